Source: an optimization exercise on an open RTL-to-GDS flow (aim: small area, a short achievable clock period and few clock cycles per item). Production flows keep margins and buffers that such runs may drop.
In this exercise RTL edits were held to simulation tests only and were not proved equivalent to the original.
The runs stand in the order in which they began. Some may have run side by side, so a run need not build on the results above it, and the first need not be the original design.
The series may have gaps, and a smaller design here may also do less where the tests do not look.
No activity file was given, so power comes from the tool's default toggle rates.

## flow/run.sh

```bash
#!/bin/bash
# synth_recipe.tcl (not shown) runs the flow's synth.tcl, then flattens the netlist and writes it again
# the make line also repeats each setting of config.mk as NAME=value (left out here)
make -C /OpenROAD-flow-scripts/flow DESIGN_CONFIG=/design/flow/config.mk WORK_HOME=/design/flow/orfs CLKGATE_MAP_FILE= SYNTH_SCRIPT=/design/flow/synth_recipe.tcl finish
```

## flow/config.mk

```make
export PLATFORM = sky130hd
export DESIGN_NAME = bse
export DESIGN_NICKNAME = bse
export VERILOG_FILES = /design/flow/design.v
export SDC_FILE = /design/flow/constraint.sdc
export NUM_CORES = 8
export LEC_CHECK = 0
export CAP_MARGIN = 20
export CORE_MARGIN = 2
export CORE_UTILIZATION = 30
export PLACE_DENSITY = 0.45
export SLEW_MARGIN = 20
```

## flow/constraint.sdc

```tcl
create_clock -name core_clock -period 15.0 [get_ports {clk}]
set_input_delay 3.0000 -clock core_clock [delete_from_list [all_inputs] [get_ports {clk}]]
set_output_delay 3.0000 -clock core_clock [all_outputs]
set_load 0.01 [all_outputs]
```

## flow/design.v

```verilog
module bse (
    input  wire        clk,
    input  wire        rst,
    input  wire        cmd_valid,
    output wire        cmd_ready,
    input  wire [31:0] cmd,
    input  wire [63:0] a0,
    input  wire [63:0] a1,
    input  wire [63:0] a2,
    input  wire [63:0] a3,
    output reg         done,
    output reg  [63:0] r0,
    output reg  [63:0] r1,
    output reg  [2:0]  err,
    output reg  [6:0]  sticky
);
    localparam [7:0] OP_INIT   = 8'h01, OP_INITC  = 8'h02, OP_CLOSE  = 8'h03,
                     OP_STATUS = 8'h04, OP_GETPOS = 8'h10, OP_SETPOS = 8'h11,
                     OP_GETLEN = 8'h12, OP_GETL8  = 8'h13, OP_GETL16 = 8'h14,
                     OP_GETL32 = 8'h15, OP_GETL64 = 8'h16, OP_GETCAP = 8'h17,
                     OP_WR     = 8'h20, OP_WRR    = 8'h21, OP_RD     = 8'h22,
                     OP_RDR    = 8'h23, OP_WRA    = 8'h24, OP_RDA    = 8'h25,
                     OP_RDBYTE = 8'h26, OP_AND    = 8'h30, OP_OR     = 8'h31,
                     OP_XOR    = 8'h32, OP_NOT    = 8'h33, OP_SHL    = 8'h40,
                     OP_SHR    = 8'h41;
    localparam [2:0] E_OK = 3'd0, E_ILLEGAL = 3'd1, E_DISPOSED = 3'd2,
                     E_INVALID = 3'd3, E_RANGE = 3'd4, E_TMEM = 3'd5,
                     E_CAP = 3'd6;
    localparam [2:0] S_IDLE = 3'd0, S_DEC = 3'd1, S_WENG = 3'd2,
                     S_RENG = 3'd3, S_BUILD = 3'd4, S_COMMIT = 3'd5;
    reg  [1023:0] store;           
    reg  [3:0]    open_q;
    reg  [3:0]    nw_q  [0:3];     
    reg  [8:0]    len_q [0:3];     
    reg  [8:0]    pos_q [0:3];     
    reg  [2:0]  state;
    reg  [31:0] c_cmd;
    reg  [63:0] c_a0, c_a1, c_a2, c_a3;
    reg  [1:0]  e_slot;
    reg  [6:0]  e_rem;             
    reg  [63:0] e_field;           
    reg  [63:0] e_acc;             
    reg  [6:0]  e_dst;             
    reg  [6:0]  e_k;               
    reg         e_rdbyte;
    reg  [2:0]  e_i;               
    reg  [255:0] tbuf;
    assign cmd_ready = (state == S_IDLE);
    wire [7:0] opc = c_cmd[7:0];
    wire [3:0] sd  = c_cmd[11:8];
    wire [3:0] sa  = c_cmd[15:12];
    wire [3:0] sb  = c_cmd[19:16];
    wire [2:0] wid = c_cmd[22:20];
    wire form_s   = (opc == OP_INIT) || (opc == OP_INITC) || (opc == OP_CLOSE) ||
                    (opc == OP_STATUS) || (opc == OP_RDBYTE) ||
                    ((opc >= OP_GETPOS) && (opc <= OP_GETCAP));
    wire form_sw  = (opc >= OP_WR) && (opc <= OP_RDA);
    wire form_dab = (opc == OP_AND) || (opc == OP_OR) || (opc == OP_XOR);
    wire form_da  = (opc == OP_NOT) || (opc == OP_SHL) || (opc == OP_SHR);
    wire legal = (form_s   && c_cmd[31:12] == 20'd0 && sd < 4) ||
                 (form_sw  && c_cmd[31:23] == 9'd0 && c_cmd[19:12] == 8'd0 &&
                  wid <= 3'd4 && sd < 4) ||
                 (form_dab && c_cmd[31:20] == 12'd0 && sd < 4 && sa < 4 && sb < 4) ||
                 (form_da  && c_cmd[31:16] == 16'd0 && sd < 4 && sa < 4);
    wire [1:0] d  = sd[1:0];
    wire [1:0] s_a = sa[1:0];
    wire [1:0] s_b = sb[1:0];
    wire [8:0] d_len = len_q[d];
    wire [8:0] d_pos = pos_q[d];
    wire [3:0] d_nw  = nw_q[d];
    reg [6:0]  width;
    reg [63:0] wmask;
    always @(*) begin
        case (wid)
            3'd0:    begin width = 7'd1;  wmask = 64'h1; end
            3'd1:    begin width = 7'd8;  wmask = 64'hFF; end
            3'd2:    begin width = 7'd16; wmask = 64'hFFFF; end
            3'd3:    begin width = 7'd32; wmask = 64'hFFFF_FFFF; end
            default: begin width = 7'd64; wmask = 64'hFFFF_FFFF_FFFF_FFFF; end
        endcase
    end
    wire        rng_neg  = c_a1[63] | c_a2[63];
    wire        rng_big  = (|c_a1[62:7]) | (|c_a2[62:7]);
    wire [7:0]  rng_sum  = {1'b0, c_a1[6:0]} + {1'b0, c_a2[6:0]};
    wire        rng_bad  = rng_neg || rng_big || (rng_sum > {1'b0, width});
    wire [64:0] arr_end  = {1'b0, c_a2} + {1'b0, c_a3};
    wire        arr_bad  = c_a2[63] || c_a3[63] || c_a1[63] || (arr_end > {1'b0, c_a1});
    wire        arr_tmem = (c_a0 != 64'd0) || (c_a1 != 64'd0);
    wire        is_sub   = (opc == OP_WRR) || (opc == OP_RDR);
    wire [6:0]  t_b      = is_sub ? c_a1[6:0] : 7'd0;
    wire [6:0]  t_c      = (opc == OP_RDBYTE) ? 7'd8 :
                           (opc == OP_WRA || opc == OP_RDA) ? 7'd0 :
                           is_sub ? c_a2[6:0] : width;
    wire [9:0]  res_end = {1'b0, d_pos} + {3'b0, t_c};
    reg  [7:0]  res_n;
    integer     ri;
    always @(*) begin
        res_n = {4'd0, d_nw};
        for (ri = 0; ri < 4; ri = ri + 1)
            if ({res_n, 5'd0} < {3'd0, res_end})
                res_n = {res_n[6:0], 1'b0};
    end
    wire res_bad = (res_n > 8'd8) || ({res_n, 5'd0} < {3'd0, res_end});
    wire        initc_big = (|c_a0[62:9]) || (c_a0[8:0] > 9'd256);
    wire [8:0]  initc_sum = c_a0[8:0] + 9'd31;
    wire [3:0]  initc_nw  = (c_a0[8:0] == 9'd0) ? 4'd1 : initc_sum[8:5];
    wire        setpos_bad = c_a0[63] || (|c_a0[62:9]) || (c_a0[8:0] > d_len);
    reg [2:0] dec_err;
    always @(*) begin
        dec_err = E_OK;
        if (!legal)
            dec_err = E_ILLEGAL;
        else if ((form_s || form_sw) && opc != OP_INIT && opc != OP_INITC &&
                 opc != OP_STATUS && !open_q[d])
            dec_err = E_DISPOSED;
        else if ((form_da || form_dab) && !open_q[s_a])
            dec_err = E_DISPOSED;
        else if (form_dab && !open_q[s_b])
            dec_err = E_DISPOSED;
        else if (opc == OP_INITC && c_a0[63])
            dec_err = E_INVALID;
        else if (is_sub && rng_bad)
            dec_err = E_INVALID;
        else if ((opc == OP_WRA || opc == OP_RDA) && arr_bad)
            dec_err = E_INVALID;
        else if (form_dab && len_q[s_a] != len_q[s_b])
            dec_err = E_INVALID;
        else if ((opc == OP_SHL || opc == OP_SHR) && c_a0[63])
            dec_err = E_INVALID;
        else if (opc == OP_SETPOS && setpos_bad)
            dec_err = E_RANGE;
        else if ((opc == OP_WRA || opc == OP_RDA) && arr_tmem)
            dec_err = E_TMEM;
        else if (opc == OP_INITC && initc_big)
            dec_err = E_CAP;
        else if ((opc == OP_WR || opc == OP_WRR) && res_bad)
            dec_err = E_CAP;
    end
    wire [8:0] rd_avail = d_len - d_pos;
    wire [6:0] rd_k     = ({2'b0, t_c} < rd_avail) ? t_c : rd_avail[6:0];
    wire [8:0]  e_p     = pos_q[e_slot];
    wire [4:0]  e_j     = e_p[4:0];
    wire [2:0]  e_w     = e_p[7:5];
    wire [31:0] e_word;                          
    wire [6:0]  e_free  = 7'd32 - {2'b0, e_j};
    wire [6:0]  e_n     = (e_rem < e_free) ? e_rem : e_free;
    wire [31:0] e_mask  = (e_n >= 7'd32) ? 32'hFFFF_FFFF : ((32'd1 << e_n[4:0]) - 32'd1);
    wire [31:0] e_wnew  = (e_word & ~(e_mask << e_j)) | ((e_field[31:0] & e_mask) << e_j);
    wire [31:0] e_rbits = (e_word >> e_j) & e_mask;
    wire [8:0]  e_pnext = e_p + {2'b0, e_n};
    wire [8:0]  sh_n  = (|c_a0[62:9] || c_a0[8:0] > 9'd256) ? 9'd256 : c_a0[8:0];
    wire [3:0]  sh_wo = sh_n[8:5];
    wire [4:0]  sh_nb = sh_n[4:0];
    function [31:0] slot_word;
        input [1023:0] st;
        input [1:0]    s;
        input [4:0]    w;           
        begin
            if (w[4] || w[3])
                slot_word = 32'd0;
            else
                slot_word = st[{s, w[2:0], 5'd0} +: 32];
        end
    endfunction
    wire [4:0]  shl_i1 = {2'b0, e_i} + {1'b0, sh_wo};
    wire [4:0]  shl_i2 = shl_i1 + 5'd1;
    wire [5:0]  shr_d1 = {3'b0, e_i} - {2'b0, sh_wo};
    wire [5:0]  shr_d2 = shr_d1 - 6'd1;
    reg  [1:0]  pa_s, pb_s;
    reg  [4:0]  pa_w, pb_w;
    reg         pa_z, pb_z;
    always @(*) begin
        pa_s = s_a;  pa_w = {2'b0, e_i};  pa_z = 1'b0;
        pb_s = s_b;  pb_w = {2'b0, e_i};  pb_z = 1'b0;
        if (state == S_WENG || state == S_RENG) begin
            pa_s = e_slot;  pa_w = {2'b0, e_w};
        end else if (opc == OP_SHL) begin
            pa_w = shl_i1;                           
            pb_s = s_a;  pb_w = shl_i2;              
        end else if (opc == OP_SHR) begin
            pa_w = shr_d1[4:0];  pa_z = shr_d1[5];   
            pb_s = s_a;  pb_w = shr_d2[4:0];  pb_z = shr_d2[5];   
        end
    end
    wire [31:0] port_a = pa_z ? 32'd0 : slot_word(store, pa_s, pa_w);
    wire [31:0] port_b = pb_z ? 32'd0 : slot_word(store, pb_s, pb_w);
    assign e_word = port_a;
    wire [63:0] shl_cat = {port_b, port_a} >> sh_nb;
    wire [63:0] shr_cat = {port_a, port_b} << sh_nb;
    wire [31:0] src_a   = port_a;
    wire [31:0] src_b   = port_b;
    wire [8:0]  b_len   = len_q[s_a];
    wire [8:0]  b_base  = {1'b0, e_i, 5'd0};
    wire [8:0]  b_rel   = b_len - b_base;
    wire [31:0] b_mask  = (b_len <= b_base)     ? 32'd0 :
                          (b_rel >= 9'd32)      ? 32'hFFFF_FFFF :
                          ((32'd1 << b_rel[4:0]) - 32'd1);
    reg [31:0] b_word;
    always @(*) begin
        case (opc)
            OP_AND:  b_word = src_a & src_b;
            OP_OR:   b_word = src_a | src_b;
            OP_XOR:  b_word = src_a ^ src_b;
            OP_NOT:  b_word = ~src_a;
            OP_SHL:  b_word = shl_cat[31:0];
            default: b_word = shr_cat[63:32];
        endcase
    end
    integer k;
    always @(posedge clk) begin
        if (rst) begin
            state    <= S_IDLE;
            done     <= 1'b0;
            r0       <= 64'd0;
            r1       <= 64'd0;
            err      <= 3'd0;
            sticky   <= 7'd0;
            store    <= 1024'd0;
            open_q   <= 4'hF;
            for (k = 0; k < 4; k = k + 1) begin
                nw_q[k]  <= 4'd1;
                len_q[k] <= 9'd0;
                pos_q[k] <= 9'd0;
            end
            c_cmd    <= 32'd0;
            c_a0     <= 64'd0;
            c_a1     <= 64'd0;
            c_a2     <= 64'd0;
            c_a3     <= 64'd0;
            e_slot   <= 2'd0;
            e_rem    <= 7'd0;
            e_field  <= 64'd0;
            e_acc    <= 64'd0;
            e_dst    <= 7'd0;
            e_k      <= 7'd0;
            e_rdbyte <= 1'b0;
            e_i      <= 3'd0;
            tbuf     <= 256'd0;
        end else begin
            done <= 1'b0;
            case (state)
                S_IDLE: begin
                    if (cmd_valid) begin
                        c_cmd <= cmd;
                        c_a0  <= a0;
                        c_a1  <= a1;
                        c_a2  <= a2;
                        c_a3  <= a3;
                        state <= S_DEC;
                    end
                end
                S_DEC: begin
                    if (dec_err != E_OK) begin
                        err            <= dec_err;
                        sticky[dec_err] <= 1'b1;
                        done           <= 1'b1;
                        state          <= S_IDLE;
                    end else begin
                        err   <= E_OK;
                        state <= S_IDLE;
                        case (opc)
                            OP_INIT, OP_INITC: begin
                                store[{d, 8'd0} +: 256] <= 256'd0;
                                open_q[d] <= 1'b1;
                                nw_q[d]   <= (opc == OP_INITC) ? initc_nw : 4'd1;
                                len_q[d]  <= 9'd0;
                                pos_q[d]  <= 9'd0;
                                done      <= 1'b1;
                            end
                            OP_CLOSE: begin
                                open_q[d] <= 1'b0;
                                done      <= 1'b1;
                            end
                            OP_STATUS: begin
                                r0   <= open_q[d] ? 64'd3 : 64'd0;
                                done <= 1'b1;
                            end
                            OP_GETPOS: begin
                                r0   <= {55'd0, d_pos};
                                done <= 1'b1;
                            end
                            OP_SETPOS: begin
                                pos_q[d] <= c_a0[8:0];
                                done     <= 1'b1;
                            end
                            OP_GETLEN: begin
                                r0   <= {55'd0, d_len};
                                done <= 1'b1;
                            end
                            OP_GETL8: begin
                                r0   <= {54'd0, ({1'b0, d_len} + 10'd7) >> 3};
                                done <= 1'b1;
                            end
                            OP_GETL16: begin
                                r0   <= {54'd0, ({1'b0, d_len} + 10'd15) >> 4};
                                done <= 1'b1;
                            end
                            OP_GETL32: begin
                                r0   <= {54'd0, ({1'b0, d_len} + 10'd31) >> 5};
                                done <= 1'b1;
                            end
                            OP_GETL64: begin
                                r0   <= {54'd0, ({1'b0, d_len} + 10'd63) >> 6};
                                done <= 1'b1;
                            end
                            OP_GETCAP: begin
                                r0   <= {55'd0, d_nw, 5'd0};
                                done <= 1'b1;
                            end
                            OP_WRA: begin
                                done <= 1'b1;
                            end
                            OP_RDA: begin
                                r1   <= 64'd0;
                                done <= 1'b1;
                            end
                            OP_WR, OP_WRR: begin
                                e_slot  <= d;
                                e_rem   <= t_c;
                                e_field <= (c_a0 & wmask) >> t_b;
                                if (t_c == 7'd0)
                                    done <= 1'b1;
                                else
                                    state <= S_WENG;
                            end
                            OP_RD, OP_RDR, OP_RDBYTE: begin
                                e_slot   <= d;
                                e_rem    <= rd_k;
                                e_k      <= rd_k;
                                e_acc    <= 64'd0;
                                e_dst    <= t_b;
                                e_rdbyte <= (opc == OP_RDBYTE);
                                if (rd_k == 7'd0) begin
                                    r0   <= (opc == OP_RDBYTE) ? 64'hFFFF_FFFF_FFFF_FFFF : 64'd0;
                                    r1   <= 64'd0;
                                    done <= 1'b1;
                                end else begin
                                    state <= S_RENG;
                                end
                            end
                            default: begin    
                                e_i   <= 3'd0;
                                state <= S_BUILD;
                            end
                        endcase
                    end
                end
                S_WENG: begin
                    if ({1'b0, e_w} == nw_q[e_slot])
                        nw_q[e_slot] <= {nw_q[e_slot][2:0], 1'b0};
                    store[{e_slot, e_w, 5'd0} +: 32] <= e_wnew;
                    pos_q[e_slot] <= e_pnext;
                    if (e_pnext > len_q[e_slot])
                        len_q[e_slot] <= e_pnext;
                    e_field <= e_field >> e_n;
                    e_rem   <= e_rem - e_n;
                    if (e_rem == e_n) begin
                        done  <= 1'b1;
                        state <= S_IDLE;
                    end
                end
                S_RENG: begin
                    pos_q[e_slot] <= e_pnext;
                    e_acc <= e_acc | ({32'd0, e_rbits} << e_dst);
                    e_dst <= e_dst + e_n;
                    e_rem <= e_rem - e_n;
                    if (e_rem == e_n) begin
                        r0    <= e_acc | ({32'd0, e_rbits} << e_dst);
                        r1    <= {57'd0, e_k};
                        done  <= 1'b1;
                        state <= S_IDLE;
                    end
                end
                S_BUILD: begin
                    tbuf[{e_i, 5'd0} +: 32] <= b_word & b_mask;
                    e_i <= e_i + 3'd1;
                    if (e_i == 3'd7)
                        state <= S_COMMIT;
                end
                S_COMMIT: begin
                    store[{d, 8'd0} +: 256] <= tbuf;
                    open_q[d] <= 1'b1;
                    nw_q[d]   <= nw_q[s_a];
                    len_q[d]  <= len_q[s_a];
                    pos_q[d]  <= 9'd0;
                    done      <= 1'b1;
                    state     <= S_IDLE;
                end
                default: state <= S_IDLE;
            endcase
        end
    end
endmodule
```

==> out/metrics.csv, run 1 <==
metric,value,unit
nets,17800,
Worst-Skew Late Latency,1090,ps
# hold bufs at CTS,0,
top-area cell type share of the netlist area,26.9,%
Cells after Synth,17500,
overall power,14.8,mW
"area leader, netlist",dfxtp_1,
synth top area cells,"dfxtp_1 (27%), nand2_1 (7.6%), mux2i_1 (5.1%), a21oi_1 (4.9%), mux4_2 (4.2%)",
layout cell share with drive strength beyond 1,11.7,%
core area,449000,um2
Register Area,39100,um2
max-cap viol count,0,
CP max-delay cell,nor2_1,
CTS Sinks,1907,
remaining antenna violation count,0,
"Hold Vio Cnt, Final",0,
via count,163000,
Clock Tree Root,clkbuf_16,
GRT Overall Usage,38.0,%
VDD IR max,121,uV
DRC Markers,0,
Setup-failing EPs final,0,
Top delay family on crit path,compound AO/OA/AOI/OAI gates,
distinct cell type count after synthesis,122,
"Data required, critical path",15910,ps
Final Max Slew Viols,0,
Die X,676,um
most common cell in the netlist,nand2_1,
antenna violations before repair,118,
vias in the first global route,144000,
slew margin rel.,5.67,%
total die area,457000,um2
Cells after DPL,22900,
LEAKAGE,53.9,nW
largest net degree at the start of global routing,178,
Non-Filler Instances,23500,
"EDFF count, synth",88,
Place WS,419,ps
Worst-path clk slew,60,ps
CTS tree,built,
final instance area,156000,um2
Tightest Pin Transition,1410,ps
HPWL after DPL,625000,um
total iterations of the first detailed-routing run,11,
Routed wire per std cell,39.1,um
hold crit path type,reg -> reg,
Total Wirelength,916000,um
Synth Warn #,1,
fin worst setup slack,737,ps
CP endpoint kind,register,
P&R area growth vs syn,14.9,%
"FF+latch count, synth",1907,
TritonCTS Buffers,240,
CP peak stage delay,910,ps
Max H-tree Level,4,
Worst Skew,170,ps
number of buffers and inverters on the critical path,8,
cell area after synthesis,135000,um2
first-pass GRT wire length,1230000,um
area of the multi-input gates,89300,um2
"Async S/R FF share, synth",0,%
total gr overflow,0,
worst-path fanout max,14,
placed inst area,147000,um2
Initial Util,30.1,%
Ports,431,
final RePlAce weighted congestion,1.06,
PD cells,94.9,nW/um2
port bufs,373,
status,no timing/DRC/antenna violations,
Mapped Avg Cell Area,7.72,um2
initial drt markers,29200,
top_reg_cell synth,dfxtp_1,
Worst EP arrival,15180,ps
row count,246,
f_max,70.1,MHz
Via density,6.93,
period utilization,95.1,%
Clock Tree Buf Depth,4,
sequential fraction of the synthesis area,28.8,%
# fillers,47900,
chip height,676,um
startpoint types,register,
final setup TNS,0,ps
fin crit period,14260,ps
Post-synth top cells,"nand2_1 (2749), dfxtp_1 (1819), nor2_1 (1445), clkbuf_1 (1374), a21oi_1 (1333)",
critical path type,reg -> reg,
## cells by family after synthesis
group / share of synthesized area [%]
and+or+nand+nor: 18.2
AOI/OAI and AO/OA: 32.3
muxes: 10.2
DFF: 28.8
adders and majority gates: 3.10
buffers and inverters: 6.51
xor gates and xnor gates: 0.847
other: 0.00277
## state kept, by name, summed over array words and instances (netlist names), 16 cells and up, named ones only
register	count
store	1024
tbuf	256
c_a0	64
c_a1	64
c_a2	64
c_a3	64
e_acc	64
e_field	64
r0	64
len_q	36
pos_q	36
c_cmd	32
nw_q	16
## cell usage in the layout (no fill, tap or decap), types with 53 or more instances in the layout
cell / n
o221ai_1: 134
nand4_1: 103
a311oi_1: 205
clkdlybuf4s50_1: 372
buf_4: 665
nor2_1: 1381
conb_1: 58
nand3_1: 579
nand2_1: 2723
o221a_2: 234
clkbuf_8: 54
a31oi_1: 110
inv_1: 447
a211oi_1: 520
dfxtp_1: 1815
edfxtp_1: 88
a221oi_1: 621
clkbuf_16: 248
nor4_1: 99
o31ai_1: 72
a2111oi_0: 103
a221o_1: 151
xnor2_1: 87
o211ai_1: 181
mux2i_1: 689
a21o_1: 133
a222oi_1: 88
nor3_1: 338
mux4_2: 249
ha_1: 321
o21ai_0: 843
o22ai_1: 370
mux2_2: 103
clkinv_2: 53
a21oi_1: 1306
a311o_1: 60
and3_1: 84
a22oi_1: 415
diode_2: 116
## worst paths after layout
path,slack (ps),endpoint,startpoint,depth (start not counted)
max,740,store[1],c_cmd[6],67
min,450,e_acc[57],e_acc[57],2
max reg2reg,740,store[1],c_cmd[6],67
min reg2reg,450,e_acc[57],e_acc[57],2
## layer usage
| layer | up-vias | global-route usage [%] | part of all wire, % | wire length (um) |
|---|---|---|---|---|
| li1 | 66000 | - | - | - |
| met1 | 80400 | 49.9 | 39 | 362000 |
| met2 | 13200 | 50.5 | 39 | 353000 |
| met3 | 2971 | 14.9 | 14 | 129000 |
| met4 | 50 | 25.6 | 7.8 | 71700 |
| met5 | - | 0.431 | 0.044 | 402 |
## per-stage QoR
step	utilization (%)	hold WS, ps
after floorplan	-	425
after global placement	32.7	437
after detailed placement	32.7	445
after CTS	34.5	456
after global routing	34.6	468
final	34.7	453
## worst min-delay path: stages, from the launching register on
cell     delay, ps
dfxtp_1        330
nand2_1         40
o21ai_0         50
## power by group
part	internal, mW	switching [mW]	leakage, nW	total, mW
clock network	3.55	2.68	4.00	6.23
logic	0.918	2.28	34.3	3.20
registers	5.22	0.137	15.6	5.35
total	9.68	5.10	53.9	14.8
## cell type report
type,count,area share [%]
clock buffers,350,4.54
diodes,116,0.186
multi-input cells,13500,57.4
repair buffers,1088,6.22
flip-flops and latches,1907,25.1
well taps,5952,4.78
inverters,472,1.15
clock inverters,88,0.650
## repair_timing
action	in CTS	in global routing
resized for setup	0	19
setup buffers	0	5
endpoints found under the setup margin	0	1177
Testbench counts, summed over its fixed seeds: cycles 94,334, cmds 32,000.
==> inputs of run 2 (changes only) <==
==> flow/design.v (replaced) <==
module bse (
    input  wire        clk,
    input  wire        rst,
    input  wire        cmd_valid,
    output wire        cmd_ready,
    input  wire [31:0] cmd,
    input  wire [63:0] a0,
    input  wire [63:0] a1,
    input  wire [63:0] a2,
    input  wire [63:0] a3,
    output reg         done,
    output reg  [63:0] r0,
    output wire [63:0] r1,
    output reg  [2:0]  err,
    output reg  [6:0]  sticky
);
    localparam [7:0] OP_INIT   = 8'h01, OP_INITC  = 8'h02, OP_CLOSE  = 8'h03,
                     OP_STATUS = 8'h04, OP_GETPOS = 8'h10, OP_SETPOS = 8'h11,
                     OP_GETLEN = 8'h12, OP_GETL8  = 8'h13, OP_GETL16 = 8'h14,
                     OP_GETL32 = 8'h15, OP_GETL64 = 8'h16, OP_GETCAP = 8'h17,
                     OP_WR     = 8'h20, OP_WRR    = 8'h21, OP_RD     = 8'h22,
                     OP_RDR    = 8'h23, OP_WRA    = 8'h24, OP_RDA    = 8'h25,
                     OP_RDBYTE = 8'h26, OP_AND    = 8'h30, OP_OR     = 8'h31,
                     OP_XOR    = 8'h32, OP_NOT    = 8'h33, OP_SHL    = 8'h40,
                     OP_SHR    = 8'h41;
    localparam [2:0] V_X = 3'd0, V_NOT = 3'd1, V_AND = 3'd2, V_OR = 3'd3, V_XOR = 3'd4;
    wire [7:0] c_opc = cmd[7:0];
    wire [3:0] c_sd  = cmd[11:8];
    wire [3:0] c_sa  = cmd[15:12];
    wire [3:0] c_sb  = cmd[19:16];
    wire [2:0] c_wid = cmd[22:20];
    wire c_form_s   = (c_opc == OP_INIT) || (c_opc == OP_INITC) || (c_opc == OP_CLOSE) ||
                      (c_opc == OP_STATUS) || (c_opc == OP_RDBYTE) ||
                      ((c_opc >= OP_GETPOS) && (c_opc <= OP_GETCAP));
    wire c_form_sw  = (c_opc >= OP_WR) && (c_opc <= OP_RDA);
    wire c_form_dab = (c_opc == OP_AND) || (c_opc == OP_OR) || (c_opc == OP_XOR);
    wire c_form_da  = (c_opc == OP_NOT) || (c_opc == OP_SHL) || (c_opc == OP_SHR);
    wire c_legal = (c_form_s   && cmd[31:12] == 20'd0 && c_sd < 4) ||
                   (c_form_sw  && cmd[31:23] == 9'd0 && cmd[19:12] == 8'd0 &&
                    c_wid <= 3'd4 && c_sd < 4) ||
                   (c_form_dab && cmd[31:20] == 12'd0 && c_sd < 4 && c_sa < 4 && c_sb < 4) ||
                   (c_form_da  && cmd[31:16] == 16'd0 && c_sd < 4 && c_sa < 4);
    reg [6:0] c_w;
    always @(*) begin
        case (c_wid)
            3'd0:    c_w = 7'd1;
            3'd1:    c_w = 7'd8;
            3'd2:    c_w = 7'd16;
            3'd3:    c_w = 7'd32;
            default: c_w = 7'd64;
        endcase
    end
    wire        c_sub     = (c_opc == OP_WRR) || (c_opc == OP_RDR);
    wire        c_rdbyte  = (c_opc == OP_RDBYTE);
    wire        c_rngflag = a1[63] || a2[63] || (|a1[62:7]) || (|a2[62:7]);
    wire        c_arrtmem = (|a0) || (|a1);
    wire        c_a0big   = |a0[62:9];
    wire        c_ndp     = (c_opc >= OP_WR && c_opc <= OP_RDR) || c_rdbyte ||
                            c_form_dab || c_form_da;
    wire [65:0] ax = {3'b000, a1[62:0]};
    wire [65:0] ay = {3'b111, ~a2[62:0]};
    wire [65:0] az = {3'b111, ~a3[62:0]};
    wire [65:0] cs = ax ^ ay ^ az;
    wire [65:0] cc = {(ax[64:0] & ay[64:0]) | (ax[64:0] & az[64:0]) | (ay[64:0] & az[64:0]), 1'b1};
    wire [63:0] g0 = (cs[63:0] & cc[63:0]) | 64'd1;      
    wire [63:0] p0 = cs[63:0] ^ cc[63:0];
    reg  [3:0]  c_bg, c_bp;
    integer bi, bl, ti;
    reg  [15:0] tg, tp, ng, np;
    always @(*) begin
        for (bi = 0; bi < 4; bi = bi + 1) begin
            tg = g0[bi*16 +: 16];
            tp = p0[bi*16 +: 16];
            for (bl = 0; bl < 4; bl = bl + 1) begin
                ng = 16'd0; np = 16'd0;
                for (ti = 0; ti < 8; ti = ti + 1) begin
                    ng[ti] = tg[2*ti+1] | (tp[2*ti+1] & tg[2*ti]);
                    np[ti] = tp[2*ti+1] & tp[2*ti];
                end
                tg = ng; tp = np;
            end
            c_bg[bi] = tg[0];
            c_bp[bi] = tp[0];
        end
    end
    wire        c_g64 = cs[64] & cc[64];
    wire        c_p64 = cs[64] ^ cc[64];
    wire        c_p65 = cs[65] ^ cc[65];
    wire        c_aneg = a1[63] || a2[63] || a3[63];
    reg         i_v;
    reg         i_legal;
    reg  [7:0]  i_opc;
    reg  [1:0]  i_sd, i_sa, i_sb;
    reg  [63:0] i_a0;
    reg         i_a0neg, i_a0big;
    reg  [6:0]  i_b, i_c, i_w;
    reg         i_rngflag, i_arrtmem, i_aneg;
    reg  [3:0]  i_bg, i_bp;
    reg         i_g64, i_p64, i_p65;
    reg         i_build, i_ndp;
    reg         stall;               
    reg         rdy_q;               
    assign cmd_ready = rdy_q;
    always @(posedge clk) begin
        if (rst)
            i_v <= 1'b0;
        else if (!stall)
            i_v <= cmd_valid;
        if (!stall) begin
            i_legal   <= c_legal;
            i_opc     <= c_opc;
            i_sd      <= c_sd[1:0];
            i_sa      <= c_sa[1:0];
            i_sb      <= c_sb[1:0];
            i_a0      <= a0;
            i_a0neg   <= a0[63];
            i_a0big   <= c_a0big;
            i_b       <= c_sub ? a1[6:0] : 7'd0;
            i_c       <= c_sub ? a2[6:0] : c_rdbyte ? 7'd8 : c_w;
            i_w       <= c_w;
            i_rngflag <= c_rngflag;
            i_arrtmem <= c_arrtmem;
            i_aneg    <= c_aneg;
            i_bg      <= c_bg;
            i_bp      <= c_bp;
            i_g64     <= c_g64;
            i_p64     <= c_p64;
            i_p65     <= c_p65;
            i_build   <= c_form_dab || c_form_da;
            i_ndp     <= c_ndp;
        end
    end
    reg  [3:0] open_q;
    reg  [3:0] nw_q  [0:3];
    reg  [8:0] len_q [0:3];
    reg  [8:0] pos_q [0:3];
    wire [7:0] opc = i_opc;
    wire [1:0] d   = i_sd;
    wire       go  = i_v && !stall;
    wire g0x = !opc[6] && !opc[5] && !opc[4];
    wire g1x = !opc[6] && !opc[5] &&  opc[4];
    wire g2x = !opc[6] &&  opc[5] && !opc[4];
    wire g3x =  opc[5] &&  opc[4];
    wire g4x =  opc[6];
    wire op_init   = g0x && !opc[2] && !opc[1];
    wire op_initc  = g0x && opc[1] && !opc[0];
    wire op_close  = g0x && opc[1] && opc[0];
    wire op_status = g0x && opc[2];
    wire op_getpos = g1x && opc[2:0] == 3'd0;
    wire op_setpos = g1x && opc[2:0] == 3'd1;
    wire op_getlen = g1x && opc[2:0] == 3'd2;
    wire op_getl8  = g1x && opc[2:0] == 3'd3;
    wire op_getl16 = g1x && opc[2:0] == 3'd4;
    wire op_getl32 = g1x && opc[2:0] == 3'd5;
    wire op_getl64 = g1x && opc[2:0] == 3'd6;
    wire op_getcap = g1x && opc[2:0] == 3'd7;
    wire op_wr     = g2x && !opc[2] && !opc[1];
    wire op_rd     = g2x && ((!opc[2] && opc[1]) || (opc[2] && opc[1]));
    wire op_sub    = g2x && !opc[2] && opc[0];
    wire op_arr    = g2x && opc[2] && !opc[1];
    wire op_rda    = g2x && opc[2] && !opc[1] && opc[0];
    wire op_rdbyte = g2x && opc[2] && opc[1];
    wire op_and    = g3x && opc[1:0] == 2'd0;
    wire op_or     = g3x && opc[1:0] == 2'd1;
    wire op_dab    = g3x && !(opc[1] && opc[0]);
    wire op_not    = g3x && opc[1] && opc[0];
    wire op_shl    = g4x && !opc[0];
    wire op_shr    = g4x && opc[0];
    wire op_da     = op_not || g4x;
    wire op_query  = op_status || (g1x && opc[2:0] != 3'd1);
    wire need_d    = (g0x && !op_init && !op_initc && !op_status) || g1x || g2x;
    wire need_a    = g3x || g4x;
    wire [3:0] dsel = 4'b0001 << d;
    wire [3:0] asel = 4'b0001 << i_sa;
    wire [3:0] bsl  = 4'b0001 << i_sb;
    wire [3:0]  s_capbad, s_short, s_spbad;
    wire [9:0]  s_wend  [0:3];
    wire [3:0]  s_wrnw  [0:3];
    wire [8:0]  s_avail [0:3];
    wire [10:0] s_st    [0:3];
    genvar gs;
    generate
        for (gs = 0; gs < 4; gs = gs + 1) begin : M
            wire [8:0]  p  = pos_q[gs];
            wire [3:0]  nw = nw_q[gs];
            wire [9:0]  we = {1'b0, p} + {3'd0, i_c};
            reg [3:0] lim;
            always @(*) begin
                case (nw)
                    4'd3:    lim = 4'd6;
                    4'd5:    lim = 4'd5;
                    4'd6:    lim = 4'd6;
                    4'd7:    lim = 4'd7;
                    default: lim = 4'd8;
                endcase
            end
            wire [10:0] room = {2'd0, lim, 5'd0} - {2'd0, p} - {4'd0, i_c};
            wire ok1 = ({1'b0, nw, 5'd0} >= we);
            wire ok2 = ({1'b0, nw, 6'd0} >= {1'b0, we});
            wire ok3 = ({1'b0, nw, 7'd0} >= {2'b0, we});
            assign s_wend[gs]   = we;
            assign s_capbad[gs] = room[10];
            assign s_wrnw[gs]   = ok1 ? nw : ok2 ? {nw[2:0], 1'b0} : ok3 ? {nw[1:0], 2'b0} :
                                  {nw[0], 3'b0};
            assign s_avail[gs]  = len_q[gs] - p;
            assign s_short[gs]  = ({2'b0, i_c} >= s_avail[gs]);
            assign s_st[gs]     = {2'b0, p} - {4'b0, i_b};
            assign s_spbad[gs]  = (i_a0[8:0] > len_q[gs]);
        end
    endgenerate
    wire [8:0]  P     = pos_q[d];
    wire [8:0]  L     = len_q[d];
    wire [3:0]  NW    = nw_q[d];
    wire [8:0]  LA    = len_q[i_sa];
    wire [8:0]  LB    = len_q[i_sb];
    wire [9:0]  wend  = s_wend[d];
    wire [9:0]  wlast = wend - 10'd1;
    wire        cap_bad = |(dsel & s_capbad);
    wire [3:0]  wr_nw = s_wrnw[d];
    wire [8:0]  avail = s_avail[d];
    wire        rd_short = |(dsel & s_short);
    wire [6:0]  rd_k  = rd_short ? avail[6:0] : i_c;
    wire [8:0]  rd_np = rd_short ? L : wend[8:0];
    wire [10:0] n_st  = s_st[d];
    wire [8:0] initc_sum = i_a0[8:0] + 9'd31;
    wire [3:0] initc_nw  = (i_a0[8:0] == 9'd0) ? 4'd1 : initc_sum[8:5];
    wire       initc_big = i_a0big || (i_a0[8:0] > 9'd256);
    wire setpos_bad = i_a0neg || i_a0big || |(dsel & s_spbad);
    wire rng_bad    = i_rngflag || ({1'b0, i_b} + {1'b0, i_c} > {1'b0, i_w});
    wire arr_c64    = i_bg[3] | (i_bp[3] & (i_bg[2] | (i_bp[2] & (i_bg[1] | (i_bp[1] & i_bg[0])))));
    wire arr_c65    = i_g64 | (i_p64 & arr_c64);
    wire arr_bad    = i_aneg || (i_p65 ^ arr_c65);
    wire open_d = |(dsel & open_q);
    wire open_a = |(asel & open_q);
    wire open_b = |(bsl & open_q);
    wire e1 = !i_legal;
    wire e2 = (need_d && !open_d) || (need_a && !open_a) || (op_dab && !open_b);
    wire e3 = (op_initc && i_a0neg) || (op_sub && rng_bad) || (op_arr && arr_bad) ||
              (op_dab && LA != LB) || (g4x && i_a0neg);
    wire e4 = op_setpos && setpos_bad;
    wire e5 = op_arr && i_arrtmem;
    wire e6 = (op_initc && initc_big) || (op_wr && cap_bad);
    wire ex_ok = !(e1 || e2 || e3 || e4 || e5 || e6);
    wire [2:0] ex_err = e1 ? 3'd1 : e2 ? 3'd2 : e3 ? 3'd3 : e4 ? 3'd4 : e5 ? 3'd5 :
                        e6 ? 3'd6 : 3'd0;
    wire ok = go && ex_ok;
    reg [9:0] ex_q;
    always @(*) begin
        ex_q = 10'd0;
        if (op_status) ex_q = open_d ? 10'd3 : 10'd0;
        if (op_getpos) ex_q = {1'b0, P};
        if (op_getlen) ex_q = {1'b0, L};
        if (op_getl8)  ex_q = ({1'b0, L} + 10'd7) >> 3;
        if (op_getl16) ex_q = ({1'b0, L} + 10'd15) >> 4;
        if (op_getl32) ex_q = ({1'b0, L} + 10'd31) >> 5;
        if (op_getl64) ex_q = ({1'b0, L} + 10'd63) >> 6;
        if (op_getcap) ex_q = {1'b0, NW, 5'd0};
    end
    reg         bact;                
    reg         b_last;              
    reg         b_bin, b_shl, b_shr;
    reg  [2:0]  b_op;
    reg  [1:0]  b_sa, b_sb, b_sd;
    reg  [10:0] b_off;               
    reg  [8:0]  b_len;
    reg  [3:0]  b_step;
    wire        b_more = bact && !b_last;
    wire [8:0]  ncap   = initc_big ? 9'd256 : i_a0[8:0];
    wire        x_bin  = b_more ? b_bin : op_dab;
    wire        x_shl  = b_more ? b_shl : op_shl;
    wire        x_shr  = b_more ? b_shr : op_shr;
    wire [2:0]  x_op   = b_more ? b_op  : op_not ? V_NOT : op_da ? V_X :
                                          op_and ? V_AND : op_or ? V_OR : V_XOR;
    wire [1:0]  x_sa   = b_more ? b_sa  : i_sa;
    wire [1:0]  x_sb   = b_more ? b_sb  : i_sb;
    wire [1:0]  x_sd   = b_more ? b_sd  : d;
    wire [10:0] x_off  = b_more ? b_off : op_shl ? {2'b0, ncap} :
                                          op_shr ? (11'd0 - {2'b0, ncap}) : 11'd0;
    wire [8:0]  x_len  = b_more ? b_len : LA;
    wire [3:0]  x_step = b_more ? b_step + 4'd1 : 4'd0;
    wire        x_last = x_bin ? (x_step == 4'd8) : (x_step == 4'd4);
    wire        x_run  = b_more || (ok && i_build);
    wire        x_rd   = x_bin ? !x_step[3] : !x_step[2];
    wire [1:0]  x_cr   = x_bin ? x_step[2:1] : x_shr ? 2'd3 - x_step[1:0] : x_step[1:0];
    wire        x_wr   = x_bin ? (x_step[0] == 1'b0 && x_step != 4'd0) : (x_step != 4'd0);
    wire [1:0]  x_cw   = x_bin ? x_step[2:1] - 2'd1 :
                         x_shr ? 2'd0 - x_step[1:0] : x_step[1:0] - 2'd1;
    wire [10:0] x_st   = {3'd0, x_cr, 6'd0} + (x_bin ? 11'd0 : x_off);
    wire [1:0]  x_rs   = (x_bin && x_step[0]) ? x_sb : x_sa;
    wire [2:0]  x_vop  = x_bin ? (x_step[0] ? x_op : V_X) : x_op;
    wire [11:0] shl_hi_s = {3'b0, x_len} - {x_st[10], x_st};
    wire [6:0]  shl_hi   = shl_hi_s[11] ? 7'd0 : (shl_hi_s >= 12'd64) ? 7'd64 : shl_hi_s[6:0];
    wire [11:0] shr_lo_s = 12'd0 - {x_st[10], x_st};
    wire [6:0]  shr_lo   = shr_lo_s[11] ? 7'd0 : (shr_lo_s >= 12'd64) ? 7'd64 : shr_lo_s[6:0];
    wire n_iv    = stall ? i_v : cmd_valid;
    wire n_indp  = stall ? i_ndp : c_ndp;
    wire n_stall = !rst && n_iv && n_indp && x_run && !x_last;
    function [3:0] hkof;
        input [2:0] w0;
        begin
            hkof[0] = w0[2] ^ (w0[1:0] != 2'd0);
            hkof[1] = w0[2] ^ (w0[1:0] > 2'd1);
            hkof[2] = w0[2] ^ (w0[1:0] > 2'd2);
            hkof[3] = w0[2];
        end
    endfunction
    wire [2:0]  wf = P[7:5];
    wire [2:0]  wl = wlast[7:5];
    wire [7:0]  n_words = (8'hFF << wf) & ~(8'hFE << wl);
    wire        bsel    = b_more || i_build;
    wire [1:0]  u_rs    = bsel ? x_rs : d;
    wire [10:0] u_st    = bsel ? x_st : n_st;
    reg  [31:0] dc_bsel;             
    reg  [11:0] dc_rot;              
    reg  [4:0]  dc_sh;               
    reg  [6:0]  dc_rlo, dc_rhi;      
    reg  [3:0]  dc_wsoh;             
    reg  [7:0]  dc_words;            
    reg  [11:0] dc_plc;              
    reg  [4:0]  dc_shw;
    reg  [3:0]  dc_mlo, dc_mhi;      
    reg  [4:0]  dc_plo, dc_phi;      
    reg  [63:0] dc_val;              
    reg         dc_bupd;             
    reg  [2:0]  dc_vop;
    wire [3:0]  u_hk  = hkof(u_st[7:5]);
    wire [3:0]  u_oh  = 4'b0001 << u_st[6:5];
    wire [3:0]  u_r0  = u_oh;
    wire [3:0]  u_r1  = {u_oh[2:0], u_oh[3]};
    wire [3:0]  u_r2  = {u_oh[1:0], u_oh[3:2]};
    wire [3:0]  u_rsoh = 4'b0001 << u_rs;
    reg  [31:0] u_bsel;
    reg  [11:0] n_plc;
    integer kk, mm;
    always @(*) begin
        for (kk = 0; kk < 4; kk = kk + 1) begin
            u_bsel[kk*8 +: 4]     = u_rsoh & {4{!u_hk[kk]}};
            u_bsel[kk*8 + 4 +: 4] = u_rsoh & {4{ u_hk[kk]}};
            for (mm = 0; mm < 3; mm = mm + 1)
                n_plc[kk*3 + mm] = (n_st[6:5] + mm[1:0] == kk[1:0]);
        end
    end
    wire [11:0] x_plc = x_cw[0] ? 12'b000_000_000_000 | (12'b1 << 6) | (12'b1 << 10)
                                : 12'b000_000_000_000 | (12'b1 << 0) | (12'b1 << 4);
    wire [63:0] bd;
    always @(posedge clk) begin
        dc_bsel <= u_bsel;
        dc_rot  <= {u_r2, u_r1, u_r0};
        dc_sh   <= u_st[4:0];
        if (bsel) begin
            dc_rlo   <= x_shr ? shr_lo : 7'd0;
            dc_rhi   <= x_shl ? shl_hi : 7'd64;
            dc_wsoh  <= (x_run && x_wr) ? (4'b0001 << x_sd) : 4'd0;
            dc_words <= 8'b11 << {x_cw, 1'b0};
            dc_plc   <= x_plc;
            dc_shw   <= 5'd0;
            dc_mlo   <= 4'd0;
            dc_mhi   <= 4'd0;
            dc_vop   <= x_vop;
        end else begin
            dc_rlo   <= i_b;
            dc_rhi   <= i_b + rd_k;
            dc_wsoh  <= (ok && op_wr && i_c != 7'd0) ? dsel : 4'd0;
            dc_words <= n_words;
            dc_plc   <= n_plc;
            dc_shw   <= n_st[4:0];
            dc_mlo   <= 4'b0001 << wf[1:0];
            dc_mhi   <= 4'b0001 << wl[1:0];
            dc_vop   <= V_X;
        end
        dc_bupd <= x_run && x_rd;
        dc_plo  <= P[4:0];
        dc_phi  <= wlast[4:0];
        dc_val  <= dc_bupd ? bd : i_a0;
    end
    reg        da_v;
    reg  [2:0] da_err;
    reg        da_r0w, da_r0x, da_rdff;
    reg  [9:0] da_q;
    reg        da_r1w;
    reg  [6:0] da_r1;
    always @(posedge clk) begin
        da_v    <= go && !rst;
        da_err  <= ex_err;
        da_r0w  <= ok && (op_query || op_rd) && !rst;
        da_r0x  <= op_rd;
        da_rdff <= op_rdbyte && (rd_k == 7'd0);
        da_q    <= ex_q;
        da_r1w  <= ok && (op_rd || op_rda) && !rst;
        da_r1   <= op_rd ? rd_k : 7'd0;
    end
    integer k;
    always @(posedge clk) begin
        stall <= n_stall;
        rdy_q <= !n_stall;
        if (rst) begin
            open_q <= 4'hF;
            for (k = 0; k < 4; k = k + 1) begin
                nw_q[k]  <= 4'd1;
                len_q[k] <= 9'd0;
                pos_q[k] <= 9'd0;
            end
            bact   <= 1'b0;
        end else begin
            if (ok) begin
                if (op_init || op_initc) begin
                    open_q[d] <= 1'b1;
                    nw_q[d]   <= op_initc ? initc_nw : 4'd1;
                    len_q[d]  <= 9'd0;
                    pos_q[d]  <= 9'd0;
                end
                if (op_close)
                    open_q[d] <= 1'b0;
                if (op_setpos)
                    pos_q[d] <= i_a0[8:0];
                if (op_wr) begin
                    pos_q[d] <= wend[8:0];
                    if (wend[8:0] > L)
                        len_q[d] <= wend[8:0];
                    nw_q[d]  <= wr_nw;
                end
                if (op_rd)
                    pos_q[d] <= rd_np;
                if (op_dab || op_da) begin
                    open_q[d] <= 1'b1;
                    nw_q[d]   <= nw_q[i_sa];
                    len_q[d]  <= LA;
                    pos_q[d]  <= 9'd0;
                end
            end
            bact <= x_run;
        end
        b_last <= x_last;
        b_bin  <= x_bin;
        b_shl  <= x_shl;
        b_shr  <= x_shr;
        b_op   <= x_op;
        b_sa   <= x_sa;
        b_sb   <= x_sb;
        b_sd   <= x_sd;
        b_off  <= x_off;
        b_len  <= x_len;
        b_step <= x_step;
    end
    wire [127:0]  bus;
    wire [1023:0] mq;                
    genvar gj;
    generate
        for (gs = 0; gs < 4; gs = gs + 1) begin : S
            for (gj = 0; gj < 8; gj = gj + 1) begin : J
                reg [31:0] q;
                wire en = dc_wsoh[gs] && dc_words[gj];
                always @(posedge clk)
                    if (en)
                        q <= bus[(gj%4)*32 +: 32];
                assign mq[(gs*8+gj)*32 +: 32] = q;
            end
        end
    endgenerate
    wire [127:0] banks;
    genvar gk;
    generate
        for (gk = 0; gk < 4; gk = gk + 1) begin : B
            reg [31:0] acc;
            integer s, h;
            always @(*) begin
                acc = 32'd0;
                for (h = 0; h < 2; h = h + 1)
                    for (s = 0; s < 4; s = s + 1)
                        acc = acc | ({32{dc_bsel[gk*8 + h*4 + s]}} & mq[(s*8 + h*4 + gk)*32 +: 32]);
            end
            assign banks[gk*32 +: 32] = acc;
        end
    endgenerate
    function [31:0] sel4;
        input [3:0]  oh;
        input [127:0] b;
        begin
            sel4 = ({32{oh[0]}} & b[31:0])  | ({32{oh[1]}} & b[63:32]) |
                   ({32{oh[2]}} & b[95:64]) | ({32{oh[3]}} & b[127:96]);
        end
    endfunction
    wire [95:0] win = {sel4(dc_rot[11:8], banks), sel4(dc_rot[7:4], banks),
                       sel4(dc_rot[3:0], banks)};
    wire [95:0] win_sh = win >> dc_sh;
    wire [63:0] rmask  = (~64'd0 << dc_rlo) & ~(~64'd0 << dc_rhi);
    wire [63:0] X      = win_sh[63:0] & rmask;
    reg [63:0] bdr;
    always @(*) begin
        case (dc_vop)
            V_NOT:   bdr = ~X;
            V_AND:   bdr = dc_val & X;
            V_OR:    bdr = dc_val | X;
            V_XOR:   bdr = dc_val ^ X;
            default: bdr = X;
        endcase
    end
    assign bd = bdr;
    wire [95:0] y   = {32'd0, dc_val} << dc_shw;
    wire [31:0] tlo = ~32'd0 << dc_plo;
    wire [31:0] thi = ~(~32'd0 << dc_phi) | (32'd1 << dc_phi);
    generate
        for (gk = 0; gk < 4; gk = gk + 1) begin : K
            wire [31:0] yk = ({32{dc_plc[gk*3 + 0]}} & y[31:0]) |
                             ({32{dc_plc[gk*3 + 1]}} & y[63:32]) |
                             ({32{dc_plc[gk*3 + 2]}} & y[95:64]);
            wire [31:0] mk = (dc_mlo[gk] ? tlo : ~32'd0) & (dc_mhi[gk] ? thi : ~32'd0);
            assign bus[gk*32 +: 32] = (yk & mk) | (banks[gk*32 +: 32] & ~mk);
        end
    endgenerate
    reg [6:0] r1_q;
    assign r1 = {57'd0, r1_q};
    always @(posedge clk) begin
        if (rst) begin
            done   <= 1'b0;
            r0     <= 64'd0;
            r1_q   <= 7'd0;
            err    <= 3'd0;
            sticky <= 7'd0;
        end else begin
            done <= da_v;
            if (da_v) begin
                err <= da_err;
                if (da_err != 3'd0)
                    sticky[da_err] <= 1'b1;
            end
            if (da_r0w)
                r0 <= da_r0x ? (da_rdff ? 64'hFFFF_FFFF_FFFF_FFFF : X) : {54'd0, da_q};
            if (da_r1w)
                r1_q <= da_r1;
        end
    end
endmodule
==> flow/config.mk (replaced) <==
export PLATFORM = sky130hd
export DESIGN_NAME = bse
export DESIGN_NICKNAME = bse
export VERILOG_FILES = /design/flow/design.v
export SDC_FILE = /design/flow/constraint.sdc
export NUM_CORES = 8
export LEC_CHECK = 0
export ABC_AREA = 1
export CAP_MARGIN = 20
export CORE_MARGIN = 2
export CORE_UTILIZATION = 50
export PLACE_DENSITY = 0.6
export SLEW_MARGIN = 20
==> out/metrics.csv, run 2 <==
metric,value,unit
R2R depth,24,
nets,12700,
"commonest cells after routing, fill and taps aside","nand2_1 (3814), edfxtp_1 (1220), inv_1 (1066)",
port bufs,373,
status,no timing/DRC/antenna violations,
startpoint types,register,
Cells after Synth,11700,
Post-CTS Repair Setup Buffers,0,
worst-path fanout max,36,
"Data required, critical path",15790,ps
Reg with most FFs,S.J.q,
vias in the first global route,83100,
most common cell in the netlist,nand2_1,
CP dominant cell by count,nor2_1,
Final Max Slew Viols,0,
f_max,167,MHz
period utilization,39.9,%
CP max-delay cell,xnor2_1,
CP Launch Point,i_sd[1],
layout cell share with drive strength beyond 1,4.60,%
CP peak stage delay,890,ps
"Async S/R FF share, synth",0,%
total die area,192000,um2
overall power,14.4,mW
DRC Markers,0,
CTS Sinks,1542,
slew margin rel.,7.12,%
hold crit path type,reg -> reg,
Clock Tree Root,clkbuf_16,
Setup-failing EPs final,0,
sequential fraction of the synthesis area,45.8,%
placed inst area,100000,um2
top_reg_cell synth,edfxtp_1,
Clock Tree Buf Depth,3,
cell area after synthesis,94200,um2
top-area cell type share of the netlist area,38.9,%
VDD IR max,156,uV
Regs by FF count,"S.J.q (1024), dc_val (64), r0 (64)",
"EDFF count, synth",1220,
row count,159,
final instance area,106000,um2
max-cap viol count,0,
Top delay family on crit path,buffers and inverters,
total iterations of the first detailed-routing run,8,
Ports,431,
Post-synth top cells,"nand2_1 (3814), edfxtp_1 (1220), inv_1 (1073), nand3_1 (839), nor2_1 (811)",
final RePlAce weighted congestion,1.09,
"commonest non-fill, non-tap cell in the layout",nand2_1,
"FF+latch count, synth",1542,
GRT Overall Usage,41.9,%
Mapped Avg Cell Area,8.05,um2
HPWL after DPL,312000,um
hold path endpoint,dc_val[60],
final setup TNS,0,ps
RR Startpoint,i_sd[1],
PD cells,137,nW/um2
hold path startpoint,i_a0[60],
Routed wire per std cell,28.4,um
distinct cell type count after synthesis,70,
Worst-Skew Late Latency,890,ps
largest net degree at the start of global routing,94,
synth top area cells,"edfxtp_1 (39%), nand2_1 (15%), dfxtp_1 (6.8%), ha_1 (6.1%), nand3_1 (4.5%)",
Total Wirelength,412000,um
CTS tree,built,
Hold Path Depth,2,
reg2reg end,dc_bsel[5],
number of buffers and inverters on the critical path,6,
Via density,6.11,
P&R area growth vs syn,12.1,%
via count,88700,
initial drt markers,11500,
Die X,438,um
Tightest Pin Transition,1350,ps
antenna violations before repair,22,
RSZ-0062 raised after global routing,no,
TritonCTS Buffers,156,
Worst EP arrival,6780,ps
Synth Warn #,1,
core area,187000,um2
critical path type,reg -> reg,
Worst-path clk slew,60,ps
FF-to-FF setup slack,9010,ps
LEAKAGE,45.9,nW
remaining antenna violation count,0,
first-pass GRT wire length,581000,um
total gr overflow,0,
"Core Util, Final",56.3,%
Largest register FFs,1024,
CP Cell Sequence,"inv_2, nor2_2, buf_4, inv_1, buf_4, o221ai_1, o21ai_0, inv_1, ha_1, a21oi_1, nor2_1, nor2_1, nor2_1, nor2_1, o21bai_1, nand2_1, nand2_1, a21oi_1, xnor2_1, nand2_1, nand2_1, xnor2_1, inv_1, nor2_1",
CP endpoint kind,register,
fin crit period,5990,ps
Max H-tree Level,4,
CTS resizes,0,
"area leader, netlist",edfxtp_1,
chip height,438,um
"Hold Vio Cnt, Final",0,
# hold bufs at CTS,0,
Worst Skew,82.7,ps
Initial Util,50.2,%
run 2: cell count changes after synthesis, moves of 479 or more:
cell | before | now
mux2i_1 | 696 | 90
clkbuf_1 | 1374 | 416
nor2_1 | 1445 | 811
a21oi_1 | 1333 | 599
inv_1 | 460 | 1073
a221oi_1 | 622 | 90
dfxtp_1 | 1819 | 322
nand2_1 | 2749 | 3814
a211oi_1 | 526 | 47
edfxtp_1 | 88 | 1220
run 2: worst reg2reg max path, cell delays in order, from the launching register on:
cell	delay (ps)
edfxtp_1	530
inv_2	410
nor2_2	50
buf_4	280
inv_1	190
buf_4	480
o221ai_1	290
o21ai_0	260
inv_1	180
ha_1	330
a21oi_1	80
nor2_1	90
nor2_1	60
nor2_1	230
nor2_1	80
o21bai_1	190
nand2_1	80
nand2_1	60
a21oi_1	70
xnor2_1	160
nand2_1	80
nand2_1	450
xnor2_1	900
inv_1	210
nor2_1	170
run 2: power breakdown:
group,internal (mW),leakage (nW),switching (mW)
sequential,5.07,14.0,0.155
clock,2.18,2.52,1.79
combinational,1.20,29.3,4.00
run 2: per-layer routing:
metal	track usage, %	vias up	wire (um)
met5	0	-	120
met4	29.5	18	35300
met3	9.05	1159	41500
met2	64.9	5498	182000
met1	52.1	42200	153000
li1	-	39900	-
run 2: worst max-delay path by stage:
stage	endpoint	slack (ps)	cells after the start
floorplan	dc_rhi[6]	10110	36
global placement	i_arrtmem	9170	6
detailed placement	i_arrtmem	9170	6
CTS	dc_bsel[5]	9230	26
global route	dc_bsel[5]	8840	24
finish	dc_bsel[5]	9010	24
run 2: final cells by class:
type | instances | area [um2]
Fill cell | 16700 | 81900
Clock inverter | 99 | 1090
Inverter | 1107 | 4160
Tap cell | 2495 | 3120
Antenna cell | 11 | 27.5
Sequential cell | 1542 | 43100
Clock buffer | 190 | 4140
Timing Repair Buffer | 559 | 5120
Multi-Input combinational cell | 8520 | 44700
run 2: cells by family (layout without fill, tap and decap cells):
group / after synthesis / count (layout) / synth area share (%)
buffers and inverters: 1686 / 1955 / 7.02
adders and majority gates: 534 / 534 / 7.69
xor gates and xnor gates: 94 / 94 / 0.874
AOI/OAI and AO/OA: 1882 / 1882 / 12.1
muxes: 90 / 90 / 0.957
other: 1 / 68 / 0.00398
and+or+nand+nor: 5863 / 5863 / 25.6
DFF: 1542 / 1542 / 45.8
run 2: through the flow:
| step | instances | hold WS (ps) | worst slack [ps] |
|---|---|---|---|
| floorplan | 11700 | 419 | 10110 |
| global placement | 14200 | 424 | 9170 |
| detailed placement | 14200 | 432 | 9170 |
| CTS | 14500 | 443 | 9230 |
| global route | 14500 | 458 | 8840 |
| finish | 14500 | 439 | 9010 |
Testbench counts for the RTL of run 2, summed over its fixed seeds: cycles 38,886, cmds 32,000.
==> inputs of run 3 (changes only) <==
==> flow/flow/run.sh (new file) <==
#!/bin/bash
# Own layout flow: the standard flow (standard.sh, which runs ORFS from
# the standard synthesis to the final layout), unchanged except that the
# timing repair after floorplan, CTS and global route aims for a setup slack
# of SETUP_SLACK_MARGIN ns instead of 0. The clock period, the SDC and every
# other setting are the design's and config.mk's.
set -euo pipefail
echo "export SETUP_SLACK_MARGIN = 11" >> config.mk
bash standard.sh > standard.log 2>&1
==> flow/standard.sh (new file) <==
#!/bin/bash
# synth_recipe.tcl (not shown) runs the flow's synth.tcl, then flattens the netlist and writes it again
# the make line also repeats each setting of config.mk as NAME=value (left out here)
make -C /OpenROAD-flow-scripts/flow DESIGN_CONFIG=/design/flow/config.mk WORK_HOME=/design/flow/orfs CLKGATE_MAP_FILE= SYNTH_SCRIPT=/design/flow/synth_recipe.tcl "${@:-finish}"
--- a/flow/config.mk
+++ b/flow/config.mk
@@ -11,3 +11,4 @@
 export CORE_UTILIZATION = 50
 export PLACE_DENSITY = 0.6
 export SLEW_MARGIN = 20
+export SETUP_SLACK_MARGIN = 11
removed: flow/run.sh
==> out/metrics.csv, run 3 <==
metric,value,unit
Die X,438,um
"FF+latch count, synth",1542,
CP peak stage delay,460,ps
placed inst area,100000,um2
max-cap viol count,0,
Largest register FFs,1024,
top_reg_cell synth,edfxtp_1,
final RePlAce weighted congestion,1.14,
Ports,431,
TritonCTS Buffers,160,
top-area cell type share of the netlist area,38.9,%
P&R area growth vs syn,20.5,%
Mapped Avg Cell Area,8.05,um2
CTS Sinks,1542,
total iterations of the first detailed-routing run,9,
Regs by FF count,"S.J.q (1024), dc_val (64), r0 (64)",
LEAKAGE,49.2,nW
worst-path fanout max,6,
Setup-failing EPs final,0,
Tightest Pin Transition,1180,ps
"commonest non-fill, non-tap cell in the layout",nand2_1,
initial drt markers,12600,
CTS tree,built,
Final Max Slew Viols,0,
largest net degree at the start of global routing,96,
"Async S/R FF share, synth",0,%
Reg with most FFs,S.J.q,
DRC Markers,0,
Top delay family on crit path,simple AND/OR/NAND/NOR gates,
f_max,197,MHz
Clock Tree Root,clkbuf_16,
Worst-path clk slew,60,ps
"Hold Vio Cnt, Final",0,
VDD IR max,122,uV
sequential fraction of the synthesis area,45.8,%
critical path type,reg -> reg,
fin crit period,5080,ps
row count,159,
total gr overflow,0,
fin worst setup slack,9920,ps
Cells after DPL,14200,
PD cells,133,nW/um2
Via density,6.13,
"commonest cells after routing, fill and taps aside","nand2_1 (3647), edfxtp_1 (1220), inv_1 (956)",
Routed wire per std cell,28.0,um
HPWL after DPL,303000,um
synth top area cells,"edfxtp_1 (39%), nand2_1 (15%), dfxtp_1 (6.8%), ha_1 (6.1%), nand3_1 (4.5%)",
"EDFF count, synth",1220,
vias in the first global route,84300,
GRT Overall Usage,41.9,%
chip height,438,um
startpoint types,register,
CP max-delay cell,edfxtp_1,
overall power,15.0,mW
Worst EP arrival,5850,ps
final hold slack,434,ps
status,no timing/DRC/antenna violations,
number of buffers and inverters on the critical path,4,
antenna violations before repair,26,
Worst Skew,84.6,ps
Place WS,9070,ps
distinct cell type count after synthesis,70,
Cells after Synth,11700,
CP endpoint kind,register,
Max H-tree Level,4,
via count,91100,
"Core Util, Final",60.5,%
core area,187000,um2
most common cell in the netlist,nand2_1,
nets,13000,
Non-Filler Instances,14900,
slew margin rel.,20.4,%
RSZ-0062 raised after global routing,yes,
final instance area,113000,um2
Total Wirelength,416000,um
hold crit path type,reg -> reg,
"area leader, netlist",edfxtp_1,
Clock Tree Buf Depth,3,
final setup TNS,0,ps
Worst-Skew Late Latency,860,ps
Synth Warn #,1,
port bufs,373,
first-pass GRT wire length,584000,um
Post-synth top cells,"nand2_1 (3814), edfxtp_1 (1220), inv_1 (1073), nand3_1 (839), nor2_1 (811)",
layout cell share with drive strength beyond 1,15.8,%
period utilization,33.9,%
cell area after synthesis,94200,um2
Initial Util,50.2,%
total die area,192000,um2
"Data required, critical path",15770,ps
remaining antenna violation count,0,
run 3: cell counts after synthesis:
Identical to the previous run, type by type.
run 3: tightest hold or removal path, stage by stage, from the launching register on:
cell,delay (ps)
edfxtp_1,330
nand2_1,50
nand2_1,60
run 3: area by class of cell:
cell class              count  area, um2
multi-input cells        8528      49200
flip-flops and latches   1542      43300
clock inverters            86       1080
clock buffers             209       4350
well taps                2495       3120
fillers                 16300      73900
repair buffers            870       8160
repair inverters            1       5.00
diodes                     16       40.0
inverters                1107       4230
run 3: metal layers:
metal / part of all wire, % / vias up / GRT usage, %
li1: - / 40500 / -
met1: 37 / 43200 / 52.8
met2: 43 / 5917 / 63.5
met3: 11 / 1342 / 11.0
met4: 8.3 / 24 / 27.8
met5: 0.047 / - / 0
run 3: final timing paths:
kind / endpoint / depth (start not counted) / from / slack, ps
worst min register to register: dc_val[61] / 2 / i_a0[61] / 430
worst max register to register: dc_rhi[6] / 34 / len_q[3][0] / 9920
worst min-delay path: dc_val[61] / 2 / i_a0[61] / 430
worst max-delay path: dc_rhi[6] / 34 / len_q[3][0] / 9920
run 3: where the power goes:
part / internal [mW] / switching [mW] / leakage [nW]
sequential: 5.07 / 0.238 / 14.1
combinational: 1.53 / 4.12 / 32.5
clock: 2.30 / 1.79 / 2.63
total: 8.89 / 6.15 / 49.2
run 3: what timing repair did:
action / 4_1_cts / 5_1_grt
gates resized for setup: 1533 / 596
cloned: 9 / 0
endpoints found under the setup margin: 1482 / 930
hold buffers: 0 / 0
setup buffers: 241 / 95
pin swaps: 281 / 211
run 3: kinds of logic after synthesis:
logic type,synth area share (%)
AND/OR/NAND/NOR,25.6
AO/OA/AOI/OAI,12.1
buffers and inverters,7.02
flip-flops,45.8
adder cells (fa/ha/maj),7.69
XOR/XNOR,0.874
multiplexers,0.957
other,0.00398
==> inputs of run 4 (changes only) <==
--- a/flow/design.v
+++ b/flow/design.v
@@ -52,7 +52,9 @@
     end
     wire        c_sub     = (c_opc == OP_WRR) || (c_opc == OP_RDR);
     wire        c_rdbyte  = (c_opc == OP_RDBYTE);
-    wire        c_rngflag = a1[63] || a2[63] || (|a1[62:7]) || (|a2[62:7]);
+    wire [7:0]  c_bc      = {1'b0, a1[6:0]} + {1'b0, a2[6:0]};
+    wire        c_rngbad  = a1[63] || a2[63] || (|a1[62:7]) || (|a2[62:7]) ||
+                            (c_bc > {1'b0, c_w});
     wire        c_arrtmem = (|a0) || (|a1);
     wire        c_a0big   = |a0[62:9];
     wire        c_ndp     = (c_opc >= OP_WR && c_opc <= OP_RDR) || c_rdbyte ||
@@ -63,7 +65,7 @@
     wire [65:0] cs = ax ^ ay ^ az;
     wire [65:0] cc = {(ax[64:0] & ay[64:0]) | (ax[64:0] & az[64:0]) | (ay[64:0] & az[64:0]), 1'b1};
     wire [63:0] g0 = (cs[63:0] & cc[63:0]) | 64'd1;      
-    wire [63:0] p0 = cs[63:0] ^ cc[63:0];
+    wire [63:0] p0 = cs[63:0] | cc[63:0];               
     reg  [3:0]  c_bg, c_bp;
     integer bi, bl, ti;
     reg  [15:0] tg, tp, ng, np;
@@ -84,7 +86,7 @@
         end
     end
     wire        c_g64 = cs[64] & cc[64];
-    wire        c_p64 = cs[64] ^ cc[64];
+    wire        c_p64 = cs[64] | cc[64];
     wire        c_p65 = cs[65] ^ cc[65];
     wire        c_aneg = a1[63] || a2[63] || a3[63];
     reg         i_v;
@@ -93,8 +95,8 @@
     reg  [1:0]  i_sd, i_sa, i_sb;
     reg  [63:0] i_a0;
     reg         i_a0neg, i_a0big;
-    reg  [6:0]  i_b, i_c, i_w;
-    reg         i_rngflag, i_arrtmem, i_aneg;
+    reg  [6:0]  i_b, i_c;
+    reg         i_rngbad, i_arrtmem, i_aneg;
     reg  [3:0]  i_bg, i_bp;
     reg         i_g64, i_p64, i_p65;
     reg         i_build, i_ndp;
@@ -117,8 +119,7 @@
             i_a0big   <= c_a0big;
             i_b       <= c_sub ? a1[6:0] : 7'd0;
             i_c       <= c_sub ? a2[6:0] : c_rdbyte ? 7'd8 : c_w;
-            i_w       <= c_w;
-            i_rngflag <= c_rngflag;
+            i_rngbad  <= c_rngbad;
             i_arrtmem <= c_arrtmem;
             i_aneg    <= c_aneg;
             i_bg      <= c_bg;
@@ -173,9 +174,8 @@
     wire [3:0] dsel = 4'b0001 << d;
     wire [3:0] asel = 4'b0001 << i_sa;
     wire [3:0] bsl  = 4'b0001 << i_sb;
-    wire [3:0]  s_capbad, s_short, s_spbad;
+    wire [3:0]  s_capbad, s_short;
     wire [9:0]  s_wend  [0:3];
-    wire [3:0]  s_wrnw  [0:3];
     wire [8:0]  s_avail [0:3];
     wire [10:0] s_st    [0:3];
     genvar gs;
@@ -195,17 +195,11 @@
                 endcase
             end
             wire [10:0] room = {2'd0, lim, 5'd0} - {2'd0, p} - {4'd0, i_c};
-            wire ok1 = ({1'b0, nw, 5'd0} >= we);
-            wire ok2 = ({1'b0, nw, 6'd0} >= {1'b0, we});
-            wire ok3 = ({1'b0, nw, 7'd0} >= {2'b0, we});
             assign s_wend[gs]   = we;
             assign s_capbad[gs] = room[10];
-            assign s_wrnw[gs]   = ok1 ? nw : ok2 ? {nw[2:0], 1'b0} : ok3 ? {nw[1:0], 2'b0} :
-                                  {nw[0], 3'b0};
             assign s_avail[gs]  = len_q[gs] - p;
             assign s_short[gs]  = ({2'b0, i_c} >= s_avail[gs]);
             assign s_st[gs]     = {2'b0, p} - {4'b0, i_b};
-            assign s_spbad[gs]  = (i_a0[8:0] > len_q[gs]);
         end
     endgenerate
     wire [8:0]  P     = pos_q[d];
@@ -216,7 +210,11 @@
     wire [9:0]  wend  = s_wend[d];
     wire [9:0]  wlast = wend - 10'd1;
     wire        cap_bad = |(dsel & s_capbad);
-    wire [3:0]  wr_nw = s_wrnw[d];
+    wire        nw_ok1 = ({1'b0, NW, 5'd0} >= wend);
+    wire        nw_ok2 = ({1'b0, NW, 6'd0} >= {1'b0, wend});
+    wire        nw_ok3 = ({1'b0, NW, 7'd0} >= {2'b0, wend});
+    wire [3:0]  wr_nw = nw_ok1 ? NW : nw_ok2 ? {NW[2:0], 1'b0} : nw_ok3 ? {NW[1:0], 2'b0} :
+                        {NW[0], 3'b0};
     wire [8:0]  avail = s_avail[d];
     wire        rd_short = |(dsel & s_short);
     wire [6:0]  rd_k  = rd_short ? avail[6:0] : i_c;
@@ -225,8 +223,8 @@
     wire [8:0] initc_sum = i_a0[8:0] + 9'd31;
     wire [3:0] initc_nw  = (i_a0[8:0] == 9'd0) ? 4'd1 : initc_sum[8:5];
     wire       initc_big = i_a0big || (i_a0[8:0] > 9'd256);
-    wire setpos_bad = i_a0neg || i_a0big || |(dsel & s_spbad);
-    wire rng_bad    = i_rngflag || ({1'b0, i_b} + {1'b0, i_c} > {1'b0, i_w});
+    wire setpos_bad = i_a0neg || i_a0big || (i_a0[8:0] > L);
+    wire rng_bad    = i_rngbad;
     wire arr_c64    = i_bg[3] | (i_bp[3] & (i_bg[2] | (i_bp[2] & (i_bg[1] | (i_bp[1] & i_bg[0])))));
     wire arr_c65    = i_g64 | (i_p64 & arr_c64);
     wire arr_bad    = i_aneg || (i_p65 ^ arr_c65);
@@ -278,16 +276,15 @@
                                           op_shr ? (11'd0 - {2'b0, ncap}) : 11'd0;
     wire [8:0]  x_len  = b_more ? b_len : LA;
     wire [3:0]  x_step = b_more ? b_step + 4'd1 : 4'd0;
-    wire        x_last = x_bin ? (x_step == 4'd8) : (x_step == 4'd4);
+    wire        x_last = x_bin ? (x_step == 4'd7) : (x_step == 4'd3);
     wire        x_run  = b_more || (ok && i_build);
-    wire        x_rd   = x_bin ? !x_step[3] : !x_step[2];
+    wire        x_rd   = x_bin && !x_step[0];       
     wire [1:0]  x_cr   = x_bin ? x_step[2:1] : x_shr ? 2'd3 - x_step[1:0] : x_step[1:0];
-    wire        x_wr   = x_bin ? (x_step[0] == 1'b0 && x_step != 4'd0) : (x_step != 4'd0);
-    wire [1:0]  x_cw   = x_bin ? x_step[2:1] - 2'd1 :
-                         x_shr ? 2'd0 - x_step[1:0] : x_step[1:0] - 2'd1;
+    wire        x_wr   = x_bin ? x_step[0] : 1'b1;
+    wire [1:0]  x_cw   = x_cr;
     wire [10:0] x_st   = {3'd0, x_cr, 6'd0} + (x_bin ? 11'd0 : x_off);
     wire [1:0]  x_rs   = (x_bin && x_step[0]) ? x_sb : x_sa;
-    wire [2:0]  x_vop  = x_bin ? (x_step[0] ? x_op : V_X) : x_op;
+    wire [2:0]  x_vop  = x_op;
     wire [11:0] shl_hi_s = {3'b0, x_len} - {x_st[10], x_st};
     wire [6:0]  shl_hi   = shl_hi_s[11] ? 7'd0 : (shl_hi_s >= 12'd64) ? 7'd64 : shl_hi_s[6:0];
     wire [11:0] shr_lo_s = 12'd0 - {x_st[10], x_st};
@@ -313,15 +310,16 @@
     reg  [31:0] dc_bsel;             
     reg  [11:0] dc_rot;              
     reg  [4:0]  dc_sh;               
-    reg  [6:0]  dc_rlo, dc_rhi;      
+    reg  [6:0]  dc_rlo, dc_rk;       
     reg  [3:0]  dc_wsoh;             
     reg  [7:0]  dc_words;            
     reg  [11:0] dc_plc;              
-    reg  [4:0]  dc_shw;
+    reg         dc_wrn;              
     reg  [3:0]  dc_mlo, dc_mhi;      
     reg  [4:0]  dc_plo, dc_phi;      
     reg  [63:0] dc_val;              
     reg         dc_bupd;             
+    reg         dc_bld;              
     reg  [2:0]  dc_vop;
     wire [3:0]  u_hk  = hkof(u_st[7:5]);
     wire [3:0]  u_oh  = 4'b0001 << u_st[6:5];
@@ -340,8 +338,6 @@
                 n_plc[kk*3 + mm] = (n_st[6:5] + mm[1:0] == kk[1:0]);
         end
     end
-    wire [11:0] x_plc = x_cw[0] ? 12'b000_000_000_000 | (12'b1 << 6) | (12'b1 << 10)
-                                : 12'b000_000_000_000 | (12'b1 << 0) | (12'b1 << 4);
     wire [63:0] bd;
     always @(posedge clk) begin
         dc_bsel <= u_bsel;
@@ -349,29 +345,26 @@
         dc_sh   <= u_st[4:0];
         if (bsel) begin
             dc_rlo   <= x_shr ? shr_lo : 7'd0;
-            dc_rhi   <= x_shl ? shl_hi : 7'd64;
+            dc_rk    <= x_shl ? shl_hi : x_shr ? 7'd64 - shr_lo : 7'd64;
             dc_wsoh  <= (x_run && x_wr) ? (4'b0001 << x_sd) : 4'd0;
             dc_words <= 8'b11 << {x_cw, 1'b0};
-            dc_plc   <= x_plc;
-            dc_shw   <= 5'd0;
-            dc_mlo   <= 4'd0;
-            dc_mhi   <= 4'd0;
             dc_vop   <= x_vop;
         end else begin
             dc_rlo   <= i_b;
-            dc_rhi   <= i_b + rd_k;
+            dc_rk    <= rd_k;
             dc_wsoh  <= (ok && op_wr && i_c != 7'd0) ? dsel : 4'd0;
             dc_words <= n_words;
-            dc_plc   <= n_plc;
-            dc_shw   <= n_st[4:0];
-            dc_mlo   <= 4'b0001 << wf[1:0];
-            dc_mhi   <= 4'b0001 << wl[1:0];
             dc_vop   <= V_X;
         end
+        dc_plc  <= bsel ? 12'd0 : n_plc;
+        dc_wrn  <= !bsel && op_wr;
+        dc_mlo  <= bsel ? 4'd0 : 4'b0001 << wf[1:0];
+        dc_mhi  <= bsel ? 4'd0 : 4'b0001 << wl[1:0];
         dc_bupd <= x_run && x_rd;
+        dc_bld  <= bsel;
         dc_plo  <= P[4:0];
         dc_phi  <= wlast[4:0];
-        dc_val  <= dc_bupd ? bd : i_a0;
+        dc_val  <= dc_bupd ? X : i_a0;
     end
     reg        da_v;
     reg  [2:0] da_err;
@@ -472,6 +465,22 @@
             assign banks[gk*32 +: 32] = acc;
         end
     endgenerate
+    function [63:0] therm;
+        input [6:0] r;
+        reg   [8:0] gt, eq;
+        reg   [7:0] ge;
+        integer j;
+        begin
+            for (j = 0; j < 9; j = j + 1) begin
+                gt[j] = (j > r[6:3]);
+                eq[j] = (j == r[6:3]);
+            end
+            for (j = 0; j < 8; j = j + 1)
+                ge[j] = (j >= r[2:0]);
+            for (j = 0; j < 64; j = j + 1)
+                therm[j] = gt[j/8] | (eq[j/8] & ge[j%8]);
+        end
+    endfunction
     function [31:0] sel4;
         input [3:0]  oh;
         input [127:0] b;
@@ -482,8 +491,17 @@
     endfunction
     wire [95:0] win = {sel4(dc_rot[11:8], banks), sel4(dc_rot[7:4], banks),
                        sel4(dc_rot[3:0], banks)};
-    wire [95:0] win_sh = win >> dc_sh;
-    wire [63:0] rmask  = (~64'd0 << dc_rlo) & ~(~64'd0 << dc_rhi);
+    wire [63:0] vrev;
+    genvar gv;
+    generate
+        for (gv = 0; gv < 64; gv = gv + 1) begin : VR
+            assign vrev[gv] = dc_val[63 - gv];
+        end
+    endgenerate
+    wire [95:0] sin    = dc_wrn ? {vrev, 32'd0} : win;
+    wire [95:0] win_sh = sin >> dc_sh;
+    wire [6:0]  rhi    = dc_rlo + dc_rk;
+    wire [63:0] rmask  = therm(dc_rlo) & ~therm(rhi);
     wire [63:0] X      = win_sh[63:0] & rmask;
     reg [63:0] bdr;
     always @(*) begin
@@ -496,14 +514,20 @@
         endcase
     end
     assign bd = bdr;
-    wire [95:0] y   = {32'd0, dc_val} << dc_shw;
+    wire [95:0] y;
+    generate
+        for (gv = 0; gv < 96; gv = gv + 1) begin : YR
+            assign y[gv] = win_sh[95 - gv];
+        end
+    endgenerate
     wire [31:0] tlo = ~32'd0 << dc_plo;
     wire [31:0] thi = ~(~32'd0 << dc_phi) | (32'd1 << dc_phi);
     generate
         for (gk = 0; gk < 4; gk = gk + 1) begin : K
             wire [31:0] yk = ({32{dc_plc[gk*3 + 0]}} & y[31:0]) |
                              ({32{dc_plc[gk*3 + 1]}} & y[63:32]) |
-                             ({32{dc_plc[gk*3 + 2]}} & y[95:64]);
+                             ({32{dc_plc[gk*3 + 2]}} & y[95:64]) |
+                             ({32{dc_bld}} & bd[(gk%2)*32 +: 32]);
             wire [31:0] mk = (dc_mlo[gk] ? tlo : ~32'd0) & (dc_mhi[gk] ? thi : ~32'd0);
             assign bus[gk*32 +: 32] = (yk & mk) | (banks[gk*32 +: 32] & ~mk);
         end
--- a/flow/flow/run.sh
+++ b/flow/flow/run.sh
@@ -5,5 +5,5 @@
 # of SETUP_SLACK_MARGIN ns instead of 0. The clock period, the SDC and every
 # other setting are the design's and config.mk's.
 set -euo pipefail
-echo "export SETUP_SLACK_MARGIN = 11" >> config.mk
+echo "export SETUP_SLACK_MARGIN = 10" >> config.mk
 bash standard.sh > standard.log 2>&1
--- a/flow/config.mk
+++ b/flow/config.mk
@@ -11,4 +11,4 @@
 export CORE_UTILIZATION = 50
 export PLACE_DENSITY = 0.6
 export SLEW_MARGIN = 20
-export SETUP_SLACK_MARGIN = 11
+export SETUP_SLACK_MARGIN = 10
==> out/metrics.csv, run 4 <==
metric,value,unit
status,no timing/DRC/antenna violations,
Via density,6.78,
initial drt markers,16900,
Worst Skew,82.0,ps
Ports,431,
startpoint types,register,
Initial Util,50.4,%
"FF+latch count, synth",1532,
Max Used Layer,met5,
"Data required, critical path",15630,ps
Regs by FF count,"S.J.q (1024), dc_val (64), r0 (64)",
most common cell in the netlist,nand2_1,
Hold Path Depth,2,
Tightest Pin Transition,1270,ps
FF-to-FF setup slack,9680,ps
RR Startpoint,dc_bsel[2],
Routed wire per std cell,35.8,um
hold path startpoint,i_a0[24],
CTS Sinks,1532,
via count,91000,
VDD IR max,122,uV
CP endpoint kind,register,
CP peak stage delay,520,ps
GRT Overall Usage,50.3,%
worst-path fanout max,18,
"Hold Vio Cnt, Final",0,
"Core Util, Final",60.5,%
CP dominant cell by count,nand2_1,
"Async S/R FF share, synth",0,%
Worst EP arrival,5950,ps
"commonest non-fill, non-tap cell in the layout",nand2_1,
CP Launch Point,dc_bsel[2],
final hold slack,449,ps
DRC Markers,0,
"area leader, netlist",edfxtp_1,
final setup TNS,0,ps
"commonest cells after routing, fill and taps aside","nand2_1 (2579), edfxtp_1 (1215), inv_1 (1009)",
hold path endpoint,dc_val[24],
Clock Tree Buf Depth,3,
antenna violations before repair,41,
Post-synth top cells,"nand2_1 (2723), edfxtp_1 (1215), inv_1 (1035), nand3_1 (936), nor2_1 (791)",
first-pass GRT wire length,633000,um
Final Max Slew Viols,0,
row count,153,
Synth Warn #,1,
remaining antenna violation count,0,
Cells after Synth,10500,
CP Cell Sequence,"buf_6, nand2_1, nand2_1, a221oi_1, nand2_2, nand2_1, nand4_1, nand3_1, nand2_1, nand2_1, o21ai_0, nand2_1, nand2_1, nand2_1, nand3_2, nand3_2, inv_1, ha_1, inv_1, o22ai_1, a31oi_1, nand3_1, nand2_2, a21oi_4",
RSZ-0062 raised after global routing,yes,
layout cell share with drive strength beyond 1,11.7,%
total iterations of the first detailed-routing run,12,
final instance area,105000,um2
Worst-path clk slew,80,ps
Max H-tree Level,4,
f_max,188,MHz
DR WL met3,75300,um
synth top area cells,"edfxtp_1 (42%), nand2_1 (12%), dfxtp_1 (7.2%), nand3_1 (5.3%), ha_1 (4.6%)",
M1 WL,158000,um
total gr overflow,0,
top_reg_cell synth,edfxtp_1,
placed inst area,93400,um2
nets,11600,
hold crit path type,reg -> reg,
routed length on met2,195000,um
Mapped Avg Cell Area,8.37,um2
TritonCTS Buffers,156,
LEAKAGE,42.3,nW
total die area,179000,um2
Clock Tree Root,clkbuf_16,
Total Wirelength,480000,um
Die X,423,um
CP max-delay cell,a221oi_1,
fin crit period,5320,ps
max-cap viol count,0,
Worst-Skew Late Latency,920,ps
vias in the first global route,83200,
Setup-failing EPs final,0,
chip height,423,um
R2R depth,24,
slew margin rel.,14.5,%
Reg with most FFs,S.J.q,
period utilization,35.5,%
port bufs,373,
sequential fraction of the synthesis area,48.9,%
final RePlAce weighted congestion,1.18,
largest net degree at the start of global routing,102,
PD cells,159,nW/um2
P&R area growth vs syn,20.1,%
"EDFF count, synth",1215,
top-area cell type share of the netlist area,41.6,%
cell area after synthesis,87600,um2
HPWL after DPL,332000,um
reg2reg end,S[2].J[6].q[9],
distinct cell type count after synthesis,70,
critical path type,reg -> reg,
core area,174000,um2
CTS tree,built,
Largest register FFs,1024,
-- run 4: worst max path at each step --
stage                      endpoint  slack, ps  depth (start not counted)
floorplan                  i_rngbad       9770                         15
global placement     S[0].J[4].q[3]       8470                         22
detailed placement  S[2].J[3].q[21]       8380                         21
CTS                 S[0].J[7].q[12]       9980                         24
global route         S[1].J[0].q[9]       9700                         24
finish               S[2].J[6].q[9]       9680                         24
-- run 4: repair_timing --
| item | CTS | global route |
|---|---|---|
| setup buffers | 127 | 133 |
| hold buffers | 0 | 0 |
| setup endpoints to repair | 1288 | 1233 |
| pin swaps | 93 | 120 |
| gates cloned | 3 | 0 |
| resized for setup | 496 | 377 |
-- run 4: cells by family (layout without fill, tap and decap cells) --
logic type,after synthesis,count (layout),share of synthesized area (%)
compound gates,1920,1920,12.9
xor+xnor,95,95,0.949
fa+ha+maj,391,391,6.20
buf+inv,1611,2152,7.38
flops,1532,1532,48.9
mux,2,2,0.0228
other cells,1,81,0.00428
simple gates,4913,4914,23.7
-- run 4: routing by layer --
layer / vias to the layer above / track usage, %
li1: 36800 / -
met1: 42700 / 60.3
met2: 8815 / 73.1
met3: 2591 / 19.0
met4: 32 / 38.4
met5: - / 0
-- run 4: where the power goes --
group	internal, mW	leakage, nW	total [mW]	switching, mW
registers	5.14	13.9	5.34	0.198
logic	1.84	25.8	7.23	5.39
clock network	2.26	2.56	4.20	1.94
-- run 4: layout make-up --
type	count	area, um2
clock inverters	106	1200
diodes	24	60.1
flip-flops and latches	1532	42900
clock buffers	185	4150
repair inverters	1	6.26
well taps	2325	2910
fillers	14200	68800
repair buffers	798	7860
inverters	1062	4040
multi-input cells	7379	42100
-- run 4: critical path, delay by kind of cell, from the launching register on --
kind | cells | cell delay (ps)
fa+ha+maj | 1 | 190
compound gates | 5 | 1060
flops | 1 | 420
buf+inv | 3 | 370
simple gates | 15 | 2980
-- run 4: metrics by stage --
stage               total power [mW]  worst slack, ps  instances
global placement                10.8             8470      12800
floorplan                       8.07             9770      10500
global route                    16.8             9700      13400
CTS                             15.5             9980      13300
detailed placement              10.9             8380      12800
finish                          16.8             9680      13400
Testbench counts for the RTL of run 4, summed over its fixed seeds: cycles 37,297, cmds 32,000.
==> inputs of run 5 (changes only) <==
--- a/flow/design.v
+++ b/flow/design.v
@@ -262,6 +262,7 @@
     reg  [10:0] b_off;               
     reg  [8:0]  b_len;
     reg  [3:0]  b_step;
+    reg  [2:0]  b_np;
     wire        b_more = bact && !b_last;
     wire [8:0]  ncap   = initc_big ? 9'd256 : i_a0[8:0];
     wire        x_bin  = b_more ? b_bin : op_dab;
@@ -275,11 +276,15 @@
     wire [10:0] x_off  = b_more ? b_off : op_shl ? {2'b0, ncap} :
                                           op_shr ? (11'd0 - {2'b0, ncap}) : 11'd0;
     wire [8:0]  x_len  = b_more ? b_len : LA;
+    wire [2:0]  np0    = LA[8:6] + {2'd0, LA[5:0] != 6'd0};
+    wire [2:0]  x_np   = b_more ? b_np : np0;
     wire [3:0]  x_step = b_more ? b_step + 4'd1 : 4'd0;
-    wire        x_last = x_bin ? (x_step == 4'd7) : (x_step == 4'd3);
-    wire        x_run  = b_more || (ok && i_build);
+    wire [3:0]  x_nst  = x_bin ? {x_np, 1'b0} : {1'b0, x_np};    
+    wire        x_last = (x_step == x_nst - 4'd1);
+    wire        x_run  = b_more || (ok && i_build && np0 != 3'd0);
     wire        x_rd   = x_bin && !x_step[0];       
-    wire [1:0]  x_cr   = x_bin ? x_step[2:1] : x_shr ? 2'd3 - x_step[1:0] : x_step[1:0];
+    wire [1:0]  x_npm1 = x_np[1:0] - 2'd1;
+    wire [1:0]  x_cr   = x_bin ? x_step[2:1] : x_shr ? x_npm1 - x_step[1:0] : x_step[1:0];
     wire        x_wr   = x_bin ? x_step[0] : 1'b1;
     wire [1:0]  x_cw   = x_cr;
     wire [10:0] x_st   = {3'd0, x_cr, 6'd0} + (x_bin ? 11'd0 : x_off);
@@ -434,6 +439,7 @@
         b_off  <= x_off;
         b_len  <= x_len;
         b_step <= x_step;
+        b_np   <= x_np;
     end
     wire [127:0]  bus;
     wire [1023:0] mq;                
==> out/metrics.csv, run 5 <==
metric,value,unit
status,no timing/DRC/antenna violations,
"Core Util, Final",60.1,%
CP endpoint kind,register,
R2R depth,21,
CP dominant cell by count,nand2_1,
Mapped Avg Cell Area,8.45,um2
"Hold Vio Cnt, Final",0,
CP peak stage delay,670,ps
RR Startpoint,dc_rot[6],
P&R area growth vs syn,19.2,%
Max H-tree Level,4,
core area,174000,um2
Cells after DPL,12800,
"area leader, netlist",edfxtp_1,
vias in the first global route,78400,
Reg with most FFs,S.J.q,
Clock Tree Root,clkbuf_16,
hold crit path type,reg -> reg,
most common cell in the netlist,nand2_1,
Routed wire per std cell,32.4,um
cell area after synthesis,87700,um2
# hold bufs at CTS,0,
via count,85800,
sequential fraction of the synthesis area,48.9,%
fin worst setup slack,9730,ps
total iterations of the first detailed-routing run,11,
Hold Path Depth,2,
hold path endpoint,dc_val[56],
total gr overflow,0,
number of buffers and inverters on the critical path,4,
Synth Warn #,1,
f_max,190,MHz
nets,11500,
RSZ-0062 raised after global routing,yes,
antenna violations before repair,29,
final RePlAce weighted congestion,1.22,
FF-to-FF setup slack,9730,ps
"Async S/R FF share, synth",0,%
largest net degree at the start of global routing,97,
Total Wirelength,429000,um
# fillers,15000,
"Data required, critical path",15590,ps
PD cells,156,nW/um2
port bufs,373,
reg2reg end,S[1].J[1].q[8],
period utilization,35.1,%
Setup-failing EPs final,0,
fin crit period,5270,ps
top-area cell type share of the netlist area,41.6,%
Non-Filler Instances,13300,
"FF+latch count, synth",1535,
mux cell area share after synthesis,0.0342,%
CP max-delay cell,dfxtp_4,
Place WS,8470,ps
Adder-Cell Fraction of Synth Area,6.28,%
initial drt markers,13900,
xor/xnor share of the synthesized area,1.01,%
Regs by FF count,"S.J.q (1024), dc_val (64), r0 (64)",
max-cap viol count,0,
remaining antenna violation count,0,
top_reg_cell synth,edfxtp_1,
distinct cell type count after synthesis,70,
area of the multi-input gates,42100,um2
"commonest non-fill, non-tap cell in the layout",nand2_1,
Worst-Skew Late Latency,910,ps
LEAKAGE,42.0,nW
TritonCTS Buffers,158,
Cells after Synth,10400,
Top delay family on crit path,simple AND/OR/NAND/NOR gates,
"commonest cells after routing, fill and taps aside","nand2_1 (2396), edfxtp_1 (1215), inv_1 (990)",
slew margin rel.,14.9,%
Largest register FFs,1024,
Worst Skew,138,ps
layout cell share with drive strength beyond 1,11.6,%
row count,153,
post-synthesis compound-gate area fraction,13.5,%
CP Cell Sequence,"buf_6, nand2_1, nand4_1, o21ai_1, inv_1, nand2_1, nand3_1, and2_1, nand2_1, nand3_1, nand3_1, o21ai_2, nand2_1, inv_1, ha_1, inv_1, o22ai_1, a311oi_1, nand2_1, nand2_2, a21oi_4",
synth top area cells,"edfxtp_1 (42%), nand2_1 (11%), dfxtp_1 (7.3%), nand3_1 (5.5%), ha_1 (4.6%)",
"EDFF count, synth",1215,
CTS Sinks,1535,
VDD IR max,100,uV
hold path startpoint,i_a0[56],
Post-synth top cells,"nand2_1 (2576), edfxtp_1 (1215), inv_1 (1018), nand3_1 (969), nor2_1 (815)",
total die area,179000,um2
post-synthesis simple-gate area fraction,23.0,%
startpoint types,register,
combinational family with the most area after synthesis,simple AND/OR/NAND/NOR gates,
Register Area,43000,um2
HPWL after DPL,314000,um
DRC Markers,0,
Via density,6.47,
final setup TNS,0,ps
Final Max Slew Viols,0,
worst-path fanout max,58,
critical path type,reg -> reg,
Worst EP arrival,5860,ps
Initial Util,50.4,%
Die X,423,um
chip height,423,um
Worst-path clk slew,70,ps
first-pass GRT wire length,587000,um
Clock Tree Buf Depth,3,
Ports,431,
CTS tree,built,
Tightest Pin Transition,1280,ps
GRT Overall Usage,46.4,%
==> run 5: cell types whose count changed after synthesis, moves of 12 or more <==
cell | previous run | this run
inv_1 | 1035 | 1018
clkbuf_1 | 291 | 307
o21ai_1 | 13 | 33
a22o_1 | 43 | 89
nand2_1 | 2723 | 2576
o211ai_1 | 37 | 52
o21ai_0 | 558 | 523
buf_1 | 77 | 62
nand4_1 | 229 | 183
nand3_1 | 936 | 969
o21a_1 | 39 | 27
nor2_1 | 791 | 815
==> run 5: worst max path at each step <==
stage / start / endpoint / slack, ps / cells past startpoint
floorplan: a2[2] / i_rngbad / 10010 / 15
global placement: dc_bsel[4] / S[0].J[7].q[29] / 8540 / 22
detailed placement: dc_bsel[4] / S[0].J[7].q[29] / 8470 / 22
CTS: i_sd[1] / len_q[0][8] / 9970 / 27
global route: register / dc_rk[6] / 9850 / 35
finish: dc_rot[6] / S[1].J[1].q[8] / 9730 / 21
==> run 5: repair_timing <==
item | in CTS | in global routing
setup endpoints to repair | 1226 | 1202
setup buffers | 80 | 106
gates cloned | 1 | 1
gates resized for setup | 460 | 405
pin swaps | 64 | 144
==> run 5: where the power goes <==
group / leakage (nW) / switching (mW) / internal [mW]
Sequential: 13.9 / 0.214 / 5.18
Combinational: 25.5 / 5.13 / 1.79
Clock: 2.57 / 1.76 / 2.27
==> run 5: final cells by class <==
cell class	count	area share (%)
multi-input combinational	7312	40.3
sequential	1535	41.1
clock inverter	88	1.04
antenna	13	0.0311
timing repair buffer	724	6.87
tap	2325	2.78
inverter	1049	3.80
clock buffer	206	4.07
==> run 5: worst min-delay path: stages, from the launching register on <==
cell,delay [ps]
edfxtp_1,320
nand2_1,50
o21ai_0,60
==> run 5: metrics by stage <==
step	hold WS, ps	total power, mW	area [um2]
after global placement	433	10.9	93400
after floorplan	421	8.21	87900
after detailed placement	433	10.9	93500
final	414	16.3	105000
after global routing	460	16.6	104000
after CTS	425	15.4	102000
==> run 5: metal layers <==
layer  vias to the layer above  wire length (um)  track usage, %
met3                      1665             60500            18.5
met1                     40900            150000            55.9
met4                        22             40400            33.8
li1                      36500                 -               -
met5                         -               222            1.40
met2                      6620            178000            66.8
==> run 5: kinds of logic (layout without fill, tap and decap cells) <==
logic type / count (synthesis) / count (layout)
AO/OA/AOI/OAI: 1980 / 1980
XOR/XNOR: 101 / 101
adder cells (fa/ha/maj): 397 / 397
buffers and inverters: 1592 / 2067
flip-flops: 1535 / 1535
multiplexers: 3 / 3
other: 1 / 70
AND/OR/NAND/NOR: 4774 / 4774
Testbench counts for the RTL of run 5, summed over its fixed seeds: cycles 33,253, cmds 32,000.
==> inputs of run 6 (changes only) <==
==> flow/flow/run.sh (replaced) <==
#!/bin/bash
# Own layout flow: the standard flow (standard.sh, which runs ORFS from
# the standard synthesis to the final layout), unchanged except that
#  - the timing repair after floorplan, CTS and global route aims for a setup
#    slack of SETUP_SLACK_MARGIN ns instead of 0, and
#  - clock tree synthesis inserts no dummy loads.
# The clock period, the SDC and every other setting are the design's and
# config.mk's.
set -euo pipefail
cat >> config.mk <<'CFG'
export SETUP_SLACK_MARGIN = 10
export CTS_ARGS = -sink_clustering_enable -repair_clock_nets -dont_use_dummy_load
CFG
bash standard.sh > standard.log 2>&1
--- a/flow/config.mk
+++ b/flow/config.mk
@@ -12,3 +12,4 @@
 export PLACE_DENSITY = 0.6
 export SLEW_MARGIN = 20
 export SETUP_SLACK_MARGIN = 10
+export CTS_ARGS = -sink_clustering_enable -repair_clock_nets -dont_use_dummy_load
==> out/metrics.csv, run 6 <==
metric,value,unit
f_max,192,MHz
FF-to-FF setup slack,9790,ps
GRT Overall Usage,46.1,%
"Async S/R FF share, synth",0,%
distinct cell type count after synthesis,70,
"area leader, netlist",edfxtp_1,
"Data required, critical path",15540,ps
Clock Tree Buf Depth,3,
RSZ-0062 raised after global routing,yes,
Worst-path clk slew,60,ps
Place WS,8470,ps
DRC Markers,0,
P_sw,6.82,mW
final hold slack,427,ps
total gr overflow,0,
LEAKAGE,41.3,nW
slew margin rel.,3.51,%
CP dominant cell by count,nand2_1,
total iterations of the first detailed-routing run,12,
remaining antenna violation count,0,
Power Internal,8.80,mW
critical path type,reg -> reg,
via count,85600,
Sequential Power Share,34.5,%
row count,153,
Mapped Avg Cell Area,8.45,um2
"Hold Vio Cnt, Final",0,
Max H-tree Level,4,
Die X,423,um
Clock Tree Root,clkbuf_16,
Worst Skew,132,ps
cell area after synthesis,87700,um2
switching share of power,43.7,%
Post-synth top cells,"nand2_1 (2576), edfxtp_1 (1215), inv_1 (1018), nand3_1 (969), nor2_1 (815)",
Routed wire per std cell,32.6,um
# hold bufs at CTS,0,
top-area cell type share of the netlist area,41.6,%
fin worst setup slack,9790,ps
PD cells,151,nW/um2
max-cap viol count,0,
CP max-delay cell,dfxtp_4,
worst-path fanout max,18,
port bufs,373,
top_reg_cell synth,edfxtp_1,
Initial Util,50.4,%
startpoint types,register,
Via density,6.52,
chip height,423,um
Comb pwr share,44.0,%
TritonCTS Buffers,158,
initial drt markers,14100,
core area,174000,um2
"FF+latch count, synth",1535,
Cells after Synth,10400,
Synth Warn #,1,
Tightest Pin Transition,1450,ps
Worst-Skew Late Latency,880,ps
CP peak stage delay,430,ps
fin crit period,5210,ps
most common cell in the netlist,nand2_1,
area of the multi-input gates,42100,um2
"Core Util, Final",59.3,%
"commonest cells after routing, fill and taps aside","nand2_1 (2408), edfxtp_1 (1215), inv_1 (989)",
CP endpoint kind,register,
largest net degree at the start of global routing,97,
HPWL after DPL,314000,um
total die area,179000,um2
Total Wirelength,428000,um
Reg with most FFs,S.J.q,
CTS tree,built,
hold crit path type,reg -> reg,
final RePlAce weighted congestion,1.22,
"EDFF count, synth",1215,
Clock Power Share,21.4,%
vias in the first global route,78300,
first-pass GRT wire length,585000,um
status,no timing/DRC/antenna violations,
Setup-failing EPs final,0,
Largest register FFs,1024,
Register Area,43000,um2
period utilization,34.7,%
CTS Sinks,1535,
Ports,431,
# fillers,15100,
final setup TNS,0,ps
sequential fraction of the synthesis area,48.9,%
Worst EP arrival,5740,ps
P&R area growth vs syn,17.7,%
layout cell share with drive strength beyond 1,11.1,%
"commonest non-fill, non-tap cell in the layout",nand2_1,
Final Max Slew Viols,0,
synth top area cells,"edfxtp_1 (42%), nand2_1 (11%), dfxtp_1 (7.3%), nand3_1 (5.5%), ha_1 (4.6%)",
antenna violations before repair,27,
VDD IR max,124,uV
Regs by FF count,"S.J.q (1024), dc_val (64), r0 (64)",
nets,11500,
## run 6: cell types whose count changed in the layout (fill, tap and decap cells not counted), moves of 6 or more
cell,before,now
clkinv_1,26,5
bufinv_16,13,0
a21oi_4,86,95
clkinv_16,10,0
clkinv_2,26,1
clkbuf_1,39,0
clkinvlp_4,9,2
nand2_1,2396,2408
buf_4,271,280
o21ai_2,20,13
nand2_2,120,114
## run 6: cells by family (layout without fill, tap and decap cells)
logic type / Yosys count / in the layout / share of synthesized area (%)
mux: 3 / 3 / 0.0342
other cells: 1 / 73 / 0.00428
flops: 1535 / 1535 / 48.9
compound gates: 1980 / 1980 / 13.5
buf+inv: 1592 / 1942 / 7.27
xor+xnor: 101 / 101 / 1.01
fa+ha+maj: 397 / 397 / 6.28
simple gates: 4774 / 4776 / 23.0
## run 6: cell type report
class,count,area share [%]
flip-flops and latches,1535,41.6
multi-input cells,7314,40.8
repair buffers,735,7.03
inverters,1049,3.85
clock buffers,158,3.83
well taps,2325,2.82
diodes,16,0.0388
## run 6: what timing repair did
item	CTS	global route
endpoints found under the setup margin	1227	1206
gates resized for setup	463	398
gates cloned	2	4
pin swaps	66	126
setup buffers	82	114
## run 6: worst paths after layout
path,end,start,depth (start not counted)
setup / recovery,S[1].J[2].q[15],dc_bsel[7],25
hold / removal,dc_val[53],i_a0[53],2
setup reg to reg,S[1].J[2].q[15],dc_bsel[7],25
hold reg to reg,dc_val[53],i_a0[53],2
## run 6: worst max-delay path, delay by kind of cell (launching register included)
family | cells | cell delay, ps
AOI/OAI and AO/OA | 6 | 1080
adders and majority gates | 1 | 190
buffers and inverters | 4 | 620
DFF | 1 | 430
and+or+nand+nor | 14 | 2510
## run 6: metrics by stage
stage          total power, mW  cell area (um2)  cells
2_1_floorplan             8.21            87900  10400
3_3_place_gp              10.9            93400  12800
3_5_place_dp              10.9            93500  12800
4_1_cts                   14.7           100000  13000
5_1_grt                   15.8           103000  13100
6_report                  15.6           103000  13100
## run 6: per-layer routing
metal / GRT usage, % / vias up / part of all wire (%)
met5: 0.941 / - / 0.086
met2: 66.6 / 6525 / 41
li1: - / 36500 / -
met4: 33.3 / 24 / 9.3
met3: 18.0 / 1674 / 14
met1: 56.0 / 40900 / 35
## run 6: power by group through the flow
stage / Clock (mW) / Combinational (mW) / Sequential, mW
3_5_place_dp: 0 / 5.46 / 5.49
5_1_grt: 3.51 / 6.94 / 5.39
2_1_floorplan: 0 / 2.90 / 5.31
4_1_cts: 3.36 / 5.98 / 5.39
3_3_place_gp: 0 / 5.39 / 5.49
6_report: 3.35 / 6.88 / 5.40
==> inputs of run 7 (changes only) <==
--- a/flow/design.v
+++ b/flow/design.v
@@ -346,7 +346,7 @@
     wire [63:0] bd;
     always @(posedge clk) begin
         dc_bsel <= u_bsel;
-        dc_rot  <= {u_r2, u_r1, u_r0};
+        dc_rot  <= (!bsel && op_wr) ? 12'd0 : {u_r2, u_r1, u_r0};
         dc_sh   <= u_st[4:0];
         if (bsel) begin
             dc_rlo   <= x_shr ? shr_lo : 7'd0;
@@ -504,22 +504,22 @@
             assign vrev[gv] = dc_val[63 - gv];
         end
     endgenerate
-    wire [95:0] sin    = dc_wrn ? {vrev, 32'd0} : win;
+    wire [95:0] sin    = win | ({96{dc_wrn}} & {vrev, 32'd0});
     wire [95:0] win_sh = sin >> dc_sh;
     wire [6:0]  rhi    = dc_rlo + dc_rk;
     wire [63:0] rmask  = therm(dc_rlo) & ~therm(rhi);
     wire [63:0] X      = win_sh[63:0] & rmask;
-    reg [63:0] bdr;
+    reg [63:0] bd1, bd0;
     always @(*) begin
         case (dc_vop)
-            V_NOT:   bdr = ~X;
-            V_AND:   bdr = dc_val & X;
-            V_OR:    bdr = dc_val | X;
-            V_XOR:   bdr = dc_val ^ X;
-            default: bdr = X;
+            V_NOT:   begin bd1 = 64'd0;   bd0 = ~64'd0;  end
+            V_AND:   begin bd1 = dc_val;  bd0 = 64'd0;   end
+            V_OR:    begin bd1 = ~64'd0;  bd0 = dc_val;  end
+            V_XOR:   begin bd1 = ~dc_val; bd0 = dc_val;  end
+            default: begin bd1 = ~64'd0;  bd0 = 64'd0;   end
         endcase
     end
-    assign bd = bdr;
+    assign bd = (X & bd1) | (~X & bd0);
     wire [95:0] y;
     generate
         for (gv = 0; gv < 96; gv = gv + 1) begin : YR
==> out/metrics.csv, run 7 <==
metric,value,unit
Setup-failing EPs final,0,
Synth Warn #,1,
CP Launch Point,dc_bsel[13],
P_sw,7.03,mW
final RePlAce weighted congestion,1.17,
Ports,431,
cell area after synthesis,85200,um2
"EDFF count, synth",1215,
startpoint types,register,
Power Internal,8.48,mW
Worst Skew,126,ps
total die area,174000,um2
layout cell share with drive strength beyond 1,11.1,%
"Core Util, Final",59.2,%
Critical Path Sink,S[2].J[3].q[15],
Die X,417,um
worst-path fanout max,32,
port bufs,373,
P&R area growth vs syn,17.6,%
Clock Tree Buf Depth,3,
Max H-tree Level,4,
Initial Util,50.3,%
VDD IR max,133,uV
"Async S/R FF share, synth",0,%
DRC Markers,0,
remaining antenna violation count,0,
GRT Overall Usage,53.0,%
R2R depth,15,
antenna violations before repair,59,
# hold bufs at CTS,0,
HPWL after DPL,343000,um
initial drt markers,17100,
Clock Power Share,22.2,%
top_reg_cell synth,edfxtp_1,
Worst EP arrival,6310,ps
Worst-Skew Late Latency,890,ps
nets,11000,
core area,169000,um2
hold crit path type,reg -> reg,
routed length on met2,193000,um
"commonest non-fill, non-tap cell in the layout",nand2_1,
TritonCTS Buffers,154,
synth top area cells,"edfxtp_1 (43%), nand2_1 (11%), dfxtp_1 (7.5%), nand3_1 (6.1%), nor2_1 (3.9%)",
Largest register FFs,1024,
via count,89300,
# fillers,13800,
FF-to-FF setup slack,9260,ps
DR WL met3,77900,um
final hold slack,440,ps
final setup TNS,0,ps
most common cell in the netlist,nand2_1,
fin worst setup slack,9260,ps
total iterations of the first detailed-routing run,21,
Final Max Slew Viols,0,
status,no timing/DRC/antenna violations,
period utilization,38.3,%
LEAKAGE,40.1,nW
Total Wirelength,483000,um
CTS Sinks,1535,
CTS tree,built,
vias in the first global route,81800,
Post-synth top cells,"nand2_1 (2407), edfxtp_1 (1215), nand3_1 (1037), nor2_1 (875), inv_1 (825)",
Regs by FF count,"S.J.q (1024), dc_val (64), r0 (64)",
placed inst area,91600,um2
first-pass GRT wire length,642000,um
Worst-path clk slew,70,ps
row count,151,
Routed wire per std cell,38.1,um
"Data required, critical path",15570,ps
Comb pwr share,43.5,%
Clock Tree Root,clkbuf_16,
chip height,417,um
Place WS,8490,ps
Sequential Power Share,34.3,%
critical path type,reg -> reg,
final instance area,100000,um2
Via density,7.03,
CP endpoint kind,register,
"Hold Vio Cnt, Final",0,
sequential fraction of the synthesis area,50.4,%
Cells after Synth,9934,
Tightest Pin Transition,1280,ps
fin crit period,5740,ps
total gr overflow,0,
distinct cell type count after synthesis,80,
top-area cell type share of the netlist area,42.8,%
RR Startpoint,dc_bsel[13],
slew margin rel.,13.9,%
"commonest cells after routing, fill and taps aside","nand2_1 (2345), edfxtp_1 (1215), nand3_1 (973)",
largest net degree at the start of global routing,89,
PD cells,155,nW/um2
Reg with most FFs,S.J.q,
Mapped Avg Cell Area,8.57,um2
"area leader, netlist",edfxtp_1,
"FF+latch count, synth",1535,
switching share of power,45.3,%
max-cap viol count,0,
Max Used Layer,met5,
M1 WL,158000,um
reg2reg end,S[2].J[3].q[15],
RSZ-0062 raised after global routing,yes,
f_max,174,MHz
run 7: cell types whose count changed in the layout (fill, tap and decap cells not counted), sizes merged, moves of 49 or more:
| cell | delta |
|---|---|
| nand2 | -156 |
| ha | -129 |
| inv | -193 |
| a21oi | -166 |
| buf | +49 |
| nand3 | +75 |
| nor2 | +67 |
| nor3 | +52 |
run 7: kinds of logic after synthesis:
group | count (synthesis) | share of synthesized area (%)
adder cells (fa/ha/maj) | 268 | 4.57
buffers and inverters | 1372 | 6.43
flip-flops | 1535 | 50.4
XOR/XNOR | 100 | 1.03
multiplexers | 6 | 0.0705
AO/OA/AOI/OAI | 1858 | 13.5
AND/OR/NAND/NOR | 4794 | 24.1
other | 1 | 0.00440
run 7: power groups by stage:
stage	Sequential (mW)	Clock (mW)	Combinational [mW]
floorplan	5.30	0	2.64
global placement	5.40	0	5.36
detailed placement	5.40	0	5.44
CTS	5.30	3.34	5.76
global route	5.31	3.50	6.60
finish	5.32	3.44	6.74
run 7: how the worst min path moves through the flow:
stage	from	end	slack, ps	cells past startpoint
finish	i_a0[49]	dc_val[49]	440	2
global route	i_a0[28]	dc_val[28]	480	2
CTS	i_a0[49]	dc_val[49]	440	2
detailed placement	b_off[0]	b_off[0]	440	2
global placement	i_a0[31]	dc_val[31]	430	2
floorplan	b_off[6]	b_off[6]	420	2
run 7: critical path: stages (launching register included):
cell	delay [ps]
dfxtp_1	320
buf_4	280
nand2_1	180
nand4_1	190
nor2_2	360
inv_1	560
nand2_1	240
nand4_1	610
nand3_1	440
nand3_1	160
nand3_1	190
nand3_2	370
nand3_1	440
o211ai_1	150
buf_4	240
a21oi_4	630
run 7: final cells by class:
class,instances,area [um2],area share [%]
inverter,860,3270,3.26
clock buffer,154,3850,3.85
multi-input combinational,7092,40000,39.9
sequential,1535,42900,42.8
timing repair buffer,783,7230,7.22
timing repair inverter,1,5.00,0.00500
tap,2218,2780,2.77
antenna,54,135,0.135
run 7: timing repair:
item | CTS | global route
gates cloned | 8 | 6
gates resized for setup | 321 | 329
endpoints found under the setup margin | 1227 | 1241
pin swaps | 59 | 96
setup buffers | 75 | 90
run 7: per-layer routing:
metal / track usage (%) / up-vias
met5: 1.47 / -
met4: 41.6 / 16
met3: 22.6 / 2771
met2: 75.8 / 9316
met1: 62.2 / 41700
li1: - / 35500
run 7: stage by stage:
step / power, mW / instances
global placement: 10.8 / 12300
detailed placement: 10.8 / 12300
global route: 15.4 / 12700
CTS: 14.4 / 12500
finish: 15.5 / 12700
floorplan: 7.94 / 9990
Testbench counts for the RTL of run 7, summed over its fixed seeds: cycles 33,253, cmds 32,000.
==> inputs of run 8 (changes only) <==
--- a/flow/design.v
+++ b/flow/design.v
@@ -52,9 +52,7 @@
     end
     wire        c_sub     = (c_opc == OP_WRR) || (c_opc == OP_RDR);
     wire        c_rdbyte  = (c_opc == OP_RDBYTE);
-    wire [7:0]  c_bc      = {1'b0, a1[6:0]} + {1'b0, a2[6:0]};
-    wire        c_rngbad  = a1[63] || a2[63] || (|a1[62:7]) || (|a2[62:7]) ||
-                            (c_bc > {1'b0, c_w});
+    wire        c_rngflag = a1[63] || a2[63] || (|a1[62:7]) || (|a2[62:7]);
     wire        c_arrtmem = (|a0) || (|a1);
     wire        c_a0big   = |a0[62:9];
     wire        c_ndp     = (c_opc >= OP_WR && c_opc <= OP_RDR) || c_rdbyte ||
@@ -96,7 +94,8 @@
     reg  [63:0] i_a0;
     reg         i_a0neg, i_a0big;
     reg  [6:0]  i_b, i_c;
-    reg         i_rngbad, i_arrtmem, i_aneg;
+    reg  [2:0]  i_wid;
+    reg         i_rngflag, i_arrtmem, i_aneg;
     reg  [3:0]  i_bg, i_bp;
     reg         i_g64, i_p64, i_p65;
     reg         i_build, i_ndp;
@@ -119,7 +118,8 @@
             i_a0big   <= c_a0big;
             i_b       <= c_sub ? a1[6:0] : 7'd0;
             i_c       <= c_sub ? a2[6:0] : c_rdbyte ? 7'd8 : c_w;
-            i_rngbad  <= c_rngbad;
+            i_wid     <= c_wid;
+            i_rngflag <= c_rngflag;
             i_arrtmem <= c_arrtmem;
             i_aneg    <= c_aneg;
             i_bg      <= c_bg;
@@ -210,9 +210,10 @@
     wire [9:0]  wend  = s_wend[d];
     wire [9:0]  wlast = wend - 10'd1;
     wire        cap_bad = |(dsel & s_capbad);
-    wire        nw_ok1 = ({1'b0, NW, 5'd0} >= wend);
-    wire        nw_ok2 = ({1'b0, NW, 6'd0} >= {1'b0, wend});
-    wire        nw_ok3 = ({1'b0, NW, 7'd0} >= {2'b0, wend});
+    wire [4:0]  need   = wend[9:5] + {4'd0, wend[4:0] != 5'd0};
+    wire        nw_ok1 = ({1'b0, NW} >= need);
+    wire        nw_ok2 = ({NW, 1'b0} >= need);
+    wire        nw_ok3 = ({NW[3:0], 2'b0} >= {1'b0, need}) || NW[3];
     wire [3:0]  wr_nw = nw_ok1 ? NW : nw_ok2 ? {NW[2:0], 1'b0} : nw_ok3 ? {NW[1:0], 2'b0} :
                         {NW[0], 3'b0};
     wire [8:0]  avail = s_avail[d];
@@ -224,7 +225,17 @@
     wire [3:0] initc_nw  = (i_a0[8:0] == 9'd0) ? 4'd1 : initc_sum[8:5];
     wire       initc_big = i_a0big || (i_a0[8:0] > 9'd256);
     wire setpos_bad = i_a0neg || i_a0big || (i_a0[8:0] > L);
-    wire rng_bad    = i_rngbad;
+    reg  [6:0] ex_w;
+    always @(*) begin
+        case (i_wid)
+            3'd0:    ex_w = 7'd1;
+            3'd1:    ex_w = 7'd8;
+            3'd2:    ex_w = 7'd16;
+            3'd3:    ex_w = 7'd32;
+            default: ex_w = 7'd64;
+        endcase
+    end
+    wire rng_bad    = i_rngflag || ({1'b0, i_b} + {1'b0, i_c} > {1'b0, ex_w});
     wire arr_c64    = i_bg[3] | (i_bp[3] & (i_bg[2] | (i_bp[2] & (i_bg[1] | (i_bp[1] & i_bg[0])))));
     wire arr_c65    = i_g64 | (i_p64 & arr_c64);
     wire arr_bad    = i_aneg || (i_p65 ^ arr_c65);
@@ -260,7 +271,7 @@
     reg  [2:0]  b_op;
     reg  [1:0]  b_sa, b_sb, b_sd;
     reg  [10:0] b_off;               
-    reg  [8:0]  b_len;
+    reg  [9:0]  b_e;                 
     reg  [3:0]  b_step;
     reg  [2:0]  b_np;
     wire        b_more = bact && !b_last;
@@ -275,7 +286,8 @@
     wire [1:0]  x_sd   = b_more ? b_sd  : d;
     wire [10:0] x_off  = b_more ? b_off : op_shl ? {2'b0, ncap} :
                                           op_shr ? (11'd0 - {2'b0, ncap}) : 11'd0;
-    wire [8:0]  x_len  = b_more ? b_len : LA;
+    wire [9:0]  e0     = op_shl ? {1'b0, LA} - {1'b0, ncap} : {1'b0, ncap};
+    wire [9:0]  x_e    = b_more ? b_e : e0;
     wire [2:0]  np0    = LA[8:6] + {2'd0, LA[5:0] != 6'd0};
     wire [2:0]  x_np   = b_more ? b_np : np0;
     wire [3:0]  x_step = b_more ? b_step + 4'd1 : 4'd0;
@@ -290,10 +302,8 @@
     wire [10:0] x_st   = {3'd0, x_cr, 6'd0} + (x_bin ? 11'd0 : x_off);
     wire [1:0]  x_rs   = (x_bin && x_step[0]) ? x_sb : x_sa;
     wire [2:0]  x_vop  = x_op;
-    wire [11:0] shl_hi_s = {3'b0, x_len} - {x_st[10], x_st};
-    wire [6:0]  shl_hi   = shl_hi_s[11] ? 7'd0 : (shl_hi_s >= 12'd64) ? 7'd64 : shl_hi_s[6:0];
-    wire [11:0] shr_lo_s = 12'd0 - {x_st[10], x_st};
-    wire [6:0]  shr_lo   = shr_lo_s[11] ? 7'd0 : (shr_lo_s >= 12'd64) ? 7'd64 : shr_lo_s[6:0];
+    wire [3:0]  x_th   = x_e[9:6] - {2'd0, x_cr};
+    wire [6:0]  x_tc   = x_th[3] ? 7'd0 : (x_th[2:0] != 3'd0) ? 7'd64 : {1'b0, x_e[5:0]};
     wire n_iv    = stall ? i_v : cmd_valid;
     wire n_indp  = stall ? i_ndp : c_ndp;
     wire n_stall = !rst && n_iv && n_indp && x_run && !x_last;
@@ -316,6 +326,7 @@
     reg  [11:0] dc_rot;              
     reg  [4:0]  dc_sh;               
     reg  [6:0]  dc_rlo, dc_rk;       
+    reg         dc_rfull;
     reg  [3:0]  dc_wsoh;             
     reg  [7:0]  dc_words;            
     reg  [11:0] dc_plc;              
@@ -349,14 +360,16 @@
         dc_rot  <= (!bsel && op_wr) ? 12'd0 : {u_r2, u_r1, u_r0};
         dc_sh   <= u_st[4:0];
         if (bsel) begin
-            dc_rlo   <= x_shr ? shr_lo : 7'd0;
-            dc_rk    <= x_shl ? shl_hi : x_shr ? 7'd64 - shr_lo : 7'd64;
+            dc_rlo   <= x_shr ? x_tc : 7'd0;
+            dc_rk    <= x_tc;
+            dc_rfull <= !x_shl;
             dc_wsoh  <= (x_run && x_wr) ? (4'b0001 << x_sd) : 4'd0;
             dc_words <= 8'b11 << {x_cw, 1'b0};
             dc_vop   <= x_vop;
         end else begin
             dc_rlo   <= i_b;
             dc_rk    <= rd_k;
+            dc_rfull <= 1'b0;
             dc_wsoh  <= (ok && op_wr && i_c != 7'd0) ? dsel : 4'd0;
             dc_words <= n_words;
             dc_vop   <= V_X;
@@ -413,7 +426,7 @@
                     pos_q[d] <= i_a0[8:0];
                 if (op_wr) begin
                     pos_q[d] <= wend[8:0];
-                    if (wend[8:0] > L)
+                    if (rd_short)                
                         len_q[d] <= wend[8:0];
                     nw_q[d]  <= wr_nw;
                 end
@@ -437,7 +450,7 @@
         b_sb   <= x_sb;
         b_sd   <= x_sd;
         b_off  <= x_off;
-        b_len  <= x_len;
+        b_e    <= x_e;
         b_step <= x_step;
         b_np   <= x_np;
     end
@@ -506,7 +519,7 @@
     endgenerate
     wire [95:0] sin    = win | ({96{dc_wrn}} & {vrev, 32'd0});
     wire [95:0] win_sh = sin >> dc_sh;
-    wire [6:0]  rhi    = dc_rlo + dc_rk;
+    wire [6:0]  rhi    = dc_rfull ? 7'd64 : dc_rlo + dc_rk;
     wire [63:0] rmask  = therm(dc_rlo) & ~therm(rhi);
     wire [63:0] X      = win_sh[63:0] & rmask;
     reg [63:0] bd1, bd0;
==> out/metrics.csv, run 8 <==
metric,value,unit
Place WS,9090,ps
hold crit path type,reg -> reg,
LEAKAGE,42.3,nW
period utilization,35.6,%
chip height,422,um
Reg with most FFs,S.J.q,
DRC Markers,0,
Via density,6.72,
cell area after synthesis,87500,um2
Worst-path clk slew,60,ps
final instance area,100000,um2
Routed wire per std cell,36.2,um
post-synthesis compound-gate area fraction,8.76,%
# hold bufs at CTS,0,
Synth Warn #,1,
Worst EP arrival,5950,ps
Regs by FF count,"S.J.q (1024), dc_val (64), r0 (64)",
initial drt markers,17200,
post-synthesis simple-gate area fraction,30.9,%
f_max,187,MHz
fin worst setup slack,9660,ps
CTS tree,built,
fin crit period,5340,ps
xor/xnor share of the synthesized area,0.781,%
Cells after DPL,13500,
max-cap viol count,0,
PD cells,154,nW/um2
top-area cell type share of the netlist area,41.8,%
Die X,422,um
nets,12000,
"commonest non-fill, non-tap cell in the layout",nand2_1,
HPWL after DPL,373000,um
Initial Util,50.3,%
TritonCTS Buffers,157,
GRT Overall Usage,54.0,%
"Hold Vio Cnt, Final",0,
port bufs,373,
CP endpoint kind,register,
distinct cell type count after synthesis,67,
slew margin rel.,11.8,%
"Core Util, Final",57.7,%
worst-path fanout max,32,
"area leader, netlist",edfxtp_1,
first-pass GRT wire length,669000,um
"Data required, critical path",15610,ps
largest net degree at the start of global routing,112,
Total Wirelength,499000,um
antenna violations before repair,47,
Tightest Pin Transition,1310,ps
"FF+latch count, synth",1537,
Cells after Synth,11100,
FF-to-FF setup slack,9660,ps
top_reg_cell synth,edfxtp_1,
total gr overflow,0,
placed inst area,93900,um2
RSZ-0062 raised after global routing,yes,
CTS Sinks,1537,
most common cell in the netlist,nand2_1,
final setup TNS,0,ps
status,no timing/DRC/antenna violations,
core area,174000,um2
total iterations of the first detailed-routing run,17,
Worst Skew,147,ps
startpoint types,register,
Ports,431,
final RePlAce weighted congestion,1.20,
Clock Tree Root,clkbuf_16,
P&R area growth vs syn,14.6,%
row count,153,
"EDFF count, synth",1218,
combinational family with the most area after synthesis,simple AND/OR/NAND/NOR gates,
Non-Filler Instances,13800,
total die area,178000,um2
layout cell share with drive strength beyond 1,7.27,%
"Async S/R FF share, synth",0,%
Setup-failing EPs final,0,
Max H-tree Level,4,
Post-synth top cells,"nand2_1 (3455), nand3_1 (1504), edfxtp_1 (1218), nor2_1 (1173), inv_1 (830)",
VDD IR max,125,uV
Clock Tree Buf Depth,3,
Worst-Skew Late Latency,910,ps
vias in the first global route,85500,
"commonest cells after routing, fill and taps aside","nand2_1 (3413), nand3_1 (1464), edfxtp_1 (1218)",
Adder-Cell Fraction of Synth Area,4.23,%
synth top area cells,"edfxtp_1 (42%), nand2_1 (15%), nand3_1 (8.6%), dfxtp_1 (7.3%), nor2_1 (5.0%)",
critical path type,reg -> reg,
remaining antenna violation count,0,
Final Max Slew Viols,0,
Mapped Avg Cell Area,7.90,um2
sequential fraction of the synthesis area,49.1,%
via count,92700,
mux cell area share after synthesis,0.0114,%
Largest register FFs,1024,
==> run 8: cell types whose count changed after synthesis, moves of 75 or more <==
cell,change
nand2_1,+1048
o21ai_0,-141
a221oi_1,-114
nor2_1,+298
nand3_1,+467
a21oi_1,+99
nor3_1,-75
==> run 8: cells by family after synthesis <==
kind of cell / Yosys count
and+or+nand+nor: 6467
DFF: 1537
buffers and inverters: 1375
AOI/OAI and AO/OA: 1367
adders and majority gates: 253
xor gates and xnor gates: 78
other: 1
muxes: 1
==> run 8: area by class of cell <==
| type | instances | area (um2) |
|---|---|---|
| antenna | 32 | 80.1 |
| fill | 15100 | 73600 |
| sequential | 1537 | 43000 |
| tap | 2325 | 2910 |
| multi-input combinational | 8225 | 41000 |
| clock buffer | 157 | 3930 |
| timing repair buffer | 665 | 6130 |
| inverter | 848 | 3210 |
==> run 8: stage by stage <==
stage | total power, mW | hold slack [ps]
finish | 15.4 | 404
global route | 15.4 | 433
CTS | 14.5 | 402
detailed placement | 11.2 | 443
global placement | 11.1 | 429
floorplan | 8.03 | 416
==> run 8: timing repair <==
action                                  4_1_cts  5_1_grt
pin swaps                                     3       29
hold endpoints to repair                      0        0
setup buffers                                20       47
endpoints found under the setup margin      755     1189
gates resized for setup                     144      261
cloned                                        0        3
==> run 8: critical path, cell delays in order, from the launching register on <==
cell	delay, ps
dfxtp_1	300
buf_4	290
nand2_1	150
nand2_1	60
nor2_1	520
nand2_1	450
nand2_1	170
nand2_1	60
nor2_1	550
nand2_1	150
nand3_1	150
nand3_1	120
nand3_1	100
nand3_1	500
nand4_1	250
nand3_1	580
a21oi_4	590
==> run 8: worst paths after layout <==
path,end,cells past startpoint,startpoint
max,S[1].J[4].q[3],16,dc_bsel[20]
min,dc_val[18],2,i_a0[18]
max reg2reg,S[1].J[4].q[3],16,dc_bsel[20]
min reg2reg,dc_val[18],2,i_a0[18]
==> run 8: layer usage <==
metal  track usage [%]  up-vias  part of all wire [%]
met1              62.9    43600                    33
li1                  -    37900                     -
met4              43.8       42                    11
met2              76.0     8843                    40
met5              1.51        -                  0.17
met3              24.6     2350                    16
==> run 8: power by group <==
group	switching, mW	internal, mW
sequential	0.143	5.19
clock	1.57	1.83
combinational	5.34	1.35
total	7.05	8.36
Testbench counts for the RTL of run 8, summed over its fixed seeds: cycles 33,253, cmds 32,000.
==> inputs of run 9 (changes only) <==
--- a/flow/design.v
+++ b/flow/design.v
@@ -137,7 +137,8 @@
     reg  [8:0] pos_q [0:3];
     wire [7:0] opc = i_opc;
     wire [1:0] d   = i_sd;
-    wire       go  = i_v && !stall;
+    reg        go_q;                 
+    wire       go  = go_q;
     wire g0x = !opc[6] && !opc[5] && !opc[4];
     wire g1x = !opc[6] && !opc[5] &&  opc[4];
     wire g2x = !opc[6] &&  opc[5] && !opc[4];
@@ -404,6 +405,7 @@
     always @(posedge clk) begin
         stall <= n_stall;
         rdy_q <= !n_stall;
+        go_q  <= !rst && n_iv && !n_stall;
         if (rst) begin
             open_q <= 4'hF;
             for (k = 0; k < 4; k = k + 1) begin
--- a/flow/config.mk
+++ b/flow/config.mk
@@ -8,8 +8,8 @@
 export ABC_AREA = 1
 export CAP_MARGIN = 20
 export CORE_MARGIN = 2
-export CORE_UTILIZATION = 50
-export PLACE_DENSITY = 0.6
+export CORE_UTILIZATION = 45
+export PLACE_DENSITY = 0.55
 export SLEW_MARGIN = 20
 export SETUP_SLACK_MARGIN = 10
 export CTS_ARGS = -sink_clustering_enable -repair_clock_nets -dont_use_dummy_load
==> out/metrics.csv, run 9 <==
metric,value,unit
status,no timing/DRC/antenna violations,
Sequential Power Share,35.8,%
Comb pwr share,40.8,%
Worst-path clk slew,60,ps
top-area cell type share of the netlist area,41.9,%
RSZ-0062 raised after global routing,yes,
critical path depth in cells,15,
Ports,431,
chip height,445,um
nets,11900,
"FF+latch count, synth",1538,
remaining antenna violation count,0,
Synth Warn #,1,
critical path type,reg -> reg,
sequential fraction of the synthesis area,49.2,%
first-pass GRT wire length,608000,um
P_sw,6.42,mW
CP peak stage delay,800,ps
total die area,198000,um2
Largest register FFs,1024,
Final Max Slew Viols,0,
"Hold Vio Cnt, Final",0,
"commonest non-fill, non-tap cell in the layout",nand2_1,
synth top area cells,"edfxtp_1 (42%), nand2_1 (15%), nand3_1 (8.3%), dfxtp_1 (7.3%), nor2_1 (5.4%)",
R2R depth,15,
Total Wirelength,447000,um
antenna violations before repair,35,
Routed wire per std cell,32.2,um
CP Cell Sequence,"buf_4, nand2_1, nand2_1, nor2_1, nand2_1, a22oi_1, nand3_1, nand3_1, nand3_1, nand3_1, nand3_1, nand3_1, nand2_1, nand3_1, a21oi_2",
final setup TNS,0,ps
Max H-tree Level,4,
Initial Util,45.3,%
Tightest Pin Transition,1190,ps
Setup-failing EPs final,0,
FF-to-FF setup slack,9360,ps
Post-synth top cells,"nand2_1 (3428), nand3_1 (1445), nor2_1 (1262), edfxtp_1 (1218), inv_1 (789)",
VDD IR max,98.2,uV
Worst EP arrival,6190,ps
Die X,445,um
CTS Sinks,1538,
largest net degree at the start of global routing,98,
Worst-Skew Late Latency,880,ps
CP dominant cell by count,nand3_1,
Reg with most FFs,S.J.q,
period utilization,37.6,%
Mapped Avg Cell Area,7.90,um2
Cells after Synth,11100,
"EDFF count, synth",1218,
Via density,6.22,
Clock Tree Buf Depth,3,
Regs by FF count,"S.J.q (1024), dc_val (64), r0 (64)",
LEAKAGE,42.0,nW
Clock Tree Root,clkbuf_16,
# fillers,18200,
switching share of power,43.5,%
cell area after synthesis,87400,um2
final RePlAce weighted congestion,1.19,
initial drt markers,13000,
CP endpoint kind,register,
core area,193000,um2
Hold Path Depth,2,
CP max-delay cell,nand3_1,
"Async S/R FF share, synth",0,%
Non-Filler Instances,13900,
Clock Power Share,23.4,%
Cells after DPL,13700,
PD cells,148,nW/um2
Power Internal,8.35,mW
f_max,177,MHz
row count,161,
DRC Markers,0,
port bufs,373,
"area leader, netlist",edfxtp_1,
number of buffers and inverters on the critical path,1,
GRT Overall Usage,43.8,%
total gr overflow,0,
most common cell in the netlist,nand2_1,
Worst Skew,110,ps
worst-path fanout max,20,
HPWL after DPL,338000,um
TritonCTS Buffers,164,
Top delay family on crit path,simple AND/OR/NAND/NOR gates,
layout cell share with drive strength beyond 1,6.52,%
startpoint types,register,
P&R area growth vs syn,14.2,%
top_reg_cell synth,edfxtp_1,
CTS tree,built,
via count,86400,
hold crit path type,reg -> reg,
"commonest cells after routing, fill and taps aside","nand2_1 (3394), nand3_1 (1420), nor2_1 (1239)",
distinct cell type count after synthesis,61,
max-cap viol count,0,
fin crit period,5640,ps
slew margin rel.,19.5,%
"Data required, critical path",15550,ps
total iterations of the first detailed-routing run,12,
vias in the first global route,78500,
## run 9: cell count changes in the layout (fill, tap and decap cells not counted), moves of 15 or more
cell / change
nor2_1: +104
buf_4: -64
inv_1: -54
nand3_1: -44
a21oi_1: -38
a22oi_1: +33
nand4_1: +28
nor3_1: +26
nand2_1: -19
nand3_2: -15
## run 9: power groups by stage
stage | logic, mW | registers, mW | clock network (mW)
finish | 6.03 | 5.28 | 3.46
global route | 6.07 | 5.28 | 3.63
CTS | 5.40 | 5.27 | 3.48
detailed placement | 5.30 | 5.37 | 0
global placement | 5.25 | 5.37 | 0
floorplan | 2.67 | 5.29 | 0
## run 9: kinds of logic (layout without fill, tap and decap cells)
group | count (synthesis) | after routing | synth area share (%)
simple gates | 6492 | 6493 | 30.9
flops | 1538 | 1538 | 49.2
compound gates | 1356 | 1356 | 8.80
buf+inv | 1340 | 1568 | 6.05
fa+ha+maj | 253 | 253 | 4.23
xor+xnor | 76 | 76 | 0.762
other cells | 1 | 76 | 0.00429
mux | 1 | 1 | 0.0115
## run 9: worst min-delay path, stage by stage, from the launching register on
cell	delay, ps
edfxtp_1	320
nand2_1	50
o21ai_0	50
## run 9: final timing paths
| path | from | endpoint |
|---|---|---|
| setup / recovery | dc_bsel[24] | S[0].J[5].q[15] |
| hold / removal | i_a0[23] | dc_val[23] |
| setup reg to reg | dc_bsel[24] | S[0].J[5].q[15] |
| hold reg to reg | i_a0[23] | dc_val[23] |
## run 9: final cells by class
type,count,area (um2),area share (%)
antenna,19,47.5,0.0476
clock buffer,164,4100,4.11
inverter,809,3070,3.08
multi-input combinational,8236,40800,40.9
sequential,1538,43000,43.1
tap,2526,3160,3.17
timing repair buffer,594,5540,5.55
timing repair inverter,1,5.00,0.00502
## run 9: per-stage QoR
stage	hold WS, ps	util, %	power (mW)	area (um2)	setup WS (ps)
floorplan	410	-	7.95	87600	10180
global placement	432	48.6	10.6	93600	8990
detailed placement	435	48.6	10.7	93600	8940
CTS	449	51.0	14.2	98400	9850
global route	471	51.7	15.0	99800	9690
finish	449	51.8	14.8	99800	9360
## run 9: timing repair
| item | 4_1_cts | 5_1_grt |
|---|---|---|
| pin swaps | 4 | 38 |
| gates cloned | 0 | 2 |
| endpoints found under the setup margin | 943 | 1153 |
| setup buffers | 13 | 28 |
| hold buffers | 0 | 0 |
| gates resized for setup | 148 | 243 |
## run 9: metal layers
metal	vias up	global-route usage, %	wire, um
met5	-	0.0977	344
li1	37700	-	-
met4	30	29.9	37900
met3	1394	16.9	60400
met2	6075	62.8	183000
met1	41200	54.5	165000
Testbench counts for the RTL of run 9, summed over its fixed seeds: cycles 33,253, cmds 32,000.
==> inputs of run 10 (changes only) <==
--- a/flow/design.v
+++ b/flow/design.v
@@ -358,7 +358,7 @@
     wire [63:0] bd;
     always @(posedge clk) begin
         dc_bsel <= u_bsel;
-        dc_rot  <= (!bsel && op_wr) ? 12'd0 : {u_r2, u_r1, u_r0};
+        dc_rot  <= {u_r2, u_r1, u_r0};
         dc_sh   <= u_st[4:0];
         if (bsel) begin
             dc_rlo   <= x_shr ? x_tc : 7'd0;
@@ -519,7 +519,7 @@
             assign vrev[gv] = dc_val[63 - gv];
         end
     endgenerate
-    wire [95:0] sin    = win | ({96{dc_wrn}} & {vrev, 32'd0});
+    wire [95:0] sin    = dc_wrn ? {vrev, 32'd0} : win;
     wire [95:0] win_sh = sin >> dc_sh;
     wire [6:0]  rhi    = dc_rfull ? 7'd64 : dc_rlo + dc_rk;
     wire [63:0] rmask  = therm(dc_rlo) & ~therm(rhi);
--- a/flow/config.mk
+++ b/flow/config.mk
@@ -8,8 +8,8 @@
 export ABC_AREA = 1
 export CAP_MARGIN = 20
 export CORE_MARGIN = 2
-export CORE_UTILIZATION = 45
-export PLACE_DENSITY = 0.55
+export CORE_UTILIZATION = 50
+export PLACE_DENSITY = 0.6
 export SLEW_MARGIN = 20
 export SETUP_SLACK_MARGIN = 10
 export CTS_ARGS = -sink_clustering_enable -repair_clock_nets -dont_use_dummy_load
==> out/metrics.csv, run 10 <==
metric,value,unit
Setup-failing EPs final,0,
Reg with most FFs,S.J.q,
fin crit period,5430,ps
Synth Warn #,1,
final instance area,100000,um2
total die area,179000,um2
nets,12000,
Clock Tree Buf Depth,3,
vias in the first global route,79100,
period utilization,36.2,%
top-area cell type share of the netlist area,41.7,%
CTS tree,built,
Via density,6.32,
overall power,15.3,mW
total iterations of the first detailed-routing run,10,
synth top area cells,"edfxtp_1 (42%), nand2_1 (16%), nand3_1 (7.5%), dfxtp_1 (7.3%), nor2_1 (4.9%)",
"EDFF count, synth",1218,
Largest register FFs,1024,
Routed wire per std cell,32.1,um
Final Max Slew Viols,0,
final setup TNS,0,ps
GRT Overall Usage,48.1,%
startpoint types,register,
"Data required, critical path",15590,ps
PD cells,153,nW/um2
# fillers,15200,
"Async S/R FF share, synth",0,%
top_reg_cell synth,edfxtp_1,
Worst-path clk slew,60,ps
P&R area growth vs syn,14.2,%
RSZ-0062 raised after global routing,yes,
HPWL after DPL,333000,um
Worst Skew,123,ps
CTS Sinks,1538,
Ports,431,
slew margin rel.,15.2,%
CP endpoint kind,register,
total gr overflow,0,
Post-synth top cells,"nand2_1 (3701), nand3_1 (1315), edfxtp_1 (1218), nor2_1 (1134), inv_1 (822)",
"Hold Vio Cnt, Final",0,
Total Wirelength,442000,um
Mapped Avg Cell Area,7.87,um2
critical path type,reg -> reg,
hold crit path type,reg -> reg,
first-pass GRT wire length,602000,um
TritonCTS Buffers,157,
"FF+latch count, synth",1538,
antenna violations before repair,33,
port bufs,373,
Worst-Skew Late Latency,880,ps
via count,87100,
initial drt markers,14300,
core area,174000,um2
LEAKAGE,42.5,nW
placed inst area,93500,um2
"commonest cells after routing, fill and taps aside","nand2_1 (3634), nand3_1 (1292), edfxtp_1 (1218)",
Clock Tree Root,clkbuf_16,
final RePlAce weighted congestion,1.16,
"commonest non-fill, non-tap cell in the layout",nand2_1,
Max H-tree Level,4,
Worst EP arrival,6020,ps
row count,153,
sequential fraction of the synthesis area,49.0,%
cell area after synthesis,87700,um2
DRC Markers,0,
Tightest Pin Transition,1270,ps
area of the multi-input gates,41200,um2
chip height,423,um
"area leader, netlist",edfxtp_1,
Regs by FF count,"S.J.q (1024), dc_val (64), r0 (64)",
Initial Util,50.4,%
max-cap viol count,0,
remaining antenna violation count,0,
VDD IR max,120,uV
worst-path fanout max,28,
Die X,423,um
distinct cell type count after synthesis,67,
f_max,184,MHz
Register Area,43000,um2
layout cell share with drive strength beyond 1,7.18,%
status,no timing/DRC/antenna violations,
most common cell in the netlist,nand2_1,
largest net degree at the start of global routing,105,
Cells after Synth,11100,
## run 10: power breakdown
part / internal [mW] / leakage [nW] / total, mW / switching (mW)
logic: 1.42 / 26.6 / 6.58 / 5.16
registers: 5.20 / 13.9 / 5.35 / 0.155
clock network: 1.82 / 1.93 / 3.34 / 1.51
total: 8.44 / 42.5 / 15.3 / 6.83
## run 10: final timing paths
kind / from / end / slack [ps] / cells past startpoint
setup / recovery: dc_bsel[26] / S[3].J[2].q[30] / 9570 / 19
hold / removal: i_a0[42] / dc_val[42] / 440 / 2
setup reg to reg: dc_bsel[26] / S[3].J[2].q[30] / 9570 / 19
hold reg to reg: i_a0[42] / dc_val[42] / 440 / 2
## run 10: routing by layer
layer | GRT usage (%) | up-vias | part of all wire (%)
met3 | 17.0 | 1423 | 14
met1 | 59.8 | 41100 | 35
met5 | 0 | - | 0.0059
met4 | 37.9 | 4 | 10
li1 | - | 37700 | -
met2 | 67.6 | 6855 | 40
## run 10: critical path, cell delays in order (launching register included)
cell,delay (ps)
dfxtp_1,390
buf_4,400
nand2_1,140
nand2_1,110
nor2_1,40
nand2_1,520
nand2_1,120
nand2_1,100
inv_1,40
nand2_1,250
nand3_1,180
nand3_1,180
nand3_1,120
nand3_1,170
nand3_1,490
nand2_4,470
nand2_1,210
nand2_1,100
nand3_1,520
a21oi_4,520
## run 10: cell type report
type                       count  share of cell area (%)
antenna                       28                  0.0700
clock buffer                 157                    3.92
inverter                     857                    3.24
multi-input combinational   8272                    41.1
sequential                  1538                    43.0
tap                         2325                    2.91
timing repair buffer         606                    5.79
## run 10: timing repair
action	CTS	global route
pin swaps	4	46
setup endpoints to repair	1062	1128
setup buffers	20	42
gates resized for setup	215	199
cloned	1	2
hold buffers	0	0
## run 10: logic make-up (layout without fill, tap and decap cells)
group	after synthesis	count (layout)	synth area share, %
adders and majority gates	253	253	4.22
xor gates and xnor gates	89	90	0.889
DFF	1538	1538	49.0
buffers and inverters	1390	1620	6.33
other	1	85	0.00428
and+or+nand+nor	6527	6528	30.9
AOI/OAI and AO/OA	1344	1344	8.60
## run 10: stage by stage
stage | setup WS [ps] | hold WS [ps] | utilization [%] | std cells
4_1_cts | 9830 | 441 | 56.6 | 13700
3_5_place_dp | 8960 | 432 | 53.7 | 13500
6_report | 9570 | 444 | 57.5 | 13800
5_1_grt | 9760 | 466 | 57.5 | 13800
2_1_floorplan | 10040 | 410 | - | 11200
3_3_place_gp | 8820 | 431 | 53.7 | 13500
Testbench counts for the RTL of run 10, summed over its fixed seeds: cycles 33,253, cmds 32,000.
==> inputs of run 11 (changes only) <==
==> flow/run.sh (new file) <==
#!/bin/bash
# synth_recipe.tcl (not shown) runs the flow's synth.tcl, then flattens the netlist and writes it again
# the make line also repeats each setting of config.mk as NAME=value (left out here)
make -C /OpenROAD-flow-scripts/flow DESIGN_CONFIG=/design/flow/config.mk WORK_HOME=/design/flow/orfs CLKGATE_MAP_FILE= SYNTH_SCRIPT=/design/flow/synth_recipe.tcl finish
--- a/flow/config.mk
+++ b/flow/config.mk
@@ -10,6 +10,5 @@
 export CORE_MARGIN = 2
 export CORE_UTILIZATION = 50
 export PLACE_DENSITY = 0.6
+export SETUP_SLACK_MARGIN = 5
 export SLEW_MARGIN = 20
-export SETUP_SLACK_MARGIN = 10
-export CTS_ARGS = -sink_clustering_enable -repair_clock_nets -dont_use_dummy_load
removed: flow/flow/run.sh
removed: flow/standard.sh
==> out/metrics.csv, run 11 <==
metric,value,unit
fin worst setup slack,8430,ps
cell area after synthesis,87700,um2
Die X,423,um
port bufs,373,
final hold slack,443,ps
hold crit path type,reg -> reg,
Final Max Slew Viols,0,
Cells after Synth,11100,
Top delay family on crit path,simple AND/OR/NAND/NOR gates,
RSZ-0062 raised after global routing,no,
Comb pwr share,39.2,%
GRT Overall Usage,48.3,%
Sequential Power Share,34.2,%
status,no timing/DRC/antenna violations,
max-cap viol count,0,
"commonest cells after routing, fill and taps aside","nand2_1 (3701), nand3_1 (1314), edfxtp_1 (1218)",
CTS tree,built,
antenna violations before repair,47,
DRC Markers,0,
# hold bufs at CTS,0,
CP peak stage delay,980,ps
largest net degree at the start of global routing,105,
slew margin rel.,8.37,%
Max H-tree Level,4,
total iterations of the first detailed-routing run,9,
"area leader, netlist",edfxtp_1,
critical path type,reg -> reg,
first-pass GRT wire length,605000,um
Reg with most FFs,S.J.q,
CTS Sinks,1538,
Via density,6.28,
Worst-path clk slew,60,ps
Power Internal,8.70,mW
Post-CTS Repair Setup Buffers,0,
CTS resizes,0,
via count,87000,
layout cell share with drive strength beyond 1,5.09,%
remaining antenna violation count,0,
total gr overflow,0,
core area,174000,um2
sequential fraction of the synthesis area,49.0,%
"commonest non-fill, non-tap cell in the layout",nand2_1,
Worst-Skew Late Latency,890,ps
PD cells,158,nW/um2
Largest register FFs,1024,
top-area cell type share of the netlist area,41.7,%
Initial Util,50.4,%
switching share of power,44.5,%
CP dominant cell by count,nand2_1,
final setup TNS,0,ps
P_sw,6.97,mW
"Hold Vio Cnt, Final",0,
# fillers,15200,
"Async S/R FF share, synth",0,%
total die area,179000,um2
Clock Power Share,26.6,%
Clock Tree Root,clkbuf_16,
"EDFF count, synth",1218,
"Data required, critical path",15520,ps
f_max,152,MHz
Mapped Avg Cell Area,7.87,um2
Worst EP arrival,7090,ps
CP endpoint kind,register,
placed inst area,93500,um2
Cells after DPL,13500,
Setup-failing EPs final,0,
Non-Filler Instances,13900,
TritonCTS Buffers,157,
nets,11900,
period utilization,43.8,%
LEAKAGE,42.5,nW
final instance area,99100,um2
HPWL after DPL,333000,um
initial drt markers,14400,
Place WS,8960,ps
startpoint types,register,
Routed wire per std cell,31.9,um
distinct cell type count after synthesis,67,
Ports,431,
fin crit period,6570,ps
worst-path fanout max,32,
Clock Tree Buf Depth,3,
top_reg_cell synth,edfxtp_1,
Worst Skew,67.3,ps
CP max-delay cell,a21oi_1,
CP Cell Sequence,"buf_4, nand2_1, nand2_1, nor2_1, nand2_1, nand2_1, nand2_1, nor2_1, nand2_1, nand3_1, nand3_1, nand3_1, nand3_1, nand3_1, nand2_1, nand2_1, nand2_1, nand3_1, a21oi_1",
most common cell in the netlist,nand2_1,
P&R area growth vs syn,13.1,%
"FF+latch count, synth",1538,
Post-synth top cells,"nand2_1 (3701), nand3_1 (1315), edfxtp_1 (1218), nor2_1 (1134), inv_1 (822)",
synth top area cells,"edfxtp_1 (42%), nand2_1 (16%), nand3_1 (7.5%), dfxtp_1 (7.3%), nor2_1 (4.9%)",
Total Wirelength,442000,um
chip height,423,um
vias in the first global route,79400,
final RePlAce weighted congestion,1.16,
row count,153,
Synth Warn #,1,
number of buffers and inverters on the critical path,1,
VDD IR max,119,uV
Regs by FF count,"S.J.q (1024), dc_val (64), r0 (64)",
Tightest Pin Transition,1370,ps
run 11: cell counts after synthesis:
Identical to the previous run, type by type.
run 11: power by group through the flow:
stage / combinational (mW) / sequential, mW / clock (mW)
finish: 6.14 / 5.37 / 4.16
global route: 6.17 / 5.36 / 4.31
CTS: 5.68 / 5.35 / 4.15
detailed placement: 5.65 / 5.44 / 0
global placement: 5.59 / 5.44 / 0
floorplan: 2.83 / 5.32 / 0
run 11: stage by stage:
step	power, mW	utilization [%]
2_1_floorplan	8.15	-
3_3_place_gp	11.0	53.7
3_5_place_dp	11.1	53.7
4_1_cts	15.2	56.9
5_1_grt	15.8	57.0
6_report	15.7	57.0
run 11: worst paths after layout:
kind	from	to	slack [ps]	cells past startpoint
hold / removal	i_a0[28]	dc_val[28]	440	2
setup / recovery	dc_bsel[19]	S[2].J[1].q[11]	8430	19
setup reg to reg	dc_bsel[19]	S[2].J[1].q[11]	8430	19
hold reg to reg	i_a0[28]	dc_val[28]	440	2
run 11: final cells by class:
type                            instances  area, um2  share of cell area, %
Sequential cell                      1538      43000                   43.4
Multi-Input combinational cell       8270      39400                   39.8
Timing Repair Buffer                  542       5000                   5.05
Inverter                              857       3220                   3.25
Clock buffer                          189       4150                   4.19
Clock inverter                        107       1370                   1.38
Tap cell                             2325       2910                   2.93
Antenna cell                           23       57.6                 0.0581
run 11: logic make-up (layout without fill, tap and decap cells):
logic type / count (synthesis) / count (layout) / share of synthesized area [%]
XOR/XNOR: 89 / 89 / 0.889
flip-flops: 1538 / 1538 / 49.0
AO/OA/AOI/OAI: 1344 / 1344 / 8.60
buffers and inverters: 1390 / 1695 / 6.33
other: 1 / 80 / 0.00428
adder cells (fa/ha/maj): 253 / 253 / 4.22
AND/OR/NAND/NOR: 6527 / 6527 / 30.9
run 11: layer usage:
layer / up-vias / global-route usage, % / share of wire (%)
li1: 37600 / - / -
met5: - / 0 / 0.018
met3: 1417 / 17.4 / 14
met4: 12 / 38.3 / 10
met1: 41100 / 59.6 / 36
met2: 6798 / 68.0 / 41
run 11: worst register-to-register path: stages (launching register included):
cell and delay (ps):
dfxtp_1 310, buf_4 410, nand2_1 200, nand2_1 120, nor2_1 40, nand2_1 460
nand2_1 110, nand2_1 80, nor2_1 40, nand2_1 670, nand3_1 320, nand3_1 210
nand3_1 120, nand3_1 180, nand3_1 200, nand2_1 640, nand2_1 540, nand2_1 170
nand3_1 430, a21oi_1 990
==> inputs of run 12 (changes only) <==
--- a/flow/design.v
+++ b/flow/design.v
@@ -292,17 +292,18 @@
     wire [2:0]  np0    = LA[8:6] + {2'd0, LA[5:0] != 6'd0};
     wire [2:0]  x_np   = b_more ? b_np : np0;
     wire [3:0]  x_step = b_more ? b_step + 4'd1 : 4'd0;
-    wire [3:0]  x_nst  = x_bin ? {x_np, 1'b0} : {1'b0, x_np};    
+    wire [3:0]  x_nst  = x_bin ? {x_np, 1'b1} : {1'b0, x_np} + 4'd1;    
     wire        x_last = (x_step == x_nst - 4'd1);
     wire        x_run  = b_more || (ok && i_build && np0 != 3'd0);
-    wire        x_rd   = x_bin && !x_step[0];       
+    wire        x_rd   = x_bin ? (x_step[3:1] != x_np) : (x_step[2:0] != x_np);
     wire [1:0]  x_npm1 = x_np[1:0] - 2'd1;
     wire [1:0]  x_cr   = x_bin ? x_step[2:1] : x_shr ? x_npm1 - x_step[1:0] : x_step[1:0];
-    wire        x_wr   = x_bin ? x_step[0] : 1'b1;
-    wire [1:0]  x_cw   = x_cr;
+    wire        x_wr   = x_bin ? (!x_step[0] && x_step != 4'd0) : (x_step != 4'd0);
+    wire [1:0]  x_cw   = x_bin ? x_step[2:1] - 2'd1 :
+                         x_shr ? x_np[1:0] - x_step[1:0] : x_step[1:0] - 2'd1;
     wire [10:0] x_st   = {3'd0, x_cr, 6'd0} + (x_bin ? 11'd0 : x_off);
     wire [1:0]  x_rs   = (x_bin && x_step[0]) ? x_sb : x_sa;
-    wire [2:0]  x_vop  = x_op;
+    wire [2:0]  x_vop  = (x_bin && !x_step[0]) ? V_X : x_op;
     wire [3:0]  x_th   = x_e[9:6] - {2'd0, x_cr};
     wire [6:0]  x_tc   = x_th[3] ? 7'd0 : (x_th[2:0] != 3'd0) ? 7'd64 : {1'b0, x_e[5:0]};
     wire n_iv    = stall ? i_v : cmd_valid;
@@ -331,7 +332,6 @@
     reg  [3:0]  dc_wsoh;             
     reg  [7:0]  dc_words;            
     reg  [11:0] dc_plc;              
-    reg         dc_wrn;              
     reg  [3:0]  dc_mlo, dc_mhi;      
     reg  [4:0]  dc_plo, dc_phi;      
     reg  [63:0] dc_val;              
@@ -376,14 +376,13 @@
             dc_vop   <= V_X;
         end
         dc_plc  <= bsel ? 12'd0 : n_plc;
-        dc_wrn  <= !bsel && op_wr;
         dc_mlo  <= bsel ? 4'd0 : 4'b0001 << wf[1:0];
         dc_mhi  <= bsel ? 4'd0 : 4'b0001 << wl[1:0];
         dc_bupd <= x_run && x_rd;
         dc_bld  <= bsel;
         dc_plo  <= P[4:0];
         dc_phi  <= wlast[4:0];
-        dc_val  <= dc_bupd ? X : i_a0;
+        dc_val  <= dc_bupd ? bd : i_a0;
     end
     reg        da_v;
     reg  [2:0] da_err;
@@ -512,15 +511,7 @@
     endfunction
     wire [95:0] win = {sel4(dc_rot[11:8], banks), sel4(dc_rot[7:4], banks),
                        sel4(dc_rot[3:0], banks)};
-    wire [63:0] vrev;
-    genvar gv;
-    generate
-        for (gv = 0; gv < 64; gv = gv + 1) begin : VR
-            assign vrev[gv] = dc_val[63 - gv];
-        end
-    endgenerate
-    wire [95:0] sin    = dc_wrn ? {vrev, 32'd0} : win;
-    wire [95:0] win_sh = sin >> dc_sh;
+    wire [95:0] win_sh = win >> dc_sh;
     wire [6:0]  rhi    = dc_rfull ? 7'd64 : dc_rlo + dc_rk;
     wire [63:0] rmask  = therm(dc_rlo) & ~therm(rhi);
     wire [63:0] X      = win_sh[63:0] & rmask;
@@ -535,12 +526,7 @@
         endcase
     end
     assign bd = (X & bd1) | (~X & bd0);
-    wire [95:0] y;
-    generate
-        for (gv = 0; gv < 96; gv = gv + 1) begin : YR
-            assign y[gv] = win_sh[95 - gv];
-        end
-    endgenerate
+    wire [95:0] y   = {32'd0, dc_val} << dc_sh;
     wire [31:0] tlo = ~32'd0 << dc_plo;
     wire [31:0] thi = ~(~32'd0 << dc_phi) | (32'd1 << dc_phi);
     generate
@@ -548,7 +534,7 @@
             wire [31:0] yk = ({32{dc_plc[gk*3 + 0]}} & y[31:0]) |
                              ({32{dc_plc[gk*3 + 1]}} & y[63:32]) |
                              ({32{dc_plc[gk*3 + 2]}} & y[95:64]) |
-                             ({32{dc_bld}} & bd[(gk%2)*32 +: 32]);
+                             ({32{dc_bld}} & dc_val[(gk%2)*32 +: 32]);
             wire [31:0] mk = (dc_mlo[gk] ? tlo : ~32'd0) & (dc_mhi[gk] ? thi : ~32'd0);
             assign bus[gk*32 +: 32] = (yk & mk) | (banks[gk*32 +: 32] & ~mk);
         end
==> flow/flow/run.sh (new file) <==
#!/bin/bash
# Own layout flow: the standard flow (standard.sh, which runs ORFS from
# the standard synthesis to the final layout), unchanged except that
#  - the timing repair after floorplan, CTS and global route aims for a setup
#    slack of SETUP_SLACK_MARGIN ns instead of 0, and
#  - clock tree synthesis inserts no dummy loads.
# The clock period, the SDC and every other setting are the design's and
# config.mk's.
set -euo pipefail
cat >> config.mk <<'CFG'
export SETUP_SLACK_MARGIN = 10
export CTS_ARGS = -sink_clustering_enable -repair_clock_nets -dont_use_dummy_load
CFG
bash standard.sh > standard.log 2>&1
==> flow/standard.sh (new file) <==
#!/bin/bash
# synth_recipe.tcl (not shown) runs the flow's synth.tcl, then flattens the netlist and writes it again
# the make line also repeats each setting of config.mk as NAME=value (left out here)
make -C /OpenROAD-flow-scripts/flow DESIGN_CONFIG=/design/flow/config.mk WORK_HOME=/design/flow/orfs CLKGATE_MAP_FILE= SYNTH_SCRIPT=/design/flow/synth_recipe.tcl "${@:-finish}"
--- a/flow/config.mk
+++ b/flow/config.mk
@@ -10,5 +10,6 @@
 export CORE_MARGIN = 2
 export CORE_UTILIZATION = 50
 export PLACE_DENSITY = 0.6
-export SETUP_SLACK_MARGIN = 5
 export SLEW_MARGIN = 20
+export SETUP_SLACK_MARGIN = 10
+export CTS_ARGS = -sink_clustering_enable -repair_clock_nets -dont_use_dummy_load
removed: flow/run.sh
==> out/metrics.csv, run 12 <==
metric,value,unit
status,no timing/DRC/antenna violations,
most common cell in the netlist,nand2_1,
row count,154,
Top delay family on crit path,compound AO/OA/AOI/OAI gates,
"commonest cells after routing, fill and taps aside","nand2_1 (3573), edfxtp_1 (1218), nand3_1 (992)",
GRT Overall Usage,41.1,%
CP peak stage delay,850,ps
max-cap viol count,0,
reg2reg end,S[0].J[4].q[4],
via count,83500,
Cells after Synth,11000,
CTS Sinks,1537,
R2R depth,12,
synth top area cells,"edfxtp_1 (41%), nand2_1 (15%), dfxtp_1 (7.2%), nand3_1 (5.6%), nor2_1 (3.7%)",
port bufs,373,
number of buffers and inverters on the critical path,3,
Comb pwr share,36.3,%
Max H-tree Level,4,
cell area after synthesis,88700,um2
Clock Tree Buf Depth,3,
"EDFF count, synth",1218,
CP endpoint kind,register,
top-area cell type share of the netlist area,41.2,%
critical path depth in cells,12,
final RePlAce weighted congestion,1.10,
Initial Util,50.4,%
"Async S/R FF share, synth",0,%
CTS tree,built,
Worst Skew,115,ps
LEAKAGE,41.5,nW
CP dominant cell by count,o21ai_0,
Setup-failing EPs final,0,
DR WL met3,41500,um
nets,11800,
Place WS,9050,ps
Worst EP arrival,5460,ps
Largest register FFs,1024,
RSZ-0062 raised after global routing,yes,
M1 WL,146000,um
VDD IR max,106,uV
Max Used Layer,met5,
"area leader, netlist",edfxtp_1,
chip height,425,um
Total Wirelength,381000,um
period utilization,33.1,%
Reg with most FFs,S.J.q,
overall power,13.4,mW
P&R area growth vs syn,11.7,%
CP Launch Point,dc_sh[1],
Die X,425,um
Worst-Skew Late Latency,850,ps
largest net degree at the start of global routing,108,
Power Internal,7.99,mW
DRC Markers,0,
"commonest non-fill, non-tap cell in the layout",nand2_1,
Via density,6.16,
Synth Warn #,1,
Routed wire per std cell,28.1,um
startpoint types,register,
"Hold Vio Cnt, Final",0,
vias in the first global route,77000,
Sequential Power Share,39.2,%
CP max-delay cell,o21ai_0,
P_sw,5.42,mW
Final Max Slew Viols,0,
slew margin rel.,14.1,%
Regs by FF count,"S.J.q (1024), dc_val (64), r0 (64)",
Ports,431,
# hold bufs at CTS,0,
initial drt markers,12100,
Worst-path clk slew,60,ps
"Data required, critical path",15500,ps
Tightest Pin Transition,1270,ps
PD cells,135,nW/um2
top_reg_cell synth,edfxtp_1,
critical path type,reg -> reg,
worst-path fanout max,83,
fin worst setup slack,10040,ps
first-pass GRT wire length,537000,um
final hold slack,438,ps
remaining antenna violation count,0,
layout cell share with drive strength beyond 1,5.07,%
sequential fraction of the synthesis area,48.4,%
Clock Tree Root,clkbuf_16,
Critical Path Sink,S[0].J[4].q[4],
Mapped Avg Cell Area,8.05,um2
total die area,181000,um2
RR Startpoint,dc_sh[1],
final setup TNS,0,ps
total iterations of the first detailed-routing run,9,
hold crit path type,reg -> reg,
FF-to-FF setup slack,10040,ps
switching share of power,40.4,%
antenna violations before repair,16,
"FF+latch count, synth",1537,
fin crit period,4960,ps
TritonCTS Buffers,155,
distinct cell type count after synthesis,74,
core area,176000,um2
CP Cell Sequence,"inv_4, buf_6, nand3_1, o21ai_0, or2_2, o21ai_0, o21ai_0, o21ai_0, a221oi_1, nor2_1, a21oi_1, inv_1",
Clock Power Share,24.5,%
f_max,202,MHz
total gr overflow,0,
Post-synth top cells,"nand2_1 (3593), edfxtp_1 (1218), nand3_1 (997), nor2_1 (876), inv_1 (854)",
HPWL after DPL,289000,um
routed length on met2,164000,um
-- run 12: worst min-delay path by stage --
stage | cells past startpoint | startpoint | end | slack [ps]
5_1_grt | 2 | i_a0[37] | dc_val[37] | 470
2_1_floorplan | 2 | go_q | da_v | 410
6_report | 2 | i_a0[39] | dc_val[39] | 440
3_3_place_gp | 2 | i_a0[37] | dc_val[37] | 430
4_1_cts | 2 | i_a0[39] | dc_val[39] | 440
3_5_place_dp | 2 | i_a0[30] | dc_val[30] | 430
-- run 12: power groups by stage --
stage / sequential (mW) / clock [mW] / combinational (mW)
after floorplan: 5.20 / 0 / 2.63
after global placement: 5.33 / 0 / 4.55
after detailed placement: 5.34 / 0 / 4.61
after CTS: 5.25 / 3.31 / 4.63
after global routing: 5.26 / 3.46 / 5.10
final: 5.26 / 3.29 / 4.87
-- run 12: cells by family (layout without fill, tap and decap cells) --
family          count (synthesis)  after routing  synth area share, %
fa+ha+maj                     255            255                 4.20
flops                        1537           1537                 48.4
xor+xnor                       88             88                0.885
compound gates               1644           1644                 11.1
simple gates                 5949           5949                 27.9
buf+inv                      1467           1605                 6.56
other cells                     1             64              0.00423
mux                            73             73                0.825
-- run 12: tightest hold or removal path, cell delays in order, from the launching register on --
cell,delay [ps]
edfxtp_1,310
nand2_1,50
nand2_1,50
-- run 12: stage by stage --
stage | std cells | instance area (um2) | utilization [%]
floorplan | 11100 | 88900 | -
global placement | 13400 | 94300 | 53.6
detailed placement | 13400 | 94300 | 53.6
CTS | 13500 | 98500 | 55.9
global route | 13500 | 99100 | 56.3
finish | 13600 | 99100 | 56.3
-- run 12: layout make-up --
type	instances	area, um2
fill	15900	77000
sequential	1537	43000
multi-input combinational	8066	40600
timing repair buffer	567	5290
clock buffer	155	3880
inverter	883	3350
tap	2340	2930
antenna	7	17.5
-- run 12: repair_timing --
item	CTS	global route
gates cloned	0	1
resized for setup	46	114
setup buffers	12	23
endpoints found under the setup margin	315	411
pin swaps	3	28
-- run 12: metal layers --
layer / vias up / global-route usage (%)
met2: 5100 / 61.6
met1: 39800 / 53.8
met5: - / 0
met3: 916 / 9.03
li1: 37700 / -
met4: 10 / 26.9
Testbench counts for the RTL of run 12, summed over its fixed seeds: cycles 34,296, cmds 32,000.
==> inputs of run 13 (changes only) <==
--- a/flow/flow/run.sh
+++ b/flow/flow/run.sh
@@ -8,7 +8,7 @@
 # config.mk's.
 set -euo pipefail
 cat >> config.mk <<'CFG'
-export SETUP_SLACK_MARGIN = 10
+export SETUP_SLACK_MARGIN = 10.5
 export CTS_ARGS = -sink_clustering_enable -repair_clock_nets -dont_use_dummy_load
 CFG
 bash standard.sh > standard.log 2>&1
--- a/flow/config.mk
+++ b/flow/config.mk
@@ -11,5 +11,5 @@
 export CORE_UTILIZATION = 50
 export PLACE_DENSITY = 0.6
 export SLEW_MARGIN = 20
-export SETUP_SLACK_MARGIN = 10
+export SETUP_SLACK_MARGIN = 10.5
 export CTS_ARGS = -sink_clustering_enable -repair_clock_nets -dont_use_dummy_load
==> out/metrics.csv, run 13 <==
metric,value,unit
"Hold Vio Cnt, Final",0,
VDD IR max,112,uV
layout cell share with drive strength beyond 1,6.63,%
most common cell in the netlist,nand2_1,
CP peak stage delay,520,ps
final setup TNS,0,ps
Final Max Slew Viols,0,
antenna violations before repair,17,
Via density,6.21,
post-synthesis simple-gate area fraction,27.9,%
Setup-failing EPs final,0,
TritonCTS Buffers,160,
Routed wire per std cell,27.9,um
# hold bufs at CTS,0,
HPWL after DPL,281000,um
chip height,425,um
final RePlAce weighted congestion,1.11,
DRC Markers,0,
startpoint types,register,
"commonest non-fill, non-tap cell in the layout",nand2_1,
core area,176000,um2
Mapped Avg Cell Area,8.05,um2
worst-path fanout max,9,
Clock Tree Root,clkbuf_16,
total die area,181000,um2
nets,11800,
fin worst setup slack,10370,ps
LEAKAGE,42.2,nW
CP dominant cell by count,inv_2,
final hold slack,431,ps
row count,154,
Reg with most FFs,S.J.q,
slew margin rel.,6.50,%
Adder-Cell Fraction of Synth Area,4.20,%
initial drt markers,12600,
f_max,216,MHz
Initial Util,50.4,%
Clock Power Share,25.0,%
Die X,425,um
CP max-delay cell,edfxtp_1,
post-synthesis compound-gate area fraction,11.1,%
placed inst area,94400,um2
CTS Sinks,1537,
Total Wirelength,380000,um
fin crit period,4630,ps
Worst-Skew Late Latency,880,ps
"Core Util, Final",56.9,%
final instance area,100000,um2
Worst-path clk slew,60,ps
combinational family with the most area after synthesis,simple AND/OR/NAND/NOR gates,
total iterations of the first detailed-routing run,10,
"EDFF count, synth",1218,
Regs by FF count,"S.J.q (1024), dc_val (64), r0 (64)",
xor/xnor share of the synthesized area,0.885,%
CP endpoint kind,register,
"Async S/R FF share, synth",0,%
Worst EP arrival,5170,ps
hold crit path type,reg -> reg,
Power Internal,8.08,mW
Tightest Pin Transition,1390,ps
total gr overflow,0,
"Data required, critical path",15540,ps
"area leader, netlist",edfxtp_1,
"commonest cells after routing, fill and taps aside","nand2_1 (3565), edfxtp_1 (1218), nand3_1 (987)",
cell area after synthesis,88700,um2
Synth Warn #,1,
Cells after Synth,11000,
Sequential Power Share,38.9,%
Clock Tree Buf Depth,3,
Place WS,9280,ps
mux cell area share after synthesis,0.825,%
Post-synth top cells,"nand2_1 (3593), edfxtp_1 (1218), nand3_1 (997), nor2_1 (876), inv_1 (854)",
synth top area cells,"edfxtp_1 (41%), nand2_1 (15%), dfxtp_1 (7.2%), nand3_1 (5.6%), nor2_1 (3.7%)",
GRT Overall Usage,40.8,%
critical path type,reg -> reg,
# fillers,16100,
PD cells,135,nW/um2
"FF+latch count, synth",1537,
top-area cell type share of the netlist area,41.2,%
port bufs,373,
P&R area growth vs syn,13.1,%
sequential fraction of the synthesis area,48.4,%
P_sw,5.43,mW
Largest register FFs,1024,
remaining antenna violation count,0,
Comb pwr share,36.2,%
distinct cell type count after synthesis,74,
RSZ-0062 raised after global routing,yes,
Max H-tree Level,4,
Worst Skew,122,ps
CTS tree,built,
period utilization,30.9,%
max-cap viol count,0,
via count,84500,
first-pass GRT wire length,536000,um
largest net degree at the start of global routing,96,
switching share of power,40.2,%
status,no timing/DRC/antenna violations,
vias in the first global route,77400,
Ports,431,
top_reg_cell synth,edfxtp_1,
[run 13: cell counts after synthesis]
No cell type changed its count.
[run 13: cell type report]
class / count / area (um2) / share of cell area [%]
flip-flops and latches: 1537 / 43000 / 42.9
repair buffers: 601 / 5640 / 5.62
repair inverters: 1 / 6.26 / 0.00624
multi-input cells: 8067 / 41200 / 41.1
well taps: 2340 / 2930 / 2.92
diodes: 15 / 37.5 / 0.0374
inverters: 883 / 3380 / 3.37
clock buffers: 160 / 4000 / 3.99
[run 13: cells by family after synthesis]
group	Yosys count
multiplexers	73
flip-flops	1537
buffers and inverters	1467
AO/OA/AOI/OAI	1644
other	1
adder cells (fa/ha/maj)	255
XOR/XNOR	88
AND/OR/NAND/NOR	5949
[run 13: final timing paths]
kind / startpoint / endpoint / slack (ps) / cells after the start
worst min register to register: i_a0[34] / dc_val[34] / 430 / 2
worst min-delay path: i_a0[34] / dc_val[34] / 430 / 2
worst max-delay path: i_sd[0] / nw_q[2][3] / 10370 / 33
worst max register to register: i_sd[0] / nw_q[2][3] / 10370 / 33
[run 13: repair_timing]
item                       CTS  global route
gates cloned                 3             2
setup buffers               53            28
pin swaps                   27            53
setup endpoints to repair  677           616
resized for setup          292           185
[run 13: worst max-delay path: cells and delay by family, from the launching register on]
kind	cells	cell delay (ps)
AO/OA/AOI/OAI	10	1170
adder cells (fa/ha/maj)	5	1120
buffers and inverters	9	700
AND/OR/NAND/NOR	8	660
flip-flops	1	520
XOR/XNOR	1	190
[run 13: per-layer routing]
| metal | wire length, um | GRT usage [%] |
|---|---|---|
| met2 | 162000 | 60.7 |
| met5 | 84 | 0 |
| met3 | 44900 | 10.6 |
| met4 | 31400 | 28.1 |
| met1 | 142000 | 52.1 |
[run 13: power by group through the flow]
stage	combinational (mW)	clock (mW)	sequential, mW
floorplan	2.64	0	5.20
global placement	4.48	0	5.33
detailed placement	4.54	0	5.33
CTS	4.60	3.40	5.24
global route	5.09	3.55	5.25
finish	4.89	3.37	5.26
[run 13: per-stage QoR]
step                std cells  total power [mW]
detailed placement      13300              9.87
global placement        13300              9.81
finish                  13600              13.5
global route            13600              13.9
CTS                     13600              13.2
floorplan               11100              7.84
==> inputs of run 14 (changes only) <==
--- a/flow/design.v
+++ b/flow/design.v
@@ -336,7 +336,7 @@
     reg  [4:0]  dc_plo, dc_phi;      
     reg  [63:0] dc_val;              
     reg         dc_bupd;             
-    reg         dc_bld;              
+    reg  [3:0]  dc_bld;              
     reg  [2:0]  dc_vop;
     wire [3:0]  u_hk  = hkof(u_st[7:5]);
     wire [3:0]  u_oh  = 4'b0001 << u_st[6:5];
@@ -379,7 +379,7 @@
         dc_mlo  <= bsel ? 4'd0 : 4'b0001 << wf[1:0];
         dc_mhi  <= bsel ? 4'd0 : 4'b0001 << wl[1:0];
         dc_bupd <= x_run && x_rd;
-        dc_bld  <= bsel;
+        dc_bld  <= bsel ? (x_cw[0] ? 4'b1100 : 4'b0011) : 4'b0000;
         dc_plo  <= P[4:0];
         dc_phi  <= wlast[4:0];
         dc_val  <= dc_bupd ? bd : i_a0;
@@ -534,7 +534,7 @@
             wire [31:0] yk = ({32{dc_plc[gk*3 + 0]}} & y[31:0]) |
                              ({32{dc_plc[gk*3 + 1]}} & y[63:32]) |
                              ({32{dc_plc[gk*3 + 2]}} & y[95:64]) |
-                             ({32{dc_bld}} & dc_val[(gk%2)*32 +: 32]);
+                             ({32{dc_bld[gk]}} & dc_val[(gk%2)*32 +: 32]);
             wire [31:0] mk = (dc_mlo[gk] ? tlo : ~32'd0) & (dc_mhi[gk] ? thi : ~32'd0);
             assign bus[gk*32 +: 32] = (yk & mk) | (banks[gk*32 +: 32] & ~mk);
         end
==> out/metrics.csv, run 14 <==
metric,value,unit
status,no timing/DRC/antenna violations,
CP Launch Point,i_sd[0],
CTS tree,built,
Setup-failing EPs final,0,
Total Wirelength,384000,um
GRT Overall Usage,41.0,%
PD cells,134,nW/um2
Mapped Avg Cell Area,7.95,um2
top_reg_cell synth,edfxtp_1,
"EDFF count, synth",1218,
# hold bufs at CTS,0,
CP peak stage delay,420,ps
hold path startpoint,i_a0[28],
Hold Path Depth,2,
antenna violations before repair,18,
CP dominant cell by count,nand2_1,
max-cap viol count,0,
via count,85000,
CP max-delay cell,edfxtp_1,
row count,154,
Worst-Skew Late Latency,860,ps
top-area cell type share of the netlist area,41.1,%
critical path type,reg -> reg,
FF-to-FF setup slack,10110,ps
synth top area cells,"edfxtp_1 (41%), nand2_1 (16%), dfxtp_1 (7.2%), nand3_1 (5.3%), inv_1 (3.6%)",
distinct cell type count after synthesis,69,
Clock Tree Root,clkbuf_16,
Die X,426,um
period utilization,32.6,%
"commonest cells after routing, fill and taps aside","nand2_1 (3815), edfxtp_1 (1218), nand3_1 (926)",
vias in the first global route,77900,
"commonest non-fill, non-tap cell in the layout",nand2_1,
chip height,426,um
Post-synth top cells,"nand2_1 (3849), edfxtp_1 (1218), nand3_1 (937), inv_1 (847), nor2_1 (837)",
fin crit period,4890,ps
port bufs,373,
Clock Power Share,24.9,%
first-pass GRT wire length,538000,um
Largest register FFs,1024,
Sequential Power Share,39.5,%
most common cell in the netlist,nand2_1,
Tightest Pin Transition,1380,ps
layout cell share with drive strength beyond 1,6.83,%
"Async S/R FF share, synth",0,%
largest net degree at the start of global routing,89,
cell area after synthesis,88900,um2
reg2reg end,nw_q[0][3],
HPWL after DPL,283000,um
"area leader, netlist",edfxtp_1,
P&R area growth vs syn,12.9,%
Worst-path clk slew,60,ps
switching share of power,39.9,%
Non-Filler Instances,13800,
Synth Warn #,1,
final hold slack,441,ps
Worst Skew,94.6,ps
Reg with most FFs,S.J.q,
nets,12000,
core area,176000,um2
"Data required, critical path",15570,ps
final setup TNS,0,ps
final RePlAce weighted congestion,1.10,
f_max,205,MHz
total iterations of the first detailed-routing run,7,
worst-path fanout max,10,
Initial Util,50.4,%
hold path endpoint,dc_val[28],
total die area,181000,um2
VDD IR max,105,uV
"FF+latch count, synth",1538,
RR Startpoint,i_sd[0],
Ports,431,
sequential fraction of the synthesis area,48.3,%
Power Internal,8.04,mW
slew margin rel.,7.18,%
total gr overflow,0,
remaining antenna violation count,0,
startpoint types,register,
Clock Tree Buf Depth,3,
Regs by FF count,"S.J.q (1024), dc_val (64), r0 (64)",
R2R depth,33,
hold crit path type,reg -> reg,
Max H-tree Level,4,
"Hold Vio Cnt, Final",0,
initial drt markers,12200,
Routed wire per std cell,27.8,um
Cells after DPL,13500,
Worst EP arrival,5460,ps
LEAKAGE,42.0,nW
CTS Sinks,1538,
RSZ-0062 raised after global routing,yes,
placed inst area,94600,um2
P_sw,5.35,mW
final instance area,100000,um2
CP endpoint kind,register,
Cells after Synth,11200,
Comb pwr share,35.6,%
DRC Markers,0,
Final Max Slew Viols,0,
Via density,6.16,
TritonCTS Buffers,158,
-- run 14: cell count changes in the layout (fill, tap and decap cells not counted), moves of 22 or more --
cell | before | now
a211oi_1 | 62 | 34
a41oi_1 | 15 | 45
mux2i_1 | 71 | 37
a21oi_1 | 459 | 521
nand3_1 | 987 | 926
buf_4 | 200 | 228
o21ai_0 | 473 | 523
nor2_1 | 849 | 818
nand4_1 | 255 | 280
or2_2 | 51 | 95
nand2_1 | 3565 | 3815
a22o_1 | 120 | 6
o211ai_1 | 51 | 73
-- run 14: cell type report --
cell class                 instances  area [um2]
antenna                            7        17.5
clock buffer                     158        3950
inverter                         876        3370
timing repair inverter             1        8.76
fill                           16100       76200
tap                             2340        2930
timing repair buffer             624        5730
sequential                      1538       43100
multi-input combinational       8253       41300
-- run 14: power by group through the flow --
| stage | registers, mW | logic, mW | clock network (mW) |
|---|---|---|---|
| 2_1_floorplan | 5.21 | 2.59 | 0 |
| 3_3_place_gp | 5.37 | 4.36 | 0 |
| 3_5_place_dp | 5.37 | 4.42 | 0 |
| 4_1_cts | 5.28 | 4.49 | 3.36 |
| 5_1_grt | 5.29 | 4.97 | 3.51 |
| 6_report | 5.29 | 4.76 | 3.34 |
-- run 14: worst max-delay path by stage --
stage | end | slack, ps | cells after the start
finish | nw_q[0][3] | 10110 | 33
global route | nw_q[0][3] | 9850 | 35
CTS | nw_q[1][3] | 10240 | 33
detailed placement | nw_q[0][2] | 9130 | 29
global placement | nw_q[0][2] | 9060 | 29
floorplan | nw_q[0][3] | 10250 | 34
-- run 14: stage by stage --
| step | worst slack, ps | util (%) | total power [mW] |
|---|---|---|---|
| detailed placement | 9130 | 53.6 | 9.79 |
| finish | 10110 | 56.9 | 13.4 |
| CTS | 10240 | 56.4 | 13.1 |
| global route | 9850 | 56.8 | 13.8 |
| global placement | 9060 | 53.6 | 9.73 |
| floorplan | 10250 | - | 7.79 |
-- run 14: critical path, delay by kind of cell (launching register included) --
family / cells / cell delay (ps)
and+or+nand+nor: 12 / 1110
buffers and inverters: 9 / 1050
AOI/OAI and AO/OA: 8 / 960
adders and majority gates: 3 / 810
DFF: 1 / 420
xor gates and xnor gates: 1 / 290
-- run 14: what timing repair did --
item,in CTS,in global routing
pin swaps,61,45
resized for setup,291,120
cloned,4,5
setup buffers,55,40
endpoints found under the setup margin,445,572
endpoints found under the hold margin,0,0
-- run 14: kinds of logic after synthesis --
kind of cell / count (synthesis) / synth area share, %
buffers and inverters: 1458 / 6.48
other: 1 / 0.00422
and+or+nand+nor: 6179 / 29.0
xor gates and xnor gates: 80 / 0.788
muxes: 37 / 0.417
DFF: 1538 / 48.3
AOI/OAI and AO/OA: 1640 / 10.8
adders and majority gates: 255 / 4.19
-- run 14: metal layers --
metal | GRT usage [%] | share of wire (%) | up-vias | routed length [um]
met5 | 0 | 0.024 | - | 93
met4 | 28.9 | 8.5 | 12 | 32700
met3 | 9.74 | 11 | 1103 | 43600
met2 | 61.2 | 43 | 5397 | 164000
met1 | 52.4 | 37 | 40300 | 143000
li1 | - | - | 38200 | -
Testbench counts for the RTL of run 14, summed over its fixed seeds: cycles 34,296, cmds 32,000.
==> inputs of run 15 (changes only) <==
--- a/flow/design.v
+++ b/flow/design.v
@@ -179,6 +179,7 @@
     wire [9:0]  s_wend  [0:3];
     wire [8:0]  s_avail [0:3];
     wire [10:0] s_st    [0:3];
+    wire [3:0]  s_wrnw  [0:3];       
     genvar gs;
     generate
         for (gs = 0; gs < 4; gs = gs + 1) begin : M
@@ -197,6 +198,12 @@
             end
             wire [10:0] room = {2'd0, lim, 5'd0} - {2'd0, p} - {4'd0, i_c};
             assign s_wend[gs]   = we;
+            wire [4:0]  need = we[9:5] + {4'd0, we[4:0] != 5'd0};
+            wire nw_ok1 = ({1'b0, nw} >= need);
+            wire nw_ok2 = ({nw, 1'b0} >= need);
+            wire nw_ok3 = ({nw[3:0], 2'b0} >= {1'b0, need});
+            assign s_wrnw[gs] = nw_ok1 ? nw : nw_ok2 ? {nw[2:0], 1'b0} :
+                                nw_ok3 ? {nw[1:0], 2'b0} : {nw[0], 3'b0};
             assign s_capbad[gs] = room[10];
             assign s_avail[gs]  = len_q[gs] - p;
             assign s_short[gs]  = ({2'b0, i_c} >= s_avail[gs]);
@@ -211,12 +218,6 @@
     wire [9:0]  wend  = s_wend[d];
     wire [9:0]  wlast = wend - 10'd1;
     wire        cap_bad = |(dsel & s_capbad);
-    wire [4:0]  need   = wend[9:5] + {4'd0, wend[4:0] != 5'd0};
-    wire        nw_ok1 = ({1'b0, NW} >= need);
-    wire        nw_ok2 = ({NW, 1'b0} >= need);
-    wire        nw_ok3 = ({NW[3:0], 2'b0} >= {1'b0, need}) || NW[3];
-    wire [3:0]  wr_nw = nw_ok1 ? NW : nw_ok2 ? {NW[2:0], 1'b0} : nw_ok3 ? {NW[1:0], 2'b0} :
-                        {NW[0], 3'b0};
     wire [8:0]  avail = s_avail[d];
     wire        rd_short = |(dsel & s_short);
     wire [6:0]  rd_k  = rd_short ? avail[6:0] : i_c;
@@ -334,7 +335,8 @@
     reg  [11:0] dc_plc;              
     reg  [3:0]  dc_mlo, dc_mhi;      
     reg  [4:0]  dc_plo, dc_phi;      
-    reg  [63:0] dc_val;              
+    reg  [95:0] dc_y;
+    wire [63:0] dc_val = dc_y[63:0];
     reg         dc_bupd;             
     reg  [3:0]  dc_bld;              
     reg  [2:0]  dc_vop;
@@ -382,7 +384,7 @@
         dc_bld  <= bsel ? (x_cw[0] ? 4'b1100 : 4'b0011) : 4'b0000;
         dc_plo  <= P[4:0];
         dc_phi  <= wlast[4:0];
-        dc_val  <= dc_bupd ? bd : i_a0;
+        dc_y    <= dc_bupd ? {32'd0, bd} : {32'd0, i_a0} << n_st[4:0];
     end
     reg        da_v;
     reg  [2:0] da_err;
@@ -429,7 +431,9 @@
                     pos_q[d] <= wend[8:0];
                     if (rd_short)                
                         len_q[d] <= wend[8:0];
-                    nw_q[d]  <= wr_nw;
+                    for (k = 0; k < 4; k = k + 1)
+                        if (dsel[k])
+                            nw_q[k] <= s_wrnw[k];
                 end
                 if (op_rd)
                     pos_q[d] <= rd_np;
@@ -526,7 +530,7 @@
         endcase
     end
     assign bd = (X & bd1) | (~X & bd0);
-    wire [95:0] y   = {32'd0, dc_val} << dc_sh;
+    wire [95:0] y   = dc_y;
     wire [31:0] tlo = ~32'd0 << dc_plo;
     wire [31:0] thi = ~(~32'd0 << dc_phi) | (32'd1 << dc_phi);
     generate
==> out/metrics.csv, run 15 <==
metric,value,unit
GRT Overall Usage,42.0,%
via count,87400,
P&R area growth vs syn,13.4,%
PD cells,133,nW/um2
post-synthesis compound-gate area fraction,11.2,%
final setup TNS,0,ps
Largest register FFs,1024,
distinct cell type count after synthesis,64,
Worst-path clk slew,60,ps
hold path startpoint,b_op[0],
Routed wire per std cell,28.3,um
fin worst setup slack,10520,ps
mux cell area share after synthesis,0.121,%
chip height,430,um
Reg with most FFs,S.J.q,
period utilization,29.8,%
antenna violations before repair,21,
"Async S/R FF share, synth",0,%
CP endpoint kind,register,
HPWL after DPL,300000,um
total gr overflow,0,
CTS tree,built,
VDD IR max,106,uV
Non-Filler Instances,14300,
port bufs,373,
# hold bufs at CTS,0,
Die X,430,um
"Hold Vio Cnt, Final",0,
RR Startpoint,dc_rlo[0],
Cells after Synth,11500,
Clock Tree Root,clkbuf_16,
CTS Sinks,1569,
layout cell share with drive strength beyond 1,6.57,%
slew margin rel.,13.0,%
top_reg_cell synth,edfxtp_1,
Initial Util,50.3,%
Total Wirelength,403000,um
total iterations of the first detailed-routing run,10,
final RePlAce weighted congestion,1.08,
Clock Tree Buf Depth,3,
Final Max Slew Viols,0,
Worst Skew,106,ps
Tightest Pin Transition,1300,ps
TritonCTS Buffers,161,
"FF+latch count, synth",1569,
initial drt markers,12000,
"area leader, netlist",edfxtp_1,
largest net degree at the start of global routing,93,
Adder-Cell Fraction of Synth Area,5.04,%
Cells after DPL,14000,
Max H-tree Level,4,
row count,156,
post-synthesis simple-gate area fraction,28.3,%
top-area cell type share of the netlist area,40.2,%
R2R depth,16,
reg2reg end,r0[6],
Via density,6.13,
fin crit period,4480,ps
total die area,185000,um2
"Data required, critical path",15690,ps
max-cap viol count,0,
"EDFF count, synth",1218,
startpoint types,register,
cell area after synthesis,90900,um2
Mapped Avg Cell Area,7.87,um2
LEAKAGE,44.4,nW
Regs by FF count,"S.J.q (1024), dc_y (95), r0 (64)",
Synth Warn #,1,
Place WS,8770,ps
Worst EP arrival,5160,ps
core area,181000,um2
hold path endpoint,b_op[0],
nets,12500,
vias in the first global route,79900,
status,no timing/DRC/antenna violations,
first-pass GRT wire length,560000,um
hold crit path type,reg -> reg,
FF-to-FF setup slack,10520,ps
Setup-failing EPs final,0,
"commonest cells after routing, fill and taps aside","nand2_1 (4033), edfxtp_1 (1218), nand3_1 (943)",
Ports,431,
combinational family with the most area after synthesis,simple AND/OR/NAND/NOR gates,
DRC Markers,0,
RSZ-0062 raised after global routing,yes,
Hold Path Depth,2,
xor/xnor share of the synthesized area,1.01,%
most common cell in the netlist,nand2_1,
# fillers,16100,
final hold slack,457,ps
worst-path fanout max,7,
critical path type,reg -> reg,
sequential fraction of the synthesis area,48.0,%
"commonest non-fill, non-tap cell in the layout",nand2_1,
f_max,223,MHz
Post-synth top cells,"nand2_1 (4057), edfxtp_1 (1218), nand3_1 (958), nor2_1 (888), inv_1 (873)",
"Core Util, Final",57.0,%
Worst-Skew Late Latency,860,ps
synth top area cells,"edfxtp_1 (40%), nand2_1 (17%), dfxtp_1 (7.7%), nand3_1 (5.3%), nor2_1 (3.7%)",
remaining antenna violation count,0,
==> run 15: cell families after synthesis <==
| kind of cell | after synthesis |
|---|---|
| flops | 1569 |
| fa+ha+maj | 322 |
| simple gates | 6285 |
| compound gates | 1784 |
| other cells | 1 |
| xor+xnor | 105 |
| mux | 11 |
| buf+inv | 1472 |
==> run 15: how the worst max path moves through the flow <==
stage                           start  endpoint  cells past startpoint
after detailed placement      i_sd[1]  dc_y[26]                     19
after global routing      len_q[3][0]   da_rdff                     27
after global placement        i_sd[1]  dc_y[26]                     19
after CTS                     i_sd[0]  dc_y[26]                     18
after floorplan                 a2[3]   i_bg[0]                     11
final                       dc_rlo[0]     r0[6]                     16
==> run 15: cell type report <==
type	instances	area [um2]	share of cell area [%]
tap	2370	2970	2.88
sequential	1569	43600	42.4
timing repair inverter	3	20.0	0.0194
timing repair buffer	670	6120	5.94
clock buffer	161	4030	3.91
inverter	903	3450	3.35
antenna	14	35.0	0.0340
multi-input combinational	8565	42800	41.5
==> run 15: routing by layer <==
| layer | track usage (%) | up-vias | wire [um] |
|---|---|---|---|
| li1 | - | 39400 | - |
| met1 | 54.0 | 41200 | 152000 |
| met2 | 62.2 | 5599 | 171000 |
| met3 | 9.97 | 1247 | 44400 |
| met4 | 29.9 | 14 | 35500 |
| met5 | 0 | - | 98 |
==> run 15: critical path, stage by stage, from the launching register on <==
cell	delay, ps
dfxtp_1	490
ha_1	320
fa_1	420
nand2_1	80
nand2_1	60
nor2_2	430
inv_1	310
nor2_1	150
buf_4	210
inv_1	150
nor2_2	340
inv_1	180
a31oi_2	490
nand3_1	170
nand2_1	90
nand2_1	240
a21oi_1	190
==> run 15: stage by stage <==
step                      power, mW  instance area, um2
after floorplan                7.82               91100
after global placement         9.95               96900
after detailed placement       10.0               96900
after CTS                      13.4              102000
after global routing           14.1              103000
final                          13.7              103000
==> run 15: what timing repair did <==
action | in CTS | in global routing
setup buffers | 35 | 66
cloned | 3 | 4
pin swaps | 5 | 83
resized for setup | 256 | 251
endpoints found under the setup margin | 469 | 329
==> run 15: power breakdown <==
part	total [mW]	leakage, nW	switching, mW	internal [mW]
Combinational	4.72	28.2	3.58	1.14
Sequential	5.59	14.3	0.408	5.18
Clock	3.42	1.98	1.55	1.87
Total	13.7	44.4	5.53	8.19
Testbench counts for the RTL of run 15, summed over its fixed seeds: cycles 34,296, cmds 32,000.
==> inputs of run 16 (changes only) <==
--- a/flow/flow/run.sh
+++ b/flow/flow/run.sh
@@ -8,7 +8,7 @@
 # config.mk's.
 set -euo pipefail
 cat >> config.mk <<'CFG'
-export SETUP_SLACK_MARGIN = 10.5
+export SETUP_SLACK_MARGIN = 11
 export CTS_ARGS = -sink_clustering_enable -repair_clock_nets -dont_use_dummy_load
 CFG
 bash standard.sh > standard.log 2>&1
--- a/flow/config.mk
+++ b/flow/config.mk
@@ -11,5 +11,5 @@
 export CORE_UTILIZATION = 50
 export PLACE_DENSITY = 0.6
 export SLEW_MARGIN = 20
-export SETUP_SLACK_MARGIN = 10.5
+export SETUP_SLACK_MARGIN = 11
 export CTS_ARGS = -sink_clustering_enable -repair_clock_nets -dont_use_dummy_load
==> out/metrics.csv, run 16 <==
metric,value,unit
distinct cell type count after synthesis,64,
VDD IR max,109,uV
status,no timing/DRC/antenna violations,
Post-synth top cells,"nand2_1 (4057), edfxtp_1 (1218), nand3_1 (958), nor2_1 (888), inv_1 (873)",
period utilization,29.2,%
PD cells,129,nW/um2
"commonest non-fill, non-tap cell in the layout",nand2_1,
RSZ-0062 raised after global routing,yes,
Regs by FF count,"S.J.q (1024), dc_y (95), r0 (64)",
cell area after synthesis,90900,um2
largest net degree at the start of global routing,86,
"area leader, netlist",edfxtp_1,
R2R depth,26,
Tightest Pin Transition,1280,ps
"FF+latch count, synth",1569,
startpoint types,register,
overall power,14.0,mW
Total Wirelength,409000,um
most common cell in the netlist,nand2_1,
FF-to-FF setup slack,10620,ps
Register Area,43800,um2
critical path type,reg -> reg,
fin crit period,4380,ps
Adder-Cell Fraction of Synth Area,5.04,%
Mapped Avg Cell Area,7.87,um2
Clock Tree Root,clkbuf_16,
Cells after Synth,11500,
xor/xnor share of the synthesized area,1.01,%
TritonCTS Buffers,163,
post-synthesis compound-gate area fraction,11.2,%
hold crit path type,reg -> reg,
CP max-delay cell,edfxtp_1,
core area,181000,um2
Clock Tree Buf Depth,3,
GRT Overall Usage,42.2,%
area of the multi-input gates,45600,um2
nets,12700,
Ports,431,
RR Startpoint,i_a0[3],
Worst EP arrival,5100,ps
layout cell share with drive strength beyond 1,14.2,%
mux cell area share after synthesis,0.121,%
via count,89600,
# fillers,15700,
total gr overflow,0,
LEAKAGE,46.5,nW
final setup TNS,0,ps
CTS Sinks,1569,
Final Max Slew Viols,0,
synth top area cells,"edfxtp_1 (40%), nand2_1 (17%), dfxtp_1 (7.7%), nand3_1 (5.3%), nor2_1 (3.7%)",
f_max,228,MHz
Die X,430,um
first-pass GRT wire length,567000,um
CP dominant cell by count,a21oi_2,
Initial Util,50.3,%
top-area cell type share of the netlist area,40.2,%
Synth Warn #,1,
chip height,430,um
"EDFF count, synth",1218,
hold path startpoint,da_r1[6],
slew margin rel.,13.8,%
CP endpoint kind,register,
Worst-Skew Late Latency,870,ps
hold path endpoint,r1_q[6],
antenna violations before repair,26,
post-synthesis simple-gate area fraction,28.3,%
"Data required, critical path",15720,ps
sequential fraction of the synthesis area,48.0,%
CP peak stage delay,440,ps
# hold bufs at CTS,0,
placed inst area,97300,um2
final RePlAce weighted congestion,1.13,
CTS tree,built,
total iterations of the first detailed-routing run,8,
"commonest cells after routing, fill and taps aside","nand2_1 (3939), edfxtp_1 (1218), nand3_1 (913)",
reg2reg end,dc_rlo[4],
DRC Markers,0,
Setup-failing EPs final,0,
Routed wire per std cell,28.2,um
port bufs,373,
total die area,185000,um2
Via density,6.18,
row count,156,
worst-path fanout max,7,
Worst Skew,119,ps
"Hold Vio Cnt, Final",0,
final instance area,108000,um2
initial drt markers,13000,
remaining antenna violation count,0,
vias in the first global route,81000,
"Async S/R FF share, synth",0,%
combinational family with the most area after synthesis,simple AND/OR/NAND/NOR gates,
Worst-path clk slew,60,ps
P&R area growth vs syn,19.2,%
Hold Path Depth,2,
Largest register FFs,1024,
Max H-tree Level,4,
max-cap viol count,0,
HPWL after DPL,295000,um
top_reg_cell synth,edfxtp_1,
Reg with most FFs,S.J.q,
run 16: repair_timing:
item                       in CTS  in global routing
cloned                         20                 12
setup buffers                 185                129
pin swaps                     256                280
setup endpoints to repair     508                464
gates resized for setup      1314                731
run 16: logic make-up after synthesis:
logic type      after synthesis
mux                          11
fa+ha+maj                   322
other cells                   1
compound gates             1784
buf+inv                    1472
flops                      1569
simple gates               6285
xor+xnor                    105
run 16: metrics by stage:
stage	hold slack (ps)	setup slack, ps	util, %	std cells
floorplan	411	10500	-	11600
global placement	434	9150	53.8	14000
detailed placement	441	9100	53.8	14000
CTS	457	10600	58.1	14300
global route	487	10490	60.0	14500
finish	458	10620	60.0	14500
run 16: report_power, final:
part           leakage (nW)  switching, mW  total (mW)  internal (mW)
clock network          2.01           1.56        3.45           1.89
logic                  30.2           3.66        4.92           1.26
registers              14.3          0.416        5.60           5.18
run 16: metal layers:
metal	global-route usage (%)	vias to the layer above	part of all wire (%)
li1	-	39900	-
met1	54.3	42200	37
met2	62.2	5980	42
met3	10.5	1489	11
met4	29.9	16	9.1
met5	0.286	-	0.042
run 16: critical path, delay by kind of cell (launching register included):
family	cells	cell delay [ps]
AO/OA/AOI/OAI	11	1840
AND/OR/NAND/NOR	8	880
buffers and inverters	5	660
adder cells (fa/ha/maj)	2	450
flip-flops	1	440
run 16: area by class of cell:
cell class,instances,area share (%)
Timing Repair inverter,2,0.0138
Timing Repair Buffer,901,7.83
Sequential cell,1569,40.4
Multi-Input combinational cell,8575,42.0
Antenna cell,15,0.0346
Clock buffer,163,3.76
Inverter,903,3.24
Tap cell,2370,2.74
run 16: worst max path at each step:
stage / slack, ps / start / cells after the start / end
2_1_floorplan: 10500 / a1[3] / 10 / i_bg[0]
3_3_place_gp: 9150 / i_sd[1] / 21 / dc_y[63]
3_5_place_dp: 9100 / i_sd[1] / 21 / dc_y[56]
4_1_cts: 10600 / r1_q[6] / 1 / r1[6]
5_1_grt: 10490 / i_a0[3] / 27 / dc_rlo[3]
6_report: 10620 / i_a0[3] / 26 / dc_rlo[4]
==> inputs of run 17 (changes only) <==
--- a/flow/design.v
+++ b/flow/design.v
@@ -57,6 +57,7 @@
     wire        c_a0big   = |a0[62:9];
     wire        c_ndp     = (c_opc >= OP_WR && c_opc <= OP_RDR) || c_rdbyte ||
                             c_form_dab || c_form_da;
+    wire        c_rdc     = (c_opc == OP_RD) || (c_opc == OP_RDR) || c_rdbyte;
     wire [65:0] ax = {3'b000, a1[62:0]};
     wire [65:0] ay = {3'b111, ~a2[62:0]};
     wire [65:0] az = {3'b111, ~a3[62:0]};
@@ -98,7 +99,7 @@
     reg         i_rngflag, i_arrtmem, i_aneg;
     reg  [3:0]  i_bg, i_bp;
     reg         i_g64, i_p64, i_p65;
-    reg         i_build, i_ndp;
+    reg         i_build, i_ndp, i_rdc;
     reg         stall;               
     reg         rdy_q;               
     assign cmd_ready = rdy_q;
@@ -129,6 +130,7 @@
             i_p65     <= c_p65;
             i_build   <= c_form_dab || c_form_da;
             i_ndp     <= c_ndp;
+            i_rdc     <= c_rdc;
         end
     end
     reg  [3:0] open_q;
@@ -307,9 +309,13 @@
     wire [2:0]  x_vop  = (x_bin && !x_step[0]) ? V_X : x_op;
     wire [3:0]  x_th   = x_e[9:6] - {2'd0, x_cr};
     wire [6:0]  x_tc   = x_th[3] ? 7'd0 : (x_th[2:0] != 3'd0) ? 7'd64 : {1'b0, x_e[5:0]};
-    wire n_iv    = stall ? i_v : cmd_valid;
-    wire n_indp  = stall ? i_ndp : c_ndp;
-    wire n_stall = !rst && n_iv && n_indp && x_run && !x_last;
+    wire       n_iv    = stall ? i_v : cmd_valid;
+    wire       n_indp  = stall ? i_ndp : c_ndp;
+    wire       n_ird   = stall ? i_rdc : c_rdc;
+    wire [1:0] n_isd   = stall ? i_sd : c_sd[1:0];
+    wire       x_nlast = (x_step + 4'd1 == x_nst - 4'd1);   
+    wire n_stall = !rst && n_iv && n_indp && x_run && !x_last &&
+                   !(x_nlast && n_ird && n_isd != x_sd);
     function [3:0] hkof;
         input [2:0] w0;
         begin
@@ -323,8 +329,9 @@
     wire [2:0]  wl = wlast[7:5];
     wire [7:0]  n_words = (8'hFF << wf) & ~(8'hFE << wl);
     wire        bsel    = b_more || i_build;
-    wire [1:0]  u_rs    = bsel ? x_rs : d;
-    wire [10:0] u_st    = bsel ? x_st : n_st;
+    wire        rsel    = b_more ? !(go && i_ndp) : i_build;
+    wire [1:0]  u_rs    = rsel ? x_rs : d;
+    wire [10:0] u_st    = rsel ? x_st : n_st;
     reg  [31:0] dc_bsel;             
     reg  [11:0] dc_rot;              
     reg  [4:0]  dc_sh;               
@@ -362,20 +369,23 @@
         dc_bsel <= u_bsel;
         dc_rot  <= {u_r2, u_r1, u_r0};
         dc_sh   <= u_st[4:0];
-        if (bsel) begin
+        if (rsel) begin
             dc_rlo   <= x_shr ? x_tc : 7'd0;
             dc_rk    <= x_tc;
             dc_rfull <= !x_shl;
-            dc_wsoh  <= (x_run && x_wr) ? (4'b0001 << x_sd) : 4'd0;
-            dc_words <= 8'b11 << {x_cw, 1'b0};
             dc_vop   <= x_vop;
         end else begin
             dc_rlo   <= i_b;
             dc_rk    <= rd_k;
             dc_rfull <= 1'b0;
+            dc_vop   <= V_X;
+        end
+        if (bsel) begin
+            dc_wsoh  <= (x_run && x_wr) ? (4'b0001 << x_sd) : 4'd0;
+            dc_words <= 8'b11 << {x_cw, 1'b0};
+        end else begin
             dc_wsoh  <= (ok && op_wr && i_c != 7'd0) ? dsel : 4'd0;
             dc_words <= n_words;
-            dc_vop   <= V_X;
         end
         dc_plc  <= bsel ? 12'd0 : n_plc;
         dc_mlo  <= bsel ? 4'd0 : 4'b0001 << wf[1:0];
--- a/flow/flow/run.sh
+++ b/flow/flow/run.sh
@@ -8,7 +8,7 @@
 # config.mk's.
 set -euo pipefail
 cat >> config.mk <<'CFG'
-export SETUP_SLACK_MARGIN = 11
+export SETUP_SLACK_MARGIN = 10.5
 export CTS_ARGS = -sink_clustering_enable -repair_clock_nets -dont_use_dummy_load
 CFG
 bash standard.sh > standard.log 2>&1
--- a/flow/config.mk
+++ b/flow/config.mk
@@ -11,5 +11,5 @@
 export CORE_UTILIZATION = 50
 export PLACE_DENSITY = 0.6
 export SLEW_MARGIN = 20
-export SETUP_SLACK_MARGIN = 11
+export SETUP_SLACK_MARGIN = 10.5
 export CTS_ARGS = -sink_clustering_enable -repair_clock_nets -dont_use_dummy_load
==> out/metrics.csv, run 17 <==
metric,value,unit
status,no timing/DRC/antenna violations,
Initial Util,50.3,%
RSZ-0062 raised after global routing,yes,
Cells after Synth,11200,
slew margin rel.,10.9,%
total iterations of the first detailed-routing run,9,
worst-path fanout max,2,
distinct cell type count after synthesis,69,
core area,179000,um2
CP max-delay cell,dfxtp_1,
TritonCTS Buffers,164,
# hold bufs at CTS,0,
final hold slack,449,ps
max-cap viol count,0,
period utilization,29.8,%
cell area after synthesis,89900,um2
total die area,183000,um2
layout cell share with drive strength beyond 1,7.19,%
"EDFF count, synth",1216,
Via density,6.21,
Post-synth top cells,"nand2_1 (3595), edfxtp_1 (1216), nand3_1 (1019), nor2_1 (872), inv_1 (842)",
RR Startpoint,i_c[2],
first-pass GRT wire length,558000,um
GRT Overall Usage,41.9,%
Regs by FF count,"S.J.q (1024), dc_y (95), r0 (64)",
Reg with most FFs,S.J.q,
DRC Markers,0,
synth top area cells,"edfxtp_1 (41%), nand2_1 (15%), dfxtp_1 (7.8%), nand3_1 (5.7%), nor2_1 (3.6%)",
final RePlAce weighted congestion,1.10,
chip height,428,um
"commonest cells after routing, fill and taps aside","nand2_1 (3576), edfxtp_1 (1216), nand3_1 (1013)",
PD cells,133,nW/um2
CP endpoint kind,primary output,
CTS Sinks,1568,
"FF+latch count, synth",1568,
total gr overflow,0,
top-area cell type share of the netlist area,40.6,%
CTS tree,built,
initial drt markers,12700,
most common cell in the netlist,nand2_1,
row count,155,
largest net degree at the start of global routing,93,
Setup-failing EPs final,0,
Critical Path Sink,sticky[6],
Worst Skew,124,ps
P&R area growth vs syn,13.9,%
Clock Tree Buf Depth,3,
reg2reg end,nw_q[2][2],
nets,12200,
"area leader, netlist",edfxtp_1,
LEAKAGE,42.8,nW
Synth Warn #,1,
antenna violations before repair,18,
final setup TNS,0,ps
critical path depth in cells,1,
"commonest non-fill, non-tap cell in the layout",nand2_1,
Worst-path clk slew,60,ps
port bufs,373,
Ports,431,
FF-to-FF setup slack,10560,ps
CP Launch Point,sticky[6],
Final Max Slew Viols,0,
Tightest Pin Transition,1320,ps
Routed wire per std cell,28.6,um
HPWL after DPL,297000,um
"Data required, critical path",12000,ps
remaining antenna violation count,0,
Mapped Avg Cell Area,8.05,um2
"Async S/R FF share, synth",0,%
CP Cell Sequence,dlygate4sd2_1,
fin crit period,4470,ps
Top delay family on crit path,flip-flops,
sequential fraction of the synthesis area,48.5,%
via count,86300,
Total Wirelength,398000,um
Worst-Skew Late Latency,860,ps
startpoint types,register,
Worst EP arrival,1470,ps
vias in the first global route,78800,
Largest register FFs,1024,
CP peak stage delay,360,ps
Clock Tree Root,clkbuf_16,
f_max,223,MHz
top_reg_cell synth,edfxtp_1,
Die X,428,um
"Hold Vio Cnt, Final",0,
number of buffers and inverters on the critical path,1,
Max H-tree Level,4,
hold crit path type,reg -> reg,
VDD IR max,119,uV
critical path type,reg -> out,
R2R depth,23,
==> run 17: changes by cell type in the layout (fill, tap and decap cells not counted), sizes merged, moves of 48 or more <==
cell / change
clkdlybuf4s50: +181
buf: -287
clkbuf: -48
nand4: +112
nand3: +65
nand2: -468
==> run 17: cell families after synthesis <==
group | count (synthesis) | synth area share (%)
mux | 13 | 0.146
xor+xnor | 112 | 1.09
simple gates | 6023 | 28.1
flops | 1568 | 48.5
other cells | 1 | 0.00417
buf+inv | 1423 | 6.27
fa+ha+maj | 324 | 5.13
compound gates | 1702 | 10.8
==> run 17: layout make-up <==
type | instances | area (um2)
Antenna cell | 11 | 27.5
Multi-Input combinational cell | 8236 | 41900
Inverter | 867 | 3330
Timing Repair Buffer | 706 | 6420
Clock buffer | 164 | 4100
Timing Repair inverter | 2 | 12.5
Sequential cell | 1568 | 43600
Fill cell | 15700 | 76200
Tap cell | 2355 | 2950
==> run 17: stage by stage <==
step	worst slack (ps)	std cells	util (%)	power (mW)	area, um2
final	10530	13900	57.3	13.6	102000
after global routing	10390	13900	57.3	13.9	102000
after CTS	10500	13800	56.5	13.3	101000
after detailed placement	9040	13600	53.8	9.85	96100
after global placement	9130	13600	53.8	9.78	96100
after floorplan	10470	11200	-	7.70	90100
==> run 17: worst min path at each step <==
stage | from | endpoint | slack [ps] | cells past startpoint
2_1_floorplan | b_sa[1] | b_sa[1] | 420 | 2
4_1_cts | b_op[0] | b_op[0] | 450 | 2
5_1_grt | r0[37] | r0[37] | 490 | 2
3_5_place_dp | b_op[0] | b_op[0] | 440 | 2
3_3_place_gp | b_op[0] | b_op[0] | 430 | 2
6_report | b_off[6] | b_off[6] | 450 | 2
==> run 17: where the power goes <==
part           leakage [nW]  switching, mW  internal (mW)
clock                  2.02           1.57           1.90
combinational          26.6           3.45           1.13
sequential             14.3          0.368           5.16
total                  42.8           5.39           8.20
==> run 17: timing repair <==
item	CTS	global route
resized for setup	223	213
setup endpoints to repair	415	297
cloned	4	9
pin swaps	21	51
endpoints found under the hold margin	0	0
setup buffers	32	69
==> run 17: metal layers <==
metal | GRT usage (%) | share of wire (%) | wire [um] | up-vias
li1 | - | - | - | 38600
met1 | 54.5 | 38 | 150000 | 40900
met2 | 62.4 | 43 | 170000 | 5716
met3 | 8.68 | 11 | 43000 | 1166
met4 | 29.7 | 8.8 | 34900 | 8
met5 | 0 | 0.012 | 48 | -
Testbench counts for the RTL of run 17, summed over its fixed seeds: cycles 33,996, cmds 32,000.
==> inputs of run 18 (changes only) <==
--- a/flow/config.mk
+++ b/flow/config.mk
@@ -8,8 +8,8 @@
 export ABC_AREA = 1
 export CAP_MARGIN = 20
 export CORE_MARGIN = 2
-export CORE_UTILIZATION = 50
-export PLACE_DENSITY = 0.6
+export CORE_UTILIZATION = 55
+export PLACE_DENSITY = 0.65
 export SLEW_MARGIN = 20
 export SETUP_SLACK_MARGIN = 10.5
 export CTS_ARGS = -sink_clustering_enable -repair_clock_nets -dont_use_dummy_load
==> out/metrics.csv, run 18 <==
metric,value,unit
HPWL after DPL,307000,um
Clock Tree Buf Depth,3,
Clock Tree Root,clkbuf_16,
final RePlAce weighted congestion,1.12,
Routed wire per std cell,31.2,um
remaining antenna violation count,0,
top-area cell type share of the netlist area,40.6,%
P&R area growth vs syn,13.4,%
Largest register FFs,1024,
"Async S/R FF share, synth",0,%
chip height,408,um
top_reg_cell synth,edfxtp_1,
TritonCTS Buffers,155,
distinct cell type count after synthesis,69,
Place WS,9090,ps
core area,163000,um2
nets,12100,
number of buffers and inverters on the critical path,0,
Initial Util,55.3,%
Worst EP arrival,5090,ps
cell area after synthesis,89900,um2
layout cell share with drive strength beyond 1,7.35,%
Ports,431,
startpoint types,register,
total iterations of the first detailed-routing run,14,
first-pass GRT wire length,596000,um
"Data required, critical path",15600,ps
vias in the first global route,84400,
period utilization,30.0,%
hold crit path type,reg -> reg,
Die X,408,um
Tightest Pin Transition,1430,ps
"area leader, netlist",edfxtp_1,
max-cap viol count,0,
"Hold Vio Cnt, Final",0,
initial drt markers,18000,
RSZ-0062 raised after global routing,yes,
port bufs,373,
Top delay family on crit path,simple AND/OR/NAND/NOR gates,
PD cells,134,nW/um2
Via density,6.65,
slew margin rel.,4.87,%
Final Max Slew Viols,0,
f_max,223,MHz
row count,148,
total die area,167000,um2
Regs by FF count,"S.J.q (1024), dc_y (95), r0 (64)",
synth top area cells,"edfxtp_1 (41%), nand2_1 (15%), dfxtp_1 (7.8%), nand3_1 (5.7%), nor2_1 (3.6%)",
Worst-path clk slew,70,ps
critical path type,reg -> reg,
"commonest non-fill, non-tap cell in the layout",nand2_1,
Total Wirelength,427000,um
DRC Markers,0,
most common cell in the netlist,nand2_1,
# hold bufs at CTS,0,
fin worst setup slack,10510,ps
status,no timing/DRC/antenna violations,
worst-path fanout max,21,
Setup-failing EPs final,0,
GRT Overall Usage,49.5,%
via count,91000,
antenna violations before repair,33,
"commonest cells after routing, fill and taps aside","nand2_1 (3566), edfxtp_1 (1216), nand3_1 (1012)",
Worst Skew,141,ps
largest net degree at the start of global routing,93,
Max H-tree Level,4,
Mapped Avg Cell Area,8.05,um2
"EDFF count, synth",1216,
Reg with most FFs,S.J.q,
Cells after Synth,11200,
fin crit period,4490,ps
CP Cell Sequence,"nand2_1, nand3_1, nor2_1, nand4_1, nand2_1, nand2_1, nor2_2, nand2_1, nand3_1, nand3_1, nand3_1, nand3_1, nand3_1, nand2_1, nand2_1, a21oi_1",
CTS tree,built,
total gr overflow,0,
CP endpoint kind,register,
Worst-Skew Late Latency,870,ps
LEAKAGE,42.7,nW
VDD IR max,123,uV
CTS Sinks,1568,
Synth Warn #,1,
CP max-delay cell,dfxtp_1,
Post-synth top cells,"nand2_1 (3595), edfxtp_1 (1216), nand3_1 (1019), nor2_1 (872), inv_1 (842)",
CP peak stage delay,690,ps
"FF+latch count, synth",1568,
final hold slack,448,ps
final setup TNS,0,ps
sequential fraction of the synthesis area,48.5,%
[run 18: cell counts after synthesis]
Identical to the previous run, type by type.
[run 18: worst paths after layout]
check | startpoint | endpoint | slack, ps | cells past startpoint
hold reg to reg | b_sb[1] | b_sb[1] | 450 | 2
setup reg to reg | dc_bsel[3] | r0[16] | 10510 | 16
hold / removal | b_sb[1] | b_sb[1] | 450 | 2
setup / recovery | dc_bsel[3] | r0[16] | 10510 | 16
[run 18: logic make-up (layout without fill, tap and decap cells)]
| kind of cell | after synthesis | after routing | synth area share (%) |
|---|---|---|---|
| flip-flops | 1568 | 1568 | 48.5 |
| multiplexers | 13 | 13 | 0.146 |
| adder cells (fa/ha/maj) | 324 | 324 | 5.13 |
| buffers and inverters | 1423 | 1685 | 6.27 |
| XOR/XNOR | 112 | 112 | 1.09 |
| other | 1 | 76 | 0.00417 |
| AO/OA/AOI/OAI | 1702 | 1702 | 10.8 |
| AND/OR/NAND/NOR | 6023 | 6029 | 28.1 |
[run 18: where the power goes]
part	internal [mW]	switching [mW]
Sequential	5.16	0.462
Clock	1.81	1.62
Combinational	1.10	3.55
[run 18: layer usage]
| layer | track usage [%] | vias to the layer above | wire length [um] |
|---|---|---|---|
| met4 | 39.1 | 22 | 45200 |
| met3 | 15.2 | 2121 | 60500 |
| met1 | 61.2 | 42000 | 145000 |
| li1 | - | 38500 | - |
| met5 | 0 | - | 151 |
| met2 | 71.8 | 8393 | 175000 |
[run 18: metrics by stage]
| stage | util [%] | instances | instance area [um2] | power [mW] |
|---|---|---|---|---|
| floorplan | - | 11200 | 90100 | 7.70 |
| global placement | 58.8 | 13400 | 95600 | 9.71 |
| detailed placement | 58.8 | 13400 | 95600 | 9.80 |
| CTS | 61.6 | 13600 | 100000 | 13.2 |
| global route | 62.7 | 13700 | 102000 | 13.9 |
| finish | 62.7 | 13700 | 102000 | 13.7 |
[run 18: final cells by class]
| cell class | count | area, um2 |
|---|---|---|
| tap | 2175 | 2720 |
| sequential | 1568 | 43600 |
| antenna | 19 | 47.5 |
| timing repair buffer | 660 | 6100 |
| clock buffer | 155 | 3880 |
| inverter | 867 | 3320 |
| timing repair inverter | 3 | 17.5 |
| fill | 13100 | 60600 |
| multi-input combinational | 8237 | 42200 |
[run 18: repair_timing]
item	CTS	global route
resized for setup	268	251
cloned	4	8
setup endpoints to repair	445	334
pin swaps	27	80
setup buffers	26	69
[run 18: worst min-delay path, stage by stage, from the launching register on]
cell	delay, ps
dfxtp_1	310
nand2_1	50
nand2_1	60
==> inputs of run 19 (changes only) <==
--- a/flow/flow/run.sh
+++ b/flow/flow/run.sh
@@ -8,7 +8,7 @@
 # config.mk's.
 set -euo pipefail
 cat >> config.mk <<'CFG'
-export SETUP_SLACK_MARGIN = 10.5
+export SETUP_SLACK_MARGIN = 10.75
 export CTS_ARGS = -sink_clustering_enable -repair_clock_nets -dont_use_dummy_load
 CFG
 bash standard.sh > standard.log 2>&1
--- a/flow/config.mk
+++ b/flow/config.mk
@@ -8,8 +8,8 @@
 export ABC_AREA = 1
 export CAP_MARGIN = 20
 export CORE_MARGIN = 2
-export CORE_UTILIZATION = 55
-export PLACE_DENSITY = 0.65
+export CORE_UTILIZATION = 50
+export PLACE_DENSITY = 0.6
 export SLEW_MARGIN = 20
-export SETUP_SLACK_MARGIN = 10.5
+export SETUP_SLACK_MARGIN = 10.75
 export CTS_ARGS = -sink_clustering_enable -repair_clock_nets -dont_use_dummy_load
==> out/metrics.csv, run 19 <==
metric,value,unit
Cells after DPL,13600,
Sequential Power Share,40.7,%
Final Max Slew Viols,0,
"FF+latch count, synth",1568,
FF-to-FF setup slack,10710,ps
antenna violations before repair,23,
chip height,428,um
final setup TNS,0,ps
via count,86600,
total gr overflow,0,
"commonest cells after routing, fill and taps aside","nand2_1 (3546), edfxtp_1 (1216), nand3_1 (1005)",
Routed wire per std cell,28.8,um
most common cell in the netlist,nand2_1,
number of buffers and inverters on the critical path,1,
"Data required, critical path",12000,ps
f_max,231,MHz
remaining antenna violation count,0,
Synth Warn #,1,
DRC Markers,0,
Worst-Skew Late Latency,880,ps
sequential fraction of the synthesis area,48.5,%
fin crit period,4330,ps
Non-Filler Instances,14000,
Total Wirelength,403000,um
Post-synth top cells,"nand2_1 (3595), edfxtp_1 (1216), nand3_1 (1019), nor2_1 (872), inv_1 (842)",
HPWL after DPL,298000,um
"EDFF count, synth",1216,
layout cell share with drive strength beyond 1,11.0,%
Power Internal,8.18,mW
top-area cell type share of the netlist area,40.6,%
top_reg_cell synth,edfxtp_1,
status,no timing/DRC/antenna violations,
hold path startpoint,b_sa[1],
Worst Skew,103,ps
vias in the first global route,80300,
Initial Util,50.3,%
P_sw,5.42,mW
distinct cell type count after synthesis,69,
initial drt markers,12300,
Cells after Synth,11200,
Hold Path Depth,2,
Max H-tree Level,4,
PD cells,130,nW/um2
Tightest Pin Transition,1260,ps
largest net degree at the start of global routing,96,
overall power,13.6,mW
VDD IR max,90.7,uV
Top delay family on crit path,flip-flops,
"Async S/R FF share, synth",0,%
Mapped Avg Cell Area,8.05,um2
Worst-path clk slew,60,ps
Ports,431,
Largest register FFs,1024,
"commonest non-fill, non-tap cell in the layout",nand2_1,
"area leader, netlist",edfxtp_1,
GRT Overall Usage,42.4,%
Die X,428,um
switching share of power,39.9,%
CP endpoint kind,primary output,
slew margin rel.,15.7,%
CP Cell Sequence,buf_6,
hold path endpoint,b_sa[1],
max-cap viol count,0,
worst-path fanout max,2,
Clock Power Share,25.0,%
core area,179000,um2
Setup-failing EPs final,0,
Reg with most FFs,S.J.q,
Via density,6.19,
Comb pwr share,34.3,%
port bufs,373,
P&R area growth vs syn,16.2,%
LEAKAGE,43.6,nW
Clock Tree Root,clkbuf_16,
startpoint types,register,
final RePlAce weighted congestion,1.09,
"Hold Vio Cnt, Final",0,
placed inst area,96000,um2
Regs by FF count,"S.J.q (1024), dc_y (95), r0 (64)",
first-pass GRT wire length,565000,um
total die area,183000,um2
reg2reg end,len_q[0][1],
CP max-delay cell,dfxtp_4,
period utilization,28.9,%
CP peak stage delay,400,ps
critical path type,reg -> out,
synth top area cells,"edfxtp_1 (41%), nand2_1 (15%), dfxtp_1 (7.8%), nand3_1 (5.7%), nor2_1 (3.6%)",
Worst EP arrival,1330,ps
R2R depth,25,
CTS Sinks,1568,
final instance area,104000,um2
cell area after synthesis,89900,um2
nets,12200,
CTS tree,built,
"Core Util, Final",58.5,%
CP Launch Point,r0[2],
total iterations of the first detailed-routing run,10,
Clock Tree Buf Depth,3,
row count,155,
TritonCTS Buffers,159,
RSZ-0062 raised after global routing,yes,
hold crit path type,reg -> reg,
RR Startpoint,pos_q[3][0],
[run 19: cell count changes in the layout (fill, tap and decap cells not counted), moves of 31 or more]
| cell | delta |
|---|---|
| dfxtp_2 | +76 |
| buf_6 | +89 |
| o21ai_1 | +33 |
| dlygate4sd2_1 | -63 |
| dfxtp_1 | -77 |
| clkdlybuf4s50_1 | -31 |
| buf_4 | +101 |
| inv_2 | +39 |
| o21ai_0 | -54 |
| inv_1 | -43 |
[run 19: metrics by stage]
stage	worst slack [ps]	hold WS [ps]
2_1_floorplan	10470	416
3_3_place_gp	8900	434
6_report	10670	458
4_1_cts	10630	456
3_5_place_dp	9220	441
5_1_grt	10470	475
[run 19: kinds of logic (layout without fill, tap and decap cells)]
logic type,count (synthesis),count (layout),share of synthesized area (%)
other cells,1,63,0.00417
xor+xnor,112,112,1.09
mux,13,13,0.146
simple gates,6023,6029,28.1
flops,1568,1568,48.5
buf+inv,1423,1815,6.27
compound gates,1702,1702,10.8
fa+ha+maj,324,324,5.13
[run 19: layer usage]
| layer | up-vias | track usage, % | share of wire [%] |
|---|---|---|---|
| met5 | - | 0 | 0.066 |
| met4 | 28 | 28.7 | 8.4 |
| met3 | 1235 | 10.4 | 11 |
| met2 | 5698 | 64.6 | 43 |
| met1 | 40900 | 53.6 | 37 |
| li1 | 38700 | - | - |
[run 19: what timing repair did]
| item | in CTS | in global routing |
|---|---|---|
| pin swaps | 59 | 135 |
| resized for setup | 831 | 399 |
| hold buffers | 0 | 0 |
| cloned | 11 | 8 |
| endpoints found under the setup margin | 459 | 436 |
| setup buffers | 75 | 133 |
| hold endpoints to repair | 0 | 0 |
[run 19: power groups by stage]
| stage | sequential [mW] | clock, mW | combinational [mW] |
|---|---|---|---|
| floorplan | 5.36 | 0 | 2.35 |
| global placement | 5.60 | 0 | 4.16 |
| CTS | 5.51 | 3.40 | 4.32 |
| detailed placement | 5.60 | 0 | 4.23 |
| global route | 5.52 | 3.57 | 4.86 |
| finish | 5.54 | 3.40 | 4.67 |
[run 19: how the worst max path moves through the flow]
| stage | endpoint | slack (ps) | depth (start not counted) |
|---|---|---|---|
| final | r0[2] | 10670 | 1 |
| after global routing | dc_rk[3] | 10470 | 27 |
| after CTS | r0[2] | 10630 | 1 |
| after detailed placement | len_q[3][4] | 9220 | 9 |
| after global placement | dc_y[52] | 8900 | 19 |
| after floorplan | i_bg[0] | 10470 | 11 |
[run 19: area by class of cell]
cell class                      instances  area (um2)
Antenna cell                            6        15.0
Clock buffer                          159        3980
Fill cell                           15700       74200
Inverter                              867        3330
Multi-Input combinational cell       8237       42800
Sequential cell                      1568       43700
Tap cell                             2355        2950
Timing Repair Buffer                  786        7620
Timing Repair inverter                  3        20.0

port drivers added, routing unchanged:
No port has a modelled driver above. Below, the same layouts with a new extraction and two added sets of constraints.
Step 1 sets driving cells, clkbuf_16 on the clock port and buf_2 on the other inputs (assumed; they add their load-dependent delay and slew).
Step 2 times the ports against the registers' clock, not the clock port: input delays grow and output delays shrink by t, the midpoint of the rising clock arrivals with the driver on.
Three values: no drivers, after step 1, after step 2; two values: the first two.
run	t, ns	setup slack, ns	latest minus earliest clock arrival (ns)	slew at the worst register clock pin (ns)	cell pins on the clock port's net
run 1	1.140	0.737 / 0.737 / 0.737	0.170 / 0.170	0.07 / 0.07	1
run 2	0.917	9.010 / 9.010 / 9.010	0.083 / 0.083	0.09 / 0.09	1
run 3	0.891	9.921 / 9.921 / 9.916	0.085 / 0.085	0.08 / 0.08	1
run 4	0.954	9.679 / 9.679 / 9.224	0.082 / 0.082	0.09 / 0.09	1
run 5	0.916	9.730 / 9.730 / 9.224	0.139 / 0.138	0.08 / 0.08	1
run 6	0.886	9.793 / 9.793 / 9.280	0.145 / 0.145	0.07 / 0.07	1
run 7	0.904	9.261 / 9.261 / 9.170	0.126 / 0.126	0.08 / 0.08	1
run 8	0.914	9.665 / 9.665 / 9.264	0.148 / 0.147	0.08 / 0.08	1
run 9	0.898	9.359 / 9.359 / 9.102	0.110 / 0.110	0.07 / 0.07	1
run 10	0.892	9.571 / 9.571 / 9.366	0.124 / 0.123	0.06 / 0.06	1
run 11	0.933	8.427 / 8.427 / 8.427	0.067 / 0.067	0.07 / 0.07	1
run 12	0.867	10.040 / 9.997 / 9.353	0.115 / 0.115	0.07 / 0.07	1
run 13	0.901	10.368 / 10.368 / 9.606	0.122 / 0.122	0.06 / 0.06	1
run 14	0.887	10.110 / 10.110 / 9.616	0.094 / 0.094	0.06 / 0.06	1
run 15	0.877	10.524 / 10.471 / 9.660	0.107 / 0.107	0.07 / 0.07	1
run 16	0.877	10.622 / 10.554 / 9.917	0.125 / 0.125	0.07 / 0.07	1
run 17	0.868	10.526 / 10.459 / 9.719	0.124 / 0.124	0.07 / 0.07	1
run 18	0.874	10.507 / 10.451 / 9.658	0.146 / 0.146	0.08 / 0.08	1
run 19	0.905	10.668 / 10.592 / 9.859	0.103 / 0.103	0.07 / 0.07	1
After both steps setup and hold are still met in every run listed. For run 15, which loses most, drivers alone change the setup slack by -0.053 ns; drivers and shift together by -0.864 ns.
